This design comes from an exercise in tuning for small area, a short achievable clock period and few clock cycles per item on the open sky130 flow, not from production work. Where RTL was checked, it was by simulation tests only, not by an equivalence proof against the original. The runs stand in the order in which they began. Some may have run side by side, so a run need not build on the results above it, and the first need not be the original design. Some runs may be left out. An edit can pass the tests and still lose a function that they never use. Function not checked in runs 2, 3, 5 to 10, 22, 28 and 31: the RTL went through the layout flow alone.

===== design.v =====
module sm3_compress (
    input  wire         clk,
    input  wire         rst,         
    input  wire         start_i,
    input  wire         first_i,
    input  wire [511:0] block_i,     
    output wire         ready_o,
    output reg          done_o,
    output wire [255:0] digest_o     
);
    localparam [255:0] IV = {32'h7380166F, 32'h4914B2B9, 32'h172442D7, 32'hDA8A0600,
                             32'hA96F30BC, 32'h163138AA, 32'hE38DEE4D, 32'hB0FB0E4E};
    localparam [31:0]  T0 = 32'h79CC4519;
    localparam [31:0]  T1 = 32'h7A879D8A;
    localparam [1:0] S_IDLE  = 2'd0;
    localparam [1:0] S_ROUND = 2'd1;
    localparam [1:0] S_FINAL = 2'd2;
    function [31:0] rotl;
        input [31:0] x;
        input [4:0]  n;
        begin
            rotl = (x << n) | (x >> (6'd32 - {1'b0, n}));
        end
    endfunction
    function [31:0] p0;
        input [31:0] x;
        begin
            p0 = x ^ {x[22:0], x[31:23]} ^ {x[14:0], x[31:15]};
        end
    endfunction
    function [31:0] p1;
        input [31:0] x;
        begin
            p1 = x ^ {x[16:0], x[31:17]} ^ {x[8:0], x[31:9]};
        end
    endfunction
    reg [1:0]   state_q;
    reg [5:0]   round_q;
    reg [255:0] v_q;                     
    reg [31:0]  a_q, b_q, c_q, d_q, e_q, f_q, g_q, h_q;
    reg [511:0] w_q;                     
    wire [31:0] w_j   = w_q[511:480];    
    wire [31:0] w_j3  = w_q[415:384];    
    wire [31:0] w_j4  = w_q[383:352];    
    wire [31:0] w_j7  = w_q[287:256];    
    wire [31:0] w_j10 = w_q[191:160];    
    wire [31:0] w_j13 = w_q[95:64];      
    wire [31:0] w_new = p1(w_j ^ w_j7 ^ {w_j13[16:0], w_j13[31:17]})
                        ^ {w_j3[24:0], w_j3[31:25]} ^ w_j10;    
    wire [31:0] w_p   = w_j ^ w_j4;                              
    wire        early = (round_q < 6'd16);
    wire [31:0] k_j   = rotl(early ? T0 : T1, round_q[4:0]);
    wire [31:0] a_r12 = {a_q[19:0], a_q[31:20]};
    wire [31:0] ss_t  = a_r12 + e_q + k_j;
    wire [31:0] ss1   = {ss_t[24:0], ss_t[31:25]};
    wire [31:0] ss2   = ss1 ^ a_r12;
    wire [31:0] ff    = early ? (a_q ^ b_q ^ c_q)
                              : ((a_q & b_q) | (a_q & c_q) | (b_q & c_q));
    wire [31:0] gg    = early ? (e_q ^ f_q ^ g_q)
                              : ((e_q & f_q) | (~e_q & g_q));
    wire [31:0] tt1   = ff + d_q + ss2 + w_p;
    wire [31:0] tt2   = gg + h_q + ss1 + w_j;
    wire [255:0] v_in = first_i ? IV : v_q;
    assign ready_o  = (state_q == S_IDLE);
    assign digest_o = v_q;
    always @(posedge clk) begin
        if (rst) begin
            state_q <= S_IDLE;
            round_q <= 6'd0;
            done_o  <= 1'b0;
            v_q     <= IV;
        end else begin
            done_o <= 1'b0;
            case (state_q)
                S_IDLE: begin
                    if (start_i) begin
                        v_q     <= v_in;
                        a_q     <= v_in[255:224];
                        b_q     <= v_in[223:192];
                        c_q     <= v_in[191:160];
                        d_q     <= v_in[159:128];
                        e_q     <= v_in[127:96];
                        f_q     <= v_in[95:64];
                        g_q     <= v_in[63:32];
                        h_q     <= v_in[31:0];
                        w_q     <= block_i;
                        round_q <= 6'd0;
                        state_q <= S_ROUND;
                    end
                end
                S_ROUND: begin
                    a_q <= tt1;
                    b_q <= a_q;
                    c_q <= {b_q[22:0], b_q[31:23]};
                    d_q <= c_q;
                    e_q <= p0(tt2);
                    f_q <= e_q;
                    g_q <= {f_q[12:0], f_q[31:13]};
                    h_q <= g_q;
                    w_q <= {w_q[479:0], w_new};
                    round_q <= round_q + 6'd1;
                    if (round_q == 6'd63)
                        state_q <= S_FINAL;
                end
                S_FINAL: begin
                    v_q     <= v_q ^ {a_q, b_q, c_q, d_q, e_q, f_q, g_q, h_q};
                    done_o  <= 1'b1;
                    state_q <= S_IDLE;
                end
                default: state_q <= S_IDLE;
            endcase
        end
    end
endmodule
module sm3_stream (
    input  wire         clk,
    input  wire         rst,          
    input  wire         in_valid,
    output wire         in_ready,
    input  wire [31:0]  in_data,      
    input  wire         in_last,
    input  wire [2:0]   in_nbytes,    
    output wire         out_valid,
    output wire [255:0] digest_o
);
    localparam [2:0] S_FILL = 3'd0;     
    localparam [2:0] S_FULL = 3'd1;     
    localparam [2:0] S_PAD  = 3'd2;     
    localparam [2:0] S_LEN  = 3'd3;     
    localparam [2:0] S_WAIT = 3'd4;     
    reg [2:0]   state_q;
    reg [511:0] buf_q;                  
    reg [3:0]   widx_q;                 
    reg [60:0]  len_q;                  
    reg [5:0]   nb_q;                   
    reg         first_q;                
    reg         final_q;                
    reg         pad_pend_q;             
    reg         len_pend_q;             
    wire         core_ready;
    wire         core_done;
    wire [255:0] core_digest;
    reg          core_start;
    reg  [511:0] core_block;
    sm3_compress u_cf (
        .clk      (clk),
        .rst      (rst),
        .start_i  (core_start),
        .first_i  (first_q),
        .block_i  (core_block),
        .ready_o  (core_ready),
        .done_o   (core_done),
        .digest_o (core_digest)
    );
    wire [63:0] len_bits = {len_q, 3'b000};
    reg [511:0] pad_blk;
    integer i;
    always @(*) begin
        for (i = 0; i < 64; i = i + 1) begin
            if (i < nb_q)
                pad_blk[511 - 8*i -: 8] = buf_q[511 - 8*i -: 8];
            else if (i == nb_q)
                pad_blk[511 - 8*i -: 8] = 8'h80;
            else
                pad_blk[511 - 8*i -: 8] = 8'h00;
        end
        if (nb_q < 6'd56)
            pad_blk[63:0] = len_bits;
    end
    wire [511:0] len_blk = {448'd0, len_bits};
    always @(*) begin
        core_start = 1'b0;
        core_block = buf_q;
        case (state_q)
            S_FULL: begin
                core_start = core_ready;
                core_block = buf_q;
            end
            S_PAD: begin
                core_start = core_ready;
                core_block = pad_blk;
            end
            S_LEN: begin
                core_start = core_ready;
                core_block = len_blk;
            end
            default: ;
        endcase
    end
    wire [2:0] nbytes  = in_last ? in_nbytes : 3'd4;
    wire [6:0] blk_cnt = {1'b0, widx_q, 2'b00} + {4'd0, nbytes};
    assign in_ready  = (state_q == S_FILL);
    assign out_valid = (state_q == S_WAIT) && core_done && final_q;
    assign digest_o  = core_digest;
    always @(posedge clk) begin
        if (rst) begin
            state_q    <= S_FILL;
            widx_q     <= 4'd0;
            len_q      <= 61'd0;
            nb_q       <= 6'd0;
            first_q    <= 1'b1;
            final_q    <= 1'b0;
            pad_pend_q <= 1'b0;
            len_pend_q <= 1'b0;
        end else begin
            case (state_q)
                S_FILL: begin
                    if (in_valid) begin
                        buf_q[511 - 32*widx_q -: 32] <= in_data;
                        len_q <= len_q + {58'd0, nbytes};
                        if (!in_last) begin
                            widx_q <= widx_q + 4'd1;
                            if (widx_q == 4'd15)
                                state_q <= S_FULL;
                        end else begin
                            widx_q <= 4'd0;
                            if (blk_cnt == 7'd64) begin
                                nb_q       <= 6'd0;
                                pad_pend_q <= 1'b1;
                                state_q    <= S_FULL;
                            end else begin
                                nb_q    <= blk_cnt[5:0];
                                state_q <= S_PAD;
                            end
                        end
                    end
                end
                S_FULL: begin
                    if (core_ready) begin
                        first_q <= 1'b0;
                        final_q <= 1'b0;
                        state_q <= S_WAIT;
                    end
                end
                S_PAD: begin
                    if (core_ready) begin
                        first_q    <= 1'b0;
                        pad_pend_q <= 1'b0;
                        if (nb_q < 6'd56) begin
                            final_q <= 1'b1;
                        end else begin
                            final_q    <= 1'b0;
                            len_pend_q <= 1'b1;
                        end
                        state_q <= S_WAIT;
                    end
                end
                S_LEN: begin
                    if (core_ready) begin
                        len_pend_q <= 1'b0;
                        final_q    <= 1'b1;
                        state_q    <= S_WAIT;
                    end
                end
                S_WAIT: begin
                    if (core_done) begin
                        if (final_q) begin
                            final_q <= 1'b0;
                            first_q <= 1'b1;
                            len_q   <= 61'd0;
                            state_q <= S_FILL;
                        end else if (pad_pend_q) begin
                            state_q <= S_PAD;
                        end else if (len_pend_q) begin
                            state_q <= S_LEN;
                        end else begin
                            state_q <= S_FILL;
                        end
                    end
                end
                default: state_q <= S_FILL;
            endcase
        end
    end
endmodule

===== run.sh =====
#!/bin/bash
# synth_recipe.tcl (not shown) runs the flow's synth.tcl, then flattens the netlist and writes it again
# the make line also repeats each setting of config.mk as NAME=value (left out here)
make -C /OpenROAD-flow-scripts/flow DESIGN_CONFIG=/design/flow/config.mk WORK_HOME=/design/flow/orfs CLKGATE_MAP_FILE= SYNTH_SCRIPT=/design/flow/synth_recipe.tcl finish

===== config.mk =====
export PLATFORM = sky130hd
export DESIGN_NAME = sm3_stream
export DESIGN_NICKNAME = sm3_stream
export VERILOG_FILES = /design/flow/design.v
export SDC_FILE = /design/flow/constraint.sdc
export NUM_CORES = 4
export LEC_CHECK = 0
export CAP_MARGIN = 20
export CORE_MARGIN = 2
export CORE_UTILIZATION = 40
export PLACE_DENSITY = 0.6
export SLEW_MARGIN = 20

===== constraint.sdc =====
create_clock -name core_clock -period 20.0 [get_ports {clk}]
set_input_delay 4.0000 -clock core_clock [delete_from_list [all_inputs] [get_ports {clk}]]
set_output_delay 4.0000 -clock core_clock [all_outputs]
set_load 0.01 [all_outputs]

==> results of run 1 <==
## per-stage QoR
| stage | std cells | setup slack, ps | cell area (µm²) | util (%) |
|---|---|---|---|---|
| floorplan | 7856 | 1704 | 86570 | - |
| global placement | 10610 | 7942 | 92330 | 42.98 |
| detailed placement | 10610 | 7961 | 92350 | 42.99 |
| CTS | 10950 | 7872 | 98170 | 45.70 |
| global route | 10950 | 7157 | 98170 | 45.70 |
| finish | 10950 | 7873 | 98180 | 45.70 |
## logic make-up after synthesis
group / Yosys count / share of synthesized area (%)
buffers and inverters: 789 / 3.433
adder cells (fa/ha/maj): 298 / 5.941
flip-flops: 1623 / 52.34
multiplexers: 547 / 7.081
AND/OR/NAND/NOR: 2218 / 11.91
XOR/XNOR: 558 / 5.711
AO/OA/AOI/OAI: 1823 / 13.59
## synthesized netlist by cell type, types with 56 or more instances
library cell  instances
nor2_1              670
dfxtp_1             343
nand3b_1            193
nand3_1             230
a22o_1              387
a221oi_1             65
fa_1                189
mux2_2              510
xor2_1              244
nand2b_1            142
a21o_1               56
nand2_1             734
edfxtp_1           1280
o21ai_0             612
xnor2_1             309
inv_1               285
ha_1                107
clkbuf_1            437
nor3_1               84
a21oi_1             419
buf_1                60
## registers in the layout (all words and copies together) (netlist names)
name and cells:
buf_q 512, u_cf.w_q 512, u_cf.v_q 256, len_q 61, u_cf.a_q 32, u_cf.b_q 32
u_cf.c_q 32, u_cf.d_q 32, u_cf.e_q 32, u_cf.f_q 32, u_cf.g_q 32, u_cf.h_q 32
nb_q 6, u_cf.round_q 6, widx_q 4, state_q 3, u_cf.state_q 2, final_q 1
first_q 1, len_pend_q 1, pad_pend_q 1, u_cf.done_o 1
## final cells by class
class	instances	area (µm²)	area share [%]
Tap cell	2838	3551	3.617
Inverter	286	1074	1.093
Timing Repair Buffer	420	3933	4.005
Multi-Input combinational cell	5444	38480	39.20
Clock inverter	86	894.6	0.9112
Antenna cell	4	10.01	0.01019
Clock buffer	252	4928	5.020
Sequential cell	1623	45310	46.15
## placed cells by master, fill, tap and decap left out, drive strengths merged, types with 27 or more instances in the layout
cell / Yosys / final
a21o: 56 / 56
o21ai: 626 / 626
o211ai: 33 / 33
inv: 285 / 291
fa: 189 / 189
mux2: 513 / 513
clkbuf: 437 / 252
a31oi: 35 / 35
xor2: 244 / 244
nand3: 231 / 231
nor2: 672 / 672
nor3: 85 / 85
mux2i: 33 / 33
and3: 27 / 27
nor2b: 28 / 28
edfxtp: 1280 / 1280
clkinv: 1 / 66
ha: 107 / 107
a22o: 387 / 387
buf: 66 / 125
clkdlybuf4s50: 0 / 295
dfxtp: 343 / 343
nand3b: 193 / 193
nand2b: 142 / 142
nand2: 734 / 734
xnor2: 311 / 311
a221oi: 66 / 66
or3: 27 / 27
a21oi: 419 / 419
## per-layer routing
layer / share of wire [%] / vias up
met2: 46 / 2996
met1: 41 / 32970
met4: 4.9 / 6
met3: 8.1 / 496
li1: - / 28660
met5: 0.015 / -
## how the worst max path moves through the flow
stage | from | end | cells past startpoint
2_1_floorplan | rst | buf_q[0] | 3
3_3_place_gp | u_cf.round_q[5] | u_cf.a_q[30] | 35
3_5_place_dp | u_cf.round_q[5] | u_cf.a_q[30] | 35
4_1_cts | u_cf.round_q[5] | u_cf.a_q[30] | 35
5_1_grt | u_cf.round_q[5] | u_cf.a_q[30] | 38
6_report | u_cf.round_q[5] | u_cf.a_q[30] | 35
## worst max-delay path, delay by kind of cell (launching register included)
kind	cells	cell delay, ps
AO/OA/AOI/OAI	17	4570
XOR/XNOR	3	920
adder cells (fa/ha/maj)	6	2930
buffers and inverters	6	1800
flip-flops	1	870
multiplexers	1	460
AND/OR/NAND/NOR	2	180
==> flow_summary.ini, run 1 <==
[clock_network]
cts_tree = done
postCtsResizedCells = 0
holdBufCountCts = 0
numCtsBuffers = 181
post_cts.repair.setup_buffers = 0
clock_sinks = 1623
clock_latency_ps = 840
root_buffer = clkbuf_16
h-tree-depth = 4
clkTransAtPathRegs_ps = 60
clock_path_buffers = 3

[timing]
period_share_pct = 60.64
tightest_slew_ps = 1320
fin_worst_skew_ps = 53.17
maxSlewHeadroom_pct = 11.98
final-max-slew-violation-count = 0
finalHoldViolCount = 0
finalCriticalPeriod_ps = 12130
final.setup.tns_ps = 0
fmax_mhz = 82.46
setup_viol = 0
rsz0062_at_grt = false
holdWs_ps = 462.0

[synthesis]
synth_seq_area_share_pct = 52.34
synthTopCellsByArea = edfxtp_1 44%, dfxtp_1 7.9%, mux2_2 6.6%, fa_1 4.4%, a22o_1 3.9%
syn_nets = 8191
yosysTopAreaCellShare_pct = 44.40
yosysWarningCount = 2
synth-main-ff-cell = edfxtp_1
syn_area_per_cell_um2 = 11.02
yosys_register_bits = 1623
synth_edf_count = 1280
synth_cells = 7856
yosysUniqueCellTypes = 91
synth_top_area_cell = edfxtp_1
synth_area_um2 = 86560
synthArstFlopShare_pct = 0

[critical_path]
start_kind = flop
critPathSlowestCell = dfxtp_1
r2r_start = u_cf.round_q[5]
rrSetupSlack_ps = 7870
crit_path_end_kind = flop
r2r-end = u_cf.a_q[30]
r2r_cells = 35
slowest_delay_ps = 870
path_class = reg2reg
required_ps = 20530
crit_path_max_fanout = 50
cp.arrival_ps = 12650

[routing]
vias = 65130
drt-initial-drc-count = 8097
wl_per_cell_um = 29.90
dr.pass1.iters = 8
routed_wl_um = 327500
drc = 0
via_per_inst = 5.946
postRouteAntennaNets = 0

[place]
dp_hpwl_um = 238100
routabilityCongestion = 0.9927
port_buffers = 296

[floorplan]
fp.dieH_um = 469.2
initial_core_util_pct = 40.29
die_w_um = 469.2
die_area_um2 = 220100
ios = 297
fp.coreArea_um2 = 214800
rows = 170

[grt]
grt_use_met2_pct = 45.39
grt_use_met3_pct = 5.246
grt_pass1_vias = 61440
antenna_found_initial = 9
grt_pass1_wl_um = 463900
grt-ovfl-total = 0
grt.busiest_layer = met2
met1_usage_pct = 39.91
grt_use_total_pct = 29.19
grt_max_degree = 169

[run_status]
outcome = finished clean

[hold_path]
holdPathEnd = nb_q[3]
hold_depth = 2
min_path_type = reg2reg
hold_path_startpoint = nb_q[3]

[layout]
fill_cells = 19770
synthToLayoutAreaGrowth_pct = 13.42
nets = 8291
drive_gt1_share_pct = 11.61

[run]
maxCapViolations = 0
Testbench counts, summed over its fixed seeds: cycles 68,060, bytes 42,033.
Power of run 1 is not shown: default switching activity piles up to over one toggle a cycle in this logic, so the estimate is an artifact.
==> inputs of run 2 (changes only) <==
==> design.v (replaced) <==
module sm3_compress (
    input  wire         clk,
    input  wire         rst,         
    input  wire         wvalid_i,    
    input  wire [31:0]  wdata_i,
    input  wire         wfinal_i,    
    output wire         wtake_o,     
    output reg          done_o,      
    output wire [255:0] digest_o     
);
    localparam [255:0] IV = {32'h7380166F, 32'h4914B2B9, 32'h172442D7, 32'hDA8A0600,
                             32'hA96F30BC, 32'h163138AA, 32'hE38DEE4D, 32'hB0FB0E4E};
    localparam [31:0]  T0 = 32'h79CC4519;
    localparam [31:0]  T1 = 32'h7A879D8A;
    localparam [1:0] S_PRE   = 2'd0;     
    localparam [1:0] S_ROUND = 2'd1;
    localparam [1:0] S_FIN   = 2'd2;     
    function [31:0] rotl;
        input [31:0] x;
        input [4:0]  n;
        begin
            rotl = (x << n) | (x >> (6'd32 - {1'b0, n}));
        end
    endfunction
    function [31:0] p0;
        input [31:0] x;
        begin
            p0 = x ^ {x[22:0], x[31:23]} ^ {x[14:0], x[31:15]};
        end
    endfunction
    function [31:0] p1;
        input [31:0] x;
        begin
            p1 = x ^ {x[16:0], x[31:17]} ^ {x[8:0], x[31:9]};
        end
    endfunction
    reg [1:0]   state_q;
    reg [5:0]   round_q;
    reg [2:0]   npre_q;                  
    reg         first_q;                 
    reg         cur_first_q;             
    reg         cur_final_q;             
    reg [255:0] v_q;                     
    reg [31:0]  a_q, b_q, c_q, d_q, e_q, f_q, g_q, h_q;
    reg [31:0]  dw_q, hw_q;
    reg [511:0] w_q;                     
    wire in_round = (state_q == S_ROUND);
    wire in_pre   = (state_q == S_PRE);
    wire in_fin   = (state_q == S_FIN);
    wire need_in  = in_round & (round_q < 6'd10);
    wire opt_in   = (in_round & (round_q >= 6'd62)) | in_fin | in_pre;
    wire take     = wvalid_i & (need_in | opt_in);
    wire gen      = in_round & (round_q >= 6'd10) & (round_q < 6'd62);
    wire shift    = take | gen;
    wire go       = in_round & (~need_in | wvalid_i);
    wire setup    = in_pre & (npre_q == 3'd5) & wvalid_i;
    assign wtake_o = take;
    wire [31:0] w0  = w_q[511:480];
    wire [31:0] w3  = w_q[415:384];
    wire [31:0] w7  = w_q[287:256];
    wire [31:0] w10 = w_q[191:160];
    wire [31:0] w11 = w_q[159:128];
    wire [31:0] w13 = w_q[95:64];
    wire [31:0] w15 = w_q[31:0];
    wire [31:0] w_gen = p1(w0 ^ w7 ^ {w13[16:0], w13[31:17]})
                        ^ {w3[24:0], w3[31:25]} ^ w10;
    wire [31:0] w_in  = gen ? w_gen : wdata_i;
    wire        early = (round_q < 6'd16);
    wire [31:0] k_j   = rotl(early ? T0 : T1, round_q[4:0]);
    wire [31:0] a_r12 = {a_q[19:0], a_q[31:20]};
    wire [31:0] ss_t  = a_r12 + e_q + k_j;
    wire [31:0] ss1   = {ss_t[24:0], ss_t[31:25]};
    wire [31:0] ss2   = ss1 ^ a_r12;
    wire [31:0] ff    = early ? (a_q ^ b_q ^ c_q)
                              : ((a_q & b_q) | (a_q & c_q) | (b_q & c_q));
    wire [31:0] gg    = early ? (e_q ^ f_q ^ g_q)
                              : ((e_q & f_q) | (~e_q & g_q));
    wire [31:0] tt1   = ff + ss2 + dw_q;
    wire [31:0] tt2   = gg + ss1 + hw_q;
    wire [31:0] dw_n  = (setup ? d_q : c_q) + (w11 ^ w15);
    wire [31:0] hw_n  = (setup ? h_q : g_q) + w11;
    wire [255:0] v_new = (cur_first_q ? IV : v_q) ^ {a_q, b_q, c_q, d_q, e_q, f_q, g_q, h_q};
    assign digest_o = v_q;
    always @(posedge clk) begin
        if (shift)
            w_q <= {w_q[479:0], w_in};
        if (go | setup) begin
            dw_q <= dw_n;
            hw_q <= hw_n;
        end
        if (go) begin
            a_q <= tt1;
            b_q <= a_q;
            c_q <= {b_q[22:0], b_q[31:23]};
            d_q <= c_q;
            e_q <= p0(tt2);
            f_q <= e_q;
            g_q <= {f_q[12:0], f_q[31:13]};
            h_q <= g_q;
        end else if (in_fin) begin
            {a_q, b_q, c_q, d_q, e_q, f_q, g_q, h_q} <= v_new;
        end else if (in_pre & first_q) begin
            {a_q, b_q, c_q, d_q, e_q, f_q, g_q, h_q} <= IV;
        end
        if (in_fin)
            v_q <= v_new;
        if (rst) begin
            state_q     <= S_PRE;
            npre_q      <= 3'd0;
            first_q     <= 1'b1;
            cur_first_q <= 1'b1;
            cur_final_q <= 1'b0;
            done_o      <= 1'b0;
            round_q     <= 6'd0;
        end else begin
            done_o <= in_fin & cur_final_q;
            case (state_q)
                S_PRE: begin
                    if (setup) begin
                        npre_q      <= 3'd0;
                        round_q     <= 6'd0;
                        cur_first_q <= first_q;
                        cur_final_q <= 1'b0;
                        first_q     <= 1'b0;
                        state_q     <= S_ROUND;
                    end else if (take) begin
                        npre_q <= npre_q + 3'd1;
                    end
                end
                S_ROUND: begin
                    if (take & wfinal_i & need_in)
                        cur_final_q <= 1'b1;
                    if (take & ~need_in)
                        npre_q <= npre_q + 3'd1;
                    if (go) begin
                        round_q <= round_q + 6'd1;
                        if (round_q == 6'd63)
                            state_q <= S_FIN;
                    end
                end
                S_FIN: begin
                    if (take)
                        npre_q <= npre_q + 3'd1;
                    first_q <= cur_final_q;
                    state_q <= S_PRE;
                end
                default: state_q <= S_PRE;
            endcase
        end
    end
endmodule
module sm3_stream (
    input  wire         clk,
    input  wire         rst,          
    input  wire         in_valid,
    output wire         in_ready,
    input  wire [31:0]  in_data,      
    input  wire         in_last,
    input  wire [2:0]   in_nbytes,    
    output wire         out_valid,
    output wire [255:0] digest_o
);
    reg         ib_valid_q;
    reg [31:0]  ib_data_q;
    reg         ib_last_q;
    reg [2:0]   ib_nb_q;
    reg         pad_q;        
    reg         need80_q;     
    reg         lenblk_q;     
    reg [3:0]   slot_q;       
    reg [58:0]  words_q;      
    reg [1:0]   resid_q;      
    wire        core_take;
    wire [63:0] len_bits = {words_q, resid_q, 3'b000};
    wire        nb4 = ib_nb_q[2];     
    reg  [31:0] last_word;
    always @(*) begin
        case (ib_nb_q[1:0])
            2'd0: last_word = 32'h80000000;
            2'd1: last_word = {ib_data_q[31:24], 24'h800000};
            2'd2: last_word = {ib_data_q[31:16], 16'h8000};
            default: last_word = {ib_data_q[31:8], 8'h80};
        endcase
        if (nb4)
            last_word = ib_data_q;
    end
    wire [31:0] pad_word = need80_q ? 32'h80000000 :
                           (lenblk_q & (slot_q == 4'd14)) ? len_bits[63:32] :
                           (lenblk_q & (slot_q == 4'd15)) ? len_bits[31:0] : 32'd0;
    wire        f_valid = pad_q | ib_valid_q;
    wire [31:0] f_data  = pad_q ? pad_word : (ib_last_q ? last_word : ib_data_q);
    wire        f_final = pad_q & lenblk_q & (slot_q == 4'd15);
    wire        ib_take = core_take & ~pad_q;
    assign in_ready = ~ib_valid_q | ib_take;
    sm3_compress u_cf (
        .clk      (clk),
        .rst      (rst),
        .wvalid_i (f_valid),
        .wdata_i  (f_data),
        .wfinal_i (f_final),
        .wtake_o  (core_take),
        .done_o   (out_valid),
        .digest_o (digest_o)
    );
    always @(posedge clk) begin
        if (in_valid & in_ready) begin
            ib_data_q <= in_data;
            ib_last_q <= in_last;
            ib_nb_q   <= in_nbytes;
        end
        if (rst) begin
            ib_valid_q <= 1'b0;
            pad_q      <= 1'b0;
            need80_q   <= 1'b0;
            lenblk_q   <= 1'b0;
            slot_q     <= 4'd0;
            words_q    <= 59'd0;
            resid_q    <= 2'd0;
        end else begin
            if (in_valid & in_ready)
                ib_valid_q <= 1'b1;
            else if (ib_take)
                ib_valid_q <= 1'b0;
            if (core_take) begin
                slot_q <= slot_q + 4'd1;
                if (!pad_q) begin
                    if (!ib_last_q | nb4)
                        words_q <= words_q + 59'd1;
                    if (ib_last_q) begin
                        pad_q    <= 1'b1;
                        need80_q <= nb4;
                        if (!nb4)
                            resid_q <= ib_nb_q[1:0];
                    end
                end else begin
                    need80_q <= 1'b0;
                    if (f_final) begin
                        pad_q   <= 1'b0;
                        words_q <= 59'd0;
                        resid_q <= 2'd0;
                    end
                end
                if (slot_q == 4'd15)
                    lenblk_q <= pad_q ? ~lenblk_q : (ib_last_q & ~nb4);
                else if (pad_q ? need80_q : (ib_last_q & ~nb4))
                    lenblk_q <= (slot_q < 4'd14);
            end
        end
    end
endmodule
==> flow_summary.ini, run 2 <==
[run_status]
outcome = finished clean

[routing]
via_per_inst = 5.549
routed_wl_um = 208700
vias = 43450
wl_per_cell_um = 26.66
drt-initial-drc-count = 4530
postRouteAntennaNets = 0
dr.pass1.iters = 6
drc = 0

[timing]
finalCriticalPeriod_ps = 10810
rsz0062_at_grt = false
tightest_slew_ps = 1181
final.setup.tns_ps = 0
fmax_mhz = 92.52
final-max-slew-violation-count = 0
period_share_pct = 54.04
maxSlewHeadroom_pct = 20.67
fin_worst_skew_ps = 61.18
setup_viol = 0
finalHoldViolCount = 0

[synthesis]
syn_area_per_cell_um2 = 11.79
synthTopCellsByArea = edfxtp_1 53%, xnor2_1 8.1%, fa_1 4.1%, ha_1 3.3%, nand2_1 2.7%
synthArstFlopShare_pct = 0
syn_nets = 5718
synth_area_um2 = 63460
synth-main-ff-cell = edfxtp_1
synth_edf_count = 1124
yosysWarningCount = 2
synth_top_area_cell = edfxtp_1
synth_seq_area_share_pct = 55.84
netlist_top_cells_count = 1124 x edfxtp_1, 588 x xnor2_1, 463 x nand2_1
synth_cells = 5381
synth.most_common_cell = edfxtp_1
yosys_register_bits = 1208
yosysTopAreaCellShare_pct = 53.19
yosysUniqueCellTypes = 83

[critical_path]
start_kind = flop
crit_path_end_kind = flop
slowest_delay_ps = 860
required_ps = 20520
path_class = reg2reg
path_buf_inv = 1
cp.arrival_ps = 11320
rrSetupSlack_ps = 9190
cp_common_cell = xnor2_1
cp_top_family = compound AO/OA/AOI/OAI gates
critPathSlowestCell = xor2_2
crit_path_max_fanout = 22

[floorplan]
initial_core_util_pct = 40.16
fp.dieH_um = 402.3
die_w_um = 402.3
ios = 297
die_area_um2 = 161800
rows = 146
fp.coreArea_um2 = 158000

[layout]
most-common-layout-cells = 1124 x edfxtp_1, 586 x xnor2_1, 460 x nand2_1, 418 x nor2_1, 341 x o21ai_0
final_common_cell = edfxtp_1
largest-register = u_cf.w_q
drive_gt1_share_pct = 6.255
nets = 5986
largest_reg_flops = 512
synthToLayoutAreaGrowth_pct = 15.42
fill_cells = 14330
reg_top3 = u_cf.w_q x512, u_cf.v_q x256, words_q x59

[clock_network]
clock_latency_ps = 810
postCtsResizedCells = 0
h-tree-depth = 4
cts_tree = done
holdBufCountCts = 0
clock_path_buffers = 3
clock_sinks = 1208
post_cts.repair.setup_buffers = 0
clkTransAtPathRegs_ps = 60
root_buffer = clkbuf_16
numCtsBuffers = 135

[place]
dp_hpwl_um = 155900
routabilityCongestion = 0.9744
port_buffers = 296

[grt]
grt_max_degree = 159
antenna_found_initial = 10
grt_use_total_pct = 25.26
grt_pass1_wl_um = 296100
grt_pass1_vias = 41320
grt-ovfl-total = 0

[run]
maxCapViolations = 0

[hold_path]
min_path_type = reg2reg
[run 2: changes by cell type after synthesis, sizes merged, moves of 156 or more]
cell | previous run | this run
nand2 | 734 | 463
dfxtp | 343 | 84
nor2 | 672 | 420
xnor2 | 311 | 588
edfxtp | 1280 | 1124
nand3b | 193 | 3
clkbuf | 437 | 202
a22o | 387 | 7
mux2 | 513 | 66
o21ai | 626 | 345
[run 2: routing by layer]
metal,global-route usage (%),vias up,routed length (µm)
met1,36.22,21830,93130
met5,0,-,0
li1,-,19820,-
met2,40.18,1573,97880
met3,3.378,220,12310
met4,6.932,0,5416
[run 2: kinds of logic (layout without fill, tap and decap cells)]
kind of cell	count (synthesis)	in the layout	synth area share, %
flip-flops	1208	1208	55.84
multiplexers	86	86	1.506
other	0	3	0
buffers and inverters	419	793	2.510
XOR/XNOR	787	787	10.88
AO/OA/AOI/OAI	1114	1114	11.11
adder cells (fa/ha/maj)	300	300	7.445
AND/OR/NAND/NOR	1467	1467	10.70
[run 2: worst paths after layout]
check	start	end	cells after the start
max	u_cf.round_q[1]	u_cf.a_q[30]	35
min	u_cf.w_q[253]	u_cf.w_q[285]	0
max reg2reg	u_cf.round_q[1]	u_cf.a_q[30]	35
min reg2reg	u_cf.w_q[253]	u_cf.w_q[285]	0
[run 2: area by class of cell]
type,count,area (µm²),share of cell area [%]
antenna,3,7.507,0.01025
multi-input combinational,3754,26540,36.23
clock buffer,160,3515,4.798
clock inverter,83,969.7,1.324
tap,2072,2592,3.539
timing repair buffer,359,3468,4.735
inverter,191,719.4,0.9822
sequential,1208,35440,48.38
[run 2: metrics by stage]
| stage | setup WS [ps] | utilization, % | hold WS (ps) | cell area (µm²) | std cells |
|---|---|---|---|---|---|
| finish | 9192 | 46.35 | 385.8 | 73250 | 7830 |
| CTS | 9314 | 46.34 | 383.6 | 73230 | 7827 |
| global placement | 9503 | 43.51 | 400.1 | 68750 | 7584 |
| floorplan | 1360 | - | 400.3 | 63460 | 5381 |
| global route | 8470 | 46.35 | 387.8 | 73240 | 7827 |
| detailed placement | 9373 | 43.51 | 404.5 | 68750 | 7584 |
Power of run 2 is not shown: the default activity estimate is doubtful for this run.
==> inputs of run 3 (changes only) <==
--- a/design.v
+++ b/design.v
@@ -43,6 +43,8 @@
     reg [255:0] v_q;                     
     reg [31:0]  a_q, b_q, c_q, d_q, e_q, f_q, g_q, h_q;
     reg [31:0]  dw_q, hw_q;
+    reg [31:0]  k_q;                     
+    reg         early_q;                 
     reg [511:0] w_q;                     
     wire in_round = (state_q == S_ROUND);
     wire in_pre   = (state_q == S_PRE);
@@ -65,8 +67,8 @@
     wire [31:0] w_gen = p1(w0 ^ w7 ^ {w13[16:0], w13[31:17]})
                         ^ {w3[24:0], w3[31:25]} ^ w10;
     wire [31:0] w_in  = gen ? w_gen : wdata_i;
-    wire        early = (round_q < 6'd16);
-    wire [31:0] k_j   = rotl(early ? T0 : T1, round_q[4:0]);
+    wire        early = early_q;
+    wire [31:0] k_j   = k_q;
     wire [31:0] a_r12 = {a_q[19:0], a_q[31:20]};
     wire [31:0] ss_t  = a_r12 + e_q + k_j;
     wire [31:0] ss1   = {ss_t[24:0], ss_t[31:25]};
@@ -87,6 +89,14 @@
         if (go | setup) begin
             dw_q <= dw_n;
             hw_q <= hw_n;
+        end
+        if (setup) begin
+            k_q     <= T0;
+            early_q <= 1'b1;
+        end else if (go) begin
+            k_q     <= (round_q == 6'd15) ? rotl(T1, 5'd16) : {k_q[30:0], k_q[31]};
+            if (round_q == 6'd15)
+                early_q <= 1'b0;
         end
         if (go) begin
             a_q <= tt1;
==> flow/run.sh (new file) <==
#!/bin/bash
# Standard ORFS layout; the timing repair passes aim for extra setup slack
# (the clock and constraints are the design's).
set -euo pipefail
bash standard.sh synth > synth_make.log 2>&1
bash standard.sh finish SETUP_SLACK_MARGIN=14 > layout_make.log 2>&1
==> standard.sh (new file) <==
#!/bin/bash
# synth_recipe.tcl (not shown) runs the flow's synth.tcl, then flattens the netlist and writes it again
# the make line also repeats each setting of config.mk as NAME=value (left out here)
make -C /OpenROAD-flow-scripts/flow DESIGN_CONFIG=/design/flow/config.mk WORK_HOME=/design/flow/orfs CLKGATE_MAP_FILE= SYNTH_SCRIPT=/design/flow/synth_recipe.tcl "${@:-finish}"
removed: run.sh
==> flow_summary.ini, run 3 <==
[place]
dp_hpwl_um = 143300
dp_slack_ps = 12420
routabilityCongestion = 0.9404
port_buffers = 296

[floorplan]
die_area_um2 = 159100
fp.coreArea_um2 = 154400
ios = 297
rows = 144
die_w_um = 398.8
fp.dieH_um = 398.8
initial_core_util_pct = 40.38

[clock_network]
cts_tree = done
clkTransAtPathRegs_ps = 60
h-tree-depth = 4
numCtsBuffers = 140
clock_latency_ps = 770
holdBufCountCts = 0
clock_path_buffers = 3
root_buffer = clkbuf_16
clock_sinks = 1241

[synthesis]
synth_top_area_cell = edfxtp_1
synth_area_um2 = 62350
yosysUniqueCellTypes = 78
synthTopCellsByArea = edfxtp_1 54%, xnor2_1 8.0%, fa_1 4.2%, dfxtp_1 3.8%, nand2_1 3.3%
syn_nets = 5452
synth-main-ff-cell = edfxtp_1
yosysWarningCount = 2
netlist_top_cells_count = 1124 x edfxtp_1, 567 x xnor2_1, 554 x nand2_1
synth_edf_count = 1124
synth.most_common_cell = edfxtp_1
yosys_register_bits = 1241
synth_seq_area_share_pct = 57.89
synthArstFlopShare_pct = 0
synth_cells = 5121
syn_area_per_cell_um2 = 12.18
yosysTopAreaCellShare_pct = 54.13

[critical_path]
path_buf_inv = 3
critPathSlowestCell = fa_2
start_kind = flop
cp_top_family = compound AO/OA/AOI/OAI gates
required_ps = 20480
crit_path_end_kind = flop
crit_path_max_fanout = 6
cp.arrival_ps = 7260
slowest_delay_ps = 640
path_class = reg2reg

[routing]
drt-initial-drc-count = 4461
via_per_inst = 5.421
wl_per_cell_um = 25.72
vias = 41600
drc = 0
routed_wl_um = 197300
dr.pass1.iters = 6
postRouteAntennaNets = 0

[timing]
period_share_pct = 33.90
fin_worst_skew_ps = 30.24
fmax_mhz = 147.5
fin_ws_ps = 13220
final.setup.tns_ps = 0
finalHoldViolCount = 0
tightest_slew_ps = 1440
rsz0062_at_grt = true
setup_viol = 0
maxSlewHeadroom_pct = 3.981
finalCriticalPeriod_ps = 6781
final-max-slew-violation-count = 0

[layout]
final_common_cell = edfxtp_1
largest_reg_flops = 512
largest-register = u_cf.w_q
synthToLayoutAreaGrowth_pct = 19.41
multiInputGateArea_um2 = 26570
most-common-layout-cells = 1124 x edfxtp_1, 547 x nand2_1, 526 x xnor2_1, 352 x nor2_1, 294 x clkdlybuf4s50_1
reg_top3 = u_cf.w_q x512, u_cf.v_q x256, words_q x59
drive_gt1_share_pct = 10.66
nets = 5847
seq_area_um2 = 36110
fill_cells = 13710

[run]
maxCapViolations = 0

[run_status]
outcome = finished clean

[grt]
grt_use_total_pct = 24.34
grt-ovfl-total = 0
grt_pass1_wl_um = 280300
grt_max_degree = 166
grt_pass1_vias = 39380
antenna_found_initial = 2

[hold_path]
min_path_type = reg2reg
-- run 3: cell types whose count changed after synthesis, moves of 22 or more --
| cell | change |
|---|---|
| o21ai_0 | -84 |
| xor2_1 | +32 |
| clkbuf_1 | -29 |
| nand2b_1 | +22 |
| o211ai_1 | -22 |
| inv_1 | -73 |
| mux2_2 | -33 |
| a22oi_1 | -33 |
| a21oi_1 | -26 |
| dfxtp_1 | +33 |
| nor2_1 | -54 |
| nand2_1 | +91 |
-- run 3: cell families (layout without fill, tap and decap cells) --
logic type	count (synthesis)	in the layout	share of synthesized area (%)
AOI/OAI and AO/OA	902	902	9.170
other	0	3	0
xor gates and xnor gates	801	801	11.34
DFF	1241	1241	57.89
muxes	68	68	1.158
buffers and inverters	310	814	1.866
and+or+nand+nor	1506	1507	11.14
adders and majority gates	293	293	7.440
-- run 3: cell type report --
| cell class | instances | area share, % |
|---|---|---|
| sequential | 1241 | 48.50 |
| multi-input combinational | 3571 | 35.68 |
| timing repair buffer | 448 | 5.786 |
| clock buffer | 186 | 5.090 |
| tap | 2044 | 3.435 |
| clock inverter | 66 | 0.9125 |
| inverter | 114 | 0.5865 |
| antenna | 3 | 0.01008 |
-- run 3: timing repair --
| action | CTS | global route |
|---|---|---|
| setup buffers | 74 | 30 |
| setup endpoints to repair | 66 | 65 |
| pin swaps | 92 | 59 |
| cloned | 0 | 1 |
| gates resized for setup | 161 | 78 |
-- run 3: metrics by stage --
stage / hold WS, ps / instances / area, µm² / util, %
5_1_grt: 404.7 / 7670 / 74450 / 48.22
3_5_place_dp: 404.5 / 7313 / 67930 / 43.99
6_report: 401.9 / 7673 / 74460 / 48.22
4_1_cts: 401.4 / 7639 / 73830 / 47.82
2_1_floorplan: 400.3 / 5121 / 62660 / -
3_3_place_gp: 400.6 / 7313 / 67930 / 43.99
-- run 3: routing by layer --
layer	part of all wire (%)	GRT usage, %
met1	45	35.20
met2	47	39.05
met3	5.9	3.204
met4	2.2	5.330
met5	0	0
-- run 3: final timing paths --
path,startpoint,end,slack (ps),depth (start not counted)
max,u_cf.a_q[21],u_cf.a_q[30],13220,27
min,u_cf.w_q[254],u_cf.w_q[286],400,0
max reg2reg,u_cf.a_q[21],u_cf.a_q[30],13220,27
min reg2reg,u_cf.w_q[254],u_cf.w_q[286],400,0
Power of run 3 is not shown: the default activity estimate is doubtful for this run.
==> inputs of run 4 (changes only) <==
--- a/design.v
+++ b/design.v
@@ -32,6 +32,30 @@
         input [31:0] x;
         begin
             p1 = x ^ {x[16:0], x[31:17]} ^ {x[8:0], x[31:9]};
+        end
+    endfunction
+    function [31:0] add32;
+        input [31:0] x;
+        input [31:0] y;
+        reg   [31:0] g, p, gn, pn;
+        integer      i, d;
+        begin
+            g = x & y;
+            p = x ^ y;
+            for (d = 1; d < 32; d = d * 2) begin
+                for (i = 0; i < 32; i = i + 1) begin
+                    if (i >= d) begin
+                        gn[i] = g[i] | (p[i] & g[i - d]);
+                        pn[i] = p[i] & p[i - d];
+                    end else begin
+                        gn[i] = g[i];
+                        pn[i] = p[i];
+                    end
+                end
+                g = gn;
+                p = pn;
+            end
+            add32 = (x ^ y) ^ {g[30:0], 1'b0};
         end
     endfunction
     reg [1:0]   state_q;
@@ -77,8 +101,10 @@
                               : ((a_q & b_q) | (a_q & c_q) | (b_q & c_q));
     wire [31:0] gg    = early ? (e_q ^ f_q ^ g_q)
                               : ((e_q & f_q) | (~e_q & g_q));
-    wire [31:0] tt1   = ff + ss2 + dw_q;
-    wire [31:0] tt2   = gg + ss1 + hw_q;
+    wire [31:0] ffdw  = ff + dw_q;
+    wire [31:0] gghw  = gg + hw_q;
+    wire [31:0] tt1   = add32(ffdw, ss2);
+    wire [31:0] tt2   = add32(gghw, ss1);
     wire [31:0] dw_n  = (setup ? d_q : c_q) + (w11 ^ w15);
     wire [31:0] hw_n  = (setup ? h_q : g_q) + w11;
     wire [255:0] v_new = (cur_first_q ? IV : v_q) ^ {a_q, b_q, c_q, d_q, e_q, f_q, g_q, h_q};
==> flow_summary.ini, run 4 <==
[run_status]
outcome = finished clean

[critical_path]
cp_common_cell = a21oi_2
crit_path_max_fanout = 5
crit_end = u_cf.a_q[31]
required_ps = 20540
start_kind = flop
slowest_delay_ps = 480
rrSetupSlack_ps = 13540
critPathLaunch = u_cf.e_q[9]
path_cells = fa_1 > ha_1 > a211oi_1 > o21ai_0 > o211ai_1 > a21oi_2 > o41ai_4 > a21oi_2 > o21ai_2 > nor2b_4 > xnor2_4 > xnor2_2 > ha_1 > a211oi_2 > o21bai_4 > o41ai_4 > a21oi_2 > a31o_1 > a41o_1 > a221o_1 > a211o_1 > and3_1 > or3_1 > a31o_1
critPathSlowestCell = fa_1
cp.arrival_ps = 7000
r2r-end = u_cf.a_q[31]
crit_path_end_kind = flop
r2r_start = u_cf.e_q[9]
r2r_cells = 24
path_class = reg2reg

[layout]
largest_reg_flops = 512
n_antenna_cell = 0
fin_util_pct = 47.89
synthToLayoutAreaGrowth_pct = 19.30
reg_top3 = u_cf.w_q x512, u_cf.v_q x256, words_q x59
final_common_cell = edfxtp_1
largest-register = u_cf.w_q
nets = 6073
most-common-layout-cells = 1124 x edfxtp_1, 571 x xnor2_1, 508 x nand2_1, 356 x nor2_1, 294 x clkdlybuf4s50_1
drive_gt1_share_pct = 10.48

[timing]
fin_worst_skew_ps = 32.26
finalHoldViolCount = 0
setup_viol = 0
maxSlewHeadroom_pct = 23.99
fin_ws_ps = 13540
fmax_mhz = 154.8
finalCriticalPeriod_ps = 6459
tightest_slew_ps = 1140
final.setup.tns_ps = 0
period_share_pct = 32.29
rsz0062_at_grt = true
final-max-slew-violation-count = 0

[floorplan]
ios = 297
rows = 146
initial_core_util_pct = 40.15
fp.coreArea_um2 = 157800
die_w_um = 402.0
die_area_um2 = 161600
fp.dieH_um = 402.0

[grt]
grt_pass1_vias = 41190
grt_max_degree = 186
grt_pass1_wl_um = 291000
grt-ovfl-total = 0
antenna_found_initial = 5
grt_use_total_pct = 24.74

[routing]
via_per_inst = 5.499
drc = 0
vias = 43560
postRouteAntennaNets = 0
dr.pass1.iters = 6
routed_wl_um = 204900
drt-initial-drc-count = 4607
wl_per_cell_um = 25.87

[clock_network]
clock_latency_ps = 800
clock_sinks = 1241
root_buffer = clkbuf_16
clock_path_buffers = 3
h-tree-depth = 4
cts_tree = done
clkTransAtPathRegs_ps = 60
numCtsBuffers = 140

[synthesis]
synth.most_common_cell = edfxtp_1
yosys_register_bits = 1241
yosysWarningCount = 2
syn_area_per_cell_um2 = 11.93
yosysUniqueCellTypes = 85
synthArstFlopShare_pct = 0
netlist_top_cells_count = 1124 x edfxtp_1, 603 x xnor2_1, 514 x nand2_1
synth_seq_area_share_pct = 56.96
synthTopCellsByArea = edfxtp_1 53%, xnor2_1 8.3%, ha_1 4.5%, dfxtp_1 3.7%, xor2_1 3.5%
syn_nets = 5648
yosysTopAreaCellShare_pct = 53.27
synth_top_area_cell = edfxtp_1
synth_area_um2 = 63360
synth-main-ff-cell = edfxtp_1
synth_edf_count = 1124
synth_cells = 5313

[place]
dp_hpwl_um = 147000
dp_slack_ps = 12740
port_buffers = 296
routabilityCongestion = 0.9391

[run]
maxCapViolations = 0

[hold_path]
min_path_type = reg2reg
-- run 4: changes by cell type in the layout (fill, tap and decap cells not counted), sizes merged, moves of 29 or more --
| cell | change |
|---|---|
| fa | -60 |
| a22oi | +29 |
| xnor2 | +37 |
| nand3 | +71 |
| nand2 | -39 |
| ha | +64 |
-- run 4: worst max-delay path, delay by kind of cell, from the launching register on --
family	cells	cell delay, ps
AOI/OAI and AO/OA	16	3540
DFF	1	450
and+or+nand+nor	3	700
xor gates and xnor gates	2	340
adders and majority gates	3	1140
-- run 4: metrics by stage --
| stage | cell area [µm²] | hold slack, ps | instances |
|---|---|---|---|
| floorplan | 63480 | 400.3 | 5313 |
| global placement | 68800 | 400.2 | 7539 |
| detailed placement | 68800 | 404.5 | 7539 |
| CTS | 74870 | 393.7 | 7890 |
| global route | 75590 | 408.7 | 7921 |
| finish | 75590 | 399.8 | 7921 |
-- run 4: how the worst min path moves through the flow --
stage / start / endpoint / slack (ps) / depth (start not counted)
detailed placement: u_cf.w_q[106] / u_cf.w_q[138] / 400 / 0
CTS: u_cf.w_q[315] / u_cf.w_q[347] / 390 / 0
global placement: u_cf.w_q[419] / u_cf.w_q[451] / 400 / 0
floorplan: u_cf.w_q[96] / u_cf.w_q[128] / 400 / 0
finish: u_cf.w_q[473] / u_cf.w_q[505] / 400 / 0
global route: u_cf.w_q[207] / u_cf.w_q[239] / 410 / 0
-- run 4: cell type report --
| cell class | instances | area (µm²) |
|---|---|---|
| inverter | 109 | 417.9 |
| clock inverter | 75 | 807.0 |
| timing repair buffer | 473 | 4494 |
| multi-input combinational | 3773 | 27470 |
| sequential | 1241 | 36120 |
| tap | 2072 | 2592 |
| fill | 14270 | 82240 |
| clock buffer | 178 | 3687 |
-- run 4: what timing repair did --
action	4_1_cts	5_1_grt
resized for setup	160	98
setup endpoints to repair	56	50
hold buffers	0	0
pin swaps	87	75
setup buffers	98	30
-- run 4: logic make-up (layout without fill, tap and decap cells) --
kind of cell             Yosys count  in the layout  synth area share, %
AND/OR/NAND/NOR                 1578           1578                11.64
flip-flops                      1241           1241                56.96
AO/OA/AOI/OAI                    974            974                9.909
XOR/XNOR                         858            858                11.92
buffers and inverters            299            835                1.773
adder cells (fa/ha/maj)          297            297                6.690
multiplexers                      66             66                1.104
-- run 4: layer usage --
| layer | up-vias | global-route usage (%) | wire length [µm] |
|---|---|---|---|
| li1 | 19960 | - | - |
| met1 | 21660 | 36.43 | 93230 |
| met2 | 1657 | 37.54 | 91290 |
| met3 | 280 | 3.768 | 13810 |
| met4 | 4 | 7.624 | 6558 |
| met5 | - | 0 | 22 |
Testbench counts for the RTL of run 4, summed over its fixed seeds: cycles 58,316, bytes 42,033.
Power of run 4 is not shown: the default activity estimate is doubtful for this run.
==> inputs of run 5 (changes only) <==
--- a/design.v
+++ b/design.v
@@ -5,6 +5,7 @@
     input  wire [31:0]  wdata_i,
     input  wire         wfinal_i,    
     output wire         wtake_o,     
+    output wire         wopen_o,     
     output reg          done_o,      
     output wire [255:0] digest_o     
 );
@@ -81,6 +82,7 @@
     wire go       = in_round & (~need_in | wvalid_i);
     wire setup    = in_pre & (npre_q == 3'd5) & wvalid_i;
     assign wtake_o = take;
+    assign wopen_o = rst | ~in_round | ~go | (round_q < 6'd9) | (round_q >= 6'd61);
     wire [31:0] w0  = w_q[511:480];
     wire [31:0] w3  = w_q[415:384];
     wire [31:0] w7  = w_q[287:256];
@@ -189,7 +191,7 @@
     input  wire         clk,
     input  wire         rst,          
     input  wire         in_valid,
-    output wire         in_ready,
+    output reg          in_ready,
     input  wire [31:0]  in_data,      
     input  wire         in_last,
     input  wire [2:0]   in_nbytes,    
@@ -207,6 +209,7 @@
     reg [58:0]  words_q;      
     reg [1:0]   resid_q;      
     wire        core_take;
+    wire        core_open;
     wire [63:0] len_bits = {words_q, resid_q, 3'b000};
     wire        nb4 = ib_nb_q[2];     
     reg  [31:0] last_word;
@@ -227,7 +230,8 @@
     wire [31:0] f_data  = pad_q ? pad_word : (ib_last_q ? last_word : ib_data_q);
     wire        f_final = pad_q & lenblk_q & (slot_q == 4'd15);
     wire        ib_take = core_take & ~pad_q;
-    assign in_ready = ~ib_valid_q | ib_take;
+    wire        ib_valid_n = (in_valid & in_ready) | (ib_valid_q & ~ib_take);
+    wire        pad_n      = core_take ? (pad_q ? ~f_final : ib_last_q) : pad_q;
     sm3_compress u_cf (
         .clk      (clk),
         .rst      (rst),
@@ -235,6 +239,7 @@
         .wdata_i  (f_data),
         .wfinal_i (f_final),
         .wtake_o  (core_take),
+        .wopen_o  (core_open),
         .done_o   (out_valid),
         .digest_o (digest_o)
     );
@@ -244,6 +249,7 @@
             ib_last_q <= in_last;
             ib_nb_q   <= in_nbytes;
         end
+        in_ready <= rst | ~ib_valid_n | (~pad_n & core_open);
         if (rst) begin
             ib_valid_q <= 1'b0;
             pad_q      <= 1'b0;
==> flow/run.sh (replaced) <==
#!/bin/bash
# Layout flow: the standard ORFS flow, with two changes.
#  1. Synthesis is ORFS's synthesis script (as synth_recipe.tcl runs it) except
#     that ABC maps the logic with the delay-oriented script flow/abc_delay.script.
#     Registers are mapped before ABC, so they are the standard synthesis's.
#  2. The timing repair passes aim for extra setup slack (SETUP_SLACK_MARGIN).
# The clock, constraints and every other step are the standard flow's.
set -euo pipefail
W=$(pwd)
SCR=${FLOW_HOME:-/OpenROAD-flow-scripts/flow}/scripts
sed "s#log_cmd abc {\*}\$abc_args#log_cmd abc {*}[lreplace \$abc_args 1 1 $W/flow/abc_delay.script]#" \
    "$SCR/synth.tcl" > "$W/synth_delay.tcl"
grep -q "abc_delay.script" "$W/synth_delay.tcl"
sed "s#\$::env(SCRIPTS_DIR)/synth.tcl#$W/synth_delay.tcl#" "$W/synth_recipe.tcl" > "$W/synth_recipe_delay.tcl"
grep -q "synth_delay.tcl" "$W/synth_recipe_delay.tcl"
bash standard.sh synth SYNTH_SCRIPT="$W/synth_recipe_delay.tcl" > synth_make.log 2>&1
bash standard.sh finish SETUP_SLACK_MARGIN=14 > layout_make.log 2>&1
==> flow/abc_delay.script (new file) <==
strash
dch -f
map -D 1500
buffer -c
topo
stime -c
upsize -c
dnsize -c
==> flow_summary.ini, run 5 <==
[run_status]
outcome = finished clean

[critical_path]
crit_path_end_kind = output pin
path_buf_inv = 1
path_cells = clkdlybuf4s50_1
critPathSlowestCell = clkdlybuf4s50_1
cp.arrival_ps = 1970
crit_path_max_fanout = 2
required_ps = 16000
cp_top_family = buffers and inverters
start_kind = flop
path_class = reg2out
slowest_delay_ps = 620

[grt]
met1_usage_pct = 36.78
grt.busiest_layer = met2
antenna_found_initial = 9
grt-ovfl-total = 0
grt_pass1_vias = 43090
grt_max_degree = 119
grt_use_met3_pct = 4.254
grt_use_met2_pct = 39.10
grt_pass1_wl_um = 298800
grt_use_total_pct = 25.42

[floorplan]
die_area_um2 = 161000
initial_core_util_pct = 40.35
ios = 297
rows = 145
die_w_um = 401.2
fp.dieH_um = 401.2
fp.coreArea_um2 = 156400

[synthesis]
yosys_register_bits = 1242
netlist_top_cells_count = 1124 x edfxtp_1, 742 x nand2_1, 605 x inv_1
synth_edf_count = 1124
synth-compound-area-share_pct = 11.31
syn_nets = 6089
synth_seq_area_share_pct = 57.23
synth-main-ff-cell = edfxtp_1
synth_adder_area_share_pct = 6.741
synth_top_area_cell = edfxtp_1
synth.most_common_cell = edfxtp_1
synth_area_um2 = 63110
synth_comb_area_leader = compound AO/OA/AOI/OAI gates
yosysTopAreaCellShare_pct = 53.48
synthArstFlopShare_pct = 0
synthTopCellsByArea = edfxtp_1 53%, xor2_1 8.0%, ha_1 4.5%, nand2_1 4.4%, a21oi_1 3.8%
yosysWarningCount = 2
yosysUniqueCellTypes = 69
post_synth_and_or_nand_nor_area_fraction_pct = 9.366
synth_xor_area_share_pct = 10.81
synth_cells = 5752
synth.area.mux_share_pct = 0
syn_area_per_cell_um2 = 10.97

[hold_path]
min_path_type = reg2reg

[timing]
period_share_pct = 29.85
final.setup.tns_ps = 0
maxSlewHeadroom_pct = 23.65
finalCriticalPeriod_ps = 5969
finalHoldViolCount = 0
fmax_mhz = 167.5
final-max-slew-violation-count = 0
tightest_slew_ps = 1141
rsz0062_at_grt = false
fin_worst_skew_ps = 55.15
setup_viol = 0

[layout]
largest-register = u_cf.w_q
nets = 6486
drive_gt1_share_pct = 7.234
reg_top3 = u_cf.w_q x512, u_cf.v_q x256, words_q x59
fin_util_pct = 47.45
largest_reg_flops = 512
synthToLayoutAreaGrowth_pct = 17.59
most-common-layout-cells = 1124 x edfxtp_1, 733 x nand2_1, 599 x inv_1, 558 x xor2_1, 466 x a21oi_1
final_common_cell = edfxtp_1

[routing]
vias = 45110
via_per_inst = 5.430
wl_per_cell_um = 25.29
drt-initial-drc-count = 4764
drc = 0
routed_wl_um = 210100
dr.pass1.iters = 6
postRouteAntennaNets = 0

[clock_network]
numCtsBuffers = 138
clock_sinks = 1242
h-tree-depth = 4
clock_latency_ps = 820
clkTransAtPathRegs_ps = 60
cts_tree = done
clock_path_buffers = 3
root_buffer = clkbuf_16

[place]
dp_hpwl_um = 156900
routabilityCongestion = 0.9652
port_buffers = 296

[run]
maxCapViolations = 0
## run 5: changes by cell type after synthesis, moves of 98 or more
cell      previous run  this run
a21oi_1            232       485
xnor2_1            603       203
nand2_1            514       742
o31a_1             112         0
nand2b_1           241         0
nand3_1            205       107
o21ai_0            271       434
xor2_1             252       573
inv_1              109       605
## run 5: metrics by stage
step	instance area, µm²	hold WS (ps)	cells	setup WS [ps]
global route	74200	407.1	8306	13930
floorplan	63140	400.3	5752	14410
finish	74210	398.7	8308	14030
global placement	68550	400.3	8005	13310
detailed placement	68550	404.5	8005	13230
CTS	73450	395.1	8262	14000
## run 5: final cells by class
cell class	count	area, µm²
multi-input combinational	3746	24750
sequential	1242	36120
clock buffer	166	3578
clock inverter	73	952.2
inverter	610	2302
timing repair buffer	411	3921
fill	14380	82180
antenna	2	5.005
tap	2058	2575
## run 5: path summary, 6_finish.rpt
check | slack [ps] | to | startpoint | cells after the start
worst max-delay path | 14030 | digest_o[201] | u_cf.v_q[201] | 1
worst min-delay path | 400 | u_cf.w_q[413] | u_cf.w_q[381] | 0
worst max register to register | 14200 | u_cf.e_q[9] | u_cf.a_q[21] | 27
worst min register to register | 400 | u_cf.w_q[413] | u_cf.w_q[381] | 0
## run 5: repair_timing
item                                    CTS  global route
pin swaps                                15            26
hold buffers                              0             0
setup buffers                            18            43
endpoints found under the setup margin   52           159
resized for setup                        54            75
hold endpoints to repair                  0             0
## run 5: logic make-up after synthesis
logic type,count (synthesis)
AND/OR/NAND/NOR,1431
adder cells (fa/ha/maj),298
AO/OA/AOI/OAI,1240
XOR/XNOR,777
buffers and inverters,764
flip-flops,1242
## run 5: routing by layer
| layer | share of wire (%) | wire length (µm) |
|---|---|---|
| met1 | 45 | 94630 |
| met2 | 45 | 93530 |
| met3 | 7.5 | 15760 |
| met4 | 2.9 | 6143 |
| met5 | 0.015 | 32 |
Power of run 5 is not shown: default switching activity piles up to over one toggle a cycle in this logic, so the estimate is an artifact.
==> inputs of run 6 (changes only) <==
==> flow/abc_delay.script (replaced) <==
strash
dch -f
map -D 1000
buffer -c
topo
stime -c
upsize -c
dnsize -c
==> flow_summary.ini, run 6 <==
[synthesis]
syn_nets = 6708
synth-compound-area-share_pct = 11.92
synthArstFlopShare_pct = 0
synth_seq_area_share_pct = 54.67
synth_comb_area_leader = simple AND/OR/NAND/NOR gates
netlist_top_cells_count = 1124 x edfxtp_1, 1004 x nand2_1, 573 x inv_1
synthTopCellsByArea = edfxtp_1 51%, xor2_1 6.5%, nand2_1 5.7%, ha_1 4.3%, a21oi_1 4.1%
yosys_register_bits = 1242
synth_top_area_cell = edfxtp_1
yosysTopAreaCellShare_pct = 51.09
syn_area_per_cell_um2 = 10.37
synth_xor_area_share_pct = 9.464
synth_edf_count = 1124
synth_adder_area_share_pct = 6.440
yosysWarningCount = 2
synth_area_um2 = 66060
synth.area.mux_share_pct = 0
yosysUniqueCellTypes = 76
synth-main-ff-cell = edfxtp_1
post_synth_and_or_nand_nor_area_fraction_pct = 13.05
synth_cells = 6371
synth.most_common_cell = edfxtp_1

[clock_network]
clkTransAtPathRegs_ps = 60
clock_path_buffers = 3
h-tree-depth = 4
clock_latency_ps = 810
numCtsBuffers = 140
clock_sinks = 1242
holdBufCountCts = 0
root_buffer = clkbuf_16
cts_tree = done

[hold_path]
hold_path_startpoint = u_cf.w_q[321]
hold_depth = 0
holdPathEnd = u_cf.w_q[353]
min_path_type = reg2reg

[routing]
drt-initial-drc-count = 5876
vias = 51320
routed_wl_um = 253700
drc = 0
via_per_inst = 5.656
postRouteAntennaNets = 0
dr.pass1.iters = 6
wl_per_cell_um = 27.96

[grt]
grt_pass1_wl_um = 355200
antenna_found_initial = 8
grt-ovfl-total = 0
grt_max_degree = 140
grt_use_total_pct = 29.42
grt_pass1_vias = 48430

[timing]
rsz0062_at_grt = true
fin_ws_ps = 14040
fin_worst_skew_ps = 33.99
fmax_mhz = 167.9
finalHoldViolCount = 0
setup_viol = 0
final.setup.tns_ps = 0
maxSlewHeadroom_pct = 29.05
final-max-slew-violation-count = 0
tightest_slew_ps = 1064
finalCriticalPeriod_ps = 5956
period_share_pct = 29.78

[layout]
synthToLayoutAreaGrowth_pct = 16.88
fin_util_pct = 46.96
largest_reg_flops = 512
fill_cells = 15430
final_common_cell = edfxtp_1
nets = 7106
drive_gt1_share_pct = 6.960
largest-register = u_cf.w_q
reg_top3 = u_cf.w_q x512, u_cf.v_q x256, words_q x59
stdcell_count = 9074
most-common-layout-cells = 1124 x edfxtp_1, 999 x nand2_1, 570 x inv_1, 517 x a21oi_1, 481 x xor2_1

[place]
place_inst = 8734
routabilityCongestion = 1.023
port_buffers = 296
dp_hpwl_um = 193600
dp_slack_ps = 13290

[critical_path]
critPathSlowestCell = clkdlybuf4s50_1
crit_path_max_fanout = 2
cp.arrival_ps = 1960
r2r_cells = 18
crit_path_end_kind = output pin
cp_top_family = buffers and inverters
path_buf_inv = 1
rrSetupSlack_ps = 14170
r2r-end = u_cf.e_q[5]
required_ps = 16000
slowest_delay_ps = 620
path_class = reg2out
r2r_start = u_cf.a_q[23]
start_kind = flop
path_cells = clkdlybuf4s50_1

[run]
maxCapViolations = 0

[floorplan]
fp.coreArea_um2 = 164400
die_area_um2 = 168400
ios = 297
rows = 149
fp.dieH_um = 410.4
initial_core_util_pct = 40.18
die_w_um = 410.4

[run_status]
outcome = finished clean
==> run 6: cell count changes in the layout (fill, tap and decap cells not counted), sizes merged, moves of 22 or more <==
cell | previous run | this run
nand2 | 745 | 1008
nand3 | 108 | 247
xor2 | 573 | 489
nand4 | 36 | 116
nor2 | 443 | 501
a21oi | 485 | 539
o21ai | 448 | 482
xnor2 | 203 | 176
buf | 115 | 141
inv | 609 | 587
==> run 6: worst max-delay path by stage <==
stage | start | end | slack (ps) | cells past startpoint
final | u_cf.v_q[31] | digest_o[31] | 14040 | 1
after global routing | u_cf.e_q[15] | u_cf.e_q[5] | 13940 | 21
after CTS | u_cf.e_q[1] | u_cf.e_q[5] | 13970 | 23
after detailed placement | u_cf.early_q | u_cf.e_q[5] | 13290 | 22
after global placement | u_cf.early_q | u_cf.e_q[17] | 13260 | 23
after floorplan | u_cf.state_q[0] | u_cf.w_q[0] | 14360 | 6
==> run 6: cell families after synthesis <==
| group | count (synthesis) |
|---|---|
| AND/OR/NAND/NOR | 2019 |
| AO/OA/AOI/OAI | 1367 |
| flip-flops | 1242 |
| buffers and inverters | 761 |
| XOR/XNOR | 684 |
| adder cells (fa/ha/maj) | 298 |
==> run 6: area by class of cell <==
type                    count  area, µm²  share of cell area [%]
clock buffers             181       3740                   4.844
flip-flops and latches   1242      36120                   46.78
inverters                 579       2178                   2.821
diodes                      3      7.507                0.009723
clock inverters            74      752.0                  0.9739
well taps                2189       2739                   3.547
multi-input cells        4369      27480                   35.59
repair buffers            437       4192                   5.429
==> run 6: timing repair <==
item | CTS | global route
setup buffers | 16 | 64
cloned | 0 | 2
gates resized for setup | 38 | 68
pin swaps | 4 | 10
setup endpoints to repair | 50 | 193
==> run 6: worst reg2reg max path, stage by stage (launching register included) <==
cell      delay, ps
edfxtp_1        700
fa_1            530
ha_1            370
nand3_1         130
nand2_1         130
nand3_1         120
o21bai_1        350
a41oi_1         230
xnor2_2         510
ha_1            510
a21oi_1         320
o21ai_0         150
a21oi_1         330
o211ai_1        290
or2_2           400
nand2_1         190
nand2_1          80
nand3_1          80
a31oi_1          80
==> run 6: through the flow <==
step / cell area [µm²] / hold WS (ps)
6_report: 77210 / 402.1
5_1_grt: 77200 / 416.2
4_1_cts: 76430 / 404.0
3_5_place_dp: 71550 / 404.5
3_3_place_gp: 71550 / 400.0
2_1_floorplan: 66100 / 400.3
==> run 6: routing by layer <==
| layer | global-route usage (%) | part of all wire [%] |
|---|---|---|
| met4 | 9.413 | 3.5 |
| met1 | 43.01 | 45 |
| met2 | 45.45 | 45 |
| met5 | 0 | 0.0051 |
| met3 | 3.471 | 6.3 |
Power of run 6 is left out for the same reason.
==> inputs of run 7 (changes only) <==
--- a/design.v
+++ b/design.v
@@ -67,58 +67,50 @@
     reg         cur_final_q;             
     reg [255:0] v_q;                     
     reg [31:0]  a_q, b_q, c_q, d_q, e_q, f_q, g_q, h_q;
-    reg [31:0]  dw_q, hw_q;
     reg [31:0]  k_q;                     
     reg         early_q;                 
     reg [511:0] w_q;                     
     wire in_round = (state_q == S_ROUND);
     wire in_pre   = (state_q == S_PRE);
     wire in_fin   = (state_q == S_FIN);
-    wire need_in  = in_round & (round_q < 6'd10);
-    wire opt_in   = (in_round & (round_q >= 6'd62)) | in_fin | in_pre;
+    wire need_in  = in_round & (round_q < 6'd11);
+    wire opt_in   = (in_round & (round_q == 6'd63)) | in_fin | in_pre;
     wire take     = wvalid_i & (need_in | opt_in);
-    wire gen      = in_round & (round_q >= 6'd10) & (round_q < 6'd62);
+    wire gen      = in_round & (round_q >= 6'd11) & (round_q < 6'd63);
     wire shift    = take | gen;
     wire go       = in_round & (~need_in | wvalid_i);
-    wire setup    = in_pre & (npre_q == 3'd5) & wvalid_i;
+    wire start    = in_pre & (npre_q == 3'd4) & wvalid_i;
     assign wtake_o = take;
-    assign wopen_o = rst | ~in_round | ~go | (round_q < 6'd9) | (round_q >= 6'd61);
+    assign wopen_o = rst | ~in_round | ~go | (round_q < 6'd10) | (round_q >= 6'd62);
     wire [31:0] w0  = w_q[511:480];
     wire [31:0] w3  = w_q[415:384];
     wire [31:0] w7  = w_q[287:256];
     wire [31:0] w10 = w_q[191:160];
-    wire [31:0] w11 = w_q[159:128];
+    wire [31:0] w11 = w_q[159:128];      
     wire [31:0] w13 = w_q[95:64];
-    wire [31:0] w15 = w_q[31:0];
+    wire [31:0] w15 = w_q[31:0];         
     wire [31:0] w_gen = p1(w0 ^ w7 ^ {w13[16:0], w13[31:17]})
                         ^ {w3[24:0], w3[31:25]} ^ w10;
     wire [31:0] w_in  = gen ? w_gen : wdata_i;
     wire        early = early_q;
-    wire [31:0] k_j   = k_q;
     wire [31:0] a_r12 = {a_q[19:0], a_q[31:20]};
-    wire [31:0] ss_t  = a_r12 + e_q + k_j;
+    wire [31:0] ss_t  = a_r12 + e_q + k_q;
     wire [31:0] ss1   = {ss_t[24:0], ss_t[31:25]};
     wire [31:0] ss2   = ss1 ^ a_r12;
     wire [31:0] ff    = early ? (a_q ^ b_q ^ c_q)
                               : ((a_q & b_q) | (a_q & c_q) | (b_q & c_q));
     wire [31:0] gg    = early ? (e_q ^ f_q ^ g_q)
                               : ((e_q & f_q) | (~e_q & g_q));
-    wire [31:0] ffdw  = ff + dw_q;
-    wire [31:0] gghw  = gg + hw_q;
+    wire [31:0] ffdw  = ff + d_q + (w11 ^ w15);      
+    wire [31:0] gghw  = gg + h_q + w11;              
     wire [31:0] tt1   = add32(ffdw, ss2);
     wire [31:0] tt2   = add32(gghw, ss1);
-    wire [31:0] dw_n  = (setup ? d_q : c_q) + (w11 ^ w15);
-    wire [31:0] hw_n  = (setup ? h_q : g_q) + w11;
     wire [255:0] v_new = (cur_first_q ? IV : v_q) ^ {a_q, b_q, c_q, d_q, e_q, f_q, g_q, h_q};
     assign digest_o = v_q;
     always @(posedge clk) begin
         if (shift)
             w_q <= {w_q[479:0], w_in};
-        if (go | setup) begin
-            dw_q <= dw_n;
-            hw_q <= hw_n;
-        end
-        if (setup) begin
+        if (start) begin
             k_q     <= T0;
             early_q <= 1'b1;
         end else if (go) begin
@@ -154,7 +146,7 @@
             done_o <= in_fin & cur_final_q;
             case (state_q)
                 S_PRE: begin
-                    if (setup) begin
+                    if (start) begin
                         npre_q      <= 3'd0;
                         round_q     <= 6'd0;
                         cur_first_q <= first_q;
@@ -208,6 +200,7 @@
     reg [3:0]   slot_q;       
     reg [58:0]  words_q;      
     reg [1:0]   resid_q;      
+    reg         clr_q;        
     wire        core_take;
     wire        core_open;
     wire [63:0] len_bits = {words_q, resid_q, 3'b000};
@@ -256,8 +249,7 @@
             need80_q   <= 1'b0;
             lenblk_q   <= 1'b0;
             slot_q     <= 4'd0;
-            words_q    <= 59'd0;
-            resid_q    <= 2'd0;
+            clr_q      <= 1'b1;
         end else begin
             if (in_valid & in_ready)
                 ib_valid_q <= 1'b1;
@@ -266,20 +258,18 @@
             if (core_take) begin
                 slot_q <= slot_q + 4'd1;
                 if (!pad_q) begin
-                    if (!ib_last_q | nb4)
-                        words_q <= words_q + 59'd1;
+                    words_q <= (clr_q ? 59'd0 : words_q) + {58'd0, ~ib_last_q | nb4};
+                    clr_q   <= 1'b0;
                     if (ib_last_q) begin
                         pad_q    <= 1'b1;
                         need80_q <= nb4;
-                        if (!nb4)
-                            resid_q <= ib_nb_q[1:0];
+                        resid_q  <= nb4 ? 2'd0 : ib_nb_q[1:0];
                     end
                 end else begin
                     need80_q <= 1'b0;
                     if (f_final) begin
-                        pad_q   <= 1'b0;
-                        words_q <= 59'd0;
-                        resid_q <= 2'd0;
+                        pad_q <= 1'b0;
+                        clr_q <= 1'b1;
                     end
                 end
                 if (slot_q == 4'd15)
--- a/flow/run.sh
+++ b/flow/run.sh
@@ -1,9 +1,10 @@
 #!/bin/bash
-# Layout flow: the standard ORFS flow, with two changes.
+# Layout flow: the standard ORFS flow, with three changes.
 #  1. Synthesis is ORFS's synthesis script (as synth_recipe.tcl runs it) except
 #     that ABC maps the logic with the delay-oriented script flow/abc_delay.script.
 #     Registers are mapped before ABC, so they are the standard synthesis's.
 #  2. The timing repair passes aim for extra setup slack (SETUP_SLACK_MARGIN).
+#  3. The port buffers are buf_2 cells instead of the default (a delay cell).
 # The clock, constraints and every other step are the standard flow's.
 set -euo pipefail
 W=$(pwd)
@@ -14,4 +15,5 @@
 sed "s#\$::env(SCRIPTS_DIR)/synth.tcl#$W/synth_delay.tcl#" "$W/synth_recipe.tcl" > "$W/synth_recipe_delay.tcl"
 grep -q "synth_delay.tcl" "$W/synth_recipe_delay.tcl"
 bash standard.sh synth SYNTH_SCRIPT="$W/synth_recipe_delay.tcl" > synth_make.log 2>&1
-bash standard.sh finish SETUP_SLACK_MARGIN=14 > layout_make.log 2>&1
+bash standard.sh finish SETUP_SLACK_MARGIN=14 \
+    "BUFFER_PORTS_ARGS=-buffer_cell sky130_fd_sc_hd__buf_2" > layout_make.log 2>&1
==> flow/abc_delay.script (replaced) <==
strash
dch -f
map -D 1500
buffer -c
topo
stime -c
upsize -c
dnsize -c
==> flow_summary.ini, run 7 <==
[run_status]
outcome = finished clean

[timing]
tightest_slew_ps = 1082
finalCriticalPeriod_ps = 6046
period_share_pct = 30.23
finalHoldViolCount = 0
rsz0062_at_grt = true
maxSlewHeadroom_pct = 27.84
fmax_mhz = 165.4
setup_viol = 0
fin_worst_skew_ps = 52.77
final.setup.tns_ps = 0
final-max-slew-violation-count = 0

[layout]
largest_reg_flops = 512
nets = 6086
reg_top3 = u_cf.w_q x512, u_cf.v_q x256, words_q x59
drive_gt1_share_pct = 15.33
final_common_cell = edfxtp_1
synthToLayoutAreaGrowth_pct = 16.84
most-common-layout-cells = 1121 x edfxtp_1, 692 x nand2_1, 623 x inv_1, 558 x xor2_1, 405 x nor2_1
stdcell_count = 7870
largest-register = u_cf.w_q

[critical_path]
critPathLaunch = u_cf.e_q[1]
r2r_cells = 31
slowest_delay_ps = 540
crit_path_max_fanout = 5
critPathSlowestCell = fa_1
rrSetupSlack_ps = 13950
start_kind = flop
path_class = reg2reg
crit_path_end_kind = flop
crit_end = u_cf.e_q[1]
r2r-end = u_cf.e_q[1]
r2r_start = u_cf.e_q[1]
cp.arrival_ps = 6580
required_ps = 20530
cp_common_cell = nand2_2

[synthesis]
synth-main-ff-cell = edfxtp_1
synth.most_common_cell = edfxtp_1
synthArstFlopShare_pct = 0
synth_area_um2 = 60650
yosysTopAreaCellShare_pct = 55.50
yosysWarningCount = 2
yosys_register_bits = 1179
syn_area_per_cell_um2 = 11.39
synth_top_area_cell = edfxtp_1
synth_edf_count = 1121
netlist_top_cells_count = 1121 x edfxtp_1, 711 x nand2_1, 631 x inv_1
synth_seq_area_share_pct = 57.41
synthTopCellsByArea = edfxtp_1 55%, xor2_1 8.4%, nand2_1 4.4%, fa_1 4.3%, inv_1 3.9%
synth_cells = 5325
yosysUniqueCellTypes = 88
syn_nets = 5656

[clock_network]
holdBufCountCts = 0
clock_path_buffers = 3
clkTransAtPathRegs_ps = 60
clock_latency_ps = 790
root_buffer = clkbuf_16
clock_sinks = 1179
cts_tree = done
numCtsBuffers = 131
h-tree-depth = 4

[floorplan]
rows = 142
ios = 297
fp.coreArea_um2 = 150100
die_area_um2 = 154800
fp.dieH_um = 393.4
initial_core_util_pct = 40.40
die_w_um = 393.4

[grt]
grt_pass1_wl_um = 289900
antenna_found_initial = 5
grt-ovfl-total = 0
grt_pass1_vias = 40100
grt_use_total_pct = 25.98
grt_max_degree = 205

[place]
dp_hpwl_um = 154100
place_inst = 7540
routabilityCongestion = 0.9850
port_buffers = 296

[routing]
routed_wl_um = 206200
wl_per_cell_um = 26.20
drt-initial-drc-count = 4310
vias = 41870
via_per_inst = 5.321
dr.pass1.iters = 6
drc = 0
postRouteAntennaNets = 0

[run]
maxCapViolations = 0

[hold_path]
min_path_type = reg2reg
## run 7: changes by cell type after synthesis, sizes merged, moves of 62 or more
cell	delta
o21ai	-170
nand4	-82
nor2	-64
nand3	-151
nand2	-293
inv	+62
a21oi	-185
ha	-66
xor2	+95
## run 7: how the worst min path moves through the flow
stage,startpoint,endpoint,cells after the start,slack [ps]
after CTS,u_cf.w_q[229],u_cf.w_q[261],0,410
final,u_cf.w_q[201],u_cf.w_q[233],0,400
after global placement,u_cf.w_q[103],u_cf.w_q[135],0,400
after floorplan,u_cf.w_q[96],u_cf.w_q[128],0,400
after detailed placement,u_cf.w_q[226],u_cf.w_q[258],0,400
after global routing,u_cf.w_q[224],u_cf.w_q[256],0,410
## run 7: layout make-up
type                       instances  area [µm²]
tap                             2016        2522
fill                           13700       79270
clock buffer                     167        3570
antenna                            1       2.502
clock inverter                    64       716.9
multi-input combinational       3366       24040
inverter                         640        2417
sequential                      1179       34830
timing repair buffer             437        2766
## run 7: critical path: cells and delay by family (launching register included)
kind	cells	cell delay, ps
XOR/XNOR	1	110
AO/OA/AOI/OAI	11	2250
flip-flops	1	400
AND/OR/NAND/NOR	10	870
buffers and inverters	4	330
adder cells (fa/ha/maj)	5	1810
## run 7: what timing repair did
item | in CTS | in global routing
gates resized for setup | 59 | 185
pin swaps | 11 | 77
setup buffers | 31 | 64
gates cloned | 1 | 1
setup endpoints to repair | 137 | 45
## run 7: cell families after synthesis
logic type / count (synthesis) / share of synthesized area [%]
adder cells (fa/ha/maj): 292 / 7.633
AO/OA/AOI/OAI: 916 / 8.905
AND/OR/NAND/NOR: 1386 / 9.766
XOR/XNOR: 765 / 11.18
multiplexers: 7 / 0.1155
buffers and inverters: 780 / 4.984
flip-flops: 1179 / 57.41
## run 7: layer usage
layer / wire, µm / part of all wire [%] / track usage [%]
met1: 91270 / 44 / 37.46
met2: 91690 / 44 / 39.17
met3: 14870 / 7.2 / 4.383
met4: 8325 / 4.0 / 9.842
met5: 0 / 0 / 0
## run 7: through the flow
step	setup WS (ps)	cell area, µm²	hold slack [ps]	utilization [%]
2_1_floorplan	14200	60700	400.3	-
3_3_place_gp	12790	64470	400.3	42.94
3_5_place_dp	12780	64470	404.5	42.94
4_1_cts	13940	69390	405.3	46.22
5_1_grt	13850	70860	414.0	47.20
6_report	13950	70860	402.9	47.20
Power of run 7 is left out for the same reason.
==> inputs of run 8 (changes only) <==
--- a/flow/run.sh
+++ b/flow/run.sh
@@ -1,10 +1,11 @@
 #!/bin/bash
-# Layout flow: the standard ORFS flow, with three changes.
+# Layout flow: the standard ORFS flow, with four changes.
 #  1. Synthesis is ORFS's synthesis script (as synth_recipe.tcl runs it) except
 #     that ABC maps the logic with the delay-oriented script flow/abc_delay.script.
 #     Registers are mapped before ABC, so they are the standard synthesis's.
 #  2. The timing repair passes aim for extra setup slack (SETUP_SLACK_MARGIN).
 #  3. The port buffers are buf_2 cells instead of the default (a delay cell).
+#  4. Clock tree synthesis adds no dummy loads.
 # The clock, constraints and every other step are the standard flow's.
 set -euo pipefail
 W=$(pwd)
@@ -16,4 +17,5 @@
 grep -q "synth_delay.tcl" "$W/synth_recipe_delay.tcl"
 bash standard.sh synth SYNTH_SCRIPT="$W/synth_recipe_delay.tcl" > synth_make.log 2>&1
 bash standard.sh finish SETUP_SLACK_MARGIN=14 \
-    "BUFFER_PORTS_ARGS=-buffer_cell sky130_fd_sc_hd__buf_2" > layout_make.log 2>&1
+    "BUFFER_PORTS_ARGS=-buffer_cell sky130_fd_sc_hd__buf_2" \
+    "CTS_ARGS=-sink_clustering_enable -repair_clock_nets -dont_use_dummy_load" > layout_make.log 2>&1
==> flow_summary.ini, run 8 <==
[place]
routabilityCongestion = 0.9850
dp_hpwl_um = 154100
placed_area_um2 = 64470
port_buffers = 296

[grt]
grt_use_total_pct = 25.88
grt_pass1_wl_um = 288900
grt_pass1_vias = 39960
grt-ovfl-total = 0
grt_max_degree = 205
antenna_found_initial = 5

[layout]
nets = 6089
fill_cells = 13750
most-common-layout-cells = 1121 x edfxtp_1, 692 x nand2_1, 626 x inv_1, 558 x xor2_1, 404 x nor2_1
fin_util_pct = 46.57
final_area_um2 = 69920
largest_reg_flops = 512
final_common_cell = edfxtp_1
drive_gt1_share_pct = 14.56
largest-register = u_cf.w_q
reg_top3 = u_cf.w_q x512, u_cf.v_q x256, words_q x59
synthToLayoutAreaGrowth_pct = 15.28

[synthesis]
synth_top_area_cell = edfxtp_1
yosysWarningCount = 2
synth_edf_count = 1121
synth_comb_area_leader = XOR/XNOR gates
netlist_top_cells_count = 1121 x edfxtp_1, 711 x nand2_1, 631 x inv_1
synth_adder_area_share_pct = 7.633
synth_xor_area_share_pct = 11.18
synthTopCellsByArea = edfxtp_1 55%, xor2_1 8.4%, nand2_1 4.4%, fa_1 4.3%, inv_1 3.9%
synth-compound-area-share_pct = 8.905
yosysTopAreaCellShare_pct = 55.50
synth.area.mux_share_pct = 0.1155
synth_cells = 5325
syn_nets = 5656
yosys_register_bits = 1179
post_synth_and_or_nand_nor_area_fraction_pct = 9.766
synth.most_common_cell = edfxtp_1
yosysUniqueCellTypes = 88
synth_area_um2 = 60650
syn_area_per_cell_um2 = 11.39
synth-main-ff-cell = edfxtp_1
synth_seq_area_share_pct = 57.41
synthArstFlopShare_pct = 0

[critical_path]
crit_end = u_cf.e_q[1]
r2r-end = u_cf.e_q[1]
r2r_cells = 31
cp.arrival_ps = 6490
rrSetupSlack_ps = 14000
r2r_start = u_cf.e_q[1]
critPathSlowestCell = fa_1
start_kind = flop
path_class = reg2reg
crit_path_end_kind = flop
critPathLaunch = u_cf.e_q[1]
crit_path_max_fanout = 5
required_ps = 20490
cp_common_cell = nand2_2
slowest_delay_ps = 540

[floorplan]
initial_core_util_pct = 40.40
die_w_um = 393.4
ios = 297
fp.dieH_um = 393.4
rows = 142
die_area_um2 = 154800
fp.coreArea_um2 = 150100

[timing]
rsz0062_at_grt = true
final-max-slew-violation-count = 0
setup_viol = 0
finalCriticalPeriod_ps = 6001
fin_worst_skew_ps = 100.9
finalHoldViolCount = 0
final.setup.tns_ps = 0
tightest_slew_ps = 1075
maxSlewHeadroom_pct = 28.34
period_share_pct = 30.01
fmax_mhz = 166.6

[routing]
wl_per_cell_um = 26.48
vias = 41620
routed_wl_um = 205900
drt-initial-drc-count = 4453
via_per_inst = 5.354
topRoutingLayerUsed = met4
wl_met1_um = 90900
dr.pass1.iters = 5
route.met2.wl_um = 91470
postRouteAntennaNets = 0
drc = 0
met3WireLength_um = 15550

[clock_network]
clock_path_buffers = 3
cts_tree = done
holdBufCountCts = 0
root_buffer = clkbuf_16
numCtsBuffers = 131
clock_latency_ps = 780
h-tree-depth = 4
clock_sinks = 1179
clkTransAtPathRegs_ps = 60

[run]
maxCapViolations = 0

[run_status]
outcome = finished clean

[hold_path]
min_path_type = reg2reg
[run 8: cell counts after synthesis]
Identical to the previous run, type by type.
[run 8: worst min path at each step]
stage,slack [ps],depth (start not counted),start,end
6_report,370,0,u_cf.w_q[201],u_cf.w_q[233]
4_1_cts,360,0,u_cf.w_q[229],u_cf.w_q[261]
3_3_place_gp,400,0,u_cf.w_q[103],u_cf.w_q[135]
3_5_place_dp,400,0,u_cf.w_q[226],u_cf.w_q[258]
2_1_floorplan,400,0,u_cf.w_q[96],u_cf.w_q[128]
5_1_grt,380,0,u_cf.w_q[374],u_cf.w_q[406]
[run 8: repair_timing]
action	CTS	global route
setup buffers	36	62
pin swaps	21	72
resized for setup	81	155
endpoints found under the setup margin	137	44
cloned	0	2
[run 8: stage by stage]
step | cells | setup slack [ps] | hold slack, ps
finish | 7774 | 14000 | 373.7
global route | 7772 | 13870 | 379.6
CTS | 7707 | 13930 | 364.5
detailed placement | 7540 | 12780 | 404.5
global placement | 7540 | 12790 | 400.3
floorplan | 5325 | 14200 | 400.3
[run 8: logic make-up after synthesis]
logic type / after synthesis
adders and majority gates: 292
DFF: 1179
AOI/OAI and AO/OA: 916
buffers and inverters: 780
xor gates and xnor gates: 765
and+or+nand+nor: 1386
muxes: 7
[run 8: final cells by class]
type	count	area [µm²]	area share [%]
Sequential cell	1179	34830	49.82
Tap cell	2016	2522	3.608
Inverter	640	2417	3.457
Timing Repair Buffer	440	2830	4.048
Multi-Input combinational cell	3366	24040	34.38
Antenna cell	2	5.005	0.007158
Clock buffer	131	3278	4.688
[run 8: critical path: cells and delay by family (launching register included)]
family,cells,cell delay [ps]
flip-flops,1,400
buffers and inverters,4,330
AO/OA/AOI/OAI,11,2250
adder cells (fa/ha/maj),5,1790
XOR/XNOR,1,110
AND/OR/NAND/NOR,10,840
[run 8: layer usage]
layer / up-vias / global-route usage (%)
li1: 18930 / -
met1: 20740 / 37.37
met2: 1669 / 39.35
met3: 287 / 4.246
met4: 0 / 9.141
met5: - / 0
Power of run 8 is left out for the same reason.
==> inputs of run 9 (changes only) <==
--- a/design.v
+++ b/design.v
@@ -190,10 +190,6 @@
     output wire         out_valid,
     output wire [255:0] digest_o
 );
-    reg         ib_valid_q;
-    reg [31:0]  ib_data_q;
-    reg         ib_last_q;
-    reg [2:0]   ib_nb_q;
     reg         pad_q;        
     reg         need80_q;     
     reg         lenblk_q;     
@@ -204,27 +200,25 @@
     wire        core_take;
     wire        core_open;
     wire [63:0] len_bits = {words_q, resid_q, 3'b000};
-    wire        nb4 = ib_nb_q[2];     
+    wire        nb4 = in_nbytes[2];     
     reg  [31:0] last_word;
     always @(*) begin
-        case (ib_nb_q[1:0])
+        case (in_nbytes[1:0])
             2'd0: last_word = 32'h80000000;
-            2'd1: last_word = {ib_data_q[31:24], 24'h800000};
-            2'd2: last_word = {ib_data_q[31:16], 16'h8000};
-            default: last_word = {ib_data_q[31:8], 8'h80};
+            2'd1: last_word = {in_data[31:24], 24'h800000};
+            2'd2: last_word = {in_data[31:16], 16'h8000};
+            default: last_word = {in_data[31:8], 8'h80};
         endcase
         if (nb4)
-            last_word = ib_data_q;
+            last_word = in_data;
     end
     wire [31:0] pad_word = need80_q ? 32'h80000000 :
                            (lenblk_q & (slot_q == 4'd14)) ? len_bits[63:32] :
                            (lenblk_q & (slot_q == 4'd15)) ? len_bits[31:0] : 32'd0;
-    wire        f_valid = pad_q | ib_valid_q;
-    wire [31:0] f_data  = pad_q ? pad_word : (ib_last_q ? last_word : ib_data_q);
+    wire        f_valid = pad_q | in_valid;
+    wire [31:0] f_data  = pad_q ? pad_word : (in_last ? last_word : in_data);
     wire        f_final = pad_q & lenblk_q & (slot_q == 4'd15);
-    wire        ib_take = core_take & ~pad_q;
-    wire        ib_valid_n = (in_valid & in_ready) | (ib_valid_q & ~ib_take);
-    wire        pad_n      = core_take ? (pad_q ? ~f_final : ib_last_q) : pad_q;
+    wire        pad_n      = core_take ? (pad_q ? ~f_final : in_last) : pad_q;
     sm3_compress u_cf (
         .clk      (clk),
         .rst      (rst),
@@ -237,33 +231,23 @@
         .digest_o (digest_o)
     );
     always @(posedge clk) begin
-        if (in_valid & in_ready) begin
-            ib_data_q <= in_data;
-            ib_last_q <= in_last;
-            ib_nb_q   <= in_nbytes;
-        end
-        in_ready <= rst | ~ib_valid_n | (~pad_n & core_open);
+        in_ready <= rst | (~pad_n & core_open);
         if (rst) begin
-            ib_valid_q <= 1'b0;
             pad_q      <= 1'b0;
             need80_q   <= 1'b0;
             lenblk_q   <= 1'b0;
             slot_q     <= 4'd0;
             clr_q      <= 1'b1;
         end else begin
-            if (in_valid & in_ready)
-                ib_valid_q <= 1'b1;
-            else if (ib_take)
-                ib_valid_q <= 1'b0;
             if (core_take) begin
                 slot_q <= slot_q + 4'd1;
                 if (!pad_q) begin
-                    words_q <= (clr_q ? 59'd0 : words_q) + {58'd0, ~ib_last_q | nb4};
+                    words_q <= (clr_q ? 59'd0 : words_q) + {58'd0, ~in_last | nb4};
                     clr_q   <= 1'b0;
-                    if (ib_last_q) begin
+                    if (in_last) begin
                         pad_q    <= 1'b1;
                         need80_q <= nb4;
-                        resid_q  <= nb4 ? 2'd0 : ib_nb_q[1:0];
+                        resid_q  <= nb4 ? 2'd0 : in_nbytes[1:0];
                     end
                 end else begin
                     need80_q <= 1'b0;
@@ -273,8 +257,8 @@
                     end
                 end
                 if (slot_q == 4'd15)
-                    lenblk_q <= pad_q ? ~lenblk_q : (ib_last_q & ~nb4);
-                else if (pad_q ? need80_q : (ib_last_q & ~nb4))
+                    lenblk_q <= pad_q ? ~lenblk_q : (in_last & ~nb4);
+                else if (pad_q ? need80_q : (in_last & ~nb4))
                     lenblk_q <= (slot_q < 4'd14);
             end
         end
==> flow/run.sh (replaced) <==
#!/bin/bash
# Layout flow: the standard ORFS flow, with three changes.
#  1. Synthesis is ORFS's synthesis script (as synth_recipe.tcl runs it) except
#     that ABC maps the logic with the delay-oriented script flow/abc_delay.script
#     and adders are left to ABC (no full-adder cell mapping, ADDER_MAP_FILE empty).
#     Registers are mapped before ABC, so they are the standard synthesis's.
#  2. The timing repair passes aim for extra setup slack (SETUP_SLACK_MARGIN).
#  3. The port buffers are buf_2 cells instead of the default (a delay cell).
# The clock, constraints and every other step are the standard flow's.
set -euo pipefail
W=$(pwd)
SCR=${FLOW_HOME:-/OpenROAD-flow-scripts/flow}/scripts
sed "s#log_cmd abc {\*}\$abc_args#log_cmd abc {*}[lreplace \$abc_args 1 1 $W/flow/abc_delay.script]#" \
    "$SCR/synth.tcl" > "$W/synth_delay.tcl"
grep -q "abc_delay.script" "$W/synth_delay.tcl"
sed "s#\$::env(SCRIPTS_DIR)/synth.tcl#$W/synth_delay.tcl#" "$W/synth_recipe.tcl" > "$W/synth_recipe_delay.tcl"
grep -q "synth_delay.tcl" "$W/synth_recipe_delay.tcl"
bash standard.sh synth SYNTH_SCRIPT="$W/synth_recipe_delay.tcl" ADDER_MAP_FILE= > synth_make.log 2>&1
bash standard.sh finish SETUP_SLACK_MARGIN=15 \
    "BUFFER_PORTS_ARGS=-buffer_cell sky130_fd_sc_hd__buf_2" > layout_make.log 2>&1
==> flow/abc_delay.script (replaced) <==
strash
dch
map -D 3500
buffer -c
topo
stime -c
upsize -c
dnsize -c
==> flow_summary.ini, run 9 <==
[run_status]
outcome = finished clean

[grt]
grt_pass1_vias = 47420
grt_use_total_pct = 30.26
grt_max_degree = 88
grt_pass1_wl_um = 331000
antenna_found_initial = 9
grt-ovfl-total = 0

[layout]
synthToLayoutAreaGrowth_pct = 36.30
largest_reg_flops = 512
most-common-layout-cells = 1085 x edfxtp_1, 837 x nand2_1, 661 x nor2_1, 591 x buf_4, 518 x inv_1
multiInputGateArea_um2 = 29680
largest-register = u_cf.w_q
final_common_cell = edfxtp_1
fill_cells = 12730
final_area_um2 = 82180
reg_top3 = u_cf.w_q x512, u_cf.v_q x256, words_q x59
seq_area_um2 = 33730
drive_gt1_share_pct = 32.68
nets = 7206

[clock_network]
clock_path_buffers = 3
root_buffer = clkbuf_16
clkTransAtPathRegs_ps = 60
clock_sinks = 1142
clock_latency_ps = 810
cts_tree = done
holdBufCountCts = 0
h-tree-depth = 4
numCtsBuffers = 131

[critical_path]
r2r_start = u_cf.early_q
crit_path_max_fanout = 3
crit_path_end_kind = flop
required_ps = 20530
cp.arrival_ps = 7730
path_class = in2reg
cp_common_cell = buf_6
slowest_delay_ps = 210
start_kind = input port
critPathSlowestCell = and3_4
critPathLaunch = in_last
rrSetupSlack_ps = 14370

[synthesis]
synth_seq_area_share_pct = 55.93
synth.most_common_cell = edfxtp_1
netlist_top_cells_count = 1085 x edfxtp_1, 954 x nand2_1, 850 x nor2_1
synth_top_area_cell = edfxtp_1
synth-main-ff-cell = edfxtp_1
synthTopCellsByArea = edfxtp_1 54%, xor2_1 8.9%, nand2_1 5.9%, nor2_1 5.3%, xnor2_1 4.3%
synth_cells = 6059
yosysWarningCount = 2
synth_edf_count = 1085
yosysUniqueCellTypes = 91
synth_area_um2 = 60290
syn_area_per_cell_um2 = 9.951
yosysTopAreaCellShare_pct = 54.04
yosys_register_bits = 1142
syn_nets = 6098
synthArstFlopShare_pct = 0

[hold_path]
min_path_type = reg2reg
hold_path_startpoint = u_cf.w_q[121]

[routing]
route.met2.wl_um = 106000
drc = 0
wl_per_cell_um = 26.09
vias = 50650
dr.pass1.iters = 6
postRouteAntennaNets = 0
topRoutingLayerUsed = met5
met3WireLength_um = 24040
drt-initial-drc-count = 5929
wl_met1_um = 95750
via_per_inst = 5.452
routed_wl_um = 242400

[floorplan]
initial_core_util_pct = 40.25
fp.coreArea_um2 = 149800
ios = 297
fp.dieH_um = 392.2
die_w_um = 392.2
die_area_um2 = 153900
rows = 142

[timing]
final.setup.tns_ps = 0
rsz0062_at_grt = true
period_share_pct = 36.01
finalHoldViolCount = 0
fmax_mhz = 138.9
finalCriticalPeriod_ps = 7202
fin_worst_skew_ps = 45.01
setup_viol = 0
maxSlewHeadroom_pct = 27.98
tightest_slew_ps = 1080
final-max-slew-violation-count = 0
holdWs_ps = 410.5

[place]
port_buffers = 296
placed_area_um2 = 64410
dp_hpwl_um = 160700
routabilityCongestion = 0.9979

[run]
maxCapViolations = 0
-- run 9: metrics by stage --
step                      worst slack (ps)  cells  utilization (%)
after global placement               11590   8275            43.01
after floorplan                      12350   6059                -
after CTS                            12750   9064            52.17
after global routing                 12630   9289            54.87
final                                12800   9291            54.87
after detailed placement             11590   8275            43.01
-- run 9: path summary, 6_finish.rpt --
| kind | cells after the start | end |
|---|---|---|
| worst max-delay path | 38 | words_q[40] |
| worst min-delay path | 0 | u_cf.w_q[153] |
| worst max register to register | 34 | u_cf.e_q[7] |
| worst min register to register | 0 | u_cf.w_q[153] |
-- run 9: worst max-delay path: cells and delay by family --
kind                   cells  cell delay (ps)
buffers and inverters     25             2160
AND/OR/NAND/NOR           12             1420
XOR/XNOR                   1              120
-- run 9: what timing repair did --
action,4_1_cts,5_1_grt
gates cloned,28,3
pin swaps,282,306
setup endpoints to repair,1151,603
setup buffers,522,221
resized for setup,1051,532
-- run 9: cells by family (layout without fill, tap and decap cells) --
group                    after synthesis  in the layout  share of synthesized area, %
AO/OA/AOI/OAI                       1013           1013                         10.11
XOR/XNOR                             922            922                         13.56
adder cells (fa/ha/maj)                2              2                       0.03528
buffers and inverters                758           1965                         4.846
flip-flops                          1142           1142                         55.93
other                                  0              2                             0
AND/OR/NAND/NOR                     2222           2229                         15.52
-- run 9: area by class of cell --
class	count	share of cell area [%]
flip-flops and latches	1142	41.04
multi-input cells	4166	36.12
repair buffers	1106	11.64
clock buffers	170	4.236
well taps	2016	3.069
inverters	618	3.033
clock inverters	69	0.8282
repair inverters	2	0.02436
diodes	2	0.006090
-- run 9: routing by layer --
metal / up-vias / global-route usage [%]
met5: - / 0
met4: 6 / 16.39
met3: 626 / 6.696
met2: 2671 / 45.80
met1: 24810 / 40.40
li1: 22540 / -
Power of run 9 is left out for the same reason.
==> inputs of run 10 (changes only) <==
--- a/flow/run.sh
+++ b/flow/run.sh
@@ -1,11 +1,12 @@
 #!/bin/bash
-# Layout flow: the standard ORFS flow, with three changes.
+# Layout flow: the standard ORFS flow, with four changes.
 #  1. Synthesis is ORFS's synthesis script (as synth_recipe.tcl runs it) except
 #     that ABC maps the logic with the delay-oriented script flow/abc_delay.script
 #     and adders are left to ABC (no full-adder cell mapping, ADDER_MAP_FILE empty).
 #     Registers are mapped before ABC, so they are the standard synthesis's.
 #  2. The timing repair passes aim for extra setup slack (SETUP_SLACK_MARGIN).
 #  3. The port buffers are buf_2 cells instead of the default (a delay cell).
+#  4. Clock tree synthesis uses clkbuf_4/clkbuf_8 cells and adds no dummy loads.
 # The clock, constraints and every other step are the standard flow's.
 set -euo pipefail
 W=$(pwd)
@@ -17,4 +18,6 @@
 grep -q "synth_delay.tcl" "$W/synth_recipe_delay.tcl"
 bash standard.sh synth SYNTH_SCRIPT="$W/synth_recipe_delay.tcl" ADDER_MAP_FILE= > synth_make.log 2>&1
 bash standard.sh finish SETUP_SLACK_MARGIN=15 \
-    "BUFFER_PORTS_ARGS=-buffer_cell sky130_fd_sc_hd__buf_2" > layout_make.log 2>&1
+    "BUFFER_PORTS_ARGS=-buffer_cell sky130_fd_sc_hd__buf_2" \
+    "CTS_ARGS=-sink_clustering_enable -repair_clock_nets -dont_use_dummy_load -buf_list {sky130_fd_sc_hd__clkbuf_4 sky130_fd_sc_hd__clkbuf_8}" \
+    > layout_make.log 2>&1
==> flow_summary.ini, run 10 <==
[synthesis]
netlist_top_cells_count = 1085 x edfxtp_1, 954 x nand2_1, 850 x nor2_1
yosysWarningCount = 2
synth_top_area_cell = edfxtp_1
syn_area_per_cell_um2 = 9.951
yosysUniqueCellTypes = 91
yosysTopAreaCellShare_pct = 54.04
synth-main-ff-cell = edfxtp_1
syn_nets = 6098
synth.most_common_cell = edfxtp_1
yosys_register_bits = 1142
synthArstFlopShare_pct = 0
synth_edf_count = 1085
synth_cells = 6059
synthTopCellsByArea = edfxtp_1 54%, xor2_1 8.9%, nand2_1 5.9%, nor2_1 5.3%, xnor2_1 4.3%
synth_area_um2 = 60290
synth_seq_area_share_pct = 55.93

[grt]
grt_pass1_vias = 47330
grt-ovfl-total = 0
grt_use_total_pct = 30.03
grt_pass1_wl_um = 328500
grt_max_degree = 88
antenna_found_initial = 8

[timing]
setup_viol = 0
rsz0062_at_grt = true
final.setup.tns_ps = 0
fin_ws_ps = 13120
finalCriticalPeriod_ps = 6877
fin_worst_skew_ps = 122.1
maxSlewHeadroom_pct = 26.98
period_share_pct = 34.38
tightest_slew_ps = 1087
fmax_mhz = 145.4
final-max-slew-violation-count = 0
finalHoldViolCount = 0

[routing]
via_per_inst = 5.445
dr.pass1.iters = 6
postRouteAntennaNets = 0
wl_per_cell_um = 25.84
vias = 50180
drc = 0
drt-initial-drc-count = 5968
routed_wl_um = 238200

[floorplan]
rows = 142
initial_core_util_pct = 40.25
fp.dieH_um = 392.2
ios = 297
die_area_um2 = 153900
fp.coreArea_um2 = 149800
die_w_um = 392.2

[layout]
drive_gt1_share_pct = 33.48
fin_util_pct = 53.66
largest_reg_flops = 512
nets = 7240
largest-register = u_cf.w_q
most-common-layout-cells = 1085 x edfxtp_1, 832 x nand2_1, 646 x nor2_1, 605 x buf_4, 509 x inv_1
reg_top3 = u_cf.w_q x512, u_cf.v_q x256, words_q x59
final_common_cell = edfxtp_1
synthToLayoutAreaGrowth_pct = 33.30

[clock_network]
root_buffer = clkbuf_8
clock_latency_ps = 950
clock_sinks = 1142
clock_path_buffers = 3
h-tree-depth = 4
numCtsBuffers = 193
cts_tree = done
clkTransAtPathRegs_ps = 60

[run_status]
outcome = finished clean

[critical_path]
slowest_delay_ps = 220
start_kind = input port
crit_path_end_kind = flop
cp.arrival_ps = 7600
critPathSlowestCell = nor4_4
cp_top_family = simple AND/OR/NAND/NOR gates
path_class = in2reg
required_ps = 20720
path_buf_inv = 7
crit_path_max_fanout = 4
rrSetupSlack_ps = 14530

[place]
routabilityCongestion = 0.9979
dp_slack_ps = 11590
dp_hpwl_um = 160700
port_buffers = 296

[hold_path]
min_path_type = reg2reg

[run]
maxCapViolations = 0
run 10: cell count changes in the layout (fill, tap and decap cells not counted), sizes merged:
cell	change
clkbuf	+20
clkinv	-52
buf	-27
nand2	-1
bufinv	-6
bufbuf	+3
inv	-13
clkinvlp	+2
run 10: layout make-up:
type,instances,area [µm²]
fill,13030,69410
sequential,1142,33730
multi-input combinational,4165,29810
timing repair buffer,1079,9124
clock buffer,193,2656
tap,2016,2522
inverter,618,2502
timing repair inverter,2,17.52
antenna,2,5.005
run 10: worst paths after layout:
check	startpoint	endpoint	depth (start not counted)
max	in_last	words_q[53]	32
max reg2reg	u_cf.early_q	u_cf.e_q[5]	33
min	u_cf.w_q[366]	u_cf.w_q[398]	0
min reg2reg	u_cf.w_q[366]	u_cf.w_q[398]	0
run 10: layer usage:
layer	share of wire, %	wire length, µm	GRT usage, %
met4	6.4	15230	16.62
met3	9.4	22420	6.541
met2	44	104800	45.07
met1	40	95720	40.37
met5	0.0050	12	0
run 10: timing repair:
item / 4_1_cts / 5_1_grt
setup buffers: 501 / 220
resized for setup: 974 / 605
cloned: 24 / 1
hold buffers: 0 / 0
pin swaps: 288 / 380
endpoints found under the setup margin: 1142 / 508
run 10: kinds of logic (layout without fill, tap and decap cells):
| group | count (synthesis) | count (layout) | synth area share [%] |
|---|---|---|---|
| flops | 1142 | 1142 | 55.93 |
| xor+xnor | 922 | 922 | 13.56 |
| simple gates | 2222 | 2228 | 15.52 |
| compound gates | 1013 | 1013 | 10.11 |
| fa+ha+maj | 2 | 2 | 0.03528 |
| other cells | 0 | 2 | 0 |
| buf+inv | 758 | 1892 | 4.846 |
run 10: stage by stage:
step | hold WS [ps] | cell area (µm²) | instances
2_1_floorplan | 400.3 | 60920 | 6059
3_3_place_gp | 400.4 | 64410 | 8275
3_5_place_dp | 404.5 | 64410 | 8275
4_1_cts | 332.0 | 76150 | 8993
5_1_grt | 361.0 | 80360 | 9216
6_report | 349.6 | 80370 | 9217
Power of run 10 is left out for the same reason.
==> inputs of run 11 (changes only) <==
--- a/design.v
+++ b/design.v
@@ -200,7 +200,9 @@
     wire        core_take;
     wire        core_open;
     wire [63:0] len_bits = {words_q, resid_q, 3'b000};
+    wire        words_inc;      
     wire        nb4 = in_nbytes[2];     
+    assign      words_inc = ~in_last | nb4;
     reg  [31:0] last_word;
     always @(*) begin
         case (in_nbytes[1:0])
@@ -242,7 +244,8 @@
             if (core_take) begin
                 slot_q <= slot_q + 4'd1;
                 if (!pad_q) begin
-                    words_q <= (clr_q ? 59'd0 : words_q) + {58'd0, ~in_last | nb4};
+                    if (clr_q | words_inc)
+                        words_q <= clr_q ? {58'd0, words_inc} : words_q + 59'd1;
                     clr_q   <= 1'b0;
                     if (in_last) begin
                         pad_q    <= 1'b1;
--- a/flow/run.sh
+++ b/flow/run.sh
@@ -6,7 +6,7 @@
 #     Registers are mapped before ABC, so they are the standard synthesis's.
 #  2. The timing repair passes aim for extra setup slack (SETUP_SLACK_MARGIN).
 #  3. The port buffers are buf_2 cells instead of the default (a delay cell).
-#  4. Clock tree synthesis uses clkbuf_4/clkbuf_8 cells and adds no dummy loads.
+#  4. Clock tree synthesis adds no dummy loads.
 # The clock, constraints and every other step are the standard flow's.
 set -euo pipefail
 W=$(pwd)
@@ -17,7 +17,7 @@
 sed "s#\$::env(SCRIPTS_DIR)/synth.tcl#$W/synth_delay.tcl#" "$W/synth_recipe.tcl" > "$W/synth_recipe_delay.tcl"
 grep -q "synth_delay.tcl" "$W/synth_recipe_delay.tcl"
 bash standard.sh synth SYNTH_SCRIPT="$W/synth_recipe_delay.tcl" ADDER_MAP_FILE= > synth_make.log 2>&1
-bash standard.sh finish SETUP_SLACK_MARGIN=15 \
+bash standard.sh finish SETUP_SLACK_MARGIN=14.5 \
     "BUFFER_PORTS_ARGS=-buffer_cell sky130_fd_sc_hd__buf_2" \
-    "CTS_ARGS=-sink_clustering_enable -repair_clock_nets -dont_use_dummy_load -buf_list {sky130_fd_sc_hd__clkbuf_4 sky130_fd_sc_hd__clkbuf_8}" \
+    "CTS_ARGS=-sink_clustering_enable -repair_clock_nets -dont_use_dummy_load" \
     > layout_make.log 2>&1
==> flow_summary.ini, run 11 <==
[run_status]
outcome = finished clean

[routing]
dr.pass1.iters = 6
wl_per_cell_um = 25.86
via_per_inst = 5.440
vias = 47240
drt-initial-drc-count = 5129
routed_wl_um = 224500
drc = 0
postRouteAntennaNets = 0

[layout]
reg_top3 = u_cf.w_q x512, u_cf.v_q x256, words_q x59
seq_area_um2 = 33730
stdcell_count = 8684
largest-register = u_cf.w_q
largest_reg_flops = 512
fill_cells = 13820
multiInputGateArea_um2 = 26140
synthToLayoutAreaGrowth_pct = 20.02
nets = 6707
most-common-layout-cells = 1085 x edfxtp_1, 935 x nand2_1, 726 x nor2_1, 568 x inv_1, 497 x xor2_1
fin_util_pct = 48.38
final_common_cell = edfxtp_1
drive_gt1_share_pct = 19.79

[synthesis]
synth_cells = 6092
synth.most_common_cell = edfxtp_1
synth_area_um2 = 60380
synthArstFlopShare_pct = 0
synth_seq_area_share_pct = 55.85
netlist_top_cells_count = 1085 x edfxtp_1, 975 x nand2_1, 807 x nor2_1
yosysTopAreaCellShare_pct = 53.96
yosysUniqueCellTypes = 89
synth-main-ff-cell = edfxtp_1
synthTopCellsByArea = edfxtp_1 54%, xor2_1 8.1%, nand2_1 6.1%, nor2_1 5.0%, xnor2_1 4.2%
yosys_register_bits = 1142
yosysWarningCount = 2
syn_nets = 6131
syn_area_per_cell_um2 = 9.911
synth_edf_count = 1085
synth_top_area_cell = edfxtp_1

[grt]
grt_max_degree = 164
grt_pass1_vias = 43150
grt_use_total_pct = 28.34
grt-ovfl-total = 0
grt_pass1_wl_um = 309100
antenna_found_initial = 12

[floorplan]
fp.coreArea_um2 = 149800
rows = 142
initial_core_util_pct = 40.31
die_w_um = 392.5
ios = 297
die_area_um2 = 154100
fp.dieH_um = 392.5

[critical_path]
r2r-end = u_cf.e_q[13]
cp_top_family = buffers and inverters
rrSetupSlack_ps = 14550
path_buf_inv = 6
r2r_start = u_cf.a_q[23]
critPathSlowestCell = nor2_2
crit_path_end_kind = flop
path_cells = buf_2 > nor2_4 > inv_2 > nor2_1 > nor2_4 > buf_16 > inv_16 > nor2_2 > clkinvlp_4 > buf_4 > o22ai_1 > nand2_1
slowest_delay_ps = 400
cp_common_cell = nor2_4
r2r_cells = 29
path_class = in2reg
required_ps = 20580
crit_path_max_fanout = 66
start_kind = input port
cp.arrival_ps = 6130

[clock_network]
cts_tree = done
holdBufCountCts = 0
root_buffer = clkbuf_16
h-tree-depth = 4
clock_path_buffers = 3
clock_latency_ps = 790
clkTransAtPathRegs_ps = 60
clock_sinks = 1142
numCtsBuffers = 131

[hold_path]
hold_path_startpoint = u_cf.w_q[322]
holdPathEnd = u_cf.w_q[354]
min_path_type = reg2reg
hold_depth = 0

[timing]
final-max-slew-violation-count = 0
maxSlewHeadroom_pct = 20.73
rsz0062_at_grt = true
fin_worst_skew_ps = 94.43
finalHoldViolCount = 0
final.setup.tns_ps = 0
setup_viol = 0
finalCriticalPeriod_ps = 5549
tightest_slew_ps = 1189
holdWs_ps = 360.9
fmax_mhz = 180.2
period_share_pct = 27.75

[place]
dp_hpwl_um = 162500
place_inst = 8303
routabilityCongestion = 0.9958
port_buffers = 296

[run]
maxCapViolations = 0
[run 11: cell type report]
class                      instances  share of cell area, %
timing repair buffer             571                  5.879
inverter                         645                  3.488
clock buffer                     131                  4.524
antenna                            2               0.006907
multi-input combinational       4177                  36.07
sequential                      1142                  46.55
tap                             2016                  3.481
[run 11: routing by layer]
metal / global-route usage [%] / wire length [µm] / part of all wire [%] / vias to the layer above
met5: 0 / 20 / 0.0089 / -
met4: 11.55 / 10280 / 4.6 / 2
met3: 4.168 / 17310 / 7.7 / 341
met2: 43.64 / 100900 / 45 / 1988
met1: 40.04 / 95970 / 43 / 23370
li1: - / - / - / 21530
[run 11: worst max path at each step]
| stage | startpoint | end | slack (ps) | cells past startpoint |
|---|---|---|---|---|
| after floorplan | in_valid | words_q[0] | 13240 | 5 |
| after global placement | in_valid | u_cf.f_q[15] | 12190 | 9 |
| after detailed placement | in_valid | u_cf.e_q[22] | 12200 | 9 |
| after CTS | u_cf.v_q[225] | digest_o[225] | 14450 | 1 |
| after global routing | u_cf.early_q | u_cf.e_q[8] | 14390 | 28 |
| final | in_valid | u_cf.k_q[27] | 14450 | 12 |
[run 11: cells by family after synthesis]
group | Yosys count | share of synthesized area [%]
simple gates | 2227 | 15.73
flops | 1142 | 55.85
compound gates | 1070 | 10.52
xor+xnor | 871 | 12.88
buf+inv | 780 | 4.980
fa+ha+maj | 2 | 0.03316
[run 11: worst register-to-register path, delay by kind of cell, from the launching register on]
kind / cells / cell delay [ps]
compound gates: 9 / 1660
flops: 1 / 420
buf+inv: 4 / 760
xor+xnor: 4 / 1100
simple gates: 12 / 1250
[run 11: through the flow]
stage	cell area, µm²	setup slack (ps)
after floorplan	60460	13240
after global routing	72460	14390
after CTS	69620	14450
after global placement	64190	12190
final	72460	14450
after detailed placement	64190	12200
[run 11: repair_timing]
action,in CTS,in global routing
resized for setup,188,378
setup buffers,93,135
setup endpoints to repair,862,191
pin swaps,35,145
gates cloned,15,4
Testbench counts for the RTL of run 11, summed over its fixed seeds: cycles 58,300, bytes 42,033.
Power of run 11 is left out for the same reason.
==> inputs of run 12 (changes only) <==
--- a/design.v
+++ b/design.v
@@ -63,7 +63,6 @@
     reg [5:0]   round_q;
     reg [2:0]   npre_q;                  
     reg         first_q;                 
-    reg         cur_first_q;             
     reg         cur_final_q;             
     reg [255:0] v_q;                     
     reg [31:0]  a_q, b_q, c_q, d_q, e_q, f_q, g_q, h_q;
@@ -105,7 +104,7 @@
     wire [31:0] gghw  = gg + h_q + w11;              
     wire [31:0] tt1   = add32(ffdw, ss2);
     wire [31:0] tt2   = add32(gghw, ss1);
-    wire [255:0] v_new = (cur_first_q ? IV : v_q) ^ {a_q, b_q, c_q, d_q, e_q, f_q, g_q, h_q};
+    wire [255:0] v_new = v_q ^ {a_q, b_q, c_q, d_q, e_q, f_q, g_q, h_q};
     assign digest_o = v_q;
     always @(posedge clk) begin
         if (shift)
@@ -127,18 +126,17 @@
             f_q <= e_q;
             g_q <= {f_q[12:0], f_q[31:13]};
             h_q <= g_q;
-        end else if (in_fin) begin
-            {a_q, b_q, c_q, d_q, e_q, f_q, g_q, h_q} <= v_new;
-        end else if (in_pre & first_q) begin
-            {a_q, b_q, c_q, d_q, e_q, f_q, g_q, h_q} <= IV;
+        end else if (in_pre) begin
+            {a_q, b_q, c_q, d_q, e_q, f_q, g_q, h_q} <= v_q;
         end
         if (in_fin)
             v_q <= v_new;
+        else if (in_pre & first_q & ~done_o)
+            v_q <= IV;
         if (rst) begin
             state_q     <= S_PRE;
             npre_q      <= 3'd0;
             first_q     <= 1'b1;
-            cur_first_q <= 1'b1;
             cur_final_q <= 1'b0;
             done_o      <= 1'b0;
             round_q     <= 6'd0;
@@ -149,7 +147,6 @@
                     if (start) begin
                         npre_q      <= 3'd0;
                         round_q     <= 6'd0;
-                        cur_first_q <= first_q;
                         cur_final_q <= 1'b0;
                         first_q     <= 1'b0;
                         state_q     <= S_ROUND;
--- a/flow/run.sh
+++ b/flow/run.sh
@@ -4,9 +4,10 @@
 #     that ABC maps the logic with the delay-oriented script flow/abc_delay.script
 #     and adders are left to ABC (no full-adder cell mapping, ADDER_MAP_FILE empty).
 #     Registers are mapped before ABC, so they are the standard synthesis's.
-#  2. The timing repair passes aim for extra setup slack (SETUP_SLACK_MARGIN).
+#  2. The timing repair passes aim for extra setup slack (SETUP_SLACK_MARGIN),
+#     working on the worst 5% of the endpoints below it (TNS_END_PERCENT).
 #  3. The port buffers are buf_2 cells instead of the default (a delay cell).
-#  4. Clock tree synthesis adds no dummy loads.
+#  4. Clock tree synthesis adds no dummy loads and clusters up to 22 sinks per leaf buffer.
 # The clock, constraints and every other step are the standard flow's.
 set -euo pipefail
 W=$(pwd)
@@ -17,7 +18,7 @@
 sed "s#\$::env(SCRIPTS_DIR)/synth.tcl#$W/synth_delay.tcl#" "$W/synth_recipe.tcl" > "$W/synth_recipe_delay.tcl"
 grep -q "synth_delay.tcl" "$W/synth_recipe_delay.tcl"
 bash standard.sh synth SYNTH_SCRIPT="$W/synth_recipe_delay.tcl" ADDER_MAP_FILE= > synth_make.log 2>&1
-bash standard.sh finish SETUP_SLACK_MARGIN=14.5 \
+bash standard.sh finish SETUP_SLACK_MARGIN=14.5 TNS_END_PERCENT=5 \
     "BUFFER_PORTS_ARGS=-buffer_cell sky130_fd_sc_hd__buf_2" \
-    "CTS_ARGS=-sink_clustering_enable -repair_clock_nets -dont_use_dummy_load" \
+    "CTS_ARGS=-sink_clustering_enable -repair_clock_nets -dont_use_dummy_load -sink_clustering_size 22 -sink_clustering_max_diameter 100" \
     > layout_make.log 2>&1
==> flow/abc_delay.script (replaced) <==
strash
dch
map -D 3500
==> flow_summary.ini, run 12 <==
[run_status]
outcome = finished clean

[layout]
synthToLayoutAreaGrowth_pct = 18.86
seq_area_um2 = 33710
largest-register = u_cf.w_q
final_common_cell = edfxtp_1
stdcell_count = 8519
reg_top3 = u_cf.w_q x512, u_cf.v_q x256, words_q x59
drive_gt1_share_pct = 19.36
fin_util_pct = 47.86
multiInputGateArea_um2 = 25140
nets = 6641
fill_cells = 13660
largest_reg_flops = 512
most-common-layout-cells = 1085 x edfxtp_1, 852 x nand2_1, 678 x clkinv_1, 637 x o21ai_0, 586 x nor2_1

[clock_network]
clock_latency_ps = 690
cts_tree = done
h-tree-depth = 3
clkTransAtPathRegs_ps = 90
numCtsBuffers = 67
holdBufCountCts = 0
clock_path_buffers = 3
clock_sinks = 1141
root_buffer = clkbuf_16

[grt]
grt_pass1_wl_um = 284300
grt_max_degree = 151
grt_use_total_pct = 25.76
grt-ovfl-total = 0
antenna_found_initial = 2
grt_pass1_vias = 41880

[synthesis]
syn_nets = 6011
yosysWarningCount = 2
synth_edf_count = 1085
synthTopCellsByArea = edfxtp_1 56%, xor2_1 7.1%, o21ai_0 6.1%, nand2_1 5.8%, nor2_1 4.7%
yosysTopAreaCellShare_pct = 55.52
synth_seq_area_share_pct = 57.43
synthArstFlopShare_pct = 0
netlist_top_cells_count = 1085 x edfxtp_1, 909 x nand2_1, 728 x nor2_1
synth-main-ff-cell = edfxtp_1
yosysUniqueCellTypes = 43
synth_area_um2 = 58690
synth_top_area_cell = edfxtp_1
synth_cells = 5972
synth.most_common_cell = edfxtp_1
syn_area_per_cell_um2 = 9.827
yosys_register_bits = 1141

[timing]
period_share_pct = 27.76
final.setup.tns_ps = 0
fmax_mhz = 180.1
setup_viol = 0
maxSlewHeadroom_pct = 20.28
final-max-slew-violation-count = 0
finalHoldViolCount = 0
tightest_slew_ps = 1192
finalCriticalPeriod_ps = 5552
rsz0062_at_grt = true
fin_worst_skew_ps = 68.28

[place]
port_buffers = 296
dp_hpwl_um = 146300
routabilityCongestion = 0.9449
place_inst = 8222

[critical_path]
crit_path_max_fanout = 8
cp.arrival_ps = 5990
required_ps = 20440
path_class = reg2reg
slowest_delay_ps = 530
start_kind = flop
crit_path_end_kind = flop
critPathSlowestCell = dfxtp_4

[floorplan]
die_w_um = 387.0
fp.coreArea_um2 = 145700
initial_core_util_pct = 40.27
die_area_um2 = 149800
ios = 297
rows = 140
fp.dieH_um = 387.0

[routing]
drc = 0
dr.pass1.iters = 6
postRouteAntennaNets = 0
vias = 46310
wl_per_cell_um = 23.70
routed_wl_um = 201900
drt-initial-drc-count = 5027
via_per_inst = 5.436

[run]
maxCapViolations = 0

[hold_path]
min_path_type = reg2reg
## run 12: changes by cell type after synthesis, sizes merged, moves of 21 or more
| cell | before | now |
|---|---|---|
| nand2 | 993 | 909 |
| inv | 639 | 0 |
| nor2 | 857 | 728 |
| a22oi | 30 | 5 |
| nand3 | 137 | 99 |
| clkinv | 6 | 720 |
| xor2 | 578 | 479 |
| a21oi | 343 | 416 |
| o21ai | 450 | 713 |
| clkbuf | 117 | 0 |
| nor3 | 73 | 95 |
| o221ai | 11 | 32 |
| xnor2 | 293 | 249 |
## run 12: logic make-up after synthesis
kind of cell | Yosys count | synth area share (%)
buffers and inverters | 720 | 4.605
adder cells (fa/ha/maj) | 3 | 0.05117
AO/OA/AOI/OAI | 1376 | 12.93
XOR/XNOR | 728 | 10.86
flip-flops | 1141 | 57.43
AND/OR/NAND/NOR | 2004 | 14.12
## run 12: path summary, 6_finish.rpt
kind	start	end	slack [ps]	cells after the start
hold / removal	u_cf.w_q[442]	u_cf.w_q[474]	360	0
hold reg to reg	u_cf.w_q[442]	u_cf.w_q[474]	360	0
setup / recovery	u_cf.early_q	u_cf.e_q[8]	14450	32
setup reg to reg	u_cf.early_q	u_cf.e_q[8]	14450	32
## run 12: per-stage QoR
| stage | area, µm² | hold WS (ps) | worst slack, ps |
|---|---|---|---|
| 2_1_floorplan | 58700 | 400.3 | 476.8 |
| 3_3_place_gp | 62940 | 400.4 | 12320 |
| 3_5_place_dp | 62950 | 404.5 | 12260 |
| 4_1_cts | 67210 | 354.8 | 14270 |
| 5_1_grt | 69750 | 352.3 | 14320 |
| 6_report | 69750 | 357.8 | 14450 |
## run 12: timing repair
action,4_1_cts,5_1_grt
setup buffers,102,113
resized for setup,366,401
endpoints found under the setup margin,939,426
pin swaps,67,154
cloned,7,6
## run 12: final cells by class
class                   instances  share of cell area [%]
flip-flops and latches       1141                   48.32
multi-input cells            4112                   36.05
repair buffers                560                   5.830
inverters                     720                   3.950
well taps                    1917                   3.439
clock buffers                  67                   2.404
diodes                          2                0.007175
## run 12: worst max-delay path, delay by kind of cell (launching register included)
| kind | cells | cell delay, ps |
|---|---|---|
| compound gates | 12 | 2020 |
| xor+xnor | 3 | 600 |
| buf+inv | 4 | 520 |
| flops | 1 | 530 |
| simple gates | 13 | 1610 |
## run 12: routing by layer
layer  up-vias  track usage (%)  wire length [µm]
li1      21680                -                 -
met1     22640            37.91             90170
met2      1773            39.86             90180
met3       221            2.777             14430
met4         0            8.196              7101
met5         -                0                 0
Testbench counts for the RTL of run 12, summed over its fixed seeds: cycles 58,300, bytes 42,033.
Power of run 12 is left out for the same reason.
==> inputs of run 13 (changes only) <==
--- a/design.v
+++ b/design.v
@@ -63,6 +63,7 @@
     reg [5:0]   round_q;
     reg [2:0]   npre_q;                  
     reg         first_q;                 
+    reg         cur_first_q;             
     reg         cur_final_q;             
     reg [255:0] v_q;                     
     reg [31:0]  a_q, b_q, c_q, d_q, e_q, f_q, g_q, h_q;
@@ -104,7 +105,7 @@
     wire [31:0] gghw  = gg + h_q + w11;              
     wire [31:0] tt1   = add32(ffdw, ss2);
     wire [31:0] tt2   = add32(gghw, ss1);
-    wire [255:0] v_new = v_q ^ {a_q, b_q, c_q, d_q, e_q, f_q, g_q, h_q};
+    wire [255:0] v_new = (cur_first_q ? IV : v_q) ^ {a_q, b_q, c_q, d_q, e_q, f_q, g_q, h_q};
     assign digest_o = v_q;
     always @(posedge clk) begin
         if (shift)
@@ -126,17 +127,18 @@
             f_q <= e_q;
             g_q <= {f_q[12:0], f_q[31:13]};
             h_q <= g_q;
-        end else if (in_pre) begin
-            {a_q, b_q, c_q, d_q, e_q, f_q, g_q, h_q} <= v_q;
+        end else if (in_fin) begin
+            {a_q, b_q, c_q, d_q, e_q, f_q, g_q, h_q} <= v_new;
+        end else if (in_pre & first_q) begin
+            {a_q, b_q, c_q, d_q, e_q, f_q, g_q, h_q} <= IV;
         end
         if (in_fin)
             v_q <= v_new;
-        else if (in_pre & first_q & ~done_o)
-            v_q <= IV;
         if (rst) begin
             state_q     <= S_PRE;
             npre_q      <= 3'd0;
             first_q     <= 1'b1;
+            cur_first_q <= 1'b1;
             cur_final_q <= 1'b0;
             done_o      <= 1'b0;
             round_q     <= 6'd0;
@@ -147,6 +149,7 @@
                     if (start) begin
                         npre_q      <= 3'd0;
                         round_q     <= 6'd0;
+                        cur_first_q <= first_q;
                         cur_final_q <= 1'b0;
                         first_q     <= 1'b0;
                         state_q     <= S_ROUND;
--- a/flow/run.sh
+++ b/flow/run.sh
@@ -7,7 +7,7 @@
 #  2. The timing repair passes aim for extra setup slack (SETUP_SLACK_MARGIN),
 #     working on the worst 5% of the endpoints below it (TNS_END_PERCENT).
 #  3. The port buffers are buf_2 cells instead of the default (a delay cell).
-#  4. Clock tree synthesis adds no dummy loads and clusters up to 22 sinks per leaf buffer.
+#  4. Clock tree synthesis adds no dummy loads.
 # The clock, constraints and every other step are the standard flow's.
 set -euo pipefail
 W=$(pwd)
@@ -20,5 +20,5 @@
 bash standard.sh synth SYNTH_SCRIPT="$W/synth_recipe_delay.tcl" ADDER_MAP_FILE= > synth_make.log 2>&1
 bash standard.sh finish SETUP_SLACK_MARGIN=14.5 TNS_END_PERCENT=5 \
     "BUFFER_PORTS_ARGS=-buffer_cell sky130_fd_sc_hd__buf_2" \
-    "CTS_ARGS=-sink_clustering_enable -repair_clock_nets -dont_use_dummy_load -sink_clustering_size 22 -sink_clustering_max_diameter 100" \
+    "CTS_ARGS=-sink_clustering_enable -repair_clock_nets -dont_use_dummy_load" \
     > layout_make.log 2>&1
==> flow/abc_delay.script (replaced) <==
strash
dch
map -D 3500
buffer -c
topo
stime -c
upsize -c
dnsize -c
==> flow_summary.ini, run 13 <==
[run_status]
outcome = finished clean

[layout]
most-common-layout-cells = 1085 x edfxtp_1, 934 x nand2_1, 695 x nor2_1, 570 x inv_1, 498 x xor2_1
largest-register = u_cf.w_q
nets = 6676
drive_gt1_share_pct = 19.62
synthToLayoutAreaGrowth_pct = 18.90
largest_reg_flops = 512
stdcell_count = 8655
reg_top3 = u_cf.w_q x512, u_cf.v_q x256, words_q x59
final_common_cell = edfxtp_1

[routing]
dr.pass1.iters = 6
wl_per_cell_um = 25.10
drc = 0
via_per_inst = 5.363
vias = 46420
postRouteAntennaNets = 0
drt-initial-drc-count = 5234
routed_wl_um = 217200

[timing]
rsz0062_at_grt = true
fin_worst_skew_ps = 105.0
final.setup.tns_ps = 0
finalCriticalPeriod_ps = 5549
tightest_slew_ps = 1175
final-max-slew-violation-count = 0
finalHoldViolCount = 0
setup_viol = 0
fin_ws_ps = 14450
fmax_mhz = 180.2
period_share_pct = 27.74
maxSlewHeadroom_pct = 21.66

[place]
dp_hpwl_um = 162300
place_inst = 8315
port_buffers = 296
routabilityCongestion = 1.004
dp_slack_ps = 12560

[hold_path]
hold_depth = 0
holdPathEnd = u_cf.w_q[78]
min_path_type = reg2reg
hold_path_startpoint = u_cf.w_q[46]

[grt]
grt_pass1_vias = 42290
grt_use_total_pct = 27.32
grt_max_degree = 158
antenna_found_initial = 7
grt-ovfl-total = 0
grt_pass1_wl_um = 299500

[critical_path]
required_ps = 16000
cp_top_family = flip-flops
crit_path_end_kind = output pin
crit_path_max_fanout = 2
r2r-end = u_cf.e_q[5]
r2r_cells = 28
r2r_start = u_cf.e_q[2]
path_cells = buf_2
path_class = reg2out
critPathLaunch = u_cf.v_q[224]
cp.arrival_ps = 1550
rrSetupSlack_ps = 14550
critPathSlowestCell = edfxtp_1
slowest_delay_ps = 600
start_kind = flop
path_buf_inv = 1

[floorplan]
fp.dieH_um = 392.5
initial_core_util_pct = 40.31
die_w_um = 392.5
ios = 297
rows = 142
die_area_um2 = 154100
fp.coreArea_um2 = 149800

[synthesis]
netlist_top_cells_count = 1085 x edfxtp_1, 975 x nand2_1, 807 x nor2_1
yosysUniqueCellTypes = 89
synth_top_area_cell = edfxtp_1
synth-main-ff-cell = edfxtp_1
syn_area_per_cell_um2 = 9.911
synthTopCellsByArea = edfxtp_1 54%, xor2_1 8.1%, nand2_1 6.1%, nor2_1 5.0%, xnor2_1 4.2%
synth_edf_count = 1085
yosys_register_bits = 1142
yosysTopAreaCellShare_pct = 53.96
synth_area_um2 = 60380
synthArstFlopShare_pct = 0
synth_cells = 6092
synth.most_common_cell = edfxtp_1
syn_nets = 6131
synth_seq_area_share_pct = 55.85
yosysWarningCount = 2

[run]
maxCapViolations = 0

[clock_network]
cts_tree = done
numCtsBuffers = 133
h-tree-depth = 4
clkTransAtPathRegs_ps = 60
root_buffer = clkbuf_16
clock_latency_ps = 810
clock_sinks = 1142
clock_path_buffers = 3
-- run 13: final cells by class --
class / count / area, µm²
Clock buffer: 133 / 3328
Tap cell: 2016 / 2522
Fill cell: 13850 / 77990
Inverter: 645 / 2490
Sequential cell: 1142 / 33730
Multi-Input combinational cell: 4172 / 25960
Timing Repair Buffer: 543 / 3749
Antenna cell: 4 / 10.01
-- run 13: cells by family (layout without fill, tap and decap cells) --
kind of cell    Yosys count  in the layout  synth area share [%]
buf+inv                 780           1321                 4.980
other cells               0              4                     0
xor+xnor                871            871                 12.88
compound gates         1070           1070                 10.52
fa+ha+maj                 2              2               0.03316
simple gates           2227           2229                 15.73
flops                  1142           1142                 55.85
-- run 13: how the worst max path moves through the flow --
| stage | to | slack (ps) | cells past startpoint |
|---|---|---|---|
| 2_1_floorplan | u_cf.a_q[0] | 12950 | 8 |
| 3_5_place_dp | u_cf.w_q[400] | 12560 | 7 |
| 6_report | digest_o[224] | 14450 | 1 |
| 3_3_place_gp | u_cf.w_q[377] | 12620 | 7 |
| 5_1_grt | u_cf.e_q[23] | 14340 | 26 |
| 4_1_cts | u_cf.a_q[29] | 14420 | 32 |
-- run 13: routing by layer --
layer,share of wire (%),up-vias,global-route usage [%]
met5,0,-,0
met4,4.5,0,10.92
met3,7.3,335,3.928
met2,45,1838,41.81
met1,44,22770,38.96
li1,-,21470,-
-- run 13: through the flow --
stage | utilization [%] | cell area (µm²) | hold WS [ps]
floorplan | - | 60440 | 400.3
global placement | 42.91 | 64260 | 400.3
detailed placement | 42.91 | 64260 | 404.5
CTS | 45.74 | 68510 | 352.1
global route | 47.92 | 71780 | 358.3
finish | 47.93 | 71790 | 355.2
-- run 13: repair_timing --
| action | in CTS | in global routing |
|---|---|---|
| cloned | 4 | 4 |
| resized for setup | 92 | 480 |
| hold buffers | 0 | 0 |
| setup buffers | 47 | 148 |
| pin swaps | 7 | 126 |
| endpoints found under the setup margin | 784 | 696 |
Testbench counts for the RTL of run 13, summed over its fixed seeds: cycles 58,300, bytes 42,033.
Power of run 13 is left out for the same reason.
==> inputs of run 14 (changes only) <==
--- a/design.v
+++ b/design.v
@@ -63,7 +63,6 @@
     reg [5:0]   round_q;
     reg [2:0]   npre_q;                  
     reg         first_q;                 
-    reg         cur_first_q;             
     reg         cur_final_q;             
     reg [255:0] v_q;                     
     reg [31:0]  a_q, b_q, c_q, d_q, e_q, f_q, g_q, h_q;
@@ -105,7 +104,7 @@
     wire [31:0] gghw  = gg + h_q + w11;              
     wire [31:0] tt1   = add32(ffdw, ss2);
     wire [31:0] tt2   = add32(gghw, ss1);
-    wire [255:0] v_new = (cur_first_q ? IV : v_q) ^ {a_q, b_q, c_q, d_q, e_q, f_q, g_q, h_q};
+    wire [255:0] v_new = v_q ^ {a_q, b_q, c_q, d_q, e_q, f_q, g_q, h_q};
     assign digest_o = v_q;
     always @(posedge clk) begin
         if (shift)
@@ -127,18 +126,17 @@
             f_q <= e_q;
             g_q <= {f_q[12:0], f_q[31:13]};
             h_q <= g_q;
-        end else if (in_fin) begin
-            {a_q, b_q, c_q, d_q, e_q, f_q, g_q, h_q} <= v_new;
-        end else if (in_pre & first_q) begin
-            {a_q, b_q, c_q, d_q, e_q, f_q, g_q, h_q} <= IV;
+        end else if (in_pre) begin
+            {a_q, b_q, c_q, d_q, e_q, f_q, g_q, h_q} <= v_q;
         end
         if (in_fin)
             v_q <= v_new;
+        else if (in_pre & first_q & ~done_o)
+            v_q <= IV;
         if (rst) begin
             state_q     <= S_PRE;
             npre_q      <= 3'd0;
             first_q     <= 1'b1;
-            cur_first_q <= 1'b1;
             cur_final_q <= 1'b0;
             done_o      <= 1'b0;
             round_q     <= 6'd0;
@@ -149,7 +147,6 @@
                     if (start) begin
                         npre_q      <= 3'd0;
                         round_q     <= 6'd0;
-                        cur_first_q <= first_q;
                         cur_final_q <= 1'b0;
                         first_q     <= 1'b0;
                         state_q     <= S_ROUND;
--- a/flow/run.sh
+++ b/flow/run.sh
@@ -7,7 +7,8 @@
 #  2. The timing repair passes aim for extra setup slack (SETUP_SLACK_MARGIN),
 #     working on the worst 5% of the endpoints below it (TNS_END_PERCENT).
 #  3. The port buffers are buf_2 cells instead of the default (a delay cell).
-#  4. Clock tree synthesis adds no dummy loads.
+#  5. The core is 55% utilised (placement density 0.65).
+#  4. Clock tree synthesis adds no dummy loads and clusters up to 22 sinks per leaf buffer.
 # The clock, constraints and every other step are the standard flow's.
 set -euo pipefail
 W=$(pwd)
@@ -18,7 +19,7 @@
 sed "s#\$::env(SCRIPTS_DIR)/synth.tcl#$W/synth_delay.tcl#" "$W/synth_recipe.tcl" > "$W/synth_recipe_delay.tcl"
 grep -q "synth_delay.tcl" "$W/synth_recipe_delay.tcl"
 bash standard.sh synth SYNTH_SCRIPT="$W/synth_recipe_delay.tcl" ADDER_MAP_FILE= > synth_make.log 2>&1
-bash standard.sh finish SETUP_SLACK_MARGIN=14.5 TNS_END_PERCENT=5 \
+bash standard.sh finish SETUP_SLACK_MARGIN=14.5 TNS_END_PERCENT=5 CORE_UTILIZATION=55 PLACE_DENSITY=0.65 \
     "BUFFER_PORTS_ARGS=-buffer_cell sky130_fd_sc_hd__buf_2" \
-    "CTS_ARGS=-sink_clustering_enable -repair_clock_nets -dont_use_dummy_load" \
+    "CTS_ARGS=-sink_clustering_enable -repair_clock_nets -dont_use_dummy_load -sink_clustering_size 22 -sink_clustering_max_diameter 100" \
     > layout_make.log 2>&1
==> flow_summary.ini, run 14 <==
[clock_network]
clock_path_buffers = 3
root_buffer = clkbuf_16
numCtsBuffers = 60
holdBufCountCts = 0
clkTransAtPathRegs_ps = 90
h-tree-depth = 2
clock_sinks = 1141
cts_tree = done
clock_latency_ps = 750

[critical_path]
r2r_start = u_cf.early_q
critPathLaunch = in_valid
path_class = in2reg
start_kind = input port
crit_path_end_kind = flop
required_ps = 20540
cp.arrival_ps = 6240
crit_path_max_fanout = 18

[timing]
maxSlewHeadroom_pct = 18.09
fmax_mhz = 175.7
final-max-slew-violation-count = 0
finalHoldViolCount = 0
finalCriticalPeriod_ps = 5692
period_share_pct = 28.46
fin_worst_skew_ps = 110.5
setup_viol = 0
final.setup.tns_ps = 0
tightest_slew_ps = 1229
rsz0062_at_grt = true

[layout]
seq_area_um2 = 33710
drive_gt1_share_pct = 16.29
multiInputGateArea_um2 = 24830
largest_reg_flops = 512
reg_top3 = u_cf.w_q x512, u_cf.v_q x256, words_q x59
synthToLayoutAreaGrowth_pct = 12.76
largest-register = u_cf.w_q
fill_cells = 9030
nets = 6561
final_common_cell = edfxtp_1
most-common-layout-cells = 1085 x edfxtp_1, 860 x nand2_1, 681 x inv_1, 599 x nor2_1, 594 x o21ai_0

[routing]
vias = 45620
routed_wl_um = 194500
dr.pass1.iters = 6
wl_per_cell_um = 24.50
drt-initial-drc-count = 5098
drc = 0
postRouteAntennaNets = 0
via_per_inst = 5.748

[synthesis]
yosysUniqueCellTypes = 96
synth_top_area_cell = edfxtp_1
synth_area_um2 = 60190
netlist_top_cells_count = 1085 x edfxtp_1, 887 x nand2_1, 693 x inv_1
synth-main-ff-cell = edfxtp_1
synth.most_common_cell = edfxtp_1
synth_cells = 6124
synthTopCellsByArea = edfxtp_1 54%, xor2_1 6.7%, nand2_1 5.5%, o21ai_0 5.1%, inv_1 4.3%
synth_edf_count = 1085
syn_nets = 6163
yosys_register_bits = 1141
synth_seq_area_share_pct = 55.99
yosysWarningCount = 2
yosysTopAreaCellShare_pct = 54.13
synthArstFlopShare_pct = 0
syn_area_per_cell_um2 = 9.829

[run]
maxCapViolations = 0

[grt]
grt_max_degree = 265
grt_pass1_wl_um = 273400
antenna_found_initial = 2
grt-ovfl-total = 0
grt_pass1_vias = 41120
grt_use_total_pct = 33.58

[hold_path]
min_path_type = reg2reg
hold_path_startpoint = u_cf.w_q[352]

[floorplan]
die_w_um = 334.8
ios = 297
rows = 121
initial_core_util_pct = 55.37
fp.dieH_um = 334.8
fp.coreArea_um2 = 108700
die_area_um2 = 112100

[place]
port_buffers = 296
dp_hpwl_um = 144100
routabilityCongestion = 0.9937

[run_status]
outcome = finished clean
## run 14: cell types whose count changed after synthesis, sizes merged, moves of 13 or more
cell	delta
a21oi	+73
a22oi	-25
a31oi	-13
inv	+75
nand2	-84
nand3	-38
nor2	-129
nor3	+22
o21ai	+263
o221ai	+21
xnor2	-44
xor2	-99
## run 14: worst paths after layout
check,endpoint,slack [ps],cells past startpoint
max,u_cf.k_q[9],14310,8
min reg2reg,u_cf.w_q[384],370,0
max reg2reg,u_cf.e_q[30],14610,30
min,u_cf.w_q[384],370,0
## run 14: layout make-up
cell class / instances / area share, %
Sequential cell: 1141 / 49.66
Multi-Input combinational cell: 4114 / 36.58
Tap cell: 1414 / 2.607
Antenna cell: 4 / 0.01475
Timing Repair inverter: 1 / 0.007374
Timing Repair Buffer: 484 / 4.880
Clock buffer: 60 / 2.212
Inverter: 720 / 4.039
## run 14: cell families after synthesis
kind of cell,after synthesis,synth area share [%]
simple gates,2004,14.37
compound gates,1376,13.06
flops,1141,55.99
buf+inv,872,5.579
xor+xnor,728,10.94
fa+ha+maj,3,0.04989
## run 14: routing by layer
| layer | wire [µm] | track usage [%] |
|---|---|---|
| met4 | 10730 | 17.12 |
| met1 | 82200 | 47.46 |
| met2 | 85450 | 50.57 |
| met5 | 0 | 0 |
| met3 | 16090 | 5.066 |
## run 14: per-stage QoR
stage / instance area (µm²) / hold WS, ps / setup WS [ps] / utilization (%) / cells
floorplan: 60260 / 400.3 / 11660 / - / 6124
global placement: 63200 / 400.4 / 12590 / 58.14 / 7719
detailed placement: 63200 / 404.5 / 12590 / 58.14 / 7719
CTS: 64910 / 365.3 / 13960 / 59.71 / 7793
global route: 67860 / 378.8 / 14260 / 62.43 / 7934
finish: 67870 / 374.8 / 14310 / 62.44 / 7938
## run 14: critical path: stages
cell,delay [ps]
buf_2,120
nor2_4,90
inv_2,120
nor2_4,190
nor2_4,90
nand2_1,610
clkinvlp_4,610
a221oi_1,390
## run 14: what timing repair did
action	in CTS	in global routing
cloned	3	5
hold endpoints to repair	0	0
endpoints found under the setup margin	692	708
resized for setup	20	363
pin swaps	1	91
setup buffers	11	135
Testbench counts for the RTL of run 14, summed over its fixed seeds: cycles 58,300, bytes 42,033.
Power of run 14 is left out for the same reason.
==> inputs of run 15 (changes only) <==
--- a/flow/run.sh
+++ b/flow/run.sh
@@ -7,7 +7,7 @@
 #  2. The timing repair passes aim for extra setup slack (SETUP_SLACK_MARGIN),
 #     working on the worst 5% of the endpoints below it (TNS_END_PERCENT).
 #  3. The port buffers are buf_2 cells instead of the default (a delay cell).
-#  5. The core is 55% utilised (placement density 0.65).
+#  5. Repair aims 10% (not 20%) below the max-capacitance and max-slew limits.
 #  4. Clock tree synthesis adds no dummy loads and clusters up to 22 sinks per leaf buffer.
 # The clock, constraints and every other step are the standard flow's.
 set -euo pipefail
@@ -19,7 +19,7 @@
 sed "s#\$::env(SCRIPTS_DIR)/synth.tcl#$W/synth_delay.tcl#" "$W/synth_recipe.tcl" > "$W/synth_recipe_delay.tcl"
 grep -q "synth_delay.tcl" "$W/synth_recipe_delay.tcl"
 bash standard.sh synth SYNTH_SCRIPT="$W/synth_recipe_delay.tcl" ADDER_MAP_FILE= > synth_make.log 2>&1
-bash standard.sh finish SETUP_SLACK_MARGIN=14.5 TNS_END_PERCENT=5 CORE_UTILIZATION=55 PLACE_DENSITY=0.65 \
+bash standard.sh finish SETUP_SLACK_MARGIN=14.5 TNS_END_PERCENT=5 CAP_MARGIN=10 SLEW_MARGIN=10 \
     "BUFFER_PORTS_ARGS=-buffer_cell sky130_fd_sc_hd__buf_2" \
     "CTS_ARGS=-sink_clustering_enable -repair_clock_nets -dont_use_dummy_load -sink_clustering_size 22 -sink_clustering_max_diameter 100" \
     > layout_make.log 2>&1
==> flow_summary.ini, run 15 <==
[timing]
final-max-slew-violation-count = 0
maxSlewHeadroom_pct = 31.71
tightest_slew_ps = 1021
period_share_pct = 27.76
finalCriticalPeriod_ps = 5552
fin_worst_skew_ps = 116.5
final.setup.tns_ps = 0
setup_viol = 0
finalHoldViolCount = 0
fmax_mhz = 180.1
rsz0062_at_grt = true

[routing]
drc = 0
routed_wl_um = 203500
vias = 45880
wl_per_cell_um = 23.69
drt-initial-drc-count = 4866
postRouteAntennaNets = 0
dr.pass1.iters = 5
via_per_inst = 5.340

[floorplan]
initial_core_util_pct = 40.24
rows = 142
fp.coreArea_um2 = 149600
die_area_um2 = 153600
fp.dieH_um = 391.9
ios = 297
die_w_um = 391.9

[clock_network]
clock_sinks = 1141
clkTransAtPathRegs_ps = 80
numCtsBuffers = 66
root_buffer = clkbuf_16
clock_latency_ps = 700
h-tree-depth = 3
clock_path_buffers = 3
cts_tree = done

[synthesis]
synth_cells = 6124
yosys_register_bits = 1141
syn_nets = 6163
synth-main-ff-cell = edfxtp_1
netlist_top_cells_count = 1085 x edfxtp_1, 887 x nand2_1, 693 x inv_1
yosysWarningCount = 2
yosysTopAreaCellShare_pct = 54.13
syn_area_per_cell_um2 = 9.829
yosysUniqueCellTypes = 96
synth_area_um2 = 60190
synth.most_common_cell = edfxtp_1
synth_edf_count = 1085
synth_top_area_cell = edfxtp_1
synthArstFlopShare_pct = 0
synth_seq_area_share_pct = 55.99
synthTopCellsByArea = edfxtp_1 54%, xor2_1 6.7%, nand2_1 5.5%, o21ai_0 5.1%, inv_1 4.3%

[place]
port_buffers = 296
placed_area_um2 = 63970
place_inst = 8321
dp_hpwl_um = 149200
routabilityCongestion = 0.9711

[layout]
reg_top3 = u_cf.w_q x512, u_cf.v_q x256, words_q x59
largest-register = u_cf.w_q
synthToLayoutAreaGrowth_pct = 15.81
most-common-layout-cells = 1085 x edfxtp_1, 853 x nand2_1, 680 x inv_1, 587 x o21ai_0, 585 x nor2_1
nets = 6612
drive_gt1_share_pct = 17.87
final_common_cell = edfxtp_1
final_area_um2 = 69710
fill_cells = 14180
largest_reg_flops = 512
stdcell_count = 8591

[critical_path]
cp_top_family = buffers and inverters
required_ps = 20360
crit_path_end_kind = flop
rrSetupSlack_ps = 14540
crit_path_max_fanout = 82
start_kind = input port
path_class = in2reg
cp.arrival_ps = 5910
slowest_delay_ps = 410
path_cells = buf_2 > nor2_4 > inv_2 > nand2_2 > nand2_8 > buf_12 > buf_16
critPathSlowestCell = buf_12
path_buf_inv = 4

[grt]
antenna_found_initial = 6
grt_pass1_wl_um = 283200
grt_pass1_vias = 41150
grt-ovfl-total = 0
grt_max_degree = 147
grt_use_total_pct = 25.38

[run]
maxCapViolations = 0

[run_status]
outcome = finished clean

[hold_path]
min_path_type = reg2reg
==> run 15: cell counts after synthesis <==
Identical to the previous run, type by type.
==> run 15: final timing paths <==
path,depth (start not counted),startpoint,end
setup reg to reg,28,u_cf.e_q[2],u_cf.e_q[16]
hold / removal,0,u_cf.w_q[352],u_cf.w_q[384]
hold reg to reg,0,u_cf.w_q[352],u_cf.w_q[384]
setup / recovery,7,in_valid,u_cf.w_q[99]
==> run 15: cell type report <==
type | count | area [µm²] | area share [%]
sequential | 1141 | 33710 | 48.35
multi-input combinational | 4114 | 25370 | 36.39
timing repair buffer | 529 | 3709 | 5.320
inverter | 720 | 2741 | 3.932
tap | 2016 | 2522 | 3.618
clock buffer | 66 | 1652 | 2.369
antenna | 4 | 10.01 | 0.01436
timing repair inverter | 1 | 5.005 | 0.007179
==> run 15: routing by layer <==
layer	share of wire (%)	vias to the layer above	wire length, µm	global-route usage [%]
met5	0	-	0	0
met4	4.4	0	8860	9.713
met3	7.4	289	14980	3.248
met2	45	1785	91590	39.55
met1	43	22290	88110	36.03
li1	-	21520	-	-
==> run 15: cell families after synthesis <==
group                      synth area share [%]
and+or+nand+nor                           14.37
xor gates and xnor gates                  10.94
AOI/OAI and AO/OA                         13.06
buffers and inverters                     5.579
adders and majority gates               0.04989
DFF                                       55.99
==> run 15: metrics by stage <==
step                hold slack (ps)  util (%)  setup WS [ps]
floorplan                     400.3         -          11660
global placement              400.3     42.76          12380
detailed placement            404.5     42.76          12260
CTS                           390.1     44.41          14250
global route                  386.4     46.59          14290
finish                        388.6     46.60          14450
==> run 15: repair_timing <==
action | 4_1_cts | 5_1_grt
pin swaps | 5 | 118
cloned | 5 | 6
setup endpoints to repair | 730 | 506
setup buffers | 33 | 156
hold buffers | 0 | 0
resized for setup | 80 | 417
==> run 15: worst register-to-register path: cells and delay by family, from the launching register on <==
family,cells,cell delay (ps)
AOI/OAI and AO/OA,13,2440
and+or+nand+nor,10,1520
DFF,1,580
buffers and inverters,3,380
xor gates and xnor gates,2,320
Power of run 15 is left out for the same reason.
==> inputs of run 16 (changes only) <==
--- a/flow/run.sh
+++ b/flow/run.sh
@@ -7,7 +7,6 @@
 #  2. The timing repair passes aim for extra setup slack (SETUP_SLACK_MARGIN),
 #     working on the worst 5% of the endpoints below it (TNS_END_PERCENT).
 #  3. The port buffers are buf_2 cells instead of the default (a delay cell).
-#  5. Repair aims 10% (not 20%) below the max-capacitance and max-slew limits.
 #  4. Clock tree synthesis adds no dummy loads and clusters up to 22 sinks per leaf buffer.
 # The clock, constraints and every other step are the standard flow's.
 set -euo pipefail
@@ -19,7 +18,7 @@
 sed "s#\$::env(SCRIPTS_DIR)/synth.tcl#$W/synth_delay.tcl#" "$W/synth_recipe.tcl" > "$W/synth_recipe_delay.tcl"
 grep -q "synth_delay.tcl" "$W/synth_recipe_delay.tcl"
 bash standard.sh synth SYNTH_SCRIPT="$W/synth_recipe_delay.tcl" ADDER_MAP_FILE= > synth_make.log 2>&1
-bash standard.sh finish SETUP_SLACK_MARGIN=14.5 TNS_END_PERCENT=5 CAP_MARGIN=10 SLEW_MARGIN=10 \
+bash standard.sh finish SETUP_SLACK_MARGIN=14.5 TNS_END_PERCENT=5 \
     "BUFFER_PORTS_ARGS=-buffer_cell sky130_fd_sc_hd__buf_2" \
     "CTS_ARGS=-sink_clustering_enable -repair_clock_nets -dont_use_dummy_load -sink_clustering_size 22 -sink_clustering_max_diameter 100" \
     > layout_make.log 2>&1
==> flow_summary.ini, run 16 <==
[run_status]
outcome = finished clean

[synthesis]
yosysUniqueCellTypes = 96
syn_area_per_cell_um2 = 9.829
synth_top_area_cell = edfxtp_1
synthArstFlopShare_pct = 0
synth_cells = 6124
synth.most_common_cell = edfxtp_1
synth_edf_count = 1085
syn_nets = 6163
synth_area_um2 = 60190
netlist_top_cells_count = 1085 x edfxtp_1, 887 x nand2_1, 693 x inv_1
synthTopCellsByArea = edfxtp_1 54%, xor2_1 6.7%, nand2_1 5.5%, o21ai_0 5.1%, inv_1 4.3%
yosysTopAreaCellShare_pct = 54.13
yosysWarningCount = 2
yosys_register_bits = 1141
synth_seq_area_share_pct = 55.99
synth-main-ff-cell = edfxtp_1

[timing]
rsz0062_at_grt = true
finalCriticalPeriod_ps = 5552
final-max-slew-violation-count = 0
maxSlewHeadroom_pct = 31.71
fin_worst_skew_ps = 116.5
fmax_mhz = 180.1
period_share_pct = 27.76
finalHoldViolCount = 0
tightest_slew_ps = 1021
final.setup.tns_ps = 0
setup_viol = 0

[clock_network]
numCtsBuffers = 66
cts_tree = done
root_buffer = clkbuf_16
clock_sinks = 1141
h-tree-depth = 3
clkTransAtPathRegs_ps = 80
clock_path_buffers = 3
clock_latency_ps = 700

[layout]
largest-register = u_cf.w_q
fill_cells = 14180
reg_top3 = u_cf.w_q x512, u_cf.v_q x256, words_q x59
most-common-layout-cells = 1085 x edfxtp_1, 853 x nand2_1, 680 x inv_1, 587 x o21ai_0, 585 x nor2_1
final_common_cell = edfxtp_1
drive_gt1_share_pct = 17.87
largest_reg_flops = 512
synthToLayoutAreaGrowth_pct = 15.81
nets = 6612

[critical_path]
critPathSlowestCell = buf_12
slowest_delay_ps = 410
start_kind = input port
crit_path_max_fanout = 82
path_cells = buf_2 > nor2_4 > inv_2 > nand2_2 > nand2_8 > buf_12 > buf_16
cp.arrival_ps = 5910
required_ps = 20360
crit_path_end_kind = flop
path_class = in2reg

[floorplan]
die_area_um2 = 153600
fp.dieH_um = 391.9
initial_core_util_pct = 40.24
ios = 297
die_w_um = 391.9
fp.coreArea_um2 = 149600
rows = 142

[routing]
routed_wl_um = 203500
dr.pass1.iters = 5
drt-initial-drc-count = 4866
vias = 45880
via_per_inst = 5.340
postRouteAntennaNets = 0
wl_per_cell_um = 23.69
drc = 0

[place]
routabilityCongestion = 0.9711
port_buffers = 296
dp_hpwl_um = 149200

[grt]
grt_use_total_pct = 25.38
grt_pass1_vias = 41150
grt-ovfl-total = 0
grt_max_degree = 147
antenna_found_initial = 6
grt_pass1_wl_um = 283200

[run]
maxCapViolations = 0

[hold_path]
min_path_type = reg2reg
[run 16: cell counts in the layout (fill, tap and decap cells not counted)]
Identical to the previous run, type by type.
[run 16: logic make-up (layout without fill, tap and decap cells)]
kind of cell	Yosys count	after routing	share of synthesized area [%]
AOI/OAI and AO/OA	1376	1376	13.06
xor gates and xnor gates	728	728	10.94
adders and majority gates	3	3	0.04989
buffers and inverters	872	1316	5.579
DFF	1141	1141	55.99
other	0	4	0
and+or+nand+nor	2004	2007	14.37
[run 16: metrics by stage]
| step | cells | hold WS, ps | worst slack, ps | util, % | instance area (µm²) |
|---|---|---|---|---|---|
| after global placement | 8321 | 400.3 | 12380 | 42.76 | 63970 |
| after global routing | 8587 | 386.4 | 14290 | 46.59 | 69700 |
| after detailed placement | 8321 | 404.5 | 12260 | 42.76 | 63970 |
| after floorplan | 6124 | 400.3 | 11660 | - | 60260 |
| after CTS | 8425 | 390.1 | 14250 | 44.41 | 66440 |
| final | 8591 | 388.6 | 14450 | 46.60 | 69710 |
[run 16: area by class of cell]
type / instances / area (µm²) / area share, %
timing repair inverter: 1 / 5.005 / 0.007179
inverter: 720 / 2741 / 3.932
tap: 2016 / 2522 / 3.618
antenna: 4 / 10.01 / 0.01436
timing repair buffer: 529 / 3709 / 5.320
sequential: 1141 / 33710 / 48.35
clock buffer: 66 / 1652 / 2.369
multi-input combinational: 4114 / 25370 / 36.39
[run 16: per-layer routing]
| layer | up-vias | global-route usage, % | part of all wire, % |
|---|---|---|---|
| met4 | 0 | 9.713 | 4.4 |
| met2 | 1785 | 39.55 | 45 |
| li1 | 21520 | - | - |
| met3 | 289 | 3.248 | 7.4 |
| met5 | - | 0 | 0 |
| met1 | 22290 | 36.03 | 43 |
[run 16: what timing repair did]
action / in CTS / in global routing
pin swaps: 5 / 118
gates resized for setup: 80 / 417
setup endpoints to repair: 730 / 506
setup buffers: 33 / 156
cloned: 5 / 6
hold endpoints to repair: 0 / 0
hold buffers: 0 / 0
[run 16: critical path: cells and delay by family]
| family | cells | cell delay, ps |
|---|---|---|
| buffers and inverters | 4 | 1020 |
| AND/OR/NAND/NOR | 3 | 750 |
[run 16: final timing paths]
kind            startpoint       endpoint  slack, ps  cells past startpoint
max               in_valid   u_cf.w_q[99]      14450                      7
min          u_cf.w_q[352]  u_cf.w_q[384]        390                      0
max reg2reg    u_cf.e_q[2]   u_cf.e_q[16]      14540                     28
min reg2reg  u_cf.w_q[352]  u_cf.w_q[384]        390                      0
Power of run 16 is left out for the same reason.
==> inputs of run 17 (changes only) <==
--- a/flow/run.sh
+++ b/flow/run.sh
@@ -18,7 +18,7 @@
 sed "s#\$::env(SCRIPTS_DIR)/synth.tcl#$W/synth_delay.tcl#" "$W/synth_recipe.tcl" > "$W/synth_recipe_delay.tcl"
 grep -q "synth_delay.tcl" "$W/synth_recipe_delay.tcl"
 bash standard.sh synth SYNTH_SCRIPT="$W/synth_recipe_delay.tcl" ADDER_MAP_FILE= > synth_make.log 2>&1
-bash standard.sh finish SETUP_SLACK_MARGIN=14.5 TNS_END_PERCENT=5 \
+bash standard.sh finish SETUP_SLACK_MARGIN=14.8 TNS_END_PERCENT=5 \
     "BUFFER_PORTS_ARGS=-buffer_cell sky130_fd_sc_hd__buf_2" \
     "CTS_ARGS=-sink_clustering_enable -repair_clock_nets -dont_use_dummy_load -sink_clustering_size 22 -sink_clustering_max_diameter 100" \
     > layout_make.log 2>&1
==> flow_summary.ini, run 17 <==
[routing]
postRouteAntennaNets = 0
vias = 46780
met3WireLength_um = 16160
drt-initial-drc-count = 4729
via_per_inst = 5.374
route.met2.wl_um = 93350
wl_per_cell_um = 23.94
dr.pass1.iters = 6
drc = 0
wl_met1_um = 88630
topRoutingLayerUsed = met4
routed_wl_um = 208400

[clock_network]
clock_path_buffers = 3
root_buffer = clkbuf_16
clock_sinks = 1141
holdBufCountCts = 0
h-tree-depth = 3
numCtsBuffers = 66
clkTransAtPathRegs_ps = 90
cts_tree = done
clock_latency_ps = 700

[floorplan]
ios = 297
fp.dieH_um = 391.9
fp.coreArea_um2 = 149600
die_w_um = 391.9
initial_core_util_pct = 40.24
rows = 142
die_area_um2 = 153600

[grt]
grt_pass1_wl_um = 286400
grt-ovfl-total = 0
grt_use_total_pct = 25.70
grt_pass1_vias = 41560
antenna_found_initial = 6
grt_max_degree = 147

[critical_path]
critPathLaunch = in_valid
required_ps = 20320
path_buf_inv = 5
path_class = in2reg
critPathSlowestCell = buf_12
cp_common_cell = nor2_4
path_cells = buf_2 > nor2_4 > inv_2 > nor2_4 > nor2_4 > buf_12 > buf_16 > buf_12
r2r_start = u_cf.e_q[2]
start_kind = input port
crit_path_end_kind = flop
slowest_delay_ps = 420
cp_top_family = buffers and inverters
cp.arrival_ps = 5840
crit_path_max_fanout = 69

[timing]
maxSlewHeadroom_pct = 31.36
rsz0062_at_grt = true
setup_viol = 0
fin_worst_skew_ps = 117.4
finalCriticalPeriod_ps = 5525
fmax_mhz = 181.0
finalHoldViolCount = 0
final.setup.tns_ps = 0
final-max-slew-violation-count = 0
tightest_slew_ps = 1026
period_share_pct = 27.63

[layout]
largest-register = u_cf.w_q
reg_top3 = u_cf.w_q x512, u_cf.v_q x256, words_q x59
seq_area_um2 = 33710
largest_reg_flops = 512
drive_gt1_share_pct = 22.78
synthToLayoutAreaGrowth_pct = 20.71
nets = 6727
most-common-layout-cells = 1085 x edfxtp_1, 812 x nand2_1, 665 x inv_1, 570 x o21ai_0, 535 x nor2_1
fill_cells = 13890
final_common_cell = edfxtp_1
multiInputGateArea_um2 = 27080

[synthesis]
synth.most_common_cell = edfxtp_1
yosysUniqueCellTypes = 96
synth-main-ff-cell = edfxtp_1
netlist_top_cells_count = 1085 x edfxtp_1, 887 x nand2_1, 693 x inv_1
yosysTopAreaCellShare_pct = 54.13
synth_top_area_cell = edfxtp_1
synthArstFlopShare_pct = 0
synth_edf_count = 1085
yosys_register_bits = 1141
synthTopCellsByArea = edfxtp_1 54%, xor2_1 6.7%, nand2_1 5.5%, o21ai_0 5.1%, inv_1 4.3%
synth_area_um2 = 60190
yosysWarningCount = 2
syn_area_per_cell_um2 = 9.829
synth_seq_area_share_pct = 55.99
synth_cells = 6124
syn_nets = 6163

[hold_path]
min_path_type = reg2reg
hold_path_startpoint = u_cf.w_q[366]

[place]
port_buffers = 296
routabilityCongestion = 0.9711
dp_hpwl_um = 149200

[run]
maxCapViolations = 0

[run_status]
outcome = finished clean
[run 17: through the flow]
step | setup WS (ps) | area (µm²) | util [%] | hold slack [ps] | std cells
after floorplan | 11660 | 60260 | - | 400.3 | 6124
after detailed placement | 12260 | 63970 | 42.76 | 404.5 | 8321
after global routing | 14400 | 72650 | 48.56 | 386.4 | 8702
after global placement | 12380 | 63970 | 42.76 | 400.3 | 8321
final | 14470 | 72660 | 48.57 | 390.7 | 8706
after CTS | 14540 | 67510 | 45.13 | 390.1 | 8477
[run 17: area by class of cell]
cell class	count	share of cell area [%]
Timing Repair Buffer	644	6.787
Multi-Input combinational cell	4114	37.27
Clock buffer	66	2.273
Inverter	720	3.785
Timing Repair inverter	1	0.006888
Tap cell	2016	3.472
Sequential cell	1141	46.39
Antenna cell	4	0.01378
[run 17: cell families (layout without fill, tap and decap cells)]
logic type | after synthesis | count (layout) | synth area share, %
flip-flops | 1141 | 1141 | 55.99
other | 0 | 4 | 0
AO/OA/AOI/OAI | 1376 | 1376 | 13.06
adder cells (fa/ha/maj) | 3 | 3 | 0.04989
XOR/XNOR | 728 | 728 | 10.94
AND/OR/NAND/NOR | 2004 | 2007 | 14.37
buffers and inverters | 872 | 1431 | 5.579
[run 17: worst reg2reg max path, delay by kind of cell, from the launching register on]
family	cells	cell delay [ps]
AOI/OAI and AO/OA	10	1700
DFF	1	570
and+or+nand+nor	12	1600
xor gates and xnor gates	4	1000
buffers and inverters	2	290
[run 17: routing by layer]
layer | vias up | GRT usage [%]
met2 | 1907 | 39.96
met3 | 319 | 3.168
met1 | 22820 | 36.38
met5 | - | 0
met4 | 0 | 10.47
li1 | 21730 | -
[run 17: path summary, 6_finish.rpt]
kind                         to  slack (ps)  depth (start not counted)
hold reg to reg   u_cf.w_q[398]         390                          0
setup / recovery   u_cf.d_q[15]       14470                          8
setup reg to reg    u_cf.e_q[6]       14560                         28
hold / removal    u_cf.w_q[398]         390                          0
[run 17: timing repair]
action,in CTS,in global routing
resized for setup,180,724
pin swaps,27,259
endpoints found under the hold margin,0,0
setup buffers,82,218
endpoints found under the setup margin,1204,776
cloned,8,7
Power of run 17 is left out for the same reason.
==> inputs of run 18 (changes only) <==
--- a/flow/run.sh
+++ b/flow/run.sh
@@ -18,7 +18,7 @@
 sed "s#\$::env(SCRIPTS_DIR)/synth.tcl#$W/synth_delay.tcl#" "$W/synth_recipe.tcl" > "$W/synth_recipe_delay.tcl"
 grep -q "synth_delay.tcl" "$W/synth_recipe_delay.tcl"
 bash standard.sh synth SYNTH_SCRIPT="$W/synth_recipe_delay.tcl" ADDER_MAP_FILE= > synth_make.log 2>&1
-bash standard.sh finish SETUP_SLACK_MARGIN=14.8 TNS_END_PERCENT=5 \
+bash standard.sh finish SETUP_SLACK_MARGIN=14.2 TNS_END_PERCENT=5 \
     "BUFFER_PORTS_ARGS=-buffer_cell sky130_fd_sc_hd__buf_2" \
     "CTS_ARGS=-sink_clustering_enable -repair_clock_nets -dont_use_dummy_load -sink_clustering_size 22 -sink_clustering_max_diameter 100" \
     > layout_make.log 2>&1
==> flow_summary.ini, run 18 <==
[run_status]
outcome = finished clean

[grt]
grt_max_degree = 211
grt-ovfl-total = 0
grt_pass1_wl_um = 279700
grt_use_total_pct = 25.04
grt_pass1_vias = 40790
antenna_found_initial = 4

[synthesis]
syn_nets = 6163
syn_area_per_cell_um2 = 9.829
synth-main-ff-cell = edfxtp_1
synth_cells = 6124
yosysUniqueCellTypes = 96
synth_seq_area_share_pct = 55.99
synthTopCellsByArea = edfxtp_1 54%, xor2_1 6.7%, nand2_1 5.5%, o21ai_0 5.1%, inv_1 4.3%
yosys_register_bits = 1141
yosysTopAreaCellShare_pct = 54.13
synthArstFlopShare_pct = 0
synth_edf_count = 1085
synth_area_um2 = 60190
yosysWarningCount = 2
synth_top_area_cell = edfxtp_1
netlist_top_cells_count = 1085 x edfxtp_1, 887 x nand2_1, 693 x inv_1
synth.most_common_cell = edfxtp_1

[layout]
stdcell_count = 8483
seq_area_um2 = 33710
most-common-layout-cells = 1085 x edfxtp_1, 880 x nand2_1, 689 x inv_1, 639 x nor2_1, 605 x o21ai_0
reg_top3 = u_cf.w_q x512, u_cf.v_q x256, words_q x59
multiInputGateArea_um2 = 24170
largest_reg_flops = 512
nets = 6506
fin_util_pct = 45.10
drive_gt1_share_pct = 13.63
largest-register = u_cf.w_q
fill_cells = 14320
synthToLayoutAreaGrowth_pct = 12.08
final_common_cell = edfxtp_1

[timing]
fmax_mhz = 171.4
finalCriticalPeriod_ps = 5834
maxSlewHeadroom_pct = 31.19
period_share_pct = 29.17
fin_worst_skew_ps = 116.2
setup_viol = 0
final-max-slew-violation-count = 0
final.setup.tns_ps = 0
fin_ws_ps = 14170
tightest_slew_ps = 1025
finalHoldViolCount = 0
rsz0062_at_grt = true

[place]
place_inst = 8321
dp_hpwl_um = 149200
dp_slack_ps = 12260
port_buffers = 296
routabilityCongestion = 0.9711

[clock_network]
cts_tree = done
numCtsBuffers = 66
holdBufCountCts = 0
h-tree-depth = 3
clock_path_buffers = 3
clock_latency_ps = 700
clkTransAtPathRegs_ps = 90
root_buffer = clkbuf_16
clock_sinks = 1141

[routing]
drt-initial-drc-count = 4596
vias = 45140
wl_per_cell_um = 23.48
dr.pass1.iters = 6
routed_wl_um = 199100
postRouteAntennaNets = 0
via_per_inst = 5.321
drc = 0

[critical_path]
crit_path_max_fanout = 8
path_class = in2reg
crit_path_end_kind = flop
required_ps = 20430
cp.arrival_ps = 6270
rrSetupSlack_ps = 14360
start_kind = input port

[floorplan]
rows = 142
die_area_um2 = 153600
fp.dieH_um = 391.9
die_w_um = 391.9
ios = 297
fp.coreArea_um2 = 149600
initial_core_util_pct = 40.24

[run]
maxCapViolations = 0

[hold_path]
min_path_type = reg2reg
run 18: logic make-up (layout without fill, tap and decap cells):
logic type,after synthesis,after routing,synth area share [%]
other,0,2,0
AO/OA/AOI/OAI,1376,1376,13.06
AND/OR/NAND/NOR,2004,2006,14.37
buffers and inverters,872,1211,5.579
adder cells (fa/ha/maj),3,3,0.04989
XOR/XNOR,728,728,10.94
flip-flops,1141,1141,55.99
run 18: final timing paths:
path | startpoint | endpoint | depth (start not counted)
setup / recovery | in_nbytes[2] | u_cf.w_q[29] | 9
hold reg to reg | u_cf.w_q[366] | u_cf.w_q[398] | 0
hold / removal | u_cf.w_q[366] | u_cf.w_q[398] | 0
setup reg to reg | u_cf.e_q[11] | u_cf.e_q[16] | 29
run 18: final cells by class:
type                       instances  share of cell area [%]
antenna                            2                0.007419
multi-input combinational       4113                   35.82
sequential                      1141                   49.96
timing repair buffer             425                   3.989
inverter                         720                   4.028
tap                             2016                   3.739
clock buffer                      66                   2.448
run 18: what timing repair did:
| action | CTS | global route |
|---|---|---|
| setup buffers | 7 | 82 |
| gates cloned | 2 | 3 |
| resized for setup | 23 | 175 |
| pin swaps | 1 | 25 |
| setup endpoints to repair | 599 | 438 |
run 18: routing by layer:
metal / routed length, µm / global-route usage, % / share of wire [%] / vias to the layer above
met3: 15210 / 3.126 / 7.6 / 248
met1: 86700 / 35.78 / 44 / 21860
met5: 0 / 0 / 0 / -
li1: - / - / - / 21300
met2: 89140 / 38.89 / 45 / 1729
met4: 8093 / 9.371 / 4.1 / 0
run 18: critical path, stage by stage:
cell       delay (ps)
buf_2             130
nor2_1            470
inv_1             190
nor2_1            270
inv_1              60
o21ai_0           300
inv_1             250
a2bb2oi_1         450
o22ai_1           130
run 18: metrics by stage:
step           cell area [µm²]  hold slack [ps]
2_1_floorplan            60260            400.3
3_3_place_gp             63970            400.3
3_5_place_dp             63970            404.5
4_1_cts                  65810            390.1
5_1_grt                  67460            386.4
6_report                 67460            383.1
Power of run 18 is left out for the same reason.
==> inputs of run 19 (changes only) <==
--- a/flow/run.sh
+++ b/flow/run.sh
@@ -18,7 +18,7 @@
 sed "s#\$::env(SCRIPTS_DIR)/synth.tcl#$W/synth_delay.tcl#" "$W/synth_recipe.tcl" > "$W/synth_recipe_delay.tcl"
 grep -q "synth_delay.tcl" "$W/synth_recipe_delay.tcl"
 bash standard.sh synth SYNTH_SCRIPT="$W/synth_recipe_delay.tcl" ADDER_MAP_FILE= > synth_make.log 2>&1
-bash standard.sh finish SETUP_SLACK_MARGIN=14.2 TNS_END_PERCENT=5 \
+bash standard.sh finish SETUP_SLACK_MARGIN=13.8 TNS_END_PERCENT=5 \
     "BUFFER_PORTS_ARGS=-buffer_cell sky130_fd_sc_hd__buf_2" \
     "CTS_ARGS=-sink_clustering_enable -repair_clock_nets -dont_use_dummy_load -sink_clustering_size 22 -sink_clustering_max_diameter 100" \
     > layout_make.log 2>&1
==> flow_summary.ini, run 19 <==
[hold_path]
min_path_type = reg2reg
hold_path_startpoint = u_cf.w_q[369]
hold_depth = 0
holdPathEnd = u_cf.w_q[401]

[run_status]
outcome = finished clean

[layout]
nets = 6452
fill_cells = 14390
synthToLayoutAreaGrowth_pct = 10.08
largest-register = u_cf.w_q
drive_gt1_share_pct = 11.51
most-common-layout-cells = 1085 x edfxtp_1, 885 x nand2_1, 689 x inv_1, 662 x nor2_1, 610 x o21ai_0
reg_top3 = u_cf.w_q x512, u_cf.v_q x256, words_q x59
multiInputGateArea_um2 = 23480
final_common_cell = edfxtp_1
seq_area_um2 = 33710
largest_reg_flops = 512

[grt]
grt-ovfl-total = 0
antenna_found_initial = 4
grt_pass1_vias = 40770
grt_use_total_pct = 24.95
grt_pass1_wl_um = 278900
grt_max_degree = 211

[clock_network]
clkTransAtPathRegs_ps = 90
numCtsBuffers = 66
root_buffer = clkbuf_16
holdBufCountCts = 0
clock_path_buffers = 3
clock_latency_ps = 700
clock_sinks = 1141
cts_tree = done
h-tree-depth = 3

[synthesis]
synth.most_common_cell = edfxtp_1
yosysTopAreaCellShare_pct = 54.13
synth_edf_count = 1085
synthArstFlopShare_pct = 0
synth_area_um2 = 60190
syn_area_per_cell_um2 = 9.829
yosys_register_bits = 1141
netlist_top_cells_count = 1085 x edfxtp_1, 887 x nand2_1, 693 x inv_1
synth-main-ff-cell = edfxtp_1
synthTopCellsByArea = edfxtp_1 54%, xor2_1 6.7%, nand2_1 5.5%, o21ai_0 5.1%, inv_1 4.3%
syn_nets = 6163
synth_seq_area_share_pct = 55.99
synth_cells = 6124
yosysWarningCount = 2
yosysUniqueCellTypes = 96
synth_top_area_cell = edfxtp_1

[critical_path]
r2r_cells = 24
r2r-end = u_cf.e_q[28]
path_class = in2reg
rrSetupSlack_ps = 14010
slowest_delay_ps = 550
required_ps = 20330
cp.arrival_ps = 6460
crit_path_end_kind = flop
crit_path_max_fanout = 82
cp_common_cell = buf_8
start_kind = input port
critPathSlowestCell = buf_8
r2r_start = u_cf.early_q
path_cells = buf_2 > nor2_4 > inv_2 > nand2_1 > nand2_8 > buf_8 > buf_8

[floorplan]
die_w_um = 391.9
ios = 297
fp.dieH_um = 391.9
fp.coreArea_um2 = 149600
initial_core_util_pct = 40.24
rows = 142
die_area_um2 = 153600

[place]
dp_hpwl_um = 149200
dp_slack_ps = 12260
routabilityCongestion = 0.9711
port_buffers = 296

[routing]
drc = 0
via_per_inst = 5.306
routed_wl_um = 196700
postRouteAntennaNets = 0
vias = 44730
drt-initial-drc-count = 4340
wl_per_cell_um = 23.33
dr.pass1.iters = 7

[timing]
tightest_slew_ps = 1156
rsz0062_at_grt = true
maxSlewHeadroom_pct = 22.90
fmax_mhz = 163.1
finalHoldViolCount = 0
final.setup.tns_ps = 0
fin_ws_ps = 13870
final-max-slew-violation-count = 0
setup_viol = 0
fin_worst_skew_ps = 116.8
finalCriticalPeriod_ps = 6129
period_share_pct = 30.65

[run]
maxCapViolations = 0
==> run 19: changes by cell type in the layout (fill, tap and decap cells not counted), moves of 9 or more <==
cell,previous run,this run
a21oi_1,385,397
nor2_2,57,41
buf_4,109,61
xor2_2,49,29
xor2_1,419,444
nor2_1,639,662
a21oi_2,24,15
==> run 19: logic make-up (layout without fill, tap and decap cells) <==
family / Yosys count / after routing / share of synthesized area (%)
adder cells (fa/ha/maj): 3 / 3 / 0.04989
AND/OR/NAND/NOR: 2004 / 2006 / 14.37
AO/OA/AOI/OAI: 1376 / 1376 / 13.06
flip-flops: 1141 / 1141 / 55.99
XOR/XNOR: 728 / 728 / 10.94
buffers and inverters: 872 / 1157 / 5.579
other: 0 / 3 / 0
==> run 19: through the flow <==
stage                     std cells  utilization (%)  area (µm²)  hold slack (ps)
final                          8430            44.29       66260            390.3
after global routing           8427            44.29       66250            386.4
after CTS                      8388            43.91       65690            390.1
after detailed placement       8321            42.76       63970            404.5
after global placement         8321            42.76       63970            400.3
after floorplan                6124                -       60260            400.3
==> run 19: critical path, delay by kind of cell <==
kind          cells  cell delay, ps
simple gates      3            1070
buf+inv           4            1310
==> run 19: area by class of cell <==
cell class	instances	share of cell area [%]
Sequential cell	1141	50.87
Clock buffer	66	2.493
Antenna cell	3	0.01133
Tap cell	2016	3.807
Timing Repair Buffer	371	3.297
Inverter	720	4.086
Multi-Input combinational cell	4113	35.44
==> run 19: repair_timing <==
action / CTS / global route
gates cloned: 1 / 2
pin swaps: 1 / 2
setup buffers: 0 / 37
resized for setup: 13 / 46
endpoints found under the setup margin: 272 / 326
==> run 19: worst max path at each step <==
| stage | from | end | slack [ps] | cells past startpoint |
|---|---|---|---|---|
| floorplan | in_valid | u_cf.a_q[0] | 11660 | 4 |
| global placement | in_valid | u_cf.w_q[148] | 12380 | 7 |
| detailed placement | in_valid | u_cf.w_q[148] | 12260 | 7 |
| CTS | u_cf.e_q[3] | u_cf.a_q[27] | 13720 | 30 |
| global route | in_valid | u_cf.a_q[20] | 13720 | 10 |
| finish | in_valid | u_cf.w_q[91] | 13870 | 7 |
==> run 19: layer usage <==
layer	vias up	share of wire (%)	track usage [%]	routed length, µm
li1	21210	-	-	-
met3	263	7.3	3.303	14420
met2	1642	44	38.64	87420
met4	0	4.3	9.699	8414
met5	-	0	0	0
met1	21610	44	35.48	86430
Power of run 19 is left out for the same reason.
==> inputs of run 20 (changes only) <==
--- a/flow/run.sh
+++ b/flow/run.sh
@@ -18,7 +18,7 @@
 sed "s#\$::env(SCRIPTS_DIR)/synth.tcl#$W/synth_delay.tcl#" "$W/synth_recipe.tcl" > "$W/synth_recipe_delay.tcl"
 grep -q "synth_delay.tcl" "$W/synth_recipe_delay.tcl"
 bash standard.sh synth SYNTH_SCRIPT="$W/synth_recipe_delay.tcl" ADDER_MAP_FILE= > synth_make.log 2>&1
-bash standard.sh finish SETUP_SLACK_MARGIN=13.8 TNS_END_PERCENT=5 \
+bash standard.sh finish SETUP_SLACK_MARGIN=14.5 TNS_END_PERCENT=5 \
     "BUFFER_PORTS_ARGS=-buffer_cell sky130_fd_sc_hd__buf_2" \
     "CTS_ARGS=-sink_clustering_enable -repair_clock_nets -dont_use_dummy_load -sink_clustering_size 22 -sink_clustering_max_diameter 100" \
     > layout_make.log 2>&1
==> flow/abc_delay.script (replaced) <==
strash
dch
map -D 3000
buffer -c
topo
stime -c
upsize -c
dnsize -c
==> flow_summary.ini, run 20 <==
[floorplan]
fp.dieH_um = 398.5
rows = 144
ios = 297
die_w_um = 398.5
fp.coreArea_um2 = 154400
initial_core_util_pct = 40.32
die_area_um2 = 158800

[routing]
routed_wl_um = 230700
drt-initial-drc-count = 5661
vias = 50370
wl_per_cell_um = 25.43
drc = 0
dr.pass1.iters = 6
via_per_inst = 5.553
postRouteAntennaNets = 0

[grt]
grt_max_degree = 222
grt-ovfl-total = 0
antenna_found_initial = 10
grt_pass1_vias = 45510
grt_use_total_pct = 28.00
grt_pass1_wl_um = 320800

[synthesis]
yosys_register_bits = 1141
synth_cells = 6645
synth-main-ff-cell = edfxtp_1
synth.most_common_cell = nand2_1
synth_seq_area_share_pct = 54.13
synth_edf_count = 1085
syn_area_per_cell_um2 = 9.369
synthTopCellsByArea = edfxtp_1 52%, nand2_1 6.6%, xor2_1 5.5%, o21ai_0 5.2%, inv_1 4.4%
syn_nets = 6684
synth_area_um2 = 62260
yosysWarningCount = 2
synthArstFlopShare_pct = 0
synth_top_area_cell = edfxtp_1
yosysTopAreaCellShare_pct = 52.33
netlist_top_cells_count = 1101 x nand2_1, 1085 x edfxtp_1, 724 x inv_1
yosysUniqueCellTypes = 93

[place]
dp_hpwl_um = 175900
routabilityCongestion = 1.008
port_buffers = 296

[clock_network]
clkTransAtPathRegs_ps = 90
cts_tree = done
h-tree-depth = 3
holdBufCountCts = 0
clock_sinks = 1141
numCtsBuffers = 68
clock_latency_ps = 730
root_buffer = clkbuf_16
clock_path_buffers = 3

[run]
maxCapViolations = 0

[timing]
fin_worst_skew_ps = 86.29
maxSlewHeadroom_pct = 22.55
fmax_mhz = 176.8
finalHoldViolCount = 0
final-max-slew-violation-count = 0
rsz0062_at_grt = true
tightest_slew_ps = 1153
finalCriticalPeriod_ps = 5657
final.setup.tns_ps = 0
setup_viol = 0
period_share_pct = 28.29

[critical_path]
start_kind = input port
path_class = in2reg
cp.arrival_ps = 5930
crit_path_end_kind = flop
crit_path_max_fanout = 59
required_ps = 20270

[layout]
largest-register = u_cf.w_q
reg_top3 = u_cf.w_q x512, u_cf.v_q x256, words_q x59
nets = 7063
most-common-layout-cells = 1093 x nand2_1, 1085 x edfxtp_1, 717 x inv_1, 638 x nor2_1, 638 x o21ai_0
final_common_cell = nand2_1
synthToLayoutAreaGrowth_pct = 12.58
drive_gt1_share_pct = 12.62
largest_reg_flops = 512

[hold_path]
min_path_type = reg2reg

[run_status]
outcome = finished clean
==> run 20: layout make-up <==
cell class	instances	area (µm²)
Fill cell	14760	84310
Sequential cell	1141	33710
Multi-Input combinational cell	4611	26120
Timing Repair Buffer	456	3167
Inverter	745	2821
Tap cell	2044	2557
Clock buffer	68	1702
Antenna cell	5	12.51
Timing Repair inverter	1	5.005
==> run 20: cells by family (layout without fill, tap and decap cells) <==
| logic type | Yosys count | in the layout | share of synthesized area, % |
|---|---|---|---|
| adder cells (fa/ha/maj) | 2 | 2 | 0.03216 |
| AND/OR/NAND/NOR | 2436 | 2440 | 16.99 |
| flip-flops | 1141 | 1141 | 54.13 |
| other | 0 | 5 | 0 |
| XOR/XNOR | 621 | 621 | 9.116 |
| AO/OA/AOI/OAI | 1548 | 1548 | 14.16 |
| buffers and inverters | 897 | 1270 | 5.571 |
==> run 20: critical path: stages <==
cell,delay (ps)
buf_2,110
nor2_4,50
inv_2,200
nor2_4,80
nor2_4,390
buf_8,440
buf_8,480
==> run 20: timing repair <==
action / 4_1_cts / 5_1_grt
pin swaps: 2 / 22
endpoints found under the setup margin: 626 / 522
setup buffers: 9 / 99
hold endpoints to repair: 0 / 0
gates resized for setup: 16 / 207
cloned: 5 / 4
==> run 20: metrics by stage <==
step	instances	utilization, %	hold WS (ps)	instance area [µm²]	setup WS (ps)
3_3_place_gp	8879	42.81	400.4	66100	12510
2_1_floorplan	6645	-	400.3	62330	11660
4_1_cts	8961	44.04	388.6	68000	14070
6_report	9071	45.40	383.3	70090	14340
5_1_grt	9066	45.39	399.3	70080	14350
3_5_place_dp	8879	42.82	404.5	66110	12360
==> run 20: path summary, 6_finish.rpt <==
path,from,endpoint,slack [ps],cells past startpoint
hold reg to reg,u_cf.w_q[463],u_cf.w_q[495],380,0
setup reg to reg,u_cf.e_q[1],u_cf.a_q[29],14610,21
setup / recovery,in_valid,u_cf.e_q[3],14340,7
hold / removal,u_cf.w_q[463],u_cf.w_q[495],380,0
==> run 20: routing by layer <==
| layer | track usage [%] | share of wire [%] |
|---|---|---|
| met4 | 10.84 | 4.8 |
| met2 | 43.28 | 44 |
| met1 | 39.90 | 43 |
| met3 | 3.747 | 7.9 |
| met5 | 0 | 0.019 |
Power of run 20 is left out for the same reason.
==> inputs of run 21 (changes only) <==
==> flow/abc_delay.script (replaced) <==
strash
dch
map -D 4500
buffer -c
topo
stime -c
upsize -c
dnsize -c
==> flow_summary.ini, run 21 <==
[layout]
fill_cells = 13790
synthToLayoutAreaGrowth_pct = 16.34
most-common-layout-cells = 1085 x edfxtp_1, 856 x nand2_1, 792 x inv_1, 628 x nor2_1, 595 x o21ai_0
largest-register = u_cf.w_q
nets = 6649
reg_top3 = u_cf.w_q x512, u_cf.v_q x256, words_q x59
drive_gt1_share_pct = 17.15
final_common_cell = edfxtp_1
largest_reg_flops = 512

[grt]
antenna_found_initial = 10
grt_pass1_wl_um = 283500
grt_use_total_pct = 25.63
grt-ovfl-total = 0
grt_pass1_vias = 41130
grt_max_degree = 204

[run_status]
outcome = finished clean

[synthesis]
yosysTopAreaCellShare_pct = 54.81
synth_top_area_cell = edfxtp_1
yosysUniqueCellTypes = 85
yosys_register_bits = 1141
synthTopCellsByArea = edfxtp_1 55%, xor2_1 6.8%, nand2_1 5.8%, o21ai_0 5.3%, inv_1 5.2%
synth_seq_area_share_pct = 56.70
synth_area_um2 = 59440
synth_cells = 6151
yosysWarningCount = 2
synth-main-ff-cell = edfxtp_1
synthArstFlopShare_pct = 0
synth.most_common_cell = edfxtp_1
syn_area_per_cell_um2 = 9.664
synth_edf_count = 1085
syn_nets = 6190
netlist_top_cells_count = 1085 x edfxtp_1, 911 x nand2_1, 821 x inv_1

[clock_network]
clock_sinks = 1141
clock_path_buffers = 3
clock_latency_ps = 740
h-tree-depth = 2
root_buffer = clkbuf_16
clkTransAtPathRegs_ps = 90
cts_tree = done
numCtsBuffers = 60
holdBufCountCts = 0

[floorplan]
die_w_um = 389.5
die_area_um2 = 151700
fp.coreArea_um2 = 147700
rows = 141
fp.dieH_um = 389.5
ios = 297
initial_core_util_pct = 40.26

[timing]
fin_worst_skew_ps = 134.3
finalCriticalPeriod_ps = 5928
setup_viol = 0
maxSlewHeadroom_pct = 23.23
final-max-slew-violation-count = 0
fmax_mhz = 168.7
tightest_slew_ps = 1151
period_share_pct = 29.64
final.setup.tns_ps = 0
rsz0062_at_grt = true
finalHoldViolCount = 0

[hold_path]
hold_depth = 0
min_path_type = reg2reg

[routing]
routed_wl_um = 203100
postRouteAntennaNets = 0
wl_per_cell_um = 23.78
vias = 45660
drc = 0
dr.pass1.iters = 6
via_per_inst = 5.346
drt-initial-drc-count = 4740

[critical_path]
path_cells = buf_2 > nor2_4 > inv_2 > nor2_4 > nor2_4 > buf_16 > nand2_1 > clkinv_2 > a221oi_1
cp_common_cell = nor2_4
path_class = in2reg
r2r_cells = 34
required_ps = 20540
cp.arrival_ps = 6470
start_kind = input port
critPathSlowestCell = nand2_1
crit_path_end_kind = flop
slowest_delay_ps = 660
crit_path_max_fanout = 119

[place]
dp_hpwl_um = 147500
port_buffers = 296
routabilityCongestion = 0.9750

[run]
maxCapViolations = 0
[run 21: per-layer routing]
layer	part of all wire, %	global-route usage (%)	up-vias	wire (µm)
met5	0.0069	0	-	14
met4	4.7	10.25	2	9569
met3	7.9	3.616	238	16040
met2	45	39.70	1790	90600
met1	43	36.25	22250	86880
li1	-	-	21390	-
[run 21: path summary, 6_finish.rpt]
| path | from | end | slack (ps) |
|---|---|---|---|
| max | in_valid | u_cf.k_q[2] | 14070 |
| min | u_cf.w_q[62] | u_cf.w_q[94] | 380 |
| min reg2reg | u_cf.w_q[62] | u_cf.w_q[94] | 380 |
| max reg2reg | u_cf.early_q | u_cf.e_q[8] | 14230 |
[run 21: stage by stage]
stage	instances	cell area, µm²	worst slack [ps]	utilization, %	hold slack [ps]
final	8541	69160	14070	46.83	377.6
after global routing	8538	69150	13840	46.83	382.3
after CTS	8386	65990	14150	44.69	359.1
after detailed placement	8257	63140	11940	42.76	404.5
after global placement	8257	63140	12030	42.76	400.3
after floorplan	6151	59510	11660	-	400.3
[run 21: what timing repair did]
item                       4_1_cts  5_1_grt
pin swaps                       37      111
resized for setup              120      441
setup endpoints to repair      681      472
setup buffers                   63      149
gates cloned                     6        2
[run 21: final cells by class]
cell class | count | area [µm²] | area share, %
inverters | 848 | 3231 | 4.672
multi-input cells | 4011 | 24420 | 35.32
diodes | 3 | 7.507 | 0.01086
well taps | 1930 | 2415 | 3.492
clock buffers | 60 | 1501 | 2.171
flip-flops and latches | 1141 | 33710 | 48.74
repair buffers | 548 | 3872 | 5.600
[run 21: logic make-up after synthesis]
family | synth area share (%)
simple gates | 13.52
compound gates | 12.41
flops | 56.70
buf+inv | 6.369
xor+xnor | 10.97
fa+ha+maj | 0.03368
[run 21: critical path, delay by kind of cell]
kind | cells | cell delay, ps
buf+inv | 4 | 1040
simple gates | 4 | 980
compound gates | 1 | 390
Power of run 21 is left out for the same reason.
==> inputs of run 22 (changes only) <==
--- a/design.v
+++ b/design.v
@@ -187,6 +187,10 @@
     output wire         out_valid,
     output wire [255:0] digest_o
 );
+    reg         ib_valid_q;
+    reg [31:0]  ib_data_q;
+    reg         ib_last_q;
+    reg [2:0]   ib_nb_q;
     reg         pad_q;        
     reg         need80_q;     
     reg         lenblk_q;     
@@ -198,26 +202,28 @@
     wire        core_open;
     wire [63:0] len_bits = {words_q, resid_q, 3'b000};
     wire        words_inc;      
-    wire        nb4 = in_nbytes[2];     
-    assign      words_inc = ~in_last | nb4;
+    wire        nb4 = ib_nb_q[2];     
+    assign      words_inc = ~ib_last_q | nb4;
     reg  [31:0] last_word;
     always @(*) begin
-        case (in_nbytes[1:0])
+        case (ib_nb_q[1:0])
             2'd0: last_word = 32'h80000000;
-            2'd1: last_word = {in_data[31:24], 24'h800000};
-            2'd2: last_word = {in_data[31:16], 16'h8000};
-            default: last_word = {in_data[31:8], 8'h80};
+            2'd1: last_word = {ib_data_q[31:24], 24'h800000};
+            2'd2: last_word = {ib_data_q[31:16], 16'h8000};
+            default: last_word = {ib_data_q[31:8], 8'h80};
         endcase
         if (nb4)
-            last_word = in_data;
+            last_word = ib_data_q;
     end
     wire [31:0] pad_word = need80_q ? 32'h80000000 :
                            (lenblk_q & (slot_q == 4'd14)) ? len_bits[63:32] :
                            (lenblk_q & (slot_q == 4'd15)) ? len_bits[31:0] : 32'd0;
-    wire        f_valid = pad_q | in_valid;
-    wire [31:0] f_data  = pad_q ? pad_word : (in_last ? last_word : in_data);
+    wire        f_valid = pad_q | ib_valid_q;
+    wire [31:0] f_data  = pad_q ? pad_word : (ib_last_q ? last_word : ib_data_q);
     wire        f_final = pad_q & lenblk_q & (slot_q == 4'd15);
-    wire        pad_n      = core_take ? (pad_q ? ~f_final : in_last) : pad_q;
+    wire        ib_take = core_take & ~pad_q;
+    wire        ib_valid_n = (in_valid & in_ready) | (ib_valid_q & ~ib_take);
+    wire        pad_n      = core_take ? (pad_q ? ~f_final : ib_last_q) : pad_q;
     sm3_compress u_cf (
         .clk      (clk),
         .rst      (rst),
@@ -230,24 +236,34 @@
         .digest_o (digest_o)
     );
     always @(posedge clk) begin
-        in_ready <= rst | (~pad_n & core_open);
+        if (in_valid & in_ready) begin
+            ib_data_q <= in_data;
+            ib_last_q <= in_last;
+            ib_nb_q   <= in_nbytes;
+        end
+        in_ready <= rst | ~ib_valid_n | (~pad_n & core_open);
         if (rst) begin
+            ib_valid_q <= 1'b0;
             pad_q      <= 1'b0;
             need80_q   <= 1'b0;
             lenblk_q   <= 1'b0;
             slot_q     <= 4'd0;
             clr_q      <= 1'b1;
         end else begin
+            if (in_valid & in_ready)
+                ib_valid_q <= 1'b1;
+            else if (ib_take)
+                ib_valid_q <= 1'b0;
             if (core_take) begin
                 slot_q <= slot_q + 4'd1;
                 if (!pad_q) begin
                     if (clr_q | words_inc)
                         words_q <= clr_q ? {58'd0, words_inc} : words_q + 59'd1;
                     clr_q   <= 1'b0;
-                    if (in_last) begin
+                    if (ib_last_q) begin
                         pad_q    <= 1'b1;
                         need80_q <= nb4;
-                        resid_q  <= nb4 ? 2'd0 : in_nbytes[1:0];
+                        resid_q  <= nb4 ? 2'd0 : ib_nb_q[1:0];
                     end
                 end else begin
                     need80_q <= 1'b0;
@@ -257,8 +273,8 @@
                     end
                 end
                 if (slot_q == 4'd15)
-                    lenblk_q <= pad_q ? ~lenblk_q : (in_last & ~nb4);
-                else if (pad_q ? need80_q : (in_last & ~nb4))
+                    lenblk_q <= pad_q ? ~lenblk_q : (ib_last_q & ~nb4);
+                else if (pad_q ? need80_q : (ib_last_q & ~nb4))
                     lenblk_q <= (slot_q < 4'd14);
             end
         end
==> flow/abc_delay.script (replaced) <==
strash
dch
map -D 3500
buffer -c
topo
stime -c
upsize -c
dnsize -c
==> flow_summary.ini, run 22 <==
[routing]
drc = 0
drt-initial-drc-count = 5321
dr.pass1.iters = 7
postRouteAntennaNets = 0
vias = 46940
via_per_inst = 5.388
routed_wl_um = 216300
wl_per_cell_um = 24.83

[critical_path]
path_cells = buf_2
path_class = reg2out
crit_path_max_fanout = 2
cp.arrival_ps = 1580
critPathSlowestCell = edfxtp_1
start_kind = flop
crit_path_end_kind = output pin
required_ps = 16000
slowest_delay_ps = 680
cp_top_family = flip-flops
path_buf_inv = 1

[timing]
period_share_pct = 27.91
fin_ws_ps = 14420
tightest_slew_ps = 1162
finalHoldViolCount = 0
final.setup.tns_ps = 0
maxSlewHeadroom_pct = 21.97
rsz0062_at_grt = true
final-max-slew-violation-count = 0
setup_viol = 0
fmax_mhz = 179.1
finalCriticalPeriod_ps = 5583
fin_worst_skew_ps = 81.93

[floorplan]
fp.coreArea_um2 = 153700
fp.dieH_um = 396.7
die_area_um2 = 157400
initial_core_util_pct = 40.14
die_w_um = 396.7
ios = 297
rows = 144

[synthesis]
yosys_register_bits = 1178
netlist_top_cells_count = 1121 x edfxtp_1, 938 x nand2_1, 724 x inv_1
syn_nets = 6301
synth_top_area_cell = edfxtp_1
synth_area_um2 = 61690
syn_area_per_cell_um2 = 9.852
synth_cells = 6262
yosysTopAreaCellShare_pct = 54.57
synth.most_common_cell = edfxtp_1
synth_seq_area_share_pct = 56.42
yosysWarningCount = 2
synth_edf_count = 1121
synthTopCellsByArea = edfxtp_1 55%, xor2_1 6.4%, nand2_1 5.7%, o21ai_0 4.7%, inv_1 4.4%
yosysUniqueCellTypes = 88
synth-main-ff-cell = edfxtp_1
synthArstFlopShare_pct = 0

[clock_network]
h-tree-depth = 3
holdBufCountCts = 0
clock_sinks = 1178
cts_tree = done
clock_latency_ps = 710
clock_path_buffers = 3
numCtsBuffers = 68
clkTransAtPathRegs_ps = 80
root_buffer = clkbuf_16

[layout]
multiInputGateArea_um2 = 25390
drive_gt1_share_pct = 15.69
fin_util_pct = 45.93
largest_reg_flops = 512
largest-register = u_cf.w_q
nets = 6707
synthToLayoutAreaGrowth_pct = 14.41
final_area_um2 = 70580
seq_area_um2 = 34810
final_common_cell = edfxtp_1
reg_top3 = u_cf.w_q x512, u_cf.v_q x256, words_q x59
most-common-layout-cells = 1121 x edfxtp_1, 917 x nand2_1, 716 x inv_1, 631 x nor2_1, 558 x o21ai_0
fill_cells = 14550

[grt]
grt_pass1_wl_um = 302200
grt_pass1_vias = 42800
grt-ovfl-total = 0
grt_max_degree = 144
antenna_found_initial = 12
grt_use_total_pct = 26.57

[place]
port_buffers = 296
routabilityCongestion = 0.9752
placed_area_um2 = 65490
dp_slack_ps = 12930
dp_hpwl_um = 163000

[run_status]
outcome = finished clean

[run]
maxCapViolations = 0

[hold_path]
min_path_type = reg2reg
==> run 22: changes by cell type after synthesis, moves of 13 or more <==
cell      before   now
nand2_1      911   938
inv_1        821   724
nor2_1       706   693
o21ai_1       66    94
edfxtp_1    1085  1121
xnor2_1      260   278
a21oi_1      417   388
o21ai_0      627   578
a21oi_2        3    17
and2_1         9    48
or2_1          7    26
nor2_2        17    39
==> run 22: area by class of cell <==
type	count	share of cell area (%)
diodes	2	0.007091
inverters	748	4.012
multi-input cells	4179	35.98
clock buffers	68	2.411
well taps	2044	3.623
repair buffers	493	4.657
flip-flops and latches	1178	49.31
==> run 22: worst paths after layout <==
path	startpoint	endpoint	slack (ps)	cells past startpoint
worst max-delay path	u_cf.v_q[158]	digest_o[158]	14420	1
worst min-delay path	u_cf.w_q[124]	u_cf.w_q[156]	350	0
worst max register to register	u_cf.g_q[2]	u_cf.e_q[8]	14500	26
worst min register to register	u_cf.w_q[124]	u_cf.w_q[156]	350	0
==> run 22: metrics by stage <==
step,hold WS [ps],instances
final,352.8,8712
after global routing,349.2,8710
after CTS,340.5,8615
after global placement,400.6,8488
after floorplan,400.3,6262
after detailed placement,404.5,8488
==> run 22: worst register-to-register path, delay by kind of cell, from the launching register on <==
kind	cells	cell delay (ps)
simple gates	11	1740
compound gates	7	1250
flops	1	580
xor+xnor	5	1150
buf+inv	3	510
==> run 22: metal layers <==
| layer | track usage (%) | part of all wire (%) | up-vias |
|---|---|---|---|
| met5 | 0 | 0.0060 | - |
| met4 | 8.752 | 3.9 | 2 |
| met3 | 3.752 | 7.8 | 267 |
| met2 | 40.53 | 44 | 1887 |
| met1 | 38.82 | 45 | 22930 |
| li1 | - | - | 21860 |
==> run 22: kinds of logic after synthesis <==
group	Yosys count	synth area share [%]
AOI/OAI and AO/OA	1358	12.71
buffers and inverters	906	5.705
and+or+nand+nor	2064	14.17
xor gates and xnor gates	753	10.95
DFF	1178	56.42
adders and majority gates	3	0.04868
==> run 22: timing repair <==
action	4_1_cts	5_1_grt
pin swaps	23	79
endpoints found under the setup margin	222	253
setup buffers	57	93
resized for setup	110	291
gates cloned	2	1
Power of run 22 is left out for the same reason.
==> inputs of run 23 (changes only) <==
==> design.v: back to that of run 12 <==
--- a/flow/run.sh
+++ b/flow/run.sh
@@ -18,7 +18,7 @@
 sed "s#\$::env(SCRIPTS_DIR)/synth.tcl#$W/synth_delay.tcl#" "$W/synth_recipe.tcl" > "$W/synth_recipe_delay.tcl"
 grep -q "synth_delay.tcl" "$W/synth_recipe_delay.tcl"
 bash standard.sh synth SYNTH_SCRIPT="$W/synth_recipe_delay.tcl" ADDER_MAP_FILE= > synth_make.log 2>&1
-bash standard.sh finish SETUP_SLACK_MARGIN=14.5 TNS_END_PERCENT=5 \
+bash standard.sh finish SETUP_SLACK_MARGIN=14.7 TNS_END_PERCENT=0 \
     "BUFFER_PORTS_ARGS=-buffer_cell sky130_fd_sc_hd__buf_2" \
     "CTS_ARGS=-sink_clustering_enable -repair_clock_nets -dont_use_dummy_load -sink_clustering_size 22 -sink_clustering_max_diameter 100" \
     > layout_make.log 2>&1
==> flow_summary.ini, run 23 <==
[routing]
postRouteAntennaNets = 0
wl_per_cell_um = 23.57
drt-initial-drc-count = 4557
via_per_inst = 5.333
drc = 0
routed_wl_um = 201500
vias = 45600
dr.pass1.iters = 6

[layout]
final_common_cell = edfxtp_1
nets = 6574
stdcell_count = 8550
synthToLayoutAreaGrowth_pct = 14.06
most-common-layout-cells = 1085 x edfxtp_1, 861 x nand2_1, 681 x inv_1, 613 x nor2_1, 598 x o21ai_0
reg_top3 = u_cf.w_q x512, u_cf.v_q x256, words_q x59
final_area_um2 = 68660
drive_gt1_share_pct = 15.89
largest-register = u_cf.w_q
largest_reg_flops = 512

[synthesis]
synth_edf_count = 1085
synth_seq_area_share_pct = 55.99
synth_top_area_cell = edfxtp_1
synth-main-ff-cell = edfxtp_1
syn_area_per_cell_um2 = 9.829
yosys_register_bits = 1141
yosysUniqueCellTypes = 96
synth.most_common_cell = edfxtp_1
synth_area_um2 = 60190
synth_cells = 6124
yosysWarningCount = 2
synthArstFlopShare_pct = 0
netlist_top_cells_count = 1085 x edfxtp_1, 887 x nand2_1, 693 x inv_1
yosysTopAreaCellShare_pct = 54.13
syn_nets = 6163
synthTopCellsByArea = edfxtp_1 54%, xor2_1 6.7%, nand2_1 5.5%, o21ai_0 5.1%, inv_1 4.3%

[critical_path]
crit_path_max_fanout = 68
required_ps = 20310
cp_top_family = buffers and inverters
path_class = in2reg
start_kind = input port
crit_path_end_kind = flop
critPathSlowestCell = buf_12
path_buf_inv = 5
path_cells = buf_2 > nor2_4 > inv_2 > nor2_4 > nor2_4 > buf_12 > buf_12 > buf_12
slowest_delay_ps = 390
cp.arrival_ps = 5870

[clock_network]
clock_path_buffers = 3
clkTransAtPathRegs_ps = 90
h-tree-depth = 2
root_buffer = clkbuf_16
clock_latency_ps = 770
cts_tree = done
numCtsBuffers = 60
clock_sinks = 1141

[timing]
period_share_pct = 27.80
fmax_mhz = 179.9
finalCriticalPeriod_ps = 5559
maxSlewHeadroom_pct = 27.73
fin_worst_skew_ps = 115.8
finalHoldViolCount = 0
setup_viol = 0
final-max-slew-violation-count = 0
final.setup.tns_ps = 0
tightest_slew_ps = 1084
rsz0062_at_grt = true
holdWs_ps = 355.5

[run_status]
outcome = finished clean

[floorplan]
fp.coreArea_um2 = 149600
rows = 142
ios = 297
initial_core_util_pct = 40.24
fp.dieH_um = 391.9
die_w_um = 391.9
die_area_um2 = 153600

[grt]
grt-ovfl-total = 0
grt_max_degree = 130
grt_use_total_pct = 25.37
antenna_found_initial = 5
grt_pass1_vias = 41160
grt_pass1_wl_um = 283200

[run]
maxCapViolations = 0

[place]
place_inst = 8322
routabilityCongestion = 0.9402
port_buffers = 296
dp_hpwl_um = 146400
placed_area_um2 = 63960

[hold_path]
min_path_type = reg2reg
## run 23: changes by cell type in the layout (fill, tap and decap cells not counted), moves of 14 or more
| cell | change |
|---|---|
| nand3_1 | -14 |
| inv_1 | -35 |
| edfxtp_1 | -36 |
| o21ai_0 | +40 |
| xnor2_1 | -27 |
| xor2_1 | +14 |
| o21ai_2 | -15 |
| nor2_1 | -18 |
| nand2_1 | -56 |
## run 23: what timing repair did
| item | CTS | global route |
|---|---|---|
| resized for setup | 115 | 231 |
| hold buffers | 0 | 0 |
| setup buffers | 75 | 83 |
| gates cloned | 7 | 2 |
| endpoints found under the setup margin | 954 | 889 |
| pin swaps | 17 | 84 |
## run 23: logic make-up (layout without fill, tap and decap cells)
group           after synthesis  in the layout  share of synthesized area (%)
flops                      1141           1141                          55.99
simple gates               2004           2006                          14.37
other cells                   0              1                              0
xor+xnor                    728            728                          10.94
compound gates             1376           1376                          13.06
buf+inv                     872           1279                          5.579
fa+ha+maj                     3              3                        0.04989
## run 23: layout make-up
type	instances	area, µm²
inverters	720	2729
repair inverters	1	5.005
flip-flops and latches	1141	33710
multi-input cells	4113	24690
repair buffers	498	3497
diodes	1	2.502
well taps	2016	2522
clock buffers	60	1501
fillers	14210	80940
## run 23: per-stage QoR
stage               setup WS, ps  utilization, %
floorplan                  11660               -
global placement           12200           42.75
detailed placement         12160           42.75
CTS                        14490           44.76
global route               14330           45.89
finish                     14440           45.90
## run 23: per-layer routing
layer / up-vias / GRT usage, % / part of all wire [%]
met3: 312 / 3.160 / 7.4
met4: 0 / 11.59 / 5.3
met5: - / 0 / 0
li1: 21460 / - / -
met1: 22080 / 35.97 / 43
met2: 1747 / 38.77 / 44
## run 23: path summary, 6_finish.rpt
check / depth (start not counted) / start / end / slack, ps
worst min register to register: 0 / u_cf.w_q[463] / u_cf.w_q[495] / 360
worst max-delay path: 8 / in_valid / u_cf.a_q[12] / 14440
worst max register to register: 29 / u_cf.e_q[6] / u_cf.e_q[7] / 14530
worst min-delay path: 0 / u_cf.w_q[463] / u_cf.w_q[495] / 360
Testbench counts for the RTL of run 23, summed over its fixed seeds: cycles 58,300, bytes 42,033.
Power of run 23 is left out for the same reason.
==> inputs of run 24 (changes only) <==
--- a/flow/run.sh
+++ b/flow/run.sh
@@ -18,7 +18,7 @@
 sed "s#\$::env(SCRIPTS_DIR)/synth.tcl#$W/synth_delay.tcl#" "$W/synth_recipe.tcl" > "$W/synth_recipe_delay.tcl"
 grep -q "synth_delay.tcl" "$W/synth_recipe_delay.tcl"
 bash standard.sh synth SYNTH_SCRIPT="$W/synth_recipe_delay.tcl" ADDER_MAP_FILE= > synth_make.log 2>&1
-bash standard.sh finish SETUP_SLACK_MARGIN=14.7 TNS_END_PERCENT=0 \
+bash standard.sh finish SETUP_SLACK_MARGIN=15 TNS_END_PERCENT=0 \
     "BUFFER_PORTS_ARGS=-buffer_cell sky130_fd_sc_hd__buf_2" \
     "CTS_ARGS=-sink_clustering_enable -repair_clock_nets -dont_use_dummy_load -sink_clustering_size 22 -sink_clustering_max_diameter 100" \
     > layout_make.log 2>&1
==> flow_summary.ini, run 24 <==
[run_status]
outcome = finished clean

[layout]
most-common-layout-cells = 1085 x edfxtp_1, 861 x nand2_1, 681 x inv_1, 613 x nor2_1, 598 x o21ai_0
final_common_cell = edfxtp_1
synthToLayoutAreaGrowth_pct = 14.06
reg_top3 = u_cf.w_q x512, u_cf.v_q x256, words_q x59
nets = 6574
final_area_um2 = 68660
largest-register = u_cf.w_q
fill_cells = 14210
fin_util_pct = 45.90
drive_gt1_share_pct = 15.89
largest_reg_flops = 512

[clock_network]
clock_path_buffers = 3
clkTransAtPathRegs_ps = 90
root_buffer = clkbuf_16
cts_tree = done
clock_latency_ps = 770
h-tree-depth = 2
clock_sinks = 1141
numCtsBuffers = 60

[synthesis]
syn_nets = 6163
yosys_register_bits = 1141
yosysTopAreaCellShare_pct = 54.13
yosysWarningCount = 2
synth_seq_area_share_pct = 55.99
syn_area_per_cell_um2 = 9.829
synth-main-ff-cell = edfxtp_1
synth.most_common_cell = edfxtp_1
synth_top_area_cell = edfxtp_1
yosysUniqueCellTypes = 96
synthArstFlopShare_pct = 0
synthTopCellsByArea = edfxtp_1 54%, xor2_1 6.7%, nand2_1 5.5%, o21ai_0 5.1%, inv_1 4.3%
netlist_top_cells_count = 1085 x edfxtp_1, 887 x nand2_1, 693 x inv_1
synth_edf_count = 1085
synth_cells = 6124
synth_area_um2 = 60190

[critical_path]
path_class = in2reg
rrSetupSlack_ps = 14530
start_kind = input port
r2r_cells = 29
required_ps = 20310
cp.arrival_ps = 5870
r2r_start = u_cf.e_q[6]
r2r-end = u_cf.e_q[7]
crit_path_max_fanout = 68
crit_path_end_kind = flop

[routing]
dr.pass1.iters = 6
via_per_inst = 5.333
vias = 45600
routed_wl_um = 201500
postRouteAntennaNets = 0
drt-initial-drc-count = 4557
drc = 0
wl_per_cell_um = 23.57

[timing]
fin_ws_ps = 14440
setup_viol = 0
fmax_mhz = 179.9
tightest_slew_ps = 1084
fin_worst_skew_ps = 115.8
rsz0062_at_grt = true
period_share_pct = 27.80
finalHoldViolCount = 0
final.setup.tns_ps = 0
final-max-slew-violation-count = 0
finalCriticalPeriod_ps = 5559
maxSlewHeadroom_pct = 27.73

[place]
routabilityCongestion = 0.9402
dp_slack_ps = 12160
dp_hpwl_um = 146400
placed_area_um2 = 63960
port_buffers = 296

[hold_path]
holdPathEnd = u_cf.w_q[495]
hold_path_startpoint = u_cf.w_q[463]
min_path_type = reg2reg
hold_depth = 0

[grt]
grt_use_total_pct = 25.37
grt-ovfl-total = 0
grt_pass1_vias = 41160
grt_pass1_wl_um = 283200
grt_max_degree = 130
antenna_found_initial = 5

[floorplan]
die_area_um2 = 153600
ios = 297
fp.coreArea_um2 = 149600
fp.dieH_um = 391.9
rows = 142
initial_core_util_pct = 40.24
die_w_um = 391.9

[run]
maxCapViolations = 0
-- run 24: cell counts in the layout (fill, tap and decap cells not counted) --
Identical to the previous run, type by type.
-- run 24: layout make-up --
| type | instances | area (µm²) | share of cell area, % |
|---|---|---|---|
| Antenna cell | 1 | 2.502 | 0.003645 |
| Clock buffer | 60 | 1501 | 2.187 |
| Inverter | 720 | 2729 | 3.975 |
| Multi-Input combinational cell | 4113 | 24690 | 35.97 |
| Sequential cell | 1141 | 33710 | 49.09 |
| Tap cell | 2016 | 2522 | 3.674 |
| Timing Repair Buffer | 498 | 3497 | 5.093 |
| Timing Repair inverter | 1 | 5.005 | 0.007289 |
-- run 24: what timing repair did --
action | CTS | global route
resized for setup | 115 | 231
hold buffers | 0 | 0
pin swaps | 17 | 84
cloned | 7 | 2
setup buffers | 75 | 83
setup endpoints to repair | 1365 | 1160
-- run 24: cell families after synthesis --
| group | after synthesis | share of synthesized area (%) |
|---|---|---|
| xor+xnor | 728 | 10.94 |
| compound gates | 1376 | 13.06 |
| buf+inv | 872 | 5.579 |
| simple gates | 2004 | 14.37 |
| flops | 1141 | 55.99 |
| fa+ha+maj | 3 | 0.04989 |
-- run 24: metrics by stage --
stage	cells	hold WS [ps]
2_1_floorplan	6124	400.3
3_3_place_gp	8322	400.4
3_5_place_dp	8322	404.5
4_1_cts	8464	352.4
5_1_grt	8549	343.8
6_report	8550	355.5
-- run 24: per-layer routing --
layer	vias to the layer above	routed length [µm]	global-route usage (%)
met1	22080	86780	35.97
met3	312	14820	3.160
met5	-	0	0
li1	21460	-	-
met4	0	10650	11.59
met2	1747	89270	38.77
-- run 24: how the worst max path moves through the flow --
stage,start,endpoint
5_1_grt,u_cf.e_q[16],u_cf.a_q[29]
3_3_place_gp,in_valid,u_cf.w_q[209]
6_report,in_valid,u_cf.a_q[12]
2_1_floorplan,in_valid,u_cf.a_q[0]
4_1_cts,u_cf.v_q[228],digest_o[228]
3_5_place_dp,in_valid,u_cf.w_q[194]
-- run 24: critical path: stages --
cell and delay [ps]:
buf_2 110, nor2_4 40, inv_2 120, nor2_4 60, nor2_4 210, buf_12 350, buf_12 340, buf_12 390
Power of run 24 is left out for the same reason.
==> inputs of run 25 (changes only) <==
--- a/flow/run.sh
+++ b/flow/run.sh
@@ -18,7 +18,7 @@
 sed "s#\$::env(SCRIPTS_DIR)/synth.tcl#$W/synth_delay.tcl#" "$W/synth_recipe.tcl" > "$W/synth_recipe_delay.tcl"
 grep -q "synth_delay.tcl" "$W/synth_recipe_delay.tcl"
 bash standard.sh synth SYNTH_SCRIPT="$W/synth_recipe_delay.tcl" ADDER_MAP_FILE= > synth_make.log 2>&1
-bash standard.sh finish SETUP_SLACK_MARGIN=15 TNS_END_PERCENT=0 \
+bash standard.sh finish SETUP_SLACK_MARGIN=14.5 TNS_END_PERCENT=0 \
     "BUFFER_PORTS_ARGS=-buffer_cell sky130_fd_sc_hd__buf_2" \
     "CTS_ARGS=-sink_clustering_enable -repair_clock_nets -dont_use_dummy_load -sink_clustering_size 22 -sink_clustering_max_diameter 100" \
     > layout_make.log 2>&1
==> flow/abc_delay.script (replaced) <==
strash
dch
map -D 3500
==> flow_summary.ini, run 25 <==
[run_status]
outcome = finished clean

[clock_network]
clock_path_buffers = 3
clock_sinks = 1141
clock_latency_ps = 690
numCtsBuffers = 67
h-tree-depth = 3
root_buffer = clkbuf_16
clkTransAtPathRegs_ps = 100
holdBufCountCts = 0
cts_tree = done

[critical_path]
r2r_cells = 29
crit_cells = 29
critPathLaunch = u_cf.early_q
r2r_start = u_cf.early_q
start_kind = flop
rrSetupSlack_ps = 14430
crit_path_end_kind = flop
slowest_delay_ps = 380
crit_end = u_cf.e_q[14]
cp_top_family = simple AND/OR/NAND/NOR gates
r2r-end = u_cf.e_q[14]
required_ps = 20420
cp.arrival_ps = 5980
path_class = reg2reg
crit_path_max_fanout = 8
critPathSlowestCell = dfxtp_4
path_buf_inv = 3

[grt]
grt-ovfl-total = 0
grt_use_total_pct = 25.39
grt_pass1_wl_um = 280300
grt_max_degree = 151
grt_pass1_vias = 41250
antenna_found_initial = 3

[timing]
tightest_slew_ps = 1211
finalCriticalPeriod_ps = 5568
maxSlewHeadroom_pct = 19.01
finalHoldViolCount = 0
final.setup.tns_ps = 0
fin_worst_skew_ps = 73.07
setup_viol = 0
period_share_pct = 27.84
fmax_mhz = 179.6
rsz0062_at_grt = true
final-max-slew-violation-count = 0

[hold_path]
hold_depth = 0
min_path_type = reg2reg
hold_path_startpoint = u_cf.w_q[202]

[synthesis]
yosysTopAreaCellShare_pct = 55.52
synth_cells = 5972
yosys_register_bits = 1141
synth.most_common_cell = edfxtp_1
yosysUniqueCellTypes = 43
synth_edf_count = 1085
syn_nets = 6011
synth_area_um2 = 58690
yosysWarningCount = 2
syn_area_per_cell_um2 = 9.827
synth_top_area_cell = edfxtp_1
netlist_top_cells_count = 1085 x edfxtp_1, 909 x nand2_1, 728 x nor2_1
synth-main-ff-cell = edfxtp_1
synthArstFlopShare_pct = 0
synth_seq_area_share_pct = 57.43
synthTopCellsByArea = edfxtp_1 56%, xor2_1 7.1%, o21ai_0 6.1%, nand2_1 5.8%, nor2_1 4.7%

[layout]
nets = 6601
synthToLayoutAreaGrowth_pct = 17.25
reg_top3 = u_cf.w_q x512, u_cf.v_q x256, words_q x59
most-common-layout-cells = 1085 x edfxtp_1, 867 x nand2_1, 681 x clkinv_1, 639 x o21ai_0, 598 x nor2_1
largest-register = u_cf.w_q
largest_reg_flops = 512
drive_gt1_share_pct = 17.90
fill_cells = 13790
final_common_cell = edfxtp_1

[routing]
wl_per_cell_um = 23.52
vias = 45940
postRouteAntennaNets = 0
drc = 0
routed_wl_um = 199500
via_per_inst = 5.417
dr.pass1.iters = 6
drt-initial-drc-count = 4663

[place]
dp_hpwl_um = 146300
routabilityCongestion = 0.9449
port_buffers = 296

[floorplan]
die_area_um2 = 149800
die_w_um = 387.0
fp.dieH_um = 387.0
rows = 140
ios = 297
initial_core_util_pct = 40.27
fp.coreArea_um2 = 145700

[run]
maxCapViolations = 0
==> run 25: cell types whose count changed after synthesis, moves of 25 or more <==
cell	before	now
clkbuf_1	128	0
and2_1	44	0
or2_2	44	69
nor2_2	34	0
o21ai_1	84	0
and2_2	3	50
nor2_1	673	728
clkinv_1	6	720
inv_1	693	0
o21ai_0	613	713
==> run 25: metal layers <==
metal / vias to the layer above / part of all wire (%) / GRT usage, %
li1: 21620 / - / -
met1: 22450 / 45 / 37.47
met2: 1645 / 45 / 39.51
met3: 212 / 6.8 / 2.700
met4: 0 / 3.1 / 7.386
met5: - / 0 / 0
==> run 25: kinds of logic (layout without fill, tap and decap cells) <==
family                     count (synthesis)  count (layout)  synth area share (%)
and+or+nand+nor                         2004            2005                 14.12
adders and majority gates                  3               3               0.05117
DFF                                     1141            1141                 57.43
other                                      0               3                     0
AOI/OAI and AO/OA                       1376            1376                 12.93
buffers and inverters                    720            1307                 4.605
xor gates and xnor gates                 728             728                 10.86
==> run 25: worst min-delay path by stage <==
stage                          endpoint  slack, ps
final                     u_cf.w_q[234]        360
after global routing      u_cf.w_q[474]        350
after CTS                 u_cf.w_q[474]        350
after detailed placement  u_cf.w_q[146]        400
after global placement     u_cf.w_q[87]        400
after floorplan           u_cf.w_q[128]        400
==> run 25: through the flow <==
stage | area [µm²] | hold slack, ps | util, % | setup WS, ps | std cells
final | 68810 | 355.5 | 47.22 | 14430 | 8480
after global routing | 68800 | 352.3 | 47.21 | 14230 | 8477
after CTS | 66150 | 354.8 | 45.39 | 14270 | 8354
after detailed placement | 62950 | 404.5 | 43.20 | 12260 | 8222
after global placement | 62940 | 400.4 | 43.19 | 12320 | 8221
after floorplan | 58700 | 400.3 | - | 476.8 | 5972
==> run 25: cell type report <==
type | instances | area [µm²] | area share [%]
inverter | 720 | 2753 | 4.000
multi-input combinational | 4112 | 24630 | 35.79
timing repair buffer | 520 | 3638 | 5.288
sequential | 1141 | 33710 | 48.99
tap | 1917 | 2399 | 3.486
clock buffer | 67 | 1677 | 2.437
antenna | 3 | 7.507 | 0.01091
==> run 25: what timing repair did <==
| item | CTS | global route |
|---|---|---|
| setup endpoints to repair | 939 | 533 |
| resized for setup | 230 | 415 |
| setup buffers | 61 | 116 |
| endpoints found under the hold margin | 0 | 0 |
| pin swaps | 29 | 119 |
| gates cloned | 4 | 7 |
Power of run 25 is left out for the same reason.
==> inputs of run 26 (changes only) <==
==> flow/abc_delay.script (replaced) <==
strash
dch
map -D 3000
buffer -c
topo
stime -c
upsize -c
dnsize -c
==> flow_summary.ini, run 26 <==
[run_status]
outcome = finished clean

[place]
port_buffers = 296
routabilityCongestion = 1.010
dp_hpwl_um = 173600

[critical_path]
slowest_delay_ps = 870
critPathSlowestCell = buf_4
crit_path_max_fanout = 66
cp_common_cell = nor2_4
crit_path_end_kind = flop
path_cells = buf_2 > nor2_4 > inv_2 > nor2_4 > nor2_4 > buf_4
r2r-end = u_cf.e_q[30]
r2r_cells = 23
start_kind = input port
required_ps = 20260
cp.arrival_ps = 5960
path_class = in2reg
rrSetupSlack_ps = 14450
critPathLaunch = in_valid
r2r_start = u_cf.a_q[24]

[synthesis]
synth_adder_area_share_pct = 0.03215
synth.area.mux_share_pct = 0
synth_comb_area_leader = simple AND/OR/NAND/NOR gates
synth.most_common_cell = nand2_1
synth_cells = 6645
yosysUniqueCellTypes = 93
synth_seq_area_share_pct = 54.13
yosys_register_bits = 1141
synth_xor_area_share_pct = 9.116
synthArstFlopShare_pct = 0
syn_area_per_cell_um2 = 9.369
synth_edf_count = 1085
yosysWarningCount = 2
yosysTopAreaCellShare_pct = 52.33
synthTopCellsByArea = edfxtp_1 52%, nand2_1 6.6%, xor2_1 5.5%, o21ai_0 5.2%, inv_1 4.4%
synth-compound-area-share_pct = 14.16
netlist_top_cells_count = 1101 x nand2_1, 1085 x edfxtp_1, 724 x inv_1
post_synth_and_or_nand_nor_area_fraction_pct = 16.99
syn_nets = 6684
synth_top_area_cell = edfxtp_1
synth-main-ff-cell = edfxtp_1
synth_area_um2 = 62260

[layout]
drive_gt1_share_pct = 11.49
reg_top3 = u_cf.w_q x512, u_cf.v_q x256, words_q x59
final_common_cell = nand2_1
largest_reg_flops = 512
nets = 7030
fill_cells = 14850
most-common-layout-cells = 1098 x nand2_1, 1085 x edfxtp_1, 715 x inv_1, 648 x nor2_1, 642 x o21ai_0
synthToLayoutAreaGrowth_pct = 11.46
largest-register = u_cf.w_q

[floorplan]
die_w_um = 398.5
ios = 297
rows = 144
fp.coreArea_um2 = 154400
fp.dieH_um = 398.5
die_area_um2 = 158800
initial_core_util_pct = 40.32

[routing]
via_per_inst = 5.535
routed_wl_um = 225900
postRouteAntennaNets = 0
drc = 0
vias = 50010
dr.pass1.iters = 6
wl_per_cell_um = 25.00
drt-initial-drc-count = 5592

[clock_network]
clock_sinks = 1141
root_buffer = clkbuf_16
clock_path_buffers = 3
cts_tree = done
h-tree-depth = 3
clock_latency_ps = 680
clkTransAtPathRegs_ps = 80
holdBufCountCts = 0
numCtsBuffers = 67

[timing]
period_share_pct = 28.50
finalCriticalPeriod_ps = 5700
final.setup.tns_ps = 0
maxSlewHeadroom_pct = 22.27
final-max-slew-violation-count = 0
holdWs_ps = 382.5
fmax_mhz = 175.4
rsz0062_at_grt = true
setup_viol = 0
finalHoldViolCount = 0
tightest_slew_ps = 1162
fin_worst_skew_ps = 62.77

[hold_path]
holdPathEnd = u_cf.w_q[399]
min_path_type = reg2reg
hold_path_startpoint = u_cf.w_q[367]
hold_depth = 0

[grt]
grt_pass1_vias = 45300
antenna_found_initial = 4
grt_pass1_wl_um = 318100
grt_use_total_pct = 27.73
grt-ovfl-total = 0
grt_max_degree = 220

[run]
maxCapViolations = 0
## run 26: cell count changes in the layout (fill, tap and decap cells not counted), sizes merged, moves of 18 or more
cell / delta
xnor2: -34
inv: +707
nor2: -18
buf: -90
xor2: -88
a21oi: +53
nand4: +63
nand2: +212
o21ai: +55
clkinv: -682
nand3: +178
## run 26: cell type report
cell class                      count  area, µm²  share of cell area (%)
Sequential cell                  1141      33710                   48.57
Multi-Input combinational cell   4610      25730                   37.08
Timing Repair Buffer              425       2888                   4.161
Inverter                          745       2823                   4.068
Tap cell                         2044       2557                   3.685
Clock buffer                       67       1677                   2.416
Antenna cell                        3      7.507                 0.01082
Timing Repair inverter              1      5.005                0.007212
## run 26: layer usage
layer	wire length (µm)	vias to the layer above	track usage [%]
li1	-	23430	-
met1	99120	24280	39.43
met2	102200	2016	43.89
met3	15550	279	2.759
met4	9005	2	10.26
met5	14	-	0
## run 26: worst max-delay path by stage
| stage | end | slack (ps) | cells after the start |
|---|---|---|---|
| 3_5_place_dp | u_cf.w_q[487] | 11260 | 8 |
| 2_1_floorplan | u_cf.a_q[0] | 11660 | 4 |
| 6_report | u_cf.b_q[26] | 14300 | 6 |
| 3_3_place_gp | u_cf.w_q[374] | 11360 | 8 |
| 5_1_grt | u_cf.e_q[29] | 14210 | 28 |
| 4_1_cts | u_cf.e_q[30] | 14230 | 24 |
## run 26: logic make-up (layout without fill, tap and decap cells)
kind of cell / after synthesis / in the layout
XOR/XNOR: 621 / 621
adder cells (fa/ha/maj): 2 / 2
AO/OA/AOI/OAI: 1548 / 1548
buffers and inverters: 897 / 1238
other: 0 / 3
AND/OR/NAND/NOR: 2436 / 2439
flip-flops: 1141 / 1141
## run 26: what timing repair did
action	in CTS	in global routing
hold endpoints to repair	0	0
pin swaps	1	14
gates resized for setup	31	115
endpoints found under the setup margin	675	536
cloned	4	3
setup buffers	17	57
## run 26: per-stage QoR
| stage | setup WS [ps] | std cells | util, % | instance area, µm² |
|---|---|---|---|---|
| 2_1_floorplan | 11660 | 6645 | - | 62320 |
| 3_3_place_gp | 11360 | 8883 | 42.82 | 66120 |
| 3_5_place_dp | 11260 | 8884 | 42.83 | 66130 |
| 4_1_cts | 14230 | 8972 | 44.19 | 68230 |
| 5_1_grt | 14210 | 9033 | 44.94 | 69390 |
| 6_report | 14300 | 9036 | 44.94 | 69400 |
## run 26: worst max-delay path: cells and delay by family
family | cells | cell delay (ps)
buffers and inverters | 3 | 1120
AND/OR/NAND/NOR | 3 | 680
Power of run 26 is left out for the same reason.
==> inputs of run 27 (changes only) <==
==> flow/abc_delay.script (replaced) <==
strash
dch
map -D 3500
buffer -c
topo
stime -c
upsize -c
dnsize -c
==> flow_summary.ini, run 27 <==
[timing]
tightest_slew_ps = 1080
finalHoldViolCount = 0
fmax_mhz = 179.6
period_share_pct = 27.83
rsz0062_at_grt = true
finalCriticalPeriod_ps = 5567
final.setup.tns_ps = 0
maxSlewHeadroom_pct = 27.97
final-max-slew-violation-count = 0
fin_worst_skew_ps = 117.6
setup_viol = 0

[critical_path]
crit_path_end_kind = flop
critPathLaunch = in_nbytes[2]
path_class = in2reg
start_kind = input port
cp.arrival_ps = 6060
rrSetupSlack_ps = 14490
r2r_start = u_cf.e_q[2]
required_ps = 20500
crit_path_max_fanout = 8

[synthesis]
synthTopCellsByArea = edfxtp_1 54%, xor2_1 6.7%, nand2_1 5.5%, o21ai_0 5.1%, inv_1 4.3%
synth_area_um2 = 60190
yosysWarningCount = 2
yosys_register_bits = 1141
yosysTopAreaCellShare_pct = 54.13
synth_edf_count = 1085
syn_area_per_cell_um2 = 9.829
synth.most_common_cell = edfxtp_1
yosysUniqueCellTypes = 96
synth_cells = 6124
synth-main-ff-cell = edfxtp_1
syn_nets = 6163
netlist_top_cells_count = 1085 x edfxtp_1, 887 x nand2_1, 693 x inv_1
synth_seq_area_share_pct = 55.99
synth_top_area_cell = edfxtp_1
synthArstFlopShare_pct = 0

[grt]
grt-ovfl-total = 0
grt_max_degree = 130
grt_use_met2_pct = 38.34
grt_pass1_vias = 40900
grt_use_total_pct = 25.11
grt_use_met3_pct = 2.931
met1_usage_pct = 35.70
grt.busiest_layer = met2
antenna_found_initial = 4
grt_pass1_wl_um = 280800

[layout]
drive_gt1_share_pct = 15.13
most-common-layout-cells = 1085 x edfxtp_1, 869 x nand2_1, 682 x inv_1, 622 x nor2_1, 599 x o21ai_0
fill_cells = 14240
nets = 6553
synthToLayoutAreaGrowth_pct = 13.26
multiInputGateArea_um2 = 24470
final_common_cell = edfxtp_1
largest_reg_flops = 512
reg_top3 = u_cf.w_q x512, u_cf.v_q x256, words_q x59
seq_area_um2 = 33710
largest-register = u_cf.w_q

[clock_network]
clock_path_buffers = 3
cts_tree = done
clkTransAtPathRegs_ps = 90
numCtsBuffers = 60
holdBufCountCts = 0
root_buffer = clkbuf_16
h-tree-depth = 2
clock_latency_ps = 770
clock_sinks = 1141

[floorplan]
rows = 142
initial_core_util_pct = 40.24
fp.coreArea_um2 = 149600
die_area_um2 = 153600
ios = 297
die_w_um = 391.9
fp.dieH_um = 391.9

[routing]
vias = 45390
routed_wl_um = 201100
postRouteAntennaNets = 0
dr.pass1.iters = 5
via_per_inst = 5.320
drt-initial-drc-count = 4854
drc = 0
wl_per_cell_um = 23.57

[place]
port_buffers = 296
dp_hpwl_um = 146400
routabilityCongestion = 0.9402

[hold_path]
hold_path_startpoint = u_cf.w_q[234]
min_path_type = reg2reg

[run]
maxCapViolations = 0

[run_status]
outcome = finished clean
[run 27: cell count changes after synthesis, sizes merged, moves of 18 or more]
cell and delta:
nand2 -210, nand3 -178, xor2 +88, nand4 -63
o21ai -55, a21oi -53, xnor2 +34, inv -26
nor2 +18
[run 27: cell type report]
class	instances	area share [%]
flip-flops and latches	1141	49.44
diodes	3	0.01101
repair buffers	477	4.739
well taps	2016	3.700
repair inverters	1	0.007341
multi-input cells	4113	35.89
clock buffers	60	2.202
inverters	720	4.006
[run 27: routing by layer]
metal	vias up	share of wire, %
met5	-	0
met4	0	4.8
met3	270	7.5
met2	1711	45
met1	21980	43
li1	21420	-
[run 27: cell families after synthesis]
family	after synthesis	share of synthesized area, %
xor gates and xnor gates	728	10.94
AOI/OAI and AO/OA	1376	13.06
DFF	1141	55.99
buffers and inverters	872	5.579
and+or+nand+nor	2004	14.37
adders and majority gates	3	0.04989
[run 27: stage by stage]
stage,hold slack (ps),std cells,util (%),cell area [µm²],setup WS [ps]
after detailed placement,404.5,8322,42.75,63960,12160
final,357.5,8531,45.57,68180,14430
after global routing,343.8,8528,45.57,68170,14280
after CTS,352.4,8427,44.29,66260,14280
after floorplan,400.3,6124,-,60250,11660
after global placement,400.4,8322,42.75,63950,12200
[run 27: worst paths after layout]
check,end,depth (start not counted)
min reg2reg,u_cf.w_q[266],0
max reg2reg,u_cf.a_q[29],29
min,u_cf.w_q[266],0
max,u_cf.w_q[29],9
[run 27: worst max-delay path, stage by stage]
cell and delay, ps:
buf_2 120, nor2_1 420, inv_1 160, nor2_1 230, inv_1 60, o21ai_0 240, inv_1 240, a2bb2oi_2 420
o22ai_1 160
[run 27: repair_timing]
action,4_1_cts,5_1_grt
setup buffers,41,94
pin swaps,6,60
hold endpoints to repair,0,0
endpoints found under the setup margin,728,509
gates resized for setup,68,224
gates cloned,4,7
Power of run 27 is left out for the same reason.
==> inputs of run 28 (changes only) <==
--- a/design.v
+++ b/design.v
@@ -66,7 +66,6 @@
     reg         cur_final_q;             
     reg [255:0] v_q;                     
     reg [31:0]  a_q, b_q, c_q, d_q, e_q, f_q, g_q, h_q;
-    reg [31:0]  k_q;                     
     reg         early_q;                 
     reg [511:0] w_q;                     
     wire in_round = (state_q == S_ROUND);
@@ -93,7 +92,8 @@
     wire [31:0] w_in  = gen ? w_gen : wdata_i;
     wire        early = early_q;
     wire [31:0] a_r12 = {a_q[19:0], a_q[31:20]};
-    wire [31:0] ss_t  = a_r12 + e_q + k_q;
+    wire [31:0] k_j   = rotl(early ? T0 : T1, round_q[4:0]);    
+    wire [31:0] ss_t  = a_r12 + e_q + k_j;
     wire [31:0] ss1   = {ss_t[24:0], ss_t[31:25]};
     wire [31:0] ss2   = ss1 ^ a_r12;
     wire [31:0] ff    = early ? (a_q ^ b_q ^ c_q)
@@ -109,14 +109,10 @@
     always @(posedge clk) begin
         if (shift)
             w_q <= {w_q[479:0], w_in};
-        if (start) begin
-            k_q     <= T0;
+        if (start)
             early_q <= 1'b1;
-        end else if (go) begin
-            k_q     <= (round_q == 6'd15) ? rotl(T1, 5'd16) : {k_q[30:0], k_q[31]};
-            if (round_q == 6'd15)
-                early_q <= 1'b0;
-        end
+        else if (go & (round_q == 6'd15))
+            early_q <= 1'b0;
         if (go) begin
             a_q <= tt1;
             b_q <= a_q;
==> flow_summary.ini, run 28 <==
[run_status]
outcome = finished clean

[critical_path]
cp.arrival_ps = 6230
r2r_cells = 30
crit_path_max_fanout = 12
path_buf_inv = 2
rrSetupSlack_ps = 14120
r2r-end = u_cf.a_q[25]
path_class = reg2reg
critPathSlowestCell = dfxtp_4
r2r_start = u_cf.early_q
required_ps = 20350
slowest_delay_ps = 500
critPathLaunch = u_cf.early_q
start_kind = flop
cp_top_family = simple AND/OR/NAND/NOR gates
cp_common_cell = nand2_1
crit_path_end_kind = flop

[layout]
final_area_um2 = 73860
fill_cells = 15250
final_common_cell = nand2_1
stdcell_count = 9476
nets = 7442
reg_top3 = u_cf.w_q x512, u_cf.v_q x256, words_q x59
synthToLayoutAreaGrowth_pct = 16.65
largest_reg_flops = 512
most-common-layout-cells = 1121 x nand2_1, 1085 x edfxtp_1, 773 x inv_1, 590 x nor2_1, 584 x o21ai_0
largest-register = u_cf.w_q
drive_gt1_share_pct = 18.61

[hold_path]
hold_depth = 0
hold_path_startpoint = u_cf.w_q[111]
holdPathEnd = u_cf.w_q[143]
min_path_type = reg2reg

[grt]
grt_max_degree = 244
grt_use_total_pct = 29.65
grt_pass1_wl_um = 345500
grt_pass1_vias = 48450
antenna_found_initial = 9
grt-ovfl-total = 0

[routing]
dr.pass1.iters = 7
drt-initial-drc-count = 6237
routed_wl_um = 247400
vias = 53070
wl_per_cell_um = 26.11
drc = 0
postRouteAntennaNets = 0
via_per_inst = 5.600

[clock_network]
root_buffer = clkbuf_16
numCtsBuffers = 68
clock_sinks = 1109
h-tree-depth = 3
clkTransAtPathRegs_ps = 100
clock_latency_ps = 720
holdBufCountCts = 0
cts_tree = done
clock_path_buffers = 3

[timing]
final.setup.tns_ps = 0
tightest_slew_ps = 1342
finalCriticalPeriod_ps = 5884
period_share_pct = 29.42
fin_worst_skew_ps = 115.0
final-max-slew-violation-count = 0
holdWs_ps = 383.8
fmax_mhz = 169.9
finalHoldViolCount = 0
maxSlewHeadroom_pct = 9.887
rsz0062_at_grt = true
setup_viol = 0

[floorplan]
die_w_um = 401.9
fp.coreArea_um2 = 157800
initial_core_util_pct = 40.12
fp.dieH_um = 401.9
rows = 146
die_area_um2 = 161500
ios = 297

[synthesis]
synthTopCellsByArea = edfxtp_1 51%, nand2_1 7.1%, xor2_1 5.3%, o21ai_0 4.9%, inv_1 4.7%
netlist_top_cells_count = 1204 x nand2_1, 1085 x edfxtp_1, 795 x inv_1
synth_top_area_cell = edfxtp_1
syn_area_per_cell_um2 = 9.066
yosysTopAreaCellShare_pct = 51.46
yosys_register_bits = 1109
yosysUniqueCellTypes = 101
syn_nets = 7023
synth_cells = 6984
synthArstFlopShare_pct = 0
yosysWarningCount = 2
synth-main-ff-cell = edfxtp_1
synth.most_common_cell = nand2_1
synth_seq_area_share_pct = 52.22
synth_edf_count = 1085
synth_area_um2 = 63320

[place]
routabilityCongestion = 0.9935
dp_hpwl_um = 189700
place_inst = 9220
port_buffers = 296
placed_area_um2 = 67040

[run]
maxCapViolations = 0
==> run 28: cell types whose count changed in the layout (fill, tap and decap cells not counted), sizes merged, moves of 19 or more <==
cell / change
nor4: +19
nand3: +220
nor2: +20
nand4: +44
a31oi: +39
a21oi: +57
buf: +49
o21ai: +57
dfxtp: -32
nand2: +339
xor2: -95
o211ai: +27
inv: +102
==> run 28: stage by stage <==
stage / util, % / setup WS [ps]
3_3_place_gp: 42.47 / 11680
2_1_floorplan: - / 11650
4_1_cts: 45.66 / 14240
6_report: 46.80 / 14120
3_5_place_dp: 42.47 / 11620
5_1_grt: 46.79 / 13920
==> run 28: worst register-to-register path, delay by kind of cell, from the launching register on <==
| kind | cells | cell delay, ps |
|---|---|---|
| AO/OA/AOI/OAI | 9 | 1830 |
| flip-flops | 1 | 500 |
| XOR/XNOR | 1 | 250 |
| buffers and inverters | 2 | 300 |
| AND/OR/NAND/NOR | 18 | 2680 |
==> run 28: metal layers <==
| metal | track usage [%] | share of wire, % | vias to the layer above |
|---|---|---|---|
| met1 | 42.33 | 43 | 25770 |
| met5 | 0 | 0.0073 | - |
| li1 | - | - | 24630 |
| met3 | 4.205 | 8.0 | 351 |
| met2 | 45.26 | 44 | 2317 |
| met4 | 12.16 | 4.8 | 2 |
==> run 28: worst max path at each step <==
stage | to | cells after the start
after floorplan | u_cf.a_q[0] | 4
after global placement | u_cf.w_q[107] | 8
after detailed placement | u_cf.w_q[107] | 8
after CTS | u_cf.e_q[28] | 29
after global routing | u_cf.e_q[26] | 35
final | u_cf.a_q[25] | 30
==> run 28: cells by family (layout without fill, tap and decap cells) <==
| family | Yosys count | count (layout) | share of synthesized area (%) |
|---|---|---|---|
| buffers and inverters | 999 | 1414 | 6.179 |
| and+or+nand+nor | 2651 | 2653 | 18.39 |
| AOI/OAI and AO/OA | 1602 | 1602 | 14.50 |
| xor gates and xnor gates | 620 | 620 | 8.667 |
| muxes | 1 | 1 | 0.01581 |
| DFF | 1109 | 1109 | 52.22 |
| adders and majority gates | 2 | 2 | 0.03162 |
| other | 0 | 3 | 0 |
==> run 28: area by class of cell <==
cell class | instances | area (µm²) | share of cell area (%)
Inverter | 821 | 3132 | 4.240
Sequential cell | 1109 | 33080 | 44.78
Tap cell | 2072 | 2592 | 3.510
Antenna cell | 3 | 7.507 | 0.01016
Timing Repair Buffer | 524 | 3672 | 4.972
Multi-Input combinational cell | 4878 | 29670 | 40.17
Clock buffer | 68 | 1702 | 2.304
Timing Repair inverter | 1 | 7.507 | 0.01016
==> run 28: what timing repair did <==
action / in CTS / in global routing
setup buffers: 113 / 62
cloned: 7 / 1
setup endpoints to repair: 659 / 521
pin swaps: 92 / 114
gates resized for setup: 505 / 284
Power of run 28 is left out for the same reason.
==> inputs of run 29 (changes only) <==
--- a/design.v
+++ b/design.v
@@ -66,6 +66,7 @@
     reg         cur_final_q;             
     reg [255:0] v_q;                     
     reg [31:0]  a_q, b_q, c_q, d_q, e_q, f_q, g_q, h_q;
+    reg [31:0]  k_q;                     
     reg         early_q;                 
     reg [511:0] w_q;                     
     wire in_round = (state_q == S_ROUND);
@@ -92,8 +93,7 @@
     wire [31:0] w_in  = gen ? w_gen : wdata_i;
     wire        early = early_q;
     wire [31:0] a_r12 = {a_q[19:0], a_q[31:20]};
-    wire [31:0] k_j   = rotl(early ? T0 : T1, round_q[4:0]);    
-    wire [31:0] ss_t  = a_r12 + e_q + k_j;
+    wire [31:0] ss_t  = a_r12 + e_q + k_q;
     wire [31:0] ss1   = {ss_t[24:0], ss_t[31:25]};
     wire [31:0] ss2   = ss1 ^ a_r12;
     wire [31:0] ff    = early ? (a_q ^ b_q ^ c_q)
@@ -109,10 +109,14 @@
     always @(posedge clk) begin
         if (shift)
             w_q <= {w_q[479:0], w_in};
-        if (start)
+        if (start) begin
+            k_q     <= T0;
             early_q <= 1'b1;
-        else if (go & (round_q == 6'd15))
-            early_q <= 1'b0;
+        end else if (go) begin
+            k_q     <= (round_q == 6'd15) ? rotl(T1, 5'd16) : {k_q[30:0], k_q[31]};
+            if (round_q == 6'd15)
+                early_q <= 1'b0;
+        end
         if (go) begin
             a_q <= tt1;
             b_q <= a_q;
--- a/flow/run.sh
+++ b/flow/run.sh
@@ -18,7 +18,7 @@
 sed "s#\$::env(SCRIPTS_DIR)/synth.tcl#$W/synth_delay.tcl#" "$W/synth_recipe.tcl" > "$W/synth_recipe_delay.tcl"
 grep -q "synth_delay.tcl" "$W/synth_recipe_delay.tcl"
 bash standard.sh synth SYNTH_SCRIPT="$W/synth_recipe_delay.tcl" ADDER_MAP_FILE= > synth_make.log 2>&1
-bash standard.sh finish SETUP_SLACK_MARGIN=14.5 TNS_END_PERCENT=0 \
+bash standard.sh finish SETUP_SLACK_MARGIN=14.5 TNS_END_PERCENT=0 CORE_UTILIZATION=50 PLACE_DENSITY=0.65 \
     "BUFFER_PORTS_ARGS=-buffer_cell sky130_fd_sc_hd__buf_2" \
     "CTS_ARGS=-sink_clustering_enable -repair_clock_nets -dont_use_dummy_load -sink_clustering_size 22 -sink_clustering_max_diameter 100" \
     > layout_make.log 2>&1
==> flow_summary.ini, run 29 <==
[routing]
routed_wl_um = 190600
via_per_inst = 5.584
wl_per_cell_um = 23.63
postRouteAntennaNets = 0
dr.pass1.iters = 6
drc = 0
drt-initial-drc-count = 5296
vias = 45050

[floorplan]
die_w_um = 351.0
fp.coreArea_um2 = 119700
initial_core_util_pct = 50.31
fp.dieH_um = 351.0
die_area_um2 = 123200
rows = 127
ios = 297

[timing]
maxSlewHeadroom_pct = 23.47
fin_worst_skew_ps = 78.26
rsz0062_at_grt = true
period_share_pct = 28.26
setup_viol = 0
finalHoldViolCount = 0
final-max-slew-violation-count = 0
tightest_slew_ps = 1148
fmax_mhz = 176.9
finalCriticalPeriod_ps = 5653
final.setup.tns_ps = 0

[synthesis]
yosys_register_bits = 1141
synth_area_um2 = 60190
synth_top_area_cell = edfxtp_1
synthArstFlopShare_pct = 0
syn_area_per_cell_um2 = 9.829
yosysWarningCount = 2
synth_seq_area_share_pct = 55.99
synth_cells = 6124
synthTopCellsByArea = edfxtp_1 54%, xor2_1 6.7%, nand2_1 5.5%, o21ai_0 5.1%, inv_1 4.3%
synth_edf_count = 1085
yosysTopAreaCellShare_pct = 54.13
syn_nets = 6163
synth.most_common_cell = edfxtp_1
yosysUniqueCellTypes = 96
netlist_top_cells_count = 1085 x edfxtp_1, 887 x nand2_1, 693 x inv_1
synth-main-ff-cell = edfxtp_1

[clock_network]
cts_tree = done
clock_sinks = 1141
root_buffer = clkbuf_16
h-tree-depth = 2
clock_latency_ps = 740
clock_path_buffers = 3
clkTransAtPathRegs_ps = 80
numCtsBuffers = 60

[grt]
grt-ovfl-total = 0
antenna_found_initial = 4
grt_pass1_wl_um = 271300
grt_max_degree = 203
grt_use_total_pct = 30.34
grt_pass1_vias = 40780

[critical_path]
required_ps = 20400
path_class = in2reg
crit_path_end_kind = flop
start_kind = input port
cp.arrival_ps = 6050
crit_path_max_fanout = 104

[place]
port_buffers = 296
routabilityCongestion = 0.9595
dp_hpwl_um = 140900

[layout]
final_common_cell = edfxtp_1
most-common-layout-cells = 1085 x edfxtp_1, 881 x nand2_1, 686 x inv_1, 646 x nor2_1, 606 x o21ai_0
fill_cells = 10600
largest_reg_flops = 512
nets = 6493
largest-register = u_cf.w_q
drive_gt1_share_pct = 13.05
fin_util_pct = 55.66
reg_top3 = u_cf.w_q x512, u_cf.v_q x256, words_q x59
synthToLayoutAreaGrowth_pct = 10.65

[hold_path]
min_path_type = reg2reg

[run]
maxCapViolations = 0

[run_status]
outcome = finished clean
[run 29: cell types whose count changed after synthesis, sizes merged, moves of 57 or more]
cell / before / now
xor2: 384 / 479
nand2: 1248 / 909
o21ai: 770 / 713
a21oi: 473 / 416
inv: 816 / 714
nand3: 319 / 99
[run 29: critical path, cell delays in order]
cell,delay [ps]
buf_2,110
nor2_4,80
inv_2,70
nor2_4,160
nor2_4,50
buf_12,220
clkinv_2,210
buf_4,520
buf_6,410
o21ai_0,150
[run 29: worst paths after layout]
kind | slack [ps] | depth (start not counted) | to | startpoint
worst max-delay path | 14350 | 10 | u_cf.a_q[25] | in_valid
worst min-delay path | 350 | 0 | u_cf.w_q[321] | u_cf.w_q[289]
worst max register to register | 14410 | 25 | u_cf.a_q[26] | u_cf.e_q[24]
worst min register to register | 350 | 0 | u_cf.w_q[321] | u_cf.w_q[289]
[run 29: kinds of logic (layout without fill, tap and decap cells)]
kind of cell,after synthesis,in the layout,synth area share [%]
other,0,3,0
DFF,1141,1141,55.99
and+or+nand+nor,2004,2006,14.37
buffers and inverters,872,1198,5.579
AOI/OAI and AO/OA,1376,1376,13.06
adders and majority gates,3,3,0.04989
xor gates and xnor gates,728,728,10.94
[run 29: final cells by class]
cell class / count / area (µm²) / share of cell area, %
flip-flops and latches: 1141 / 33710 / 50.61
multi-input cells: 4113 / 23960 / 35.97
inverters: 720 / 2724 / 4.090
repair buffers: 418 / 2688 / 4.035
well taps: 1612 / 2017 / 3.028
clock buffers: 60 / 1501 / 2.254
diodes: 3 / 7.507 / 0.01127
[run 29: layer usage]
layer	track usage (%)	up-vias	wire, µm
li1	-	21280	-
met1	43.89	21670	82370
met2	46.23	1825	84140
met3	3.643	265	15150
met4	12.97	2	8934
met5	0	-	13
[run 29: through the flow]
step / setup slack, ps / cells / hold slack, ps / instance area (µm²)
floorplan: 11660 / 6124 / 400.3 / 60250
finish: 14350 / 8067 / 354.4 / 66600
detailed placement: 12600 / 7911 / 404.5 / 63420
global route: 14160 / 8064 / 347.1 / 66600
CTS: 14320 / 8017 / 338.0 / 65770
global placement: 12620 / 7911 / 400.1 / 63420
[run 29: timing repair]
| action | CTS | global route |
|---|---|---|
| cloned | 4 | 0 |
| resized for setup | 68 | 87 |
| setup endpoints to repair | 864 | 608 |
| hold endpoints to repair | 0 | 0 |
| setup buffers | 42 | 47 |
| pin swaps | 5 | 18 |
| hold buffers | 0 | 0 |
Testbench counts for the RTL of run 29, summed over its fixed seeds: cycles 58,300, bytes 42,033.
Power of run 29 is left out for the same reason.
==> inputs of run 30 (changes only) <==
--- a/flow/run.sh
+++ b/flow/run.sh
@@ -4,8 +4,8 @@
 #     that ABC maps the logic with the delay-oriented script flow/abc_delay.script
 #     and adders are left to ABC (no full-adder cell mapping, ADDER_MAP_FILE empty).
 #     Registers are mapped before ABC, so they are the standard synthesis's.
-#  2. The timing repair passes aim for extra setup slack (SETUP_SLACK_MARGIN),
-#     working on the worst 5% of the endpoints below it (TNS_END_PERCENT).
+#  2. The timing repair passes aim for extra setup slack (SETUP_SLACK_MARGIN)
+#     and work on the worst path only (TNS_END_PERCENT=0).
 #  3. The port buffers are buf_2 cells instead of the default (a delay cell).
 #  4. Clock tree synthesis adds no dummy loads and clusters up to 22 sinks per leaf buffer.
 # The clock, constraints and every other step are the standard flow's.
@@ -18,7 +18,7 @@
 sed "s#\$::env(SCRIPTS_DIR)/synth.tcl#$W/synth_delay.tcl#" "$W/synth_recipe.tcl" > "$W/synth_recipe_delay.tcl"
 grep -q "synth_delay.tcl" "$W/synth_recipe_delay.tcl"
 bash standard.sh synth SYNTH_SCRIPT="$W/synth_recipe_delay.tcl" ADDER_MAP_FILE= > synth_make.log 2>&1
-bash standard.sh finish SETUP_SLACK_MARGIN=14.5 TNS_END_PERCENT=0 CORE_UTILIZATION=50 PLACE_DENSITY=0.65 \
+bash standard.sh finish SETUP_SLACK_MARGIN=14.5 TNS_END_PERCENT=0 \
     "BUFFER_PORTS_ARGS=-buffer_cell sky130_fd_sc_hd__buf_2" \
     "CTS_ARGS=-sink_clustering_enable -repair_clock_nets -dont_use_dummy_load -sink_clustering_size 22 -sink_clustering_max_diameter 100" \
     > layout_make.log 2>&1
==> flow_summary.ini, run 30 <==
[critical_path]
start_kind = input port
rrSetupSlack_ps = 14490
crit_path_max_fanout = 8
path_class = in2reg
crit_path_end_kind = flop
required_ps = 20500
r2r_cells = 29
cp.arrival_ps = 6060

[timing]
fin_worst_skew_ps = 117.6
setup_viol = 0
finalCriticalPeriod_ps = 5567
maxSlewHeadroom_pct = 27.97
final.setup.tns_ps = 0
finalHoldViolCount = 0
final-max-slew-violation-count = 0
tightest_slew_ps = 1080
fin_ws_ps = 14430
rsz0062_at_grt = true
period_share_pct = 27.83
fmax_mhz = 179.6

[synthesis]
synth.area.mux_share_pct = 0
syn_area_per_cell_um2 = 9.829
synth_seq_area_share_pct = 55.99
synth_edf_count = 1085
netlist_top_cells_count = 1085 x edfxtp_1, 887 x nand2_1, 693 x inv_1
synth_comb_area_leader = simple AND/OR/NAND/NOR gates
synth_adder_area_share_pct = 0.04989
yosysTopAreaCellShare_pct = 54.13
yosysUniqueCellTypes = 96
yosysWarningCount = 2
syn_nets = 6163
synth_top_area_cell = edfxtp_1
yosys_register_bits = 1141
synthArstFlopShare_pct = 0
post_synth_and_or_nand_nor_area_fraction_pct = 14.37
synth_cells = 6124
synth.most_common_cell = edfxtp_1
synth_xor_area_share_pct = 10.94
synth-main-ff-cell = edfxtp_1
synthTopCellsByArea = edfxtp_1 54%, xor2_1 6.7%, nand2_1 5.5%, o21ai_0 5.1%, inv_1 4.3%
synth_area_um2 = 60190
synth-compound-area-share_pct = 13.06

[run_status]
outcome = finished clean

[clock_network]
h-tree-depth = 2
clkTransAtPathRegs_ps = 90
cts_tree = done
root_buffer = clkbuf_16
clock_sinks = 1141
numCtsBuffers = 60
clock_path_buffers = 3
clock_latency_ps = 770

[routing]
drt-initial-drc-count = 4854
dr.pass1.iters = 5
routed_wl_um = 201100
postRouteAntennaNets = 0
wl_per_cell_um = 23.57
vias = 45390
via_per_inst = 5.320
drc = 0

[floorplan]
initial_core_util_pct = 40.24
fp.dieH_um = 391.9
ios = 297
die_w_um = 391.9
die_area_um2 = 153600
fp.coreArea_um2 = 149600
rows = 142

[place]
port_buffers = 296
routabilityCongestion = 0.9402
dp_hpwl_um = 146400
dp_slack_ps = 12160

[grt]
grt_pass1_wl_um = 280800
grt-ovfl-total = 0
grt_max_degree = 130
grt_use_total_pct = 25.11
grt_pass1_vias = 40900
antenna_found_initial = 4

[layout]
fin_util_pct = 45.57
final_common_cell = edfxtp_1
most-common-layout-cells = 1085 x edfxtp_1, 869 x nand2_1, 682 x inv_1, 622 x nor2_1, 599 x o21ai_0
reg_top3 = u_cf.w_q x512, u_cf.v_q x256, words_q x59
nets = 6553
synthToLayoutAreaGrowth_pct = 13.26
drive_gt1_share_pct = 15.13
largest-register = u_cf.w_q
largest_reg_flops = 512

[hold_path]
hold_depth = 0
min_path_type = reg2reg

[run]
maxCapViolations = 0
## run 30: cell counts after synthesis
No cell type changed its count.
## run 30: logic make-up (layout without fill, tap and decap cells)
logic type               after synthesis  after routing
adder cells (fa/ha/maj)                3              3
buffers and inverters                872           1258
XOR/XNOR                             728            728
AO/OA/AOI/OAI                       1376           1376
AND/OR/NAND/NOR                     2004           2006
flip-flops                          1141           1141
other                                  0              3
## run 30: final timing paths
kind,to,from
worst min-delay path,u_cf.w_q[266],u_cf.w_q[234]
worst max register to register,u_cf.a_q[29],u_cf.e_q[2]
worst max-delay path,u_cf.w_q[29],in_nbytes[2]
worst min register to register,u_cf.w_q[266],u_cf.w_q[234]
## run 30: critical path, stage by stage
cell       delay [ps]
buf_2             120
nor2_1            420
inv_1             160
nor2_1            230
inv_1              60
o21ai_0           240
inv_1             240
a2bb2oi_2         420
o22ai_1           160
## run 30: timing repair
| item | 4_1_cts | 5_1_grt |
|---|---|---|
| hold buffers | 0 | 0 |
| endpoints found under the hold margin | 0 | 0 |
| pin swaps | 6 | 60 |
| resized for setup | 68 | 224 |
| gates cloned | 4 | 7 |
| setup buffers | 41 | 94 |
| endpoints found under the setup margin | 728 | 509 |
## run 30: stage by stage
step | instance area (µm²) | hold WS, ps | instances
floorplan | 60250 | 400.3 | 6124
global placement | 63950 | 400.4 | 8322
detailed placement | 63960 | 404.5 | 8322
CTS | 66260 | 352.4 | 8427
global route | 68170 | 343.8 | 8528
finish | 68180 | 357.5 | 8531
## run 30: cell type report
| cell class | instances | area (µm²) |
|---|---|---|
| fill | 14240 | 81420 |
| inverter | 720 | 2731 |
| sequential | 1141 | 33710 |
| multi-input combinational | 4113 | 24470 |
| antenna | 3 | 7.507 |
| tap | 2016 | 2522 |
| timing repair inverter | 1 | 5.005 |
| timing repair buffer | 477 | 3231 |
| clock buffer | 60 | 1501 |
## run 30: layer usage
layer	vias up	track usage, %	share of wire (%)
met1	21980	35.70	43
li1	21420	-	-
met3	270	2.931	7.5
met2	1711	38.34	45
met5	-	0	0
met4	0	11.59	4.8
Power of run 30 is left out for the same reason.
==> inputs of run 31 (changes only) <==
==> design.v: back to that of run 22 <==
--- a/flow/run.sh
+++ b/flow/run.sh
@@ -4,8 +4,8 @@
 #     that ABC maps the logic with the delay-oriented script flow/abc_delay.script
 #     and adders are left to ABC (no full-adder cell mapping, ADDER_MAP_FILE empty).
 #     Registers are mapped before ABC, so they are the standard synthesis's.
-#  2. The timing repair passes aim for extra setup slack (SETUP_SLACK_MARGIN)
-#     and work on the worst path only (TNS_END_PERCENT=0).
+#  2. The timing repair passes aim for extra setup slack (SETUP_SLACK_MARGIN),
+#     working on the worst 5% of the endpoints below it (TNS_END_PERCENT).
 #  3. The port buffers are buf_2 cells instead of the default (a delay cell).
 #  4. Clock tree synthesis adds no dummy loads and clusters up to 22 sinks per leaf buffer.
 # The clock, constraints and every other step are the standard flow's.
@@ -18,7 +18,7 @@
 sed "s#\$::env(SCRIPTS_DIR)/synth.tcl#$W/synth_delay.tcl#" "$W/synth_recipe.tcl" > "$W/synth_recipe_delay.tcl"
 grep -q "synth_delay.tcl" "$W/synth_recipe_delay.tcl"
 bash standard.sh synth SYNTH_SCRIPT="$W/synth_recipe_delay.tcl" ADDER_MAP_FILE= > synth_make.log 2>&1
-bash standard.sh finish SETUP_SLACK_MARGIN=14.5 TNS_END_PERCENT=0 \
+bash standard.sh finish SETUP_SLACK_MARGIN=14.5 TNS_END_PERCENT=0 CORE_UTILIZATION=50 PLACE_DENSITY=0.65 \
     "BUFFER_PORTS_ARGS=-buffer_cell sky130_fd_sc_hd__buf_2" \
     "CTS_ARGS=-sink_clustering_enable -repair_clock_nets -dont_use_dummy_load -sink_clustering_size 22 -sink_clustering_max_diameter 100" \
     > layout_make.log 2>&1
==> flow_summary.ini, run 31 <==
[critical_path]
slowest_delay_ps = 660
r2r_start = u_cf.e_q[6]
cp.arrival_ps = 5940
path_buf_inv = 5
crit_end = u_cf.e_q[27]
crit_cells = 27
r2r-end = u_cf.e_q[27]
cp_top_family = XOR/XNOR gates
start_kind = flop
required_ps = 20330
path_class = reg2reg
critPathLaunch = u_cf.e_q[6]
critPathSlowestCell = xnor2_1
r2r_cells = 27
crit_path_end_kind = flop
crit_path_max_fanout = 5
rrSetupSlack_ps = 14400

[hold_path]
min_path_type = reg2reg

[clock_network]
holdBufCountCts = 0
clock_latency_ps = 690
clock_path_buffers = 3
numCtsBuffers = 67
h-tree-depth = 3
clkTransAtPathRegs_ps = 100
clock_sinks = 1178
cts_tree = done
root_buffer = clkbuf_16

[synthesis]
yosysUniqueCellTypes = 88
syn_area_per_cell_um2 = 9.852
synth.area.mux_share_pct = 0
synth_area_um2 = 61690
synth-main-ff-cell = edfxtp_1
synth_edf_count = 1121
yosys_register_bits = 1178
syn_nets = 6301
synth_xor_area_share_pct = 10.95
synth_adder_area_share_pct = 0.04868
synthTopCellsByArea = edfxtp_1 55%, xor2_1 6.4%, nand2_1 5.7%, o21ai_0 4.7%, inv_1 4.4%
post_synth_and_or_nand_nor_area_fraction_pct = 14.17
synth_seq_area_share_pct = 56.42
synth-compound-area-share_pct = 12.71
synth_cells = 6262
synth_comb_area_leader = simple AND/OR/NAND/NOR gates
netlist_top_cells_count = 1121 x edfxtp_1, 938 x nand2_1, 724 x inv_1
yosysTopAreaCellShare_pct = 54.57
yosysWarningCount = 2
synthArstFlopShare_pct = 0
synth_top_area_cell = edfxtp_1
synth.most_common_cell = edfxtp_1

[floorplan]
fp.dieH_um = 355.3
ios = 297
die_area_um2 = 126200
die_w_um = 355.3
rows = 128
fp.coreArea_um2 = 122000
initial_core_util_pct = 50.55

[layout]
final_common_cell = edfxtp_1
stdcell_count = 8219
largest_reg_flops = 512
synthToLayoutAreaGrowth_pct = 11.08
reg_top3 = u_cf.w_q x512, u_cf.v_q x256, words_q x59
nets = 6632
most-common-layout-cells = 1121 x edfxtp_1, 929 x nand2_1, 719 x inv_1, 654 x nor2_1, 564 x o21ai_0
drive_gt1_share_pct = 13.03
largest-register = u_cf.w_q

[routing]
routed_wl_um = 213300
dr.pass1.iters = 7
wl_per_cell_um = 25.96
vias = 46470
postRouteAntennaNets = 0
drc = 0
via_per_inst = 5.654
drt-initial-drc-count = 5570

[grt]
grt_pass1_wl_um = 300100
grt_max_degree = 189
antenna_found_initial = 7
grt-ovfl-total = 0
grt_pass1_vias = 42410
grt_use_total_pct = 33.18

[run_status]
outcome = finished clean

[timing]
period_share_pct = 28.02
rsz0062_at_grt = true
finalHoldViolCount = 0
final-max-slew-violation-count = 0
setup_viol = 0
maxSlewHeadroom_pct = 21.01
finalCriticalPeriod_ps = 5604
fmax_mhz = 178.5
fin_worst_skew_ps = 97.22
tightest_slew_ps = 1176
final.setup.tns_ps = 0

[place]
routabilityCongestion = 1.012
port_buffers = 296
dp_hpwl_um = 163900
place_inst = 8074

[run]
maxCapViolations = 0
==> run 31: changes by cell type after synthesis, moves of 20 or more <==
| cell | delta |
|---|---|
| nor2_1 | +20 |
| edfxtp_1 | +36 |
| inv_1 | +31 |
| nand3_1 | +23 |
| xnor2_1 | +38 |
| nand2_1 | +51 |
| o21ai_0 | -35 |
==> run 31: cell families (layout without fill, tap and decap cells) <==
family | after synthesis | count (layout)
AO/OA/AOI/OAI | 1358 | 1358
AND/OR/NAND/NOR | 2064 | 2064
other | 0 | 3
buffers and inverters | 906 | 1235
XOR/XNOR | 753 | 753
flip-flops | 1178 | 1178
adder cells (fa/ha/maj) | 3 | 3
==> run 31: worst min path at each step <==
| stage | from | to | slack (ps) | cells past startpoint |
|---|---|---|---|---|
| 5_1_grt | u_cf.w_q[327] | u_cf.w_q[359] | 390 | 0 |
| 3_3_place_gp | u_cf.w_q[35] | u_cf.w_q[67] | 400 | 0 |
| 6_report | u_cf.w_q[327] | u_cf.w_q[359] | 380 | 0 |
| 4_1_cts | u_cf.w_q[327] | u_cf.w_q[359] | 370 | 0 |
| 3_5_place_dp | u_cf.w_q[195] | u_cf.w_q[227] | 400 | 0 |
| 2_1_floorplan | u_cf.w_q[96] | u_cf.w_q[128] | 400 | 0 |
==> run 31: what timing repair did <==
item | in CTS | in global routing
setup endpoints to repair | 48 | 133
endpoints found under the hold margin | 0 | 0
cloned | 1 | 0
pin swaps | 11 | 15
gates resized for setup | 95 | 124
setup buffers | 47 | 27
==> run 31: area by class of cell <==
cell class	count	area (µm²)
sequential	1178	34810
timing repair buffer	420	2678
antenna	3	7.507
inverter	748	2839
tap	1625	2033
multi-input combinational	4178	24490
fill	10890	53510
clock buffer	67	1677
==> run 31: routing by layer <==
layer  global-route usage, %  wire length [µm]  vias to the layer above
met5                       0                13                        -
met4                   11.36              9061                        2
met3                   5.308             17260                      279
met2                   50.10             92660                     1855
met1                   48.71             94350                    22610
li1                        -                 -                    21730
==> run 31: stage by stage <==
stage	util, %	hold WS (ps)	instance area, µm²	setup WS [ps]
finish	56.15	379.8	68530	14400
global route	56.15	385.9	68520	14180
CTS	55.45	373.7	67660	14440
detailed placement	53.27	404.5	65010	13030
global placement	53.26	400.3	65000	12990
floorplan	-	400.3	61710	12290
Power of run 31 is left out for the same reason.
==> inputs of run 32 (changes only) <==
==> design.v: back to that of run 12 <==
==> flow/run.sh (replaced) <==
#!/bin/bash
# Layout flow: the standard ORFS flow, with four changes.
#  1. Synthesis is ORFS's synthesis script (as synth_recipe.tcl runs it) except
#     that ABC maps the logic with the delay-oriented script flow/abc_delay.script
#     and adders are left to ABC (no full-adder cell mapping, ADDER_MAP_FILE empty).
#     Registers are mapped before ABC, so they are the standard synthesis's.
#  2. The timing repair passes aim for extra setup slack (SETUP_SLACK_MARGIN)
#     and work on the worst path only (TNS_END_PERCENT=0).
#  3. The port buffers are buf_2 cells instead of the default (a delay cell).
#  4. Clock tree synthesis adds no dummy loads and clusters up to 22 sinks per leaf buffer.
# The clock, constraints and every other step are the standard flow's.
set -euo pipefail
W=$(pwd)
SCR=${FLOW_HOME:-/OpenROAD-flow-scripts/flow}/scripts
sed "s#log_cmd abc {\*}\$abc_args#log_cmd abc {*}[lreplace \$abc_args 1 1 $W/flow/abc_delay.script]#" \
    "$SCR/synth.tcl" > "$W/synth_delay.tcl"
grep -q "abc_delay.script" "$W/synth_delay.tcl"
sed "s#\$::env(SCRIPTS_DIR)/synth.tcl#$W/synth_delay.tcl#" "$W/synth_recipe.tcl" > "$W/synth_recipe_delay.tcl"
grep -q "synth_delay.tcl" "$W/synth_recipe_delay.tcl"
bash standard.sh synth SYNTH_SCRIPT="$W/synth_recipe_delay.tcl" ADDER_MAP_FILE= > synth_make.log 2>&1
bash standard.sh finish SETUP_SLACK_MARGIN=14.5 TNS_END_PERCENT=0 \
    "BUFFER_PORTS_ARGS=-buffer_cell sky130_fd_sc_hd__buf_2" \
    "CTS_ARGS=-sink_clustering_enable -repair_clock_nets -dont_use_dummy_load -sink_clustering_size 28 -sink_clustering_max_diameter 120" \
    > layout_make.log 2>&1
==> flow_summary.ini, run 32 <==
[run_status]
outcome = finished clean

[routing]
routed_wl_um = 201000
dr.pass1.iters = 6
postRouteAntennaNets = 0
drt-initial-drc-count = 4610
vias = 45400
drc = 0
via_per_inst = 5.333
wl_per_cell_um = 23.62

[critical_path]
cp.arrival_ps = 5850
r2r_start = u_cf.e_q[2]
required_ps = 20270
crit_path_end_kind = flop
r2r_cells = 29
start_kind = input port
critPathLaunch = in_valid
crit_path_max_fanout = 68
r2r-end = u_cf.a_q[29]
path_class = in2reg
rrSetupSlack_ps = 14510
crit_end = u_cf.a_q[12]

[layout]
largest_reg_flops = 512
drive_gt1_share_pct = 15.13
final_common_cell = edfxtp_1
synthToLayoutAreaGrowth_pct = 12.93
n_antenna_cell = 0
seq_area_um2 = 33710
largest-register = u_cf.w_q
reg_top3 = u_cf.w_q x512, u_cf.v_q x256, words_q x59
multiInputGateArea_um2 = 24540
most-common-layout-cells = 1085 x edfxtp_1, 863 x nand2_1, 683 x inv_1, 620 x nor2_1, 599 x o21ai_0
fill_cells = 14240
nets = 6538

[grt]
grt_use_total_pct = 25.06
grt-ovfl-total = 0
grt_pass1_vias = 40650
grt_pass1_wl_um = 279700
grt_max_degree = 130
antenna_found_initial = 7

[floorplan]
rows = 142
die_w_um = 391.9
ios = 297
fp.coreArea_um2 = 149600
fp.dieH_um = 391.9
die_area_um2 = 153600
initial_core_util_pct = 40.24

[synthesis]
yosys_register_bits = 1141
synth_top_area_cell = edfxtp_1
yosysTopAreaCellShare_pct = 54.13
post_synth_and_or_nand_nor_area_fraction_pct = 14.37
synth-compound-area-share_pct = 13.06
synth_seq_area_share_pct = 55.99
synth_xor_area_share_pct = 10.94
synth-main-ff-cell = edfxtp_1
syn_area_per_cell_um2 = 9.829
yosysWarningCount = 2
synth_adder_area_share_pct = 0.04989
synth_edf_count = 1085
synth_comb_area_leader = simple AND/OR/NAND/NOR gates
synth_cells = 6124
yosysUniqueCellTypes = 96
synth_area_um2 = 60190
netlist_top_cells_count = 1085 x edfxtp_1, 887 x nand2_1, 693 x inv_1
syn_nets = 6163
synth.most_common_cell = edfxtp_1
synthArstFlopShare_pct = 0
synth.area.mux_share_pct = 0
synthTopCellsByArea = edfxtp_1 54%, xor2_1 6.7%, nand2_1 5.5%, o21ai_0 5.1%, inv_1 4.3%

[timing]
fmax_mhz = 179.2
period_share_pct = 27.90
rsz0062_at_grt = true
tightest_slew_ps = 1084
finalCriticalPeriod_ps = 5581
fin_worst_skew_ps = 127.1
final.setup.tns_ps = 0
maxSlewHeadroom_pct = 27.72
setup_viol = 0
final-max-slew-violation-count = 0
finalHoldViolCount = 0

[clock_network]
clock_latency_ps = 740
cts_tree = done
h-tree-depth = 2
holdBufCountCts = 0
clkTransAtPathRegs_ps = 120
clock_path_buffers = 3
root_buffer = clkbuf_16
clock_sinks = 1141
numCtsBuffers = 50

[hold_path]
hold_depth = 0
min_path_type = reg2reg

[place]
port_buffers = 296
dp_hpwl_um = 146400
routabilityCongestion = 0.9402

[run]
maxCapViolations = 0
==> run 32: cell count changes after synthesis, sizes merged, moves of 9 or more <==
| cell | delta |
|---|---|
| inv | -29 |
| edfxtp | -36 |
| nand3 | -21 |
| o21ai | +21 |
| a21oi | +9 |
| nor3 | +13 |
| xnor2 | -33 |
| nand2 | -48 |
| nor2 | -15 |
==> run 32: logic make-up after synthesis <==
logic type	after synthesis
XOR/XNOR	728
AO/OA/AOI/OAI	1376
AND/OR/NAND/NOR	2004
buffers and inverters	872
flip-flops	1141
adder cells (fa/ha/maj)	3
==> run 32: through the flow <==
stage                     worst slack, ps  area [µm²]  util [%]  std cells  hold slack [ps]
final                               14420       67980     45.44       8513            375.9
after global routing                14280       67980     45.44       8513            370.5
after CTS                           14260       65960     44.09       8416            371.3
after detailed placement            12160       63960     42.75       8322            404.5
after global placement              12200       63950     42.75       8322            400.4
after floorplan                     11660       60250         -       6124            400.3
==> run 32: worst max-delay path, cell delays in order <==
cell,delay (ps)
buf_2,110
nor2_4,40
inv_2,120
nor2_4,60
nor2_4,200
buf_12,350
buf_12,330
buf_12,390
==> run 32: how the worst min path moves through the flow <==
stage | start | to | slack [ps]
after global routing | u_cf.w_q[463] | u_cf.w_q[495] | 370
after global placement | u_cf.w_q[207] | u_cf.w_q[239] | 400
after detailed placement | u_cf.w_q[109] | u_cf.w_q[141] | 400
after CTS | u_cf.w_q[234] | u_cf.w_q[266] | 370
after floorplan | u_cf.w_q[96] | u_cf.w_q[128] | 400
final | u_cf.w_q[234] | u_cf.w_q[266] | 380
==> run 32: what timing repair did <==
action | CTS | global route
gates resized for setup | 61 | 252
cloned | 4 | 5
pin swaps | 5 | 65
endpoints found under the setup margin | 728 | 520
setup buffers | 40 | 92
==> run 32: cell type report <==
class                      instances  share of cell area (%)
sequential                      1141                   49.59
multi-input combinational       4113                   36.10
timing repair buffer             472                   4.747
inverter                         720                   4.009
tap                             2016                   3.711
clock buffer                      50                   1.841
timing repair inverter             1                0.007363
==> run 32: metal layers <==
layer	global-route usage [%]	up-vias	part of all wire (%)	routed length [µm]
met1	35.63	22000	43	86260
met3	3.185	263	7.5	15130
met4	10.87	0	5.2	10450
met2	38.38	1752	44	89200
met5	0	-	0	0
li1	-	21380	-	-
Testbench counts for the RTL of run 32, summed over its fixed seeds: cycles 58,300, bytes 42,033.
Power of run 32 is left out for the same reason.

what the ideal ports hide:
In the flow no input, the clock included, has a driving cell. The finished layouts below were timed again as built, in two steps. Step 1: set_driving_cell puts a clkbuf_16 on clk and a buf_2 on each other input, an assumption about the parent block. Step 2 also shifts input and output timing later by t, the mid clock arrival at the registers, as if the neighbouring blocks saw the same clock. Slacks: ideal ports / drivers / drivers and shift; pairs: ideal ports / drivers.
run	shift t [ns]	setup slack, ns	pins driven straight from the clock port
run 1	0.904	7.873 / 7.873 / 7.873	1
run 2	0.862	9.192 / 9.192 / 9.192	1
run 3	0.829	13.219 / 13.219 / 13.219	1
run 4	0.858	13.541 / 13.541 / 13.541	1
run 5	0.883	14.031 / 13.940 / 13.393	1
run 6	0.878	14.044 / 13.957 / 14.016	1
run 7	0.841	13.954 / 13.954 / 13.954	1
run 8	0.809	13.999 / 13.999 / 13.999	1
run 9	0.869	12.798 / 12.837 / 11.968	1
run 10	0.988	13.123 / 13.164 / 12.176	1
run 11	0.833	14.451 / 14.377 / 13.682	1
run 12	0.741	14.448 / 14.448 / 13.769	1
run 13	0.845	14.451 / 14.365 / 13.681	1
run 14	0.771	14.308 / 14.368 / 13.597	1
run 15	0.724	14.448 / 14.403 / 13.773	1
run 16	0.724	14.448 / 14.403 / 13.773	1
run 17	0.725	14.475 / 14.433 / 13.799	1
run 18	0.723	14.166 / 14.210 / 13.487	1
run 19	0.723	13.871 / 13.918 / 13.195	1
run 20	0.758	14.343 / 14.343 / 13.629	1
run 21	0.765	14.072 / 14.130 / 13.365	1
run 22	0.758	14.417 / 14.329 / 14.428	1
run 23	0.787	14.441 / 14.413 / 13.705	1
run 24	0.787	14.441 / 14.413 / 13.705	1
run 25	0.738	14.432 / 14.432 / 13.784	1
run 26	0.736	14.300 / 14.314 / 13.612	1
run 27	0.792	14.433 / 14.389 / 13.699	1
run 28	0.754	14.116 / 14.116 / 13.483	1
run 29	0.771	14.347 / 14.378 / 13.607	1
run 30	0.792	14.433 / 14.389 / 13.699	1
run 31	0.738	14.396 / 14.356 / 14.396	1
run 32	0.749	14.419 / 14.374 / 13.723	1
After both steps every run listed still meets setup and hold. For run 10, which loses most, drivers alone change the setup slack by +0.041 ns; drivers and shift together by -0.947 ns.
